From an optimization exercise on the open Yosys and OpenROAD flow, aimed at small area, a short achievable clock period and few clock cycles; shortcuts taken in it are not production practice. Where RTL was checked, it was by simulation tests only, not by an equivalence proof against the original. Runs are listed by start time; runs that overlapped did not see each other's results, and the first one shown may already differ from the original design. Not every run is shown, and edits may drop behaviour that the tests do not exercise. No functional check of the RTL was part of runs 6, 7 and 10. Power is estimated from default activity; no workload was simulated.

<file path="flow/constraint.sdc">
create_clock -name core_clock -period 8.0 [get_ports {clk}]
set_input_delay 1.6000 -clock core_clock [delete_from_list [all_inputs] [get_ports {clk}]]
set_output_delay 1.6000 -clock core_clock [all_outputs]
set_load 0.01 [all_outputs]
</file>
<file path="flow/design.v">
module puc (
    input  wire        clk,
    input  wire        rst,           
    input  wire        cmd_valid,
    input  wire [63:0] cmd_data,
    output wire        cmd_ready,
    output reg         rsp_valid,
    output reg  [63:0] rsp_data,
    output wire [31:0] status,
    output wire [63:0] fault_info,
    output wire        bus_req,
    output wire        bus_we,
    output wire [31:0] bus_addr,
    output wire [31:0] bus_wdata,
    input  wire        bus_ack,
    input  wire [31:0] bus_rdata
);
    localparam [31:0] BASE_GEN23    = 32'h3F000000;
    localparam [31:0] BASE_GEN4     = 32'hFE000000;
    localparam [31:0] BASE_FALLBACK = 32'h20000000;
    localparam [31:0] MBOX_GEN_MIN  = 32'd3;
    localparam [31:0] SETTLE        = 32'd150;
    localparam [31:0] MBOX_MSG_ADDR = 32'h00080010;
    localparam [3:0]  MBOX_CHANNEL  = 4'd8;
    localparam [31:0] MREQ          = (MBOX_MSG_ADDR & 32'hFFFFFFF0) | {28'd0, MBOX_CHANNEL};
    localparam [31:0] OFF_GPPUD     = 32'h00200094;
    localparam [31:0] OFF_GPPUDCLK0 = 32'h00200098;
    localparam [31:0] OFF_UART_DR   = 32'h00201000;
    localparam [31:0] OFF_UART_FR   = 32'h00201018;
    localparam [31:0] OFF_UART_IBRD = 32'h00201024;
    localparam [31:0] OFF_UART_FBRD = 32'h00201028;
    localparam [31:0] OFF_UART_LCRH = 32'h0020102C;
    localparam [31:0] OFF_UART_CR   = 32'h00201030;
    localparam [31:0] OFF_UART_IMSC = 32'h00201038;
    localparam [31:0] OFF_UART_ICR  = 32'h00201044;
    localparam [31:0] OFF_MBOX_READ = 32'h0000B880;
    localparam [31:0] OFF_MBOX_STAT = 32'h0000B898;
    localparam [31:0] OFF_MBOX_WRITE= 32'h0000B8A0;
    localparam [31:0] V_CR_OFF      = 32'h00000000;
    localparam [31:0] V_PUD_OFF     = 32'h00000000;
    localparam [31:0] V_PUDCLK_UART = 32'h0000C000;
    localparam [31:0] V_PUDCLK_NONE = 32'h00000000;
    localparam [31:0] V_ICR_ALL     = 32'h000007FF;
    localparam [31:0] IBRD_VAL      = 32'h00000001;
    localparam [31:0] FBRD_VAL      = 32'h00000028;
    localparam [31:0] V_LCRH        = 32'h00000070;
    localparam [31:0] V_IMSC        = 32'h000007F2;
    localparam [31:0] V_CR_ON       = 32'h00000301;
    localparam [31:0] M_TXFF        = 32'h00000020;
    localparam [31:0] M_RXFE        = 32'h00000010;
    localparam [31:0] M_FULL        = 32'h80000000;
    localparam [31:0] M_EMPTY       = 32'h40000000;
    localparam [7:0]  LB_CAP        = 8'd128;
    localparam [3:0] OP_RESOLVE = 4'h1, OP_REGR = 4'h2, OP_REGW  = 4'h3,
                     OP_DELAY   = 4'h4, OP_MBOX = 4'h5, OP_INIT  = 4'h6,
                     OP_PUTB    = 4'h7, OP_GETB = 4'h8, OP_PUTS  = 4'h9,
                     OP_GETS    = 4'hA, OP_PANIC = 4'hB;
    localparam [7:0] F_ILLEGAL = 8'd1, F_OVERFLOW = 8'd2, F_MISALIGN = 8'd3,
                     F_BEFORE_INIT = 8'd5, F_PANIC = 8'd6;
    localparam [4:0]
        S_IDLE      = 5'd0,
        S_DONE      = 5'd1,
        S_REG_ACC   = 5'd2,    
        S_REG_RSP   = 5'd3,    
        S_DELAY     = 5'd4,    
        S_INIT      = 5'd5,    
        S_INIT_WR   = 5'd6,    
        S_M2_RD     = 5'd7,    
        S_M2_CHK    = 5'd8,
        S_M3_WR     = 5'd9,    
        S_M4_RDS    = 5'd10,   
        S_M4_CHKS   = 5'd11,
        S_M4_RDD    = 5'd12,   
        S_M4_CHKD   = 5'd13,
        S_TX_RD     = 5'd14,   
        S_TX_CHK    = 5'd15,
        S_TX_WR     = 5'd16,   
        S_RX_RD     = 5'd17,   
        S_RX_CHK    = 5'd18,
        S_RX_DR     = 5'd19,   
        S_PUTS      = 5'd20,   
        S_PUTS_WORD = 5'd21,   
        S_GETS_RX   = 5'd22,   
        S_ECHO      = 5'd23,   
        S_GETS_LEN  = 5'd24,   
        S_GETS_DATA = 5'd25,   
        S_EMIT      = 5'd26,   
        S_HALT      = 5'd27;
    localparam [2:0] R_DONE = 3'd0, R_GETB = 3'd1, R_PUTS = 3'd2,
                     R_GETS = 3'd3, R_ECHO = 3'd4, R_EMIT = 3'd5;
    reg  [4:0]  state;
    reg  [31:0] base;
    reg         drv_ready;
    reg         halted;
    reg         busy;
    reg  [7:0]  fault_code;
    reg  [63:0] fault_info_r;
    reg  [63:0] cur;           
    reg  [31:0] rdata_q;       
    reg  [31:0] dcnt;
    reg  [3:0]  istep;         
    reg         mbox_in_init;
    reg  [2:0]  tx_ret;
    reg  [2:0]  rx_ret;
    reg  [7:0]  tx_byte;
    reg  [27:0] puts_left;     
    reg  [2:0]  puts_pos;      
    reg  [63:0] puts_word;
    reg  [7:0]  lb [0:127];
    reg  [7:0]  len;
    reg  [23:0] echo_bytes;    
    reg  [1:0]  echo_cnt;
    reg  [4:0]  rsp_idx;       
    reg  [3:0]  pidx;
    reg  [7:0]  rx_b;          
    wire [3:0]  c_opc = cmd_data[63:60];
    wire [27:0] c_a   = cmd_data[59:32];
    wire [31:0] c_b   = cmd_data[31:0];
    reg c_legal;
    always @* begin
        case (c_opc)
            OP_RESOLVE: c_legal = (c_a == 28'd0);
            OP_REGR:    c_legal = (c_b == 32'd0);
            OP_REGW:    c_legal = 1'b1;
            OP_DELAY:   c_legal = (c_a == 28'd0);
            OP_MBOX:    c_legal = (c_a == 28'd0) && (c_b == 32'd0);
            OP_INIT:    c_legal = (c_a == 28'd0);
            OP_PUTB:    c_legal = (c_a == 28'd0) && (c_b[31:8] == 24'd0);
            OP_GETB:    c_legal = (c_a == 28'd0) && (c_b == 32'd0);
            OP_PUTS:    c_legal = (c_b == 32'd0);
            OP_GETS:    c_legal = (c_a == 28'd0) && (c_b == 32'd0);
            OP_PANIC:   c_legal = (c_a == 28'd0) && (c_b == 32'd0);
            default:    c_legal = 1'b0;
        endcase
    end
    function [31:0] lookup;
        input [31:0] platform;
        begin
            case (platform)
                32'd2, 32'd3: lookup = BASE_GEN23;
                32'd4:        lookup = BASE_GEN4;
                default:      lookup = BASE_FALLBACK;
            endcase
        end
    endfunction
    wire [32:0] c_ea       = {1'b0, base} + {5'd0, c_a};
    wire        c_overflow = c_ea[32];
    wire        c_misalign = (c_ea[1:0] != 2'b00);
    wire base_zero = (base == 32'd0);
    reg        acc_rd;         
    reg        acc_wr;         
    reg [31:0] acc_off;
    reg [31:0] acc_wdata;
    always @* begin
        acc_rd    = 1'b0;
        acc_wr    = 1'b0;
        acc_off   = 32'd0;
        acc_wdata = 32'd0;
        case (state)
            S_REG_ACC: begin
                acc_rd    = (cur[63:60] == OP_REGR);
                acc_wr    = (cur[63:60] == OP_REGW);
                acc_off   = {4'd0, cur[59:32]};
                acc_wdata = cur[31:0];
            end
            S_INIT_WR: begin
                acc_wr = 1'b1;
                case (istep)
                    4'd0:    begin acc_off = OFF_UART_CR;   acc_wdata = V_CR_OFF;      end
                    4'd1:    begin acc_off = OFF_GPPUD;     acc_wdata = V_PUD_OFF;     end
                    4'd3:    begin acc_off = OFF_GPPUDCLK0; acc_wdata = V_PUDCLK_UART; end
                    4'd5:    begin acc_off = OFF_GPPUDCLK0; acc_wdata = V_PUDCLK_NONE; end
                    4'd6:    begin acc_off = OFF_UART_ICR;  acc_wdata = V_ICR_ALL;     end
                    4'd8:    begin acc_off = OFF_UART_IBRD; acc_wdata = IBRD_VAL;      end
                    4'd9:    begin acc_off = OFF_UART_FBRD; acc_wdata = FBRD_VAL;      end
                    4'd10:   begin acc_off = OFF_UART_LCRH; acc_wdata = V_LCRH;        end
                    4'd11:   begin acc_off = OFF_UART_IMSC; acc_wdata = V_IMSC;        end
                    default: begin acc_off = OFF_UART_CR;   acc_wdata = V_CR_ON;       end
                endcase
            end
            S_M2_RD, S_M4_RDS: begin
                acc_rd  = 1'b1;
                acc_off = OFF_MBOX_STAT;
            end
            S_M3_WR: begin
                acc_wr    = 1'b1;
                acc_off   = OFF_MBOX_WRITE;
                acc_wdata = MREQ;
            end
            S_M4_RDD: begin
                acc_rd  = 1'b1;
                acc_off = OFF_MBOX_READ;
            end
            S_TX_RD, S_RX_RD: begin
                acc_rd  = 1'b1;
                acc_off = OFF_UART_FR;
            end
            S_TX_WR: begin
                acc_wr    = 1'b1;
                acc_off   = OFF_UART_DR;
                acc_wdata = {24'd0, tx_byte};
            end
            S_RX_DR: begin
                acc_rd  = 1'b1;
                acc_off = OFF_UART_DR;
            end
            default: ;
        endcase
    end
    wire acc      = acc_rd | acc_wr;
    wire acc_done = acc & (base_zero | bus_ack);
    wire [31:0] acc_value = base_zero ? 32'd0 : bus_rdata;
    assign bus_req   = acc & ~base_zero;
    assign bus_we    = acc_wr;
    assign bus_addr  = base + acc_off;
    assign bus_wdata = acc_wdata;
    assign cmd_ready  = ((state == S_IDLE) & ~halted) | (state == S_PUTS_WORD);
    assign status     = {16'd0, fault_code, 5'd0, halted, drv_ready, busy};
    assign fault_info = fault_info_r;
    reg [7:0] panic_char;
    always @* begin
        case (pidx)
            4'd0:  panic_char = 8'h54;
            4'd1:  panic_char = 8'h68;
            4'd2:  panic_char = 8'h72;
            4'd3:  panic_char = 8'h65;
            4'd4:  panic_char = 8'h61;
            4'd5:  panic_char = 8'h64;
            4'd6:  panic_char = 8'h20;
            4'd7:  panic_char = 8'h70;
            4'd8:  panic_char = 8'h61;
            4'd9:  panic_char = 8'h6E;
            4'd10: panic_char = 8'h69;
            4'd11: panic_char = 8'h63;
            default: panic_char = 8'h21;
        endcase
    end
    reg [63:0] gets_word;
    reg [7:0]  gets_pos;
    integer j;
    always @* begin
        for (j = 0; j < 8; j = j + 1) begin
            gets_pos = {rsp_idx[4:0], 3'b000} + j[7:0];
            if (gets_pos < len)
                gets_word[8*j +: 8] = lb[gets_pos[6:0]];
            else
                gets_word[8*j +: 8] = 8'h00;
        end
    end
    reg [63:0] pad_mask;
    always @* begin
        case (puts_left[2:0])
            3'd1:    pad_mask = 64'hFFFFFFFFFFFFFF00;
            3'd2:    pad_mask = 64'hFFFFFFFFFFFF0000;
            3'd3:    pad_mask = 64'hFFFFFFFFFF000000;
            3'd4:    pad_mask = 64'hFFFFFFFF00000000;
            3'd5:    pad_mask = 64'hFFFFFF0000000000;
            3'd6:    pad_mask = 64'hFFFF000000000000;
            3'd7:    pad_mask = 64'hFF00000000000000;
            default: pad_mask = 64'h0000000000000000;
        endcase
    end
    wire puts_last_word = (puts_left <= 28'd8);
    wire puts_pad_bad   = puts_last_word && ((cmd_data & pad_mask) != 64'd0);
    always @(posedge clk) begin
        rsp_valid <= 1'b0;
        if (rst) begin
            state        <= S_IDLE;
            base         <= 32'd0;
            drv_ready    <= 1'b0;
            halted       <= 1'b0;
            busy         <= 1'b0;
            fault_code   <= 8'd0;
            fault_info_r <= 64'd0;
            len          <= 8'd0;
            pidx         <= 4'd0;
            rsp_data     <= 64'd0;
        end else begin
            if (acc_done && acc_rd)
                rdata_q <= acc_value;
            case (state)
                S_IDLE: begin
                    if (cmd_valid && !halted) begin
                        cur  <= cmd_data;
                        busy <= 1'b1;
                        if (!c_legal) begin
                            fault_code   <= F_ILLEGAL;
                            fault_info_r <= cmd_data;
                            pidx         <= 4'd0;
                            state        <= S_EMIT;
                        end else begin
                            case (c_opc)
                                OP_RESOLVE: begin
                                    base  <= lookup(c_b);
                                    state <= S_DONE;
                                end
                                OP_REGR, OP_REGW: begin
                                    if (base_zero) begin
                                        if (c_opc == OP_REGR) begin
                                            rdata_q <= 32'd0;
                                            state   <= S_REG_RSP;
                                        end else begin
                                            state <= S_DONE;
                                        end
                                    end else if (c_overflow) begin
                                        fault_code   <= F_OVERFLOW;
                                        fault_info_r <= {36'd0, c_a};
                                        pidx         <= 4'd0;
                                        state        <= S_EMIT;
                                    end else if (c_misalign) begin
                                        fault_code   <= F_MISALIGN;
                                        fault_info_r <= {32'd0, c_ea[31:0]};
                                        pidx         <= 4'd0;
                                        state        <= S_EMIT;
                                    end else begin
                                        state <= S_REG_ACC;
                                    end
                                end
                                OP_DELAY: begin
                                    dcnt  <= c_b;
                                    state <= S_DELAY;
                                end
                                OP_MBOX: begin
                                    mbox_in_init <= 1'b0;
                                    state        <= S_M2_RD;
                                end
                                OP_INIT: begin
                                    base  <= lookup(c_b);
                                    istep <= 4'd0;
                                    state <= S_INIT;
                                end
                                OP_PANIC: begin
                                    fault_code   <= F_PANIC;
                                    fault_info_r <= 64'd0;
                                    pidx         <= 4'd0;
                                    state        <= S_EMIT;
                                end
                                default: begin
                                    if (!drv_ready && !base_zero) begin
                                        fault_code   <= F_BEFORE_INIT;
                                        fault_info_r <= cmd_data;
                                        pidx         <= 4'd0;
                                        state        <= S_EMIT;
                                    end else begin
                                        case (c_opc)
                                            OP_PUTB: begin
                                                tx_byte <= c_b[7:0];
                                                tx_ret  <= R_DONE;
                                                state   <= S_TX_RD;
                                            end
                                            OP_GETB: begin
                                                rx_ret <= R_GETB;
                                                state  <= S_RX_RD;
                                            end
                                            OP_PUTS: begin
                                                puts_left <= c_a;
                                                puts_pos  <= 3'd0;
                                                state     <= S_PUTS;
                                            end
                                            default: begin  
                                                len    <= 8'd0;
                                                rx_ret <= R_GETS;
                                                state  <= S_RX_RD;
                                            end
                                        endcase
                                    end
                                end
                            endcase
                        end
                    end
                end
                S_DONE: begin
                    busy  <= 1'b0;
                    state <= S_IDLE;
                end
                S_REG_ACC: begin
                    if (acc_done)
                        state <= acc_rd ? S_REG_RSP : S_DONE;
                end
                S_REG_RSP: begin
                    rsp_valid <= 1'b1;
                    rsp_data  <= {32'd0, rdata_q};
                    state     <= S_DONE;
                end
                S_DELAY: begin
                    if (dcnt == 32'd0) begin
                        state <= (cur[63:60] == OP_INIT) ? S_INIT : S_DONE;
                    end else begin
                        dcnt <= dcnt - 32'd1;
                    end
                end
                S_INIT: begin
                    case (istep)
                        4'd2, 4'd4: begin
                            dcnt  <= SETTLE;
                            istep <= istep + 4'd1;
                            state <= S_DELAY;
                        end
                        4'd7: begin
                            istep <= 4'd8;
                            if (cur[31:0] >= MBOX_GEN_MIN) begin
                                mbox_in_init <= 1'b1;
                                state        <= S_M2_RD;
                            end
                        end
                        4'd13: begin
                            drv_ready <= 1'b1;
                            state     <= S_DONE;
                        end
                        default: state <= S_INIT_WR;
                    endcase
                end
                S_INIT_WR: begin
                    if (acc_done) begin
                        istep <= istep + 4'd1;
                        state <= S_INIT;
                    end
                end
                S_M2_RD:   if (acc_done) state <= S_M2_CHK;
                S_M2_CHK:  state <= ((rdata_q & M_FULL) != 32'd0) ? S_M2_RD : S_M3_WR;
                S_M3_WR:   if (acc_done) state <= S_M4_RDS;
                S_M4_RDS:  if (acc_done) state <= S_M4_CHKS;
                S_M4_CHKS: state <= ((rdata_q & M_EMPTY) != 32'd0) ? S_M4_RDS : S_M4_RDD;
                S_M4_RDD:  if (acc_done) state <= S_M4_CHKD;
                S_M4_CHKD: begin
                    if (rdata_q != MREQ)
                        state <= S_M4_RDS;
                    else
                        state <= mbox_in_init ? S_INIT : S_DONE;
                end
                S_TX_RD:  if (acc_done) state <= S_TX_CHK;
                S_TX_CHK: state <= ((rdata_q & M_TXFF) != 32'd0) ? S_TX_RD : S_TX_WR;
                S_TX_WR: begin
                    if (acc_done) begin
                        case (tx_ret)
                            R_PUTS:  state <= S_PUTS;
                            R_ECHO:  state <= S_ECHO;
                            R_EMIT:  begin
                                pidx  <= pidx + 4'd1;
                                state <= S_EMIT;
                            end
                            default: state <= S_DONE;
                        endcase
                    end
                end
                S_RX_RD:  if (acc_done) state <= S_RX_CHK;
                S_RX_CHK: state <= ((rdata_q & M_RXFE) != 32'd0) ? S_RX_RD : S_RX_DR;
                S_RX_DR: begin
                    if (acc_done) begin
                        if (rx_ret == R_GETB) begin
                            rsp_valid <= 1'b1;
                            rsp_data  <= {56'd0, acc_value[7:0]};
                            state     <= S_DONE;
                        end else begin
                            state <= S_GETS_RX;
                        end
                    end
                end
                S_PUTS: begin
                    if (puts_left == 28'd0) begin
                        state <= S_DONE;
                    end else if (puts_pos == 3'd0) begin
                        state <= S_PUTS_WORD;
                    end else begin
                        tx_byte   <= puts_word[8*puts_pos +: 8];
                        puts_pos  <= puts_pos + 3'd1;
                        puts_left <= puts_left - 28'd1;
                        tx_ret    <= R_PUTS;
                        state     <= S_TX_RD;
                    end
                end
                S_PUTS_WORD: begin
                    if (cmd_valid) begin
                        if (puts_pad_bad) begin
                            fault_code   <= F_ILLEGAL;
                            fault_info_r <= cmd_data;
                            pidx         <= 4'd0;
                            state        <= S_EMIT;
                        end else begin
                            puts_word <= cmd_data;
                            tx_byte   <= cmd_data[7:0];
                            puts_pos  <= 3'd1;
                            puts_left <= puts_left - 28'd1;
                            tx_ret    <= R_PUTS;
                            state     <= S_TX_RD;
                        end
                    end
                end
                S_GETS_RX: begin
                    rx_b   <= rdata_q[7:0];
                    tx_ret <= R_ECHO;
                    state  <= S_ECHO;
                    if (rdata_q[7:0] == 8'h0A || rdata_q[7:0] == 8'h0D) begin
                        echo_bytes <= {8'h00, 8'h0A, 8'h0D};
                        echo_cnt   <= 2'd2;
                    end else if (rdata_q[7:0] == 8'h08) begin
                        echo_bytes <= {8'h08, 8'h20, 8'h08};
                        echo_cnt   <= 2'd3;
                    end else begin
                        echo_bytes <= {16'h0000, rdata_q[7:0]};
                        echo_cnt   <= 2'd1;
                    end
                end
                S_ECHO: begin
                    if (echo_cnt != 2'd0) begin
                        tx_byte    <= echo_bytes[7:0];
                        echo_bytes <= {8'h00, echo_bytes[23:8]};
                        echo_cnt   <= echo_cnt - 2'd1;
                        state      <= S_TX_RD;
                    end else begin
                        if (rx_b == 8'h0A || rx_b == 8'h0D) begin
                            state <= S_GETS_LEN;
                        end else if (rx_b == 8'h08) begin
                            if (len != 8'd0)
                                len <= len - 8'd1;
                            state <= S_RX_RD;
                        end else begin
                            lb[len[6:0]] <= rx_b;
                            len          <= len + 8'd1;
                            state        <= (len + 8'd1 == LB_CAP) ? S_GETS_LEN : S_RX_RD;
                        end
                    end
                end
                S_GETS_LEN: begin
                    rsp_valid <= 1'b1;
                    rsp_data  <= {56'd0, len};
                    rsp_idx   <= 5'd0;
                    state     <= (len == 8'd0) ? S_DONE : S_GETS_DATA;
                end
                S_GETS_DATA: begin
                    rsp_valid <= 1'b1;
                    rsp_data  <= gets_word;
                    rsp_idx   <= rsp_idx + 5'd1;
                    if ({rsp_idx + 5'd1, 3'b000} >= len)
                        state <= S_DONE;
                end
                S_EMIT: begin
                    if (pidx == 4'd13) begin
                        state <= S_HALT;
                    end else begin
                        tx_byte <= panic_char;
                        tx_ret  <= R_EMIT;
                        state   <= S_TX_RD;
                    end
                end
                S_HALT: begin
                    busy   <= 1'b0;
                    halted <= 1'b1;
                    state  <= S_IDLE;
                end
                default: state <= S_IDLE;
            endcase
        end
    end
endmodule
</file>
<file path="flow/config.mk">
export PLATFORM = sky130hd
export DESIGN_NAME = puc
export DESIGN_NICKNAME = puc
export VERILOG_FILES = /design/flow/design.v
export SDC_FILE = /design/flow/constraint.sdc
export NUM_CORES = 4
export LEC_CHECK = 0
export CAP_MARGIN = 20
export CORE_MARGIN = 2
export CORE_UTILIZATION = 40
export SLEW_MARGIN = 20
</file>
<file path="flow/run.sh">
#!/bin/bash
# synth_recipe.tcl (not shown) runs the flow's synth.tcl, then flattens the netlist and writes it again
# the make line also repeats each setting of config.mk as NAME=value (left out here)
make -C /OpenROAD-flow-scripts/flow DESIGN_CONFIG=/design/flow/config.mk WORK_HOME=/design/flow/orfs CLKGATE_MAP_FILE= SYNTH_SCRIPT=/design/flow/synth_recipe.tcl finish
</file>
==> results list, run 1 <==
- Before antenna repair, the detailed router went through 8 iterations.
* Max-cap violation count: 0
- Area occupied by multi-input gates: 18400 µm²
- At the placement stage, the worst setup path has a slack of 1.86 ns.
- Smallest setup slack after layout: 1.81 ns
- DRC violation total after the first TritonRoute iteration: 4435
- Setup violations remaining at the end of the flow were counted as 0.
* EDFF count, synth: 1290
* Area growth from synthesis to final layout: 17.1%
- The worst hold path terminates at fault_info_r[51].
* Vias in the first global route: 37286
- Share of layout cells above drive strength 1: 0.156
- Starting utilization of the core area: 0.403
- In this run the mean area of a mapped cell was 15.3 µm².
* Utilization of the core after routing: 0.472
* Clock root buffer: clkbuf_16
* Total number of placement rows: 144
* Average wire per standard cell: 28.1 µm
- Combined area of all synthesized cells: 62000 µm²
- Clk pin slew, worst setup/hold paths: 0.06 ns
- Share of async-settable or async-resettable flops after synthesis: 0
- The floorplan step defined a core boundary enclosing 154000 µm².
- Main area contributors after synthesis: edfxtp_1 62%, mux4_2 11%, dfxtp_1 5.8%
- The worst hold path begins at fault_info_r[51].
- For this design the static power due to leakage is 23.3 nW.
- Among all stages on the critical path, the largest delay is contributed by nor3_4.
- Once layout is complete, the cells apart from fillers number 6534.
* Wire length of the first global-routing pass: 265000 µm
- TritonCTS Buffers: 159
* Antenna violations before repair: 9
- The layout has 13259 filler cells.
- Dividing total power by cell area gives a power density of 259 nW/µm².
- Along the worst path, the maximum fanout reaches 21.
- Maximum clock rate: 161 MHz
* Max reg flops: 1024
* Total negative setup slack: 0 ns
- Minimum setup slack among reg-to-reg paths: 2.39 ns
- Data on the critical path arrives at its endpoint at 4.59 ns.
- Of the available clock period, the critical path in the final layout requires 0.774.
- The total overflow left after global routing is 0.
- Ranked by instance count, the synthesized netlist is headed by 1290 x edfxtp_1, 392 x nor2_1, 295 x mux4_2, 232 x nand2_1, 224 x a21oi_1.
* RSZ-0062 raised after global routing: false
- The share of synthesized area in the top cell type comes to 0.625.
* Sink Count: 1471
- Of the total power, the share spent switching nets is 0.263.
* Hold Path Stages: 2
- The run finished with no timing, DRC or antenna violations.
- Pin count of the biggest net entering global routing: 151
- Worst supply voltage drop on vdd: 0.000230 V
* Endpoint required time on the critical path: 6.40 ns
- Clock latency on the worst-skew pair, taken at its later pin, is 0.81 ns.
- Post-detailed-route count of antenna-violating nets: 0
- In this run the power spent charging and discharging nets is 4.95 mW.
- In the routed layout, each cell is associated on average with a via count of 5.85.
- The path class of the tightest hold or removal check is reg -> reg.
- Reg2Reg Capture Point: lb[94][6]
* Bufs on Longest Clock Path: 3
- Critical Setup Path Class: reg -> out
- Synth warnings: 1
* Clock share of power: 0.394
* Fin. max-slew vios: 0
* Startpoint of the worst register-to-register path: state[4]
- Biggest area consumer among synthesized cells: edfxtp_1
- #FFs+latches synth: 1471
- Total count of hold-check failures in the final report: 0
- Total Power Consumption: 18.8 mW
- DP Wirelength: 121000 µm
- Global Route Usage Sum: 0.229
* Kind of start point of the critical path: flop
* Combinational group share of total power: 0.136
* Worst setup skew after layout: 0.0540 ns
- In the routed design, unresolved DRC markers number 0.
- Combined flip-flop and latch cell area: 42400 µm²
* Reg2reg path depth: 9
* Via count: 38214
- Post-synthesis cell count: 4053
- # Post-CTS Setup Buffers: 0
- In this design, the stage delay of the slowest critical-path cell is 0.96 ns.
- Sequence of cells on the critical path: nor3_4 -> and3_1 -> ha_1 -> inv_1 -> fa_1 -> inv_1 -> a21oi_1 -> nor2_1 -> nor2_1 -> or3_1 -> xnor2_1 -> clkdlybuf4s50_1
* Floorplan die width: 398 µm
- For this design the top-level I/O count stands at 328.
- Detailed-route wire length: 184000 µm
- Of the total power, registers draw 0.470.
- The die is 398 µm tall.
* Slew of the pin with the lowest slew margin: 1.18 ns
- Headroom to the max-slew limit: 0.214
- Net count of the finished layout: 4502
- Of the synthesized area, sequential elements account for 0.683.
- TritonCTS built the clock tree.
* Netlist cell types: 91
* Min Tclk post-route: 6.19 ns
- Number of buffers inserted for hold repair after clock tree synthesis: 0
* Number of cells upsized or downsized after cts: 0
- Total internal power: 13.9 mW
* Placed Cells incl. Taps: 6232
- Number of buffers inserted by port buffering: 301
- By instance count, the leading cell after synthesis is edfxtp_1.
- The most used flip-flop cell after synthesis is edfxtp_1.
- The congestion estimate from routability-driven global placement came to 0.985.
- Overall die area: 158000 µm²
- Kind of capture point of the worst setup path: output pin
- The clock tree synthesis step divided the H-tree into 4 levels.
layout by cell type, fill, tap and decap left out, drive strengths merged, types with 27 or more instances in the layout:
cell and count:
nor3 92, nor2 392, edfxtp 1290, clkdlybuf4s50 300, nor2b 58, a22oi 34
xnor2 47, xor2 27, mux2 27, nand3 111, and3 47, a211oi 46
o21ai 105, mux2i 58, a21oi 225, dfxtp 181, clkinv 69, nand2 232
buf 91, inv 58, a221oi 41, mux4 295, ha 50, clkbuf 204
nor4 50
power groups by stage:
| stage | Combinational, mW | Clock, mW | Sequential (mW) |
|---|---|---|---|
| final | 2.56 | 7.42 | 8.86 |
| after global routing | 2.72 | 7.83 | 8.87 |
| after CTS | 2.53 | 7.53 | 8.86 |
| after detailed placement | 2.52 | 0 | 9.02 |
| after global placement | 2.50 | 0 | 9.02 |
| after floorplan | 1.34 | 0 | 8.93 |
layer usage:
metal  wire length (µm)  GRT usage  vias up
li1                   -          -    16492
met3              15000     0.0452      340
met1              74600      0.311    19519
met4               6850     0.0832        8
met5                 40          0        -
met2              87200      0.368     1855
how the worst max path moves through the flow:
stage	slack (ns)	cells past startpoint	start	to
floorplan	1.12	3	rst	cur[0]
global placement	1.86	15	cmd_data[49]	flop
finish	1.81	12	state[0]	bus_addr[30]
global route	1.60	12	state[0]	bus_addr[30]
detailed placement	1.86	15	cmd_data[52]	flop
CTS	1.79	12	state[0]	bus_addr[30]
worst max-delay path, delay by kind of cell (launching register included):
family          cells  cell delay, ns
compound gates      1            0.06
xor+xnor            1            0.14
fa+ha+maj           2            0.58
buf+inv             3            0.71
flops               1            0.57
simple gates        5            1.74
area by class of cell:
| cell class | instances | share of cell area |
|---|---|---|
| multi-input cells | 2274 | 0.254 |
| clock inverters | 93 | 0.0134 |
| diodes | 4 | 0.000138 |
| clock buffers | 204 | 0.0598 |
| repair buffers | 391 | 0.0516 |
| flip-flops and latches | 1471 | 0.583 |
| well taps | 2044 | 0.0352 |
| inverters | 53 | 0.00274 |
metrics by stage:
stage	hold WS, ns	instance area, µm²
after floorplan	0.424	62100
after detailed placement	0.446	67300
after global routing	0.477	72600
after global placement	0.439	67200
after CTS	0.454	72600
final	0.451	72600
logic make-up after synthesis:
| logic type | Yosys count | synth area share |
|---|---|---|
| XOR/XNOR | 74 | 0.0105 |
| AO/OA/AOI/OAI | 634 | 0.0667 |
| adder cells (fa/ha/maj) | 52 | 0.0107 |
| flip-flops | 1471 | 0.683 |
| buffers and inverters | 333 | 0.0230 |
| multiplexers | 380 | 0.121 |
| AND/OR/NAND/NOR | 1108 | 0.0846 |
| other | 1 | 0.0000605 |
Testbench counts, summed over its fixed seeds: cycles 219,728.
==> inputs of run 2 (changes only) <==
==> flow/design.v (replaced) <==
module puc (
    input  wire        clk,
    input  wire        rst,           
    input  wire        cmd_valid,
    input  wire [63:0] cmd_data,
    output wire        cmd_ready,
    output wire        rsp_valid,
    output wire [63:0] rsp_data,
    output wire [31:0] status,
    output wire [63:0] fault_info,
    output wire        bus_req,
    output wire        bus_we,
    output wire [31:0] bus_addr,
    output wire [31:0] bus_wdata,
    input  wire        bus_ack,
    input  wire [31:0] bus_rdata
);
    localparam [31:0] SETTLE        = 32'd150;
    localparam [31:0] MREQ          = 32'h00080018;
    localparam [21:0] A_GPPUD     = 22'h200094 >> 2;
    localparam [21:0] A_GPPUDCLK0 = 22'h200098 >> 2;
    localparam [21:0] A_DR        = 22'h201000 >> 2;
    localparam [21:0] A_FR        = 22'h201018 >> 2;
    localparam [21:0] A_IBRD      = 22'h201024 >> 2;
    localparam [21:0] A_FBRD      = 22'h201028 >> 2;
    localparam [21:0] A_LCRH      = 22'h20102C >> 2;
    localparam [21:0] A_CR        = 22'h201030 >> 2;
    localparam [21:0] A_IMSC      = 22'h201038 >> 2;
    localparam [21:0] A_ICR       = 22'h201044 >> 2;
    localparam [21:0] A_MREAD     = 22'h00B880 >> 2;
    localparam [21:0] A_MSTAT     = 22'h00B898 >> 2;
    localparam [21:0] A_MWRITE    = 22'h00B8A0 >> 2;
    localparam [3:0] OP_RESOLVE = 4'h1, OP_REGR = 4'h2, OP_REGW  = 4'h3,
                     OP_DELAY   = 4'h4, OP_MBOX = 4'h5, OP_INIT  = 4'h6,
                     OP_PUTB    = 4'h7, OP_GETB = 4'h8, OP_PUTS  = 4'h9,
                     OP_GETS    = 4'hA, OP_PANIC = 4'hB;
    localparam [3:0]
        S_IDLE = 4'd0,     
        S_TXFR = 4'd1,     
        S_TXWT = 4'd2,     
        S_TXDR = 4'd3,     
        S_RXFR = 4'd4,     
        S_RXDR = 4'd5,     
        S_REG  = 4'd6,     
        S_FIN  = 4'd7,     
        S_DLY  = 4'd8,     
        S_IW   = 4'd9,     
        S_MST1 = 4'd10,    
        S_MW   = 4'd11,    
        S_MST2 = 4'd12,    
        S_MRD  = 4'd13,    
        S_MCHK = 4'd14,    
        S_GW   = 4'd15;    
    localparam [2:0] C_PUTB = 3'd0, C_PUTS = 3'd1, C_GETB = 3'd2,
                     C_GETS = 3'd3, C_PANIC = 3'd4;
    function [7:0] bbyte;           
        input [1:0] s;
        case (s)
            2'd1:    bbyte = 8'h20;
            2'd2:    bbyte = 8'h3F;
            2'd3:    bbyte = 8'hFE;
            default: bbyte = 8'h00;
        endcase
    endfunction
    function [7:0] pchar;           
        input [3:0] i;
        case (i)
            4'd0:  pchar = 8'h54;
            4'd1:  pchar = 8'h68;
            4'd2:  pchar = 8'h72;
            4'd3:  pchar = 8'h65;
            4'd4:  pchar = 8'h61;
            4'd5:  pchar = 8'h64;
            4'd6:  pchar = 8'h20;
            4'd7:  pchar = 8'h70;
            4'd8:  pchar = 8'h61;
            4'd9:  pchar = 8'h6E;
            4'd10: pchar = 8'h69;
            4'd11: pchar = 8'h63;
            default: pchar = 8'h21;
        endcase
    endfunction
    function [21:0] iw_off;         
        input [3:0] i;
        case (i)
            4'd0:    iw_off = A_CR;
            4'd1:    iw_off = A_GPPUD;
            4'd2:    iw_off = A_GPPUDCLK0;
            4'd3:    iw_off = A_GPPUDCLK0;
            4'd4:    iw_off = A_ICR;
            4'd5:    iw_off = A_IBRD;
            4'd6:    iw_off = A_FBRD;
            4'd7:    iw_off = A_LCRH;
            4'd8:    iw_off = A_IMSC;
            default: iw_off = A_CR;
        endcase
    endfunction
    function [31:0] iw_val;         
        input [3:0] i;
        case (i)
            4'd2:    iw_val = 32'h0000C000;
            4'd4:    iw_val = 32'h000007FF;
            4'd5:    iw_val = 32'h00000001;
            4'd6:    iw_val = 32'h00000028;
            4'd7:    iw_val = 32'h00000070;
            4'd8:    iw_val = 32'h000007F2;
            4'd9:    iw_val = 32'h00000301;
            default: iw_val = 32'h00000000;
        endcase
    endfunction
    reg  [3:0]  st;
    reg  [2:0]  ctx;
    reg         busy, halted, drv_ready;
    reg  [2:0]  fcode;
    reg  [63:0] finfo;
    reg         cr;                
    reg  [1:0]  bsel;              
    reg         breq, bwe;
    reg  [29:0] baddr;             
    reg  [31:0] bwd;
    reg         rv;
    reg  [63:0] rd;
    reg  [31:0] cnt;               
    reg  [2:0]  pos;               
    reg         need;              
    reg         allld;             
    reg         lastw;             
    reg  [7:0]  rxb;               
    reg         rxnew;
    reg  [1:0]  ecls;              
    reg  [1:0]  ei;
    reg         eol;
    reg  [7:0]  len;
    reg  [3:0]  widx;
    reg  [3:0]  pidx;
    reg  [3:0]  istep;
    reg         ge3, mbinit, dlyinit;
    reg  [3:0]  meq;
    reg  [1023:0] lb;
    reg         pdok;              
    reg  [7:0]  pnz;               
    reg         pzah;              
    reg         pnle8;             
    reg  [1:0]  plook;             
    reg         pge3;              
    reg  [7:0]  ptop;              
    reg         povf, pmis;
    assign cmd_ready  = cr;
    assign rsp_valid  = rv;
    assign rsp_data   = rd;
    assign status     = {16'd0, 5'd0, fcode, 5'd0, halted, drv_ready, busy};
    assign fault_info = finfo;
    assign bus_req    = breq;
    assign bus_we     = bwe;
    assign bus_addr   = {baddr, 2'b00};
    assign bus_wdata  = bwd;
    wire       take = cr & cmd_valid;
    wire       bz   = (bsel == 2'd0);
    wire [7:0] bb   = bbyte(bsel);
    wire       adv  = bz | bus_ack;               
    wire [31:0] rdv = bz ? 32'd0 : bus_rdata;
    wire [31:0] cnt_dec = cnt - 32'd1;
    wire cnt_le1 = (cnt[31:1] == 31'd0);
    wire cnt_is1 = cnt_le1 & cnt[0];
    wire cnt_le9 = (cnt[31:4] == 28'd0) && (cnt[3:0] <= 4'd9);
    reg pad_bad_w;
    always @* begin
        case (cnt[2:0])
            3'd1:    pad_bad_w = |pnz[7:1];
            3'd2:    pad_bad_w = |pnz[7:2];
            3'd3:    pad_bad_w = |pnz[7:3];
            3'd4:    pad_bad_w = |pnz[7:4];
            3'd5:    pad_bad_w = |pnz[7:5];
            3'd6:    pad_bad_w = |pnz[7:6];
            3'd7:    pad_bad_w = pnz[7];
            default: pad_bad_w = 1'b0;
        endcase
    end
    wire [7:0] putc = cmd_data[{pos, 3'b000} +: 8];
    wire [63:0] lbword = lb[{widx, 6'd0} +: 64];
    wire        wfull  = ({1'b0, widx, 3'b111} < len);
    reg  [63:0] gword;
    integer j;
    always @* begin
        for (j = 0; j < 8; j = j + 1)
            gword[8*j +: 8] = (wfull || (j < len[2:0])) ? lbword[8*j +: 8] : 8'h00;
    end
    wire [3:0] opc  = cmd_data[63:60];
    wire       zA   = pzah & ~pnz[6] & ~pnz[5] & ~pnz[4];
    wire       zBh  = ~pnz[3] & ~pnz[2] & ~pnz[1];
    wire       zB   = zBh & ~pnz[0];
    reg        legal;
    always @* begin
        case (opc)
            OP_RESOLVE: legal = zA;
            OP_REGR:    legal = zB;
            OP_REGW:    legal = 1'b1;
            OP_DELAY:   legal = zA;
            OP_MBOX:    legal = zA & zB;
            OP_INIT:    legal = zA;
            OP_PUTB:    legal = zA & zBh;
            OP_GETB:    legal = zA & zB;
            OP_PUTS:    legal = zB;
            OP_GETS:    legal = zA & zB;
            OP_PANIC:   legal = zA & zB;
            default:    legal = 1'b0;
        endcase
    end
    wire is_byteop = (opc == OP_PUTB) | (opc == OP_GETB) | (opc == OP_PUTS) | (opc == OP_GETS);
    wire is_reg    = (opc == OP_REGR) | (opc == OP_REGW);
    wire f_ill = ~legal;
    wire f_bi  = is_byteop & ~drv_ready & ~bz;
    wire f_reg = is_reg & ~bz & (povf | pmis);
    wire f_pan = (opc == OP_PANIC);
    wire fault = f_ill | f_bi | f_reg | f_pan;
    reg  [3:0]  st_n;
    reg  [2:0]  ctx_n;
    reg         busy_n, halted_n, drv_n;
    reg  [2:0]  fcode_n;
    reg  [63:0] finfo_n;
    reg  [1:0]  bsel_n;
    reg         breq_n, bwe_n;
    reg  [29:0] baddr_n;
    reg  [31:0] bwd_n;
    reg         rv_n;
    reg  [63:0] rd_n;
    reg  [31:0] cnt_n;
    reg  [2:0]  pos_n;
    reg         need_n, allld_n, lastw_n;
    reg  [7:0]  rxb_n;
    reg         rxnew_n;
    reg  [1:0]  ecls_n, ei_n;
    reg         eol_n;
    reg  [7:0]  len_n;
    reg  [3:0]  widx_n, pidx_n, istep_n;
    reg         ge3_n, mbinit_n, dlyinit_n;
    reg  [3:0]  meq_n;
    reg         pay_n;
    reg         lb_we;
    reg         puts_more, ld;
    always @* begin
        st_n = st; ctx_n = ctx; busy_n = busy; halted_n = halted; drv_n = drv_ready;
        fcode_n = fcode; finfo_n = finfo; bsel_n = bsel;
        breq_n = breq; bwe_n = bwe; baddr_n = baddr; bwd_n = bwd;
        rv_n = 1'b0; rd_n = rd;
        cnt_n = cnt; pos_n = pos; need_n = need; allld_n = allld; lastw_n = lastw;
        rxb_n = rxb; rxnew_n = 1'b0; ecls_n = ecls; ei_n = ei; eol_n = eol; len_n = len;
        widx_n = widx; pidx_n = pidx; istep_n = istep;
        ge3_n = ge3; mbinit_n = mbinit; dlyinit_n = dlyinit; meq_n = meq;
        pay_n = 1'b0; lb_we = 1'b0;
        puts_more = (ctx == C_PUTS) &
                    (need | ((st == S_TXDR) & adv & ~allld));
        ld = puts_more & cmd_valid & ~cr & (~(lastw & (pos == 3'd0)) | pdok);
        if (rxnew) begin
            if (rxb == 8'h0A || rxb == 8'h0D) begin
                ecls_n = 2'd1;
                eol_n  = 1'b1;
                bwd_n[7:0] = 8'h0D;
            end else if (rxb == 8'h08) begin
                ecls_n = 2'd2;
                if (len != 8'd0)
                    len_n = len - 8'd1;
            end else begin
                ecls_n = 2'd0;
                lb_we  = 1'b1;
                len_n  = len + 8'd1;
                if (len == 8'd127)
                    eol_n = 1'b1;
            end
        end
        case (st)
            S_IDLE: begin
                if (take) begin
                    busy_n = 1'b1;
                    if (fault) begin
                        if (f_ill) begin
                            fcode_n = 3'd1; finfo_n = cmd_data;
                        end else if (f_bi) begin
                            fcode_n = 3'd5; finfo_n = cmd_data;
                        end else if (f_pan) begin
                            fcode_n = 3'd6; finfo_n = 64'd0;
                        end else if (povf) begin
                            fcode_n = 3'd2; finfo_n = {36'd0, cmd_data[59:32]};
                        end else begin
                            fcode_n = 3'd3; finfo_n = {32'd0, ptop, cmd_data[55:32]};
                        end
                        ctx_n   = C_PANIC;
                        pidx_n  = 4'd0;
                        need_n  = 1'b0;
                        bwd_n   = {24'd0, 8'h54};
                        st_n    = S_TXFR;
                        breq_n  = ~bz;
                        bwe_n   = 1'b0;
                        baddr_n = {bb, A_FR};
                    end else begin
                        case (opc)
                            OP_RESOLVE: begin
                                bsel_n = plook;
                                st_n   = S_FIN;
                            end
                            OP_REGR, OP_REGW: begin
                                if (bz) begin
                                    if (opc == OP_REGR) begin
                                        rv_n = 1'b1;
                                        rd_n = 64'd0;
                                    end
                                    st_n = S_FIN;
                                end else begin
                                    st_n    = S_REG;
                                    breq_n  = 1'b1;
                                    bwe_n   = (opc == OP_REGW);
                                    baddr_n = {ptop, cmd_data[55:34]};
                                    bwd_n   = cmd_data[31:0];
                                end
                            end
                            OP_DELAY: begin
                                cnt_n     = cmd_data[31:0];
                                dlyinit_n = 1'b0;
                                st_n      = S_DLY;
                            end
                            OP_MBOX: begin
                                mbinit_n = 1'b0;
                                st_n     = S_MST1;
                                breq_n   = ~bz;
                                bwe_n    = 1'b0;
                                baddr_n  = {bb, A_MSTAT};
                            end
                            OP_INIT: begin
                                bsel_n  = plook;
                                ge3_n   = pge3;
                                istep_n = 4'd0;
                                st_n    = S_IW;
                                breq_n  = 1'b1;
                                bwe_n   = 1'b1;
                                baddr_n = {bbyte(plook), A_CR};
                                bwd_n   = 32'd0;
                            end
                            OP_PUTB: begin
                                ctx_n   = C_PUTB;
                                need_n  = 1'b0;
                                bwd_n   = {24'd0, cmd_data[7:0]};
                                st_n    = S_TXFR;
                                breq_n  = ~bz;
                                bwe_n   = 1'b0;
                                baddr_n = {bb, A_FR};
                            end
                            OP_GETB, OP_GETS: begin
                                ctx_n   = (opc == OP_GETB) ? C_GETB : C_GETS;
                                len_n   = 8'd0;
                                eol_n   = 1'b0;
                                st_n    = S_RXFR;
                                breq_n  = ~bz;
                                bwe_n   = 1'b0;
                                baddr_n = {bb, A_FR};
                            end
                            default: begin  
                                if (zA) begin
                                    st_n = S_FIN;
                                end else begin
                                    ctx_n   = C_PUTS;
                                    cnt_n   = {4'd0, cmd_data[59:32]};
                                    pos_n   = 3'd0;
                                    need_n  = 1'b1;
                                    allld_n = 1'b0;
                                    lastw_n = pnle8;
                                    st_n    = S_TXFR;
                                    breq_n  = ~bz;
                                    bwe_n   = 1'b0;
                                    baddr_n = {bb, A_FR};
                                end
                            end
                        endcase
                    end
                end
            end
            S_FIN: begin
                busy_n = 1'b0;
                st_n   = S_IDLE;
            end
            S_TXFR: begin
                if (adv & ~rdv[5]) begin
                    if (~((ctx == C_PUTS) & need) | ld) begin
                        st_n    = S_TXDR;
                        bwe_n   = 1'b1;
                        baddr_n = {bb, A_DR};
                    end else begin
                        st_n   = S_TXWT;
                        breq_n = 1'b0;
                    end
                end
            end
            S_TXWT: begin
                if (~((ctx == C_PUTS) & need) | ld) begin
                    st_n    = S_TXDR;
                    breq_n  = ~bz;
                    bwe_n   = 1'b1;
                    baddr_n = {bb, A_DR};
                end
            end
            S_TXDR: begin
                if (adv) begin
                    case (ctx)
                        C_PUTS: begin
                            if (allld) begin
                                busy_n = 1'b0;
                                st_n   = S_IDLE;
                                breq_n = 1'b0;
                            end else begin
                                need_n  = 1'b1;
                                st_n    = S_TXFR;
                                bwe_n   = 1'b0;
                                baddr_n = {bb, A_FR};
                            end
                        end
                        C_GETS: begin
                            if (ecls != 2'd0 && ei != ecls) begin
                                ei_n    = ei + 2'd1;
                                bwd_n   = {24'd0, (ecls == 2'd1) ? 8'h0A :
                                                  (ei == 2'd0) ? 8'h20 : 8'h08};
                                st_n    = S_TXFR;
                                bwe_n   = 1'b0;
                                baddr_n = {bb, A_FR};
                            end else if (eol) begin
                                rv_n   = 1'b1;
                                rd_n   = {56'd0, len};
                                widx_n = 4'd0;
                                st_n   = (len == 8'd0) ? S_FIN : S_GW;
                                breq_n = 1'b0;
                            end else begin
                                st_n    = S_RXFR;
                                bwe_n   = 1'b0;
                                baddr_n = {bb, A_FR};
                            end
                        end
                        C_PANIC: begin
                            if (pidx == 4'd12) begin
                                busy_n   = 1'b0;
                                halted_n = 1'b1;
                                st_n     = S_IDLE;
                                breq_n   = 1'b0;
                            end else begin
                                pidx_n  = pidx + 4'd1;
                                bwd_n   = {24'd0, pchar(pidx + 4'd1)};
                                st_n    = S_TXFR;
                                bwe_n   = 1'b0;
                                baddr_n = {bb, A_FR};
                            end
                        end
                        default: begin  
                            busy_n = 1'b0;
                            st_n   = S_IDLE;
                            breq_n = 1'b0;
                        end
                    endcase
                end
            end
            S_RXFR: begin
                if (adv & ~rdv[4]) begin
                    st_n    = S_RXDR;
                    baddr_n = {bb, A_DR};
                end
            end
            S_RXDR: begin
                if (adv) begin
                    if (ctx == C_GETB) begin
                        rv_n   = 1'b1;
                        rd_n   = {56'd0, rdv[7:0]};
                        st_n   = S_FIN;
                        breq_n = 1'b0;
                    end else begin
                        rxb_n   = rdv[7:0];
                        rxnew_n = 1'b1;
                        bwd_n   = {24'd0, rdv[7:0]};
                        ei_n    = 2'd0;
                        st_n    = S_TXFR;
                        baddr_n = {bb, A_FR};
                    end
                end
            end
            S_GW: begin
                rv_n   = 1'b1;
                rd_n   = gword;
                widx_n = widx + 4'd1;
                if ({1'b0, widx, 3'b000} + 8'd8 >= len)
                    st_n = S_FIN;
            end
            S_REG: begin
                if (adv) begin
                    breq_n = 1'b0;
                    if (~bwe) begin
                        rv_n = 1'b1;
                        rd_n = {32'd0, rdv};
                        st_n = S_FIN;
                    end else begin
                        busy_n = 1'b0;
                        st_n   = S_IDLE;
                    end
                end
            end
            S_DLY: begin
                if (cnt_le1) begin
                    if (dlyinit) begin
                        st_n   = S_IW;
                        breq_n = 1'b1;
                    end else begin
                        busy_n = 1'b0;
                        st_n   = S_IDLE;
                    end
                end else begin
                    cnt_n = cnt_dec;
                end
            end
            S_IW: begin
                if (adv) begin
                    istep_n = istep + 4'd1;
                    baddr_n = {bb, iw_off(istep + 4'd1)};
                    bwd_n   = iw_val(istep + 4'd1);
                    case (istep)
                        4'd1, 4'd2: begin
                            cnt_n     = SETTLE;
                            dlyinit_n = 1'b1;
                            st_n      = S_DLY;
                            breq_n    = 1'b0;
                        end
                        4'd4: begin
                            if (ge3) begin
                                mbinit_n = 1'b1;
                                st_n     = S_MST1;
                                bwe_n    = 1'b0;
                                baddr_n  = {bb, A_MSTAT};
                            end
                        end
                        4'd9: begin
                            drv_n  = 1'b1;
                            busy_n = 1'b0;
                            st_n   = S_IDLE;
                            breq_n = 1'b0;
                        end
                        default: ;
                    endcase
                end
            end
            S_MST1: begin
                if (adv & ~rdv[31]) begin
                    st_n    = S_MW;
                    bwe_n   = 1'b1;
                    baddr_n = {bb, A_MWRITE};
                    bwd_n   = MREQ;
                end
            end
            S_MW: begin
                if (adv) begin
                    st_n    = S_MST2;
                    bwe_n   = 1'b0;
                    baddr_n = {bb, A_MSTAT};
                end
            end
            S_MST2: begin
                if (adv & ~rdv[30]) begin
                    st_n    = S_MRD;
                    baddr_n = {bb, A_MREAD};
                end
            end
            S_MRD: begin
                if (adv) begin
                    meq_n = {rdv[31:24] == MREQ[31:24], rdv[23:16] == MREQ[23:16],
                             rdv[15:8]  == MREQ[15:8],  rdv[7:0]   == MREQ[7:0]};
                    st_n   = S_MCHK;
                    breq_n = 1'b0;
                end
            end
            S_MCHK: begin
                if (&meq) begin
                    if (mbinit) begin
                        st_n    = S_IW;
                        breq_n  = 1'b1;
                        bwe_n   = 1'b1;
                        baddr_n = {bb, iw_off(istep)};
                        bwd_n   = iw_val(istep);
                    end else begin
                        busy_n = 1'b0;
                        st_n   = S_IDLE;
                    end
                end else begin
                    st_n    = S_MST2;
                    breq_n  = ~bz;
                    bwe_n   = 1'b0;
                    baddr_n = {bb, A_MSTAT};
                end
            end
            default: st_n = S_IDLE;
        endcase
        if (ld) begin
            need_n = 1'b0;
            if (lastw & (pos == 3'd0) & pad_bad_w) begin
                fcode_n = 3'd1;
                finfo_n = cmd_data;
                ctx_n   = C_PANIC;
                pidx_n  = 4'd0;
                bwd_n   = {24'd0, 8'h54};
            end else begin
                bwd_n = {24'd0, putc};
                pos_n = pos + 3'd1;
                cnt_n = cnt_dec;
                if (cnt_is1)
                    allld_n = 1'b1;
                if (cnt_is1 | (pos == 3'd7))
                    pay_n = 1'b1;
                if (pos == 3'd7)
                    lastw_n = cnt_le9;
            end
        end
    end
    genvar gi;
    generate
        for (gi = 0; gi < 128; gi = gi + 1) begin : g_lb
            always @(posedge clk)
                if (lb_we && len[6:0] == gi)
                    lb[8*gi +: 8] <= rxb;
        end
    endgenerate
    always @(posedge clk) begin
        pdok  <= ~rst & cmd_valid & ~cr;
        pnz   <= {|cmd_data[63:56], |cmd_data[55:48], |cmd_data[47:40], |cmd_data[39:32],
                  |cmd_data[31:24], |cmd_data[23:16], |cmd_data[15:8],  |cmd_data[7:0]};
        pzah  <= (cmd_data[59:56] == 4'd0);
        pnle8 <= (cmd_data[59:36] == 24'd0) && (cmd_data[35:32] <= 4'd8);
        plook <= (cmd_data[31:0] == 32'd2 || cmd_data[31:0] == 32'd3) ? 2'd2 :
                 (cmd_data[31:0] == 32'd4) ? 2'd3 : 2'd1;
        pge3  <= (cmd_data[31:0] >= 32'd3);
        case (bsel)
            2'd2:    ptop <= 8'h3F + {4'd0, cmd_data[59:56]};
            2'd3:    ptop <= 8'hFE + {4'd0, cmd_data[59:56]};
            default: ptop <= 8'h20 + {4'd0, cmd_data[59:56]};
        endcase
        povf  <= (bsel == 2'd3) && (cmd_data[59:57] != 3'd0);
        pmis  <= (cmd_data[33:32] != 2'd0);
        if (rst) begin
            st        <= S_IDLE;
            busy      <= 1'b0;
            halted    <= 1'b0;
            drv_ready <= 1'b0;
            fcode     <= 3'd0;
            finfo     <= 64'd0;
            cr        <= 1'b0;
            bsel      <= 2'd0;
            breq      <= 1'b0;
            rv        <= 1'b0;
            len       <= 8'd0;
            need      <= 1'b0;
            rxnew     <= 1'b0;
        end else begin
            st        <= st_n;
            busy      <= busy_n;
            halted    <= halted_n;
            drv_ready <= drv_n;
            fcode     <= fcode_n;
            finfo     <= finfo_n;
            cr        <= (~busy_n & ~halted_n & cmd_valid & ~take) | pay_n;
            bsel      <= bsel_n;
            breq      <= breq_n;
            rv        <= rv_n;
            len       <= len_n;
            need      <= need_n;
            rxnew     <= rxnew_n;
        end
        ctx    <= ctx_n;
        bwe    <= bwe_n;
        baddr  <= baddr_n;
        bwd    <= bwd_n;
        rd     <= rd_n;
        cnt    <= cnt_n;
        pos    <= pos_n;
        allld  <= allld_n;
        lastw  <= lastw_n;
        rxb    <= rxb_n;
        ecls   <= ecls_n;
        ei     <= ei_n;
        eol    <= eol_n;
        widx   <= widx_n;
        pidx   <= pidx_n;
        istep  <= istep_n;
        ge3    <= ge3_n;
        mbinit <= mbinit_n;
        dlyinit <= dlyinit_n;
        meq    <= meq_n;
    end
endmodule
==> results list, run 2 <==
* Ports: 328 (unchanged)
- The number of flip-flops and latches in the synthesized netlist came to 1343 (-8.7%).
- The worst relative slew slack came to 0.258 (+0.0441).
- CP max FO: 27 (+29%)
* Via count: 36083 (-5.6%)
* Worst slack at placement: 1.92 ns (+0.0571 ns)
- The worst ir drop on vdd was 0.000255 V (+11%).
- Post-route cell area: 67300 µm² (-7.4%)
- Share of layout cells above drive strength 1: 0.139 (-0.0173)
- The number of hold-repair buffers added at the cts stage was 0 (unchanged).
- Overall overflow remaining after global route: 0 (unchanged)
- The commonest cells after synthesis are 1170 x edfxtp_1, 336 x nor2_1, 240 x mux4_2, 236 x nand2_1, 185 x o21ai_0.
* Number of cells upsized or downsized after cts: 0 (unchanged)
- In this run the critical register-to-register path is captured at lb[346].
- The final-report setup violation count is 0 (unchanged).
* Max reg flops: 1024 (unchanged)
- The power consumption came to 17.2 mW (-8.4%).
* Smallest setup slack after layout: 2.82 ns (+1.01 ns)
* Utilization of the core after routing: 0.474 (+0.00293)
- Most common cell after layout, fill and taps aside: edfxtp_1
* Post-synthesis share of cell area spent on and, or, nand and nor gates: 0.0832 (-0.00144)
- Post-detailed-route count of antenna-violating nets: 0 (unchanged)
* Starting utilization of the core area: 0.404 (+0.00109)
- Arrival time at the worst endpoint: 5.91 ns (+1.32 ns)
* Worst hold margin: 0.427 ns (-0.0245 ns)
- The cell depth of the worst hold path came to 0 (-2).
- Slew of the pin with the lowest slew margin: 1.11 ns (-0.0627 ns)
- Synth Area per Inst: 14.9 µm² (-2.5%)
- The warning count from the yosys run is 1 (unchanged).
- Setup repair after global routing left no endpoint under its margin.
- The flow ran to the end and the layout has no timing, DRC or antenna violations.
* Total negative setup slack: 0 ns (unchanged)
- Number of buffers inserted by port buffering: 299 (-0.66%)
- The clock net sink count is 1343 (-8.7%).
- Bufs on Longest Clock Path: 3 (unchanged)
- The area of the core region was 142000 µm² (-8.0%).
* Overall die area: 146000 µm² (-7.7%)
* Most instantiated library cell after synthesis: edfxtp_1
- EDFF count, synth: 1170 (-9.3%)
* Height of the die: 382 µm (-3.9%)
- The clock latency reported for the late side of the worst-skew pair is 0.78 ns (-0.03 ns).
- The number of violations of the max-capacitance limit was 0 (unchanged).
- The horizontal die dimension was 382 µm (-3.9%).
* Global Route Usage Sum: 0.229 (-0.000386)
- Placement Cell Area: 62300 µm² (-7.5%)
- The number of core rows is 138 (-4.2%).
- Antenna violations before repair: 4 (-5)
- TritonCTS Buffers: 142 (-11%)
- Pin count of the biggest net entering global routing: 103 (-32%)
* Reg2reg path depth: 9 (unchanged)
- In this run the most critical hold path is launched from pge3.
- The number of remaining DRC errors was 0 (unchanged).
* Fill cells: 12095 (-8.8%)
* Biggest area consumer among synthesized cells: edfxtp_1
- The top cell types in the final layout, fill and taps aside, are 1170 x edfxtp_1, 332 x nor2_1, 299 x clkdlybuf4s50_1.
- Share of async-settable or async-resettable flops after synthesis: 0 (unchanged)
* Critical Setup Path Class: in -> reg
* Count of non-filler cells in the finished layout: 6144 (-6.0%)
* Startpoint of the worst register-to-register path: rxb[0]
* Via density per instance: 5.87 (+0.42%)
- DRC violation total after the first TritonRoute iteration: 3990 (-10%)
* Ys flop type: edfxtp_1
* Proportion of netlist area held by the largest area contributor: 0.614 (-0.0106)
- Area occupied by multi-input gates: 17400 µm² (-5.8%)
- Average wire per standard cell: 27.7 µm (-1.4%)
- The share of synthesized cell area in full adder, half adder and majority cells was 0.00962 (-0.00111).
- Net count of the finished layout: 4279 (-5.0%)
* Combined area of all synthesized cells: 57200 µm² (-7.7%)
* Placed Cells incl. Taps: 5879 (-5.7%)
* Xor/xnor share of the synthesized area: 0.00321 (-0.00724)
- The placed wire-length estimate after detailed placement is 114000 µm (-5.8%).
- Clock tree synthesis selected as its root buffer the cell clkbuf_16.
- TritonCTS built the clock tree.
* Main area contributors after synthesis: edfxtp_1 61%, mux4_2 9.4%, dfxtp_1 6.1%
* Regs by FF count: lb: 1024 flops, finfo: 64 flops, rd: 64 flops
* Min Tclk post-route: 5.18 ns (-1.01 ns)
- Combinational family with the most area after synthesis: multiplexers
* Combined flip-flop and latch cell area: 38600 µm² (-8.9%)
- The achievable clock frequency came to 193 MHz (+20%).
* Compound-gate portion of the synthesized area: 0.0838 (+0.0172)
- The wire length after detailed routing is 170000 µm (-7.3%).
- The critical path starts at cmd_data[60].
* Minimum setup slack among reg-to-reg paths: 3.47 ns (+1.08 ns)
* Power per unit of standard cell area: 256 nW/µm² (-1.1%)
* Endpoint required time on the critical path: 8.73 ns (+2.33 ns)
* # Post-CTS Setup Buffers: 0 (unchanged)
- Number of iterations in the first detailed-routing pass: 6 (-2)
- The clock-pin slew of the registers on the worst-case setup and hold paths was 0.06 ns (about the same).
* Wire length of the first global-routing pass: 246000 µm (-7.4%)
- The number of hold violations in the final report came to 0 (unchanged).
- The multiplexer fraction of the synthesized cell area was 0.121 (-0.000676).
- The via count of the first global-routing pass came to 35299 (-5.3%).
* Hold crit path type: reg -> reg
* Kind of capture point of the worst setup path: flop
* Area growth from synthesis to final layout: 17.5%
- The total count of max-transition violations in the final report was 0 (unchanged).
- The sequential cell area fraction in the yosys report came to 0.675 (-0.00855).
- Static leakage: 23.7 nW (+1.8%)
- STA classifies the critical path startpoint as an input pin.
- The synthesized instance count came to 3837 (-5.3%).
* Worst setup skew after layout: 0.0340 ns (-0.0200 ns)
- The maximum level of the CTS H-tree is 4 (unchanged).
- End point of the worst hold path: ge3
- Netlist cell types: 93 (+2.2%)
- The global placer's final weighted congestion was 0.970 (-1.6%).
- The final cycle utilization of the critical path came to 0.648 (-0.127).
[run 2: cell families (layout without fill, tap and decap cells)]
kind of cell               Yosys count  count (layout)
AOI/OAI and AO/OA                  727             727
buffers and inverters              327             715
DFF                               1343            1343
and+or+nand+nor                    984             984
other                                1              30
adders and majority gates           44              44
xor gates and xnor gates            21              21
muxes                              390             390
[run 2: per-layer routing]
metal	track usage	routed length, µm	vias up
met3	0.0449	13000	343
met2	0.374	81800	1652
met4	0.0883	6930	0
li1	-	-	15684
met1	0.302	68700	18404
met5	0	0	-
[run 2: report_power, final]
| part | leakage, nW | internal [mW] | switching [mW] |
|---|---|---|---|
| combinational | 8.51 | 0.845 | 1.33 |
| clock | 2.38 | 4.10 | 2.83 |
| sequential | 12.8 | 7.93 | 0.221 |
| total | 23.7 | 12.9 | 4.38 |
[run 2: worst max path at each step]
stage,to,slack [ns],cells after the start
4_1_cts,rd[4],2.72,10
3_3_place_gp,rd[20],2.05,10
6_report,finfo[30],2.82,10
3_5_place_dp,rd[20],1.92,10
5_1_grt,finfo[29],2.65,10
2_1_floorplan,rd[0],1.82,8
[run 2: cell type report]
type / instances / area share
inverters: 62 / 0.00346
multi-input cells: 2194 / 0.258
clock buffers: 182 / 0.0568
well taps: 1890 / 0.0352
repair buffers: 392 / 0.0557
diodes: 2 / 0.0000744
flip-flops and latches: 1343 / 0.574
clock inverters: 79 / 0.0167
[run 2: critical path, cell delays in order]
cell             delay, ns
clkdlybuf4s50_1       0.83
buf_4                 0.39
nor3b_1               0.16
nor2_1                0.13
nor3_2                0.06
or3_1                 0.68
nand2_1               0.26
nand2_1               0.63
nor4_1                0.93
a21o_1                0.21
Testbench counts for the RTL of run 2, summed over its fixed seeds: cycles 162,840.
==> inputs of run 3 (changes only) <==
--- a/flow/design.v
+++ b/flow/design.v
@@ -147,2 +147,6 @@
     reg         povf, pmis;
+    reg         p_ill, p_pan, p_byte, p_regf;        
+    reg         p_resolve, p_reg, p_regw, p_delay, p_mbox, p_init;
+    reg         p_putb, p_getb, p_gets, p_puts, p_puts0;
+    reg         p_fi_ovf;                            
     assign cmd_ready  = cr;
@@ -187,30 +191,30 @@
     end
-    wire [3:0] opc  = cmd_data[63:60];
-    wire       zA   = pzah & ~pnz[6] & ~pnz[5] & ~pnz[4];
-    wire       zBh  = ~pnz[3] & ~pnz[2] & ~pnz[1];
-    wire       zB   = zBh & ~pnz[0];
-    reg        legal;
+    wire [3:0] c_opc = cmd_data[63:60];
+    wire       c_zA  = (cmd_data[59:32] == 28'd0);
+    wire       c_zBh = (cmd_data[31:8] == 24'd0);
+    wire       c_zB  = c_zBh & (cmd_data[7:0] == 8'd0);
+    reg        c_legal;
     always @* begin
-        case (opc)
-            OP_RESOLVE: legal = zA;
-            OP_REGR:    legal = zB;
-            OP_REGW:    legal = 1'b1;
-            OP_DELAY:   legal = zA;
-            OP_MBOX:    legal = zA & zB;
-            OP_INIT:    legal = zA;
-            OP_PUTB:    legal = zA & zBh;
-            OP_GETB:    legal = zA & zB;
-            OP_PUTS:    legal = zB;
-            OP_GETS:    legal = zA & zB;
-            OP_PANIC:   legal = zA & zB;
-            default:    legal = 1'b0;
+        case (c_opc)
+            OP_RESOLVE: c_legal = c_zA;
+            OP_REGR:    c_legal = c_zB;
+            OP_REGW:    c_legal = 1'b1;
+            OP_DELAY:   c_legal = c_zA;
+            OP_MBOX:    c_legal = c_zA & c_zB;
+            OP_INIT:    c_legal = c_zA;
+            OP_PUTB:    c_legal = c_zA & c_zBh;
+            OP_GETB:    c_legal = c_zA & c_zB;
+            OP_PUTS:    c_legal = c_zB;
+            OP_GETS:    c_legal = c_zA & c_zB;
+            OP_PANIC:   c_legal = c_zA & c_zB;
+            default:    c_legal = 1'b0;
         endcase
     end
-    wire is_byteop = (opc == OP_PUTB) | (opc == OP_GETB) | (opc == OP_PUTS) | (opc == OP_GETS);
-    wire is_reg    = (opc == OP_REGR) | (opc == OP_REGW);
-    wire f_ill = ~legal;
-    wire f_bi  = is_byteop & ~drv_ready & ~bz;
-    wire f_reg = is_reg & ~bz & (povf | pmis);
-    wire f_pan = (opc == OP_PANIC);
-    wire fault = f_ill | f_bi | f_reg | f_pan;
+    wire c_mis = (cmd_data[33:32] != 2'd0);
+    wire c_ovf = (bsel == 2'd3) && (cmd_data[59:57] != 3'd0);
+    wire f_bi  = p_byte & ~drv_ready & ~bz;
+    wire f_reg = p_regf & ~bz;
+    wire fault = p_ill | p_pan | f_bi | f_reg;
+    wire r_term = (bus_rdata[7:0] == 8'h0A) | (bus_rdata[7:0] == 8'h0D);
+    wire r_bs   = (bus_rdata[7:0] == 8'h08);
     reg  [3:0]  st_n;
@@ -254,17 +258,18 @@
         if (rxnew) begin
-            if (rxb == 8'h0A || rxb == 8'h0D) begin
-                ecls_n = 2'd1;
-                eol_n  = 1'b1;
-                bwd_n[7:0] = 8'h0D;
-            end else if (rxb == 8'h08) begin
-                ecls_n = 2'd2;
-                if (len != 8'd0)
-                    len_n = len - 8'd1;
-            end else begin
-                ecls_n = 2'd0;
-                lb_we  = 1'b1;
-                len_n  = len + 8'd1;
-                if (len == 8'd127)
+            case (ecls)
+                2'd1: begin
                     eol_n = 1'b1;
-            end
+                    bwd_n[7:0] = 8'h0D;
+                end
+                2'd2: begin
+                    if (len != 8'd0)
+                        len_n = len - 8'd1;
+                end
+                default: begin
+                    lb_we = 1'b1;
+                    len_n = len + 8'd1;
+                    if (len == 8'd127)
+                        eol_n = 1'b1;
+                end
+            endcase
         end
@@ -272,2 +277,41 @@
             S_IDLE: begin
+                cnt_n   = p_puts ? {4'd0, cmd_data[59:32]} : cmd_data[31:0];
+                pos_n   = 3'd0;
+                allld_n = 1'b0;
+                lastw_n = pnle8;
+                ge3_n   = pge3;
+                istep_n = 4'd0;
+                mbinit_n  = 1'b0;
+                dlyinit_n = 1'b0;
+                pidx_n  = 4'd0;
+                len_n   = 8'd0;
+                eol_n   = 1'b0;
+                rd_n    = 64'd0;
+                bwe_n   = (p_init | p_regw) & ~fault;
+                if (fault)
+                    ctx_n = C_PANIC;
+                else if (p_puts)
+                    ctx_n = C_PUTS;
+                else if (p_getb)
+                    ctx_n = C_GETB;
+                else if (p_gets)
+                    ctx_n = C_GETS;
+                else
+                    ctx_n = C_PUTB;
+                if (p_reg & ~fault)
+                    baddr_n = {ptop, cmd_data[55:34]};
+                else if (p_init & ~fault)
+                    baddr_n = {bbyte(plook), A_CR};
+                else if (p_mbox & ~fault)
+                    baddr_n = {bb, A_MSTAT};
+                else
+                    baddr_n = {bb, A_FR};
+                if (fault)
+                    bwd_n = {24'd0, 8'h54};
+                else if (p_init)
+                    bwd_n = 32'd0;
+                else if (p_putb)
+                    bwd_n = {24'd0, cmd_data[7:0]};
+                else
+                    bwd_n = cmd_data[31:0];
                 if (take) begin
@@ -275,9 +319,8 @@
                     if (fault) begin
-                        if (f_ill) begin
-                            fcode_n = 3'd1; finfo_n = cmd_data;
-                        end else if (f_bi) begin
-                            fcode_n = 3'd5; finfo_n = cmd_data;
-                        end else if (f_pan) begin
+                        if (p_ill | f_bi) begin
+                            fcode_n = p_ill ? 3'd1 : 3'd5;
+                            finfo_n = cmd_data;
+                        end else if (p_pan) begin
                             fcode_n = 3'd6; finfo_n = 64'd0;
-                        end else if (povf) begin
+                        end else if (p_fi_ovf) begin
                             fcode_n = 3'd2; finfo_n = {36'd0, cmd_data[59:32]};
@@ -286,88 +329,34 @@
                         end
-                        ctx_n   = C_PANIC;
-                        pidx_n  = 4'd0;
                         need_n  = 1'b0;
-                        bwd_n   = {24'd0, 8'h54};
                         st_n    = S_TXFR;
                         breq_n  = ~bz;
-                        bwe_n   = 1'b0;
-                        baddr_n = {bb, A_FR};
-                    end else begin
-                        case (opc)
-                            OP_RESOLVE: begin
-                                bsel_n = plook;
-                                st_n   = S_FIN;
-                            end
-                            OP_REGR, OP_REGW: begin
-                                if (bz) begin
-                                    if (opc == OP_REGR) begin
-                                        rv_n = 1'b1;
-                                        rd_n = 64'd0;
-                                    end
-                                    st_n = S_FIN;
-                                end else begin
-                                    st_n    = S_REG;
-                                    breq_n  = 1'b1;
-                                    bwe_n   = (opc == OP_REGW);
-                                    baddr_n = {ptop, cmd_data[55:34]};
-                                    bwd_n   = cmd_data[31:0];
-                                end
-                            end
-                            OP_DELAY: begin
-                                cnt_n     = cmd_data[31:0];
-                                dlyinit_n = 1'b0;
-                                st_n      = S_DLY;
-                            end
-                            OP_MBOX: begin
-                                mbinit_n = 1'b0;
-                                st_n     = S_MST1;
-                                breq_n   = ~bz;
-                                bwe_n    = 1'b0;
-                                baddr_n  = {bb, A_MSTAT};
-                            end
-                            OP_INIT: begin
-                                bsel_n  = plook;
-                                ge3_n   = pge3;
-                                istep_n = 4'd0;
-                                st_n    = S_IW;
-                                breq_n  = 1'b1;
-                                bwe_n   = 1'b1;
-                                baddr_n = {bbyte(plook), A_CR};
-                                bwd_n   = 32'd0;
-                            end
-                            OP_PUTB: begin
-                                ctx_n   = C_PUTB;
-                                need_n  = 1'b0;
-                                bwd_n   = {24'd0, cmd_data[7:0]};
-                                st_n    = S_TXFR;
-                                breq_n  = ~bz;
-                                bwe_n   = 1'b0;
-                                baddr_n = {bb, A_FR};
-                            end
-                            OP_GETB, OP_GETS: begin
-                                ctx_n   = (opc == OP_GETB) ? C_GETB : C_GETS;
-                                len_n   = 8'd0;
-                                eol_n   = 1'b0;
-                                st_n    = S_RXFR;
-                                breq_n  = ~bz;
-                                bwe_n   = 1'b0;
-                                baddr_n = {bb, A_FR};
-                            end
-                            default: begin  
-                                if (zA) begin
-                                    st_n = S_FIN;
-                                end else begin
-                                    ctx_n   = C_PUTS;
-                                    cnt_n   = {4'd0, cmd_data[59:32]};
-                                    pos_n   = 3'd0;
-                                    need_n  = 1'b1;
-                                    allld_n = 1'b0;
-                                    lastw_n = pnle8;
-                                    st_n    = S_TXFR;
-                                    breq_n  = ~bz;
-                                    bwe_n   = 1'b0;
-                                    baddr_n = {bb, A_FR};
-                                end
-                            end
-                        endcase
+                    end else if (p_resolve) begin
+                        bsel_n = plook;
+                        st_n   = S_FIN;
+                    end else if (p_reg) begin
+                        if (bz) begin
+                            rv_n = ~p_regw;
+                            st_n = S_FIN;
+                        end else begin
+                            st_n   = S_REG;
+                            breq_n = 1'b1;
+                        end
+                    end else if (p_delay) begin
+                        st_n = S_DLY;
+                    end else if (p_mbox) begin
+                        st_n   = S_MST1;
+                        breq_n = ~bz;
+                    end else if (p_init) begin
+                        bsel_n = plook;
+                        st_n   = S_IW;
+                        breq_n = 1'b1;
+                    end else if (p_getb | p_gets) begin
+                        st_n   = S_RXFR;
+                        breq_n = ~bz;
+                    end else if (p_puts0) begin
+                        st_n = S_FIN;
+                    end else begin  
+                        need_n = p_puts;
+                        st_n   = S_TXFR;
+                        breq_n = ~bz;
                     end
@@ -472,2 +461,3 @@
                         rxnew_n = 1'b1;
+                        ecls_n  = bz ? 2'd0 : r_term ? 2'd1 : r_bs ? 2'd2 : 2'd0;
                         bwd_n   = {24'd0, rdv[7:0]};
@@ -635,4 +625,20 @@
         endcase
-        povf  <= (bsel == 2'd3) && (cmd_data[59:57] != 3'd0);
-        pmis  <= (cmd_data[33:32] != 2'd0);
+        povf  <= c_ovf;
+        pmis  <= c_mis;
+        p_ill     <= ~c_legal;
+        p_pan     <= (c_opc == OP_PANIC);
+        p_byte    <= (c_opc == OP_PUTB) | (c_opc == OP_GETB) | (c_opc == OP_PUTS) | (c_opc == OP_GETS);
+        p_regf    <= ((c_opc == OP_REGR) | (c_opc == OP_REGW)) & (c_ovf | c_mis);
+        p_fi_ovf  <= c_ovf;
+        p_resolve <= (c_opc == OP_RESOLVE);
+        p_reg     <= (c_opc == OP_REGR) | (c_opc == OP_REGW);
+        p_regw    <= (c_opc == OP_REGW);
+        p_delay   <= (c_opc == OP_DELAY);
+        p_mbox    <= (c_opc == OP_MBOX);
+        p_init    <= (c_opc == OP_INIT);
+        p_putb    <= (c_opc == OP_PUTB);
+        p_getb    <= (c_opc == OP_GETB);
+        p_gets    <= (c_opc == OP_GETS);
+        p_puts    <= (c_opc == OP_PUTS);
+        p_puts0   <= (c_opc == OP_PUTS) & c_zA;
         if (rst) begin
--- a/flow/config.mk
+++ b/flow/config.mk
@@ -10,2 +10,3 @@
 export CORE_UTILIZATION = 40
+export SETUP_SLACK_MARGIN = 4.5
 export SLEW_MARGIN = 20
==> results list, run 3 <==
- Sequential-to-total area share from yosys stat: 0.674 (-0.000710)
- Combined area of all synthesized cells: 57700 µm² (+0.75%)
- The maximum level of the CTS H-tree came to 4 (unchanged).
- Sink Count: 1355 (+0.89%)
* Worst supply voltage drop on vdd: 0.000182 V (-29%)
- The summed negative setup slack over all endpoints was 0 ns (unchanged).
- Ranked by total cell area, the synthesized netlist is headed by edfxtp_1 61%, mux4_2 8.4%, dfxtp_1 6.4%.
- Worst hold margin: 0.412 ns (-0.0144 ns)
- Clk pin slew, worst setup/hold paths: 0.06 ns (about the same)
* Overall die area: 147000 µm² (+0.74%)
- The effective utilization at floorplan came to 0.402 (-0.00135).
* Combinational family with the most area after synthesis: multiplexers
* Fill cells: 12351 (+2.1%)
- Post-synthesis cell count: 3828 (-0.23%)
* Kind of cell adding the most delay to the critical path: simple AND/OR/NAND/NOR gates
- Floorplan die width: 384 µm (+0.37%)
- The highest net fanout along the worst path is 8 (-70%).
* Global Route Usage Sum: 0.227 (-0.00234)
* Power per unit of standard cell area: 261 nW/µm² (+1.9%)
- Number of buffers inserted by port buffering: 299 (unchanged)
- The share of flip-flops with an asynchronous set or reset after synthesis came to 0 (unchanged).
- Buffers plus inverters on the worst setup path: 1 (-1)
* Synth warnings: 1 (unchanged)
* Via density per instance: 5.91 (+0.65%)
- The worst setup slack before clock tree synthesis is 3.03 ns (+1.11 ns).
- Adder-cell share of the synthesized area: 0.0109 (+0.00132)
- Average wire per standard cell: 27.8 µm (+0.22%)
- Wire length of the first global-routing pass: 245000 µm (-0.39%)
- The data arrival time of the worst path was 3.99 ns (-1.92 ns).
- The area overhead of the layout relative to synthesis is 17.5% (about the same).
- Pin count of the biggest net entering global routing: 107 (+3.9%)
- The achievable clock frequency came to 278 MHz (+44%).
- The clock latency reported for the late side of the worst-skew pair was 0.79 ns (about the same).
- The static leakage power came to 20.9 nW (-12%).
- Most used cells in the layout excluding fill and tap cells: 1171 x edfxtp_1, 291 x clkdlybuf4s50_1, 274 x nor2_1
- Total count of hold-check failures in the final report: 0 (unchanged)
- The wire length after detailed routing was 171000 µm (+0.23%).
- Fin. max-slew vios: 0 (unchanged)
* Proportion of netlist area held by the largest area contributor: 0.610 (-0.00408)
- The tree is rooted in a clkbuf_16.
- The share of the synthesized area in compound gates (AO/OA/AOI/OAI) is 0.0848 (+0.000957).
* Endpoint required time on the critical path: 8.40 ns (-0.33 ns)
- # setup viols final: 0 (unchanged)
- Max-cap violation count: 0 (unchanged)
- The slowest stage of the critical path is the nor2_1 cell.
- Height of the die: 384 µm (+0.37%)
* Netlist cell types: 95 (+2.2%)
- The synthesized design spends more area on one cell type than any other, namely edfxtp_1.
* Bufs on Longest Clock Path: 3 (unchanged)
* Utilization of the core after routing: 0.473 (-0.00166)
- Ys flop type: edfxtp_1
- Hold crit path type: reg -> reg
- The number of flip-flops under the largest register name came to 1024 (unchanged).
- Placer's final routability congestion estimate: 0.935 (-3.6%)
* Overall overflow remaining after global route: 0 (unchanged)
- Regs by FF count: lb: 1024 flops, finfo: 64 flops, rd: 64 flops
- The total I/O pin count came to 328 (unchanged).
* Multiplexer share of the synthesized area: 0.123 (+0.00220)
- Via count: 36323 (+0.67%)
- Sequence of cells on the critical path: inv_1 -> ha_1 -> nand2b_1 -> nor3_1 -> nand3_1 -> nor2_1
- DRC violation total after the first TritonRoute iteration: 3995 (+0.13%)
- CTS tree: built
- DP Wirelength: 109000 µm (-4.2%)
- Headroom to the max-slew limit: 0.182 (-0.0758)
- The smallest setup slack after layout is 4.41 ns (+1.59 ns).
- Highest cell delay on the worst timing path: 0.90 ns (-0.03 ns)
* Kind of capture point of the worst setup path: flop
- Share of layout cells above drive strength 1: 0.143 (+0.00447)
- The simple-gate area share of the yosys netlist was 0.0793 (-0.00383).
* Residual DRC count: 0 (unchanged)
- The number of flip-flops and latches in the synthesized netlist came to 1355 (+0.89%).
- Net count of the finished layout: 4267 (-0.28%)
- Post-detailed-route count of antenna-violating nets: 0 (unchanged)
- Xor/xnor share of the synthesized area: 0.00404 (+0.000822)
- The number of enable-type register cells in the synthesized netlist came to 1171 (+0.085%).
- Critical Setup Path Class: reg -> reg
* Number of iterations in the first detailed-routing pass: 9 (+3)
* Kind of start point of the critical path: flop
- The number of core rows came to 139 (+0.72%).
* Synth Area per Inst: 15.1 µm² (+0.99%)
- The area of the core region was 143000 µm² (+1.1%).
- TritonCTS Buffers: 143 (+0.70%)
- Worst setup skew after layout: 0.0550 ns (+0.0210 ns)
* Most common cell after layout, fill and taps aside: edfxtp_1
- Number of buffers inserted for hold repair after clock tree synthesis: 0 (unchanged)
* Most used standard cells in the synthesized netlist: 1171 x edfxtp_1, 304 x nor2_1, 227 x nand2_1, 216 x mux4_2, 213 x mux2i_1
* Most instantiated library cell after synthesis: edfxtp_1
- The final cycle utilization of the critical path was 0.449 (-0.199).
* Min Tclk post-route: 3.59 ns (-1.59 ns)
* Slew of the pin with the lowest slew margin: 1.23 ns (+0.114 ns)
- Vias in the first global route: 34475 (-2.3%)
* Outcome: finished clean
- The initial antenna violation count is 6 (+2).
- Setup repair after global routing could not meet its margin everywhere.
run 3: worst paths after layout:
check	startpoint	to	cells after the start	slack [ns]
worst min-delay path	pge3	ge3	0	0.41
worst min register to register	pge3	ge3	0	0.41
worst max-delay path	ecls[0]	lb[883]	6	4.41
worst max register to register	ecls[0]	lb[883]	6	4.41
run 3: logic make-up after synthesis:
family,Yosys count
multiplexers,437
buffers and inverters,328
AO/OA/AOI/OAI,693
other,1
adder cells (fa/ha/maj),50
XOR/XNOR,25
AND/OR/NAND/NOR,939
flip-flops,1355
run 3: cell type report:
type	instances	area (µm²)	area share
multi-input cells	2175	17900	0.264
clock inverters	93	930	0.0137
repair buffers	381	3750	0.0553
diodes	4	10.0	0.000148
well taps	1903	2380	0.0351
inverters	62	233	0.00343
flip-flops and latches	1355	38900	0.573
clock buffers	172	3730	0.0550
run 3: timing repair:
action                                  CTS  global route
pin swaps                                 1             2
gates cloned                              2             2
gates resized for setup                  40            48
endpoints found under the setup margin  285           388
setup buffers                             2             5
run 3: per-stage QoR:
stage	std cells	area (µm²)	power [mW]
global route	6141	67700	18.3
floorplan	3855	57800	9.86
detailed placement	5864	62700	11.2
finish	6145	67800	17.7
CTS	6133	67500	17.8
global placement	5864	62700	11.2
run 3: routing by layer:
metal | global-route usage | up-vias | share of wire
met5 | 0 | - | 0.00023
li1 | - | 15742 | -
met1 | 0.317 | 18466 | 0.42
met4 | 0.0775 | 6 | 0.033
met3 | 0.0457 | 339 | 0.083
met2 | 0.354 | 1770 | 0.46
run 3: report_power, final:
| group | total [mW] | internal [mW] | switching (mW) |
|---|---|---|---|
| combinational | 2.68 | 1.12 | 1.56 |
| sequential | 8.46 | 8.13 | 0.330 |
| clock | 6.55 | 3.68 | 2.88 |
Testbench counts for the RTL of run 3, summed over its fixed seeds: cycles 162,840.
==> inputs of run 4 (changes only) <==
--- a/flow/config.mk
+++ b/flow/config.mk
@@ -7,2 +7,3 @@
 export LEC_CHECK = 0
+export ABC_CLOCK_PERIOD_IN_PS = 3000
 export CAP_MARGIN = 20
@@ -10,3 +11,3 @@
 export CORE_UTILIZATION = 40
-export SETUP_SLACK_MARGIN = 4.5
+export SETUP_SLACK_MARGIN = 5.0
 export SLEW_MARGIN = 20
==> results list, run 4 <==
- The flow ran to the end and the layout has no timing, DRC or antenna violations.
- Sorting the synthesized cells by how often they occur yields 1171 x edfxtp_1, 304 x nor2_1, 227 x nand2_1, 216 x mux4_2, 213 x mux2i_1.
* Share of layout cells above drive strength 1: 0.235 (+0.0922)
- Max-cap violation count: 0 (unchanged)
* Critical Path Slowest Stage Cell: edfxtp_1
- Headroom to the max-slew limit: 0.234 (+0.0522)
- The sequential cell area fraction in the yosys report came to 0.674 (unchanged).
- Most used cells in the layout excluding fill and tap cells: 1171 x edfxtp_1, 219 x nand2_1, 216 x mux4_2
* Power per unit of standard cell area: 259 nW/µm² (-0.88%)
- The number of nets at the end of the flow came to 4294 (+0.63%).
* Starting utilization of the core area: 0.402 (unchanged)
* Main area contributors after synthesis: edfxtp_1 61%, mux4_2 8.4%, dfxtp_1 6.4%
* Total count of hold-check failures in the final report: 0 (unchanged)
- Total internal power: 12.9 mW (-0.17%)
- The largest registers in the layout are lb: 1024 flops, finfo: 64 flops, rd: 64 flops.
- Sw power: 4.78 mW (+0.24%)
- The worst setup slack for register-to-register paths was 4.96 ns (+0.55 ns).
- Clock share of power: 0.380 (+0.010)
- CP max FO: 1 (-7)
- Via count: 36693 (+1.0%)
- The via count of the first global-routing pass came to 35181 (+2.0%).
- The post-placement cell area was 62800 µm² (+0.25%).
- The slew of the pin with the lowest slew margin is 1.14 ns (-0.0881 ns).
- Kind of capture point of the worst setup path: output pin
- The share of flip-flops with an asynchronous set or reset after synthesis was 0 (unchanged).
* Kind of start point of the critical path: flop
- Fin. max-slew vios: 0 (unchanged)
* Clk Latency, worst-skew pair: 0.79 ns (about the same)
* Height of the die: 384 µm (unchanged)
* CTS tree: built
- The cell depth of the worst hold path is 0 (unchanged).
- The sum of buffers and inverters on the critical path came to 1 (unchanged).
- Floorplan die width: 384 µm (unchanged)
* Clk pin slew, worst setup/hold paths: 0.06 ns (about the same)
- Sequence of cells on the critical path: buf_2
* Ports: 328 (unchanged)
- Most common cell after layout, fill and taps aside: edfxtp_1
- The initial antenna violation count came to 16 (+10).
* DRC violation total after the first TritonRoute iteration: 4231 (+5.9%)
- Total Power Consumption: 17.7 mW (about the same)
- Min-delay src: pge3
- The count of antenna-violating nets left after detailed routing came to 0 (unchanged).
* Detailed-route wire length: 171000 µm (+0.15%)
- Sink Count: 1355 (unchanged)
- Synth Area per Inst: 15.1 µm² (unchanged)
* Maximum clock rate: 326 MHz (+17%)
- Setup repair after global routing could not meet its margin everywhere.
- Reg2Reg Capture Point: lb[498]
- The placed cell count is 5857 (-0.12%).
- The number of hold-repair buffers added at the cts stage was 0 (unchanged).
- The maximum level of the CTS H-tree is 4 (unchanged).
- The worst ir drop on vdd is 0.000208 V (+14%).
- The minimum clock period came to 3.07 ns (-0.527 ns).
- The area of the core region was 143000 µm² (unchanged).
- The TritonCTS buffer count is 147 (+2.8%).
- Worst hold margin: 0.409 ns (-0.00319 ns)
- Net switching fraction of the power: 0.270 (+0.000804)
- The global placer's final weighted congestion was 0.946 (+1.2%).
- Arrival time at the worst endpoint: 1.47 ns (-2.52 ns)
- Post-route cell area: 68300 µm² (+0.83%)
* Clock root buffer: clkbuf_16
* Final worst-path cycle share: 0.383 (-0.0659)
- Combined area of all synthesized cells: 57700 µm² (unchanged)
- Sequential Power Share: 0.478 (about the same)
* Residual DRC count: 0 (unchanged)
* Wire length of the first global-routing pass: 246000 µm (+0.35%)
- The area of the die was 147000 µm² (unchanged).
* Via density per instance: 5.95 (+0.61%)
- Reg2reg path depth: 6 (unchanged)
* DP Wirelength: 108000 µm (-1.3%)
- The number of core rows came to 139 (unchanged).
* Global Route Usage Sum: 0.227 (about the same)
- Count of non-filler cells in the finished layout: 6170 (+0.41%)
- The portion of synthesized cell area occupied by the leading cell type came to 0.610 (unchanged).
* Synth warnings: 1 (unchanged)
- The maximum count of clock buffers along a single path came to 3 (unchanged).
- Worst setup skew after layout: 0.0636 ns (+0.00862 ns)
- The final-report setup violation count came to 0 (unchanged).
* #FFs+latches synth: 1355 (unchanged)
* Most instantiated library cell after synthesis: edfxtp_1
- Post-synthesis cell count: 3828 (unchanged)
- The sum of overflow across all layers after global routing came to 0 (unchanged).
* Startpoint of the worst register-to-register path: ecls[1]
- The number of enable-type register cells in the synthesized netlist was 1171 (unchanged).
- Relative to the synthesized area, the layout overhead comes to 18.5%.
- The static leakage power was 21.6 nW (+3.1%).
- The wire length per cell after detailed routing was 27.7 µm (-0.25%).
- Max reg flops: 1024 (unchanged)
- The summed negative setup slack over all endpoints was 0 ns (unchanged).
* Endpoint required time on the critical path: 6.40 ns (-2.00 ns)
- Pin count of the biggest net entering global routing: 103 (-3.7%)
* Hold crit path type: reg -> reg
- Kind of cell adding the most delay to the critical path: flip-flops
* Biggest area consumer among synthesized cells: edfxtp_1
- The count of unique library cells instantiated by Yosys was 95 (unchanged).
* Highest cell delay on the worst timing path: 0.50 ns (-0.40 ns)
- The proportion of power drawn by combinational gates was 0.142 (-0.010).
- Ys flop type: edfxtp_1
- The critical path is of the reg -> out type.
- The number of buffer cells added on primary ports came to 299 (unchanged).
- The number of search-and-repair iterations in the first detailed-routing pass is 6 (-3).
* End point of the worst hold path: ge3
[run 4: kinds of logic after synthesis]
| kind of cell | Yosys count | share of synthesized area |
|---|---|---|
| fa+ha+maj | 50 | 0.0109 |
| simple gates | 939 | 0.0793 |
| other cells | 1 | 0.0000650 |
| mux | 437 | 0.123 |
| buf+inv | 328 | 0.0241 |
| compound gates | 693 | 0.0848 |
| flops | 1355 | 0.674 |
| xor+xnor | 25 | 0.00404 |
[run 4: what timing repair did]
action / 4_1_cts / 5_1_grt
setup buffers: 19 / 8
pin swaps: 8 / 5
gates resized for setup: 895 / 147
endpoints found under the setup margin: 1060 / 994
cloned: 8 / 3
[run 4: metal layers]
layer,global-route usage,part of all wire,vias to the layer above
li1,-,-,15809
met4,0.0780,0.033,12
met3,0.0451,0.082,339
met5,0,0.00032,-
met1,0.315,0.42,18809
met2,0.356,0.47,1724
[run 4: stage by stage]
stage                      util  setup WS, ns
after floorplan               -          4.29
after global placement    0.438          2.88
after detailed placement  0.438          2.82
after CTS                 0.474          4.80
after global routing      0.477          4.82
final                     0.477          4.93
[run 4: power by group through the flow]
| stage | Clock, mW | Combinational, mW | Sequential [mW] |
|---|---|---|---|
| floorplan | 0 | 1.29 | 8.64 |
| global placement | 0 | 2.57 | 8.60 |
| detailed placement | 0 | 2.58 | 8.60 |
| CTS | 6.83 | 2.45 | 8.45 |
| global route | 7.12 | 2.70 | 8.50 |
| finish | 6.72 | 2.52 | 8.45 |
[run 4: worst max path at each step]
| stage | startpoint | to | cells past startpoint |
|---|---|---|---|
| after floorplan | bus_ack | baddr[0] | 5 |
| after global placement | bus_ack | cnt[5] | 7 |
| after detailed placement | bus_ack | cnt[5] | 7 |
| after CTS | ecls[1] | lb[209] | 6 |
| after global routing | ecls[1] | lb[524] | 6 |
| final | rd[0] | rsp_data[0] | 1 |
[run 4: layout make-up]
class	count	area, µm²
Antenna cell	6	15.0
Clock buffer	182	3890
Clock inverter	83	891
Fill cell	12357	75000
Inverter	62	235
Multi-Input combinational cell	2178	18600
Sequential cell	1355	38900
Tap cell	1903	2380
Timing Repair Buffer	401	3340
==> inputs of run 5 (changes only) <==
--- a/flow/config.mk
+++ b/flow/config.mk
@@ -7,3 +7,3 @@
 export LEC_CHECK = 0
-export ABC_CLOCK_PERIOD_IN_PS = 3000
+export ABC_CLOCK_PERIOD_IN_PS = 2700
 export CAP_MARGIN = 20
@@ -11,2 +11,4 @@
 export CORE_UTILIZATION = 40
+export CTS_CLUSTER_DIAMETER = 100
+export CTS_CLUSTER_SIZE = 28
 export SETUP_SLACK_MARGIN = 5.0
==> results list, run 5 <==
- The post-detailed-route via-to-cell ratio came to 5.98 (+0.51%).
* Residual DRC count: 0 (unchanged)
- Height of the die: 384 µm (unchanged)
- The portion of synthesized cell area occupied by the leading cell type is 0.610 (unchanged).
* Final worst-path cycle share: 0.386 (+0.00239)
- H-tree levels: 2 (-2)
- The synthesized instance count was 3828 (unchanged).
- The average footprint of a synthesized cell is 15.1 µm² (unchanged).
- The via count of the first global-routing pass is 34096 (-3.1%).
- In this run the critical register-to-register path is captured at lb[777].
- Maximum clock rate: 324 MHz (-0.62%)
- The aggregate global-route resource usage came to 0.221 (-0.00566).
* Post-route cell area: 65500 µm² (-4.1%)
- The power density normalized to cell area is 224 nW/µm² (-13%).
- Multiplexer share of the synthesized area: 0.123 (unchanged)
* Number of buffers inserted by port buffering: 299 (unchanged)
- Grt met2 use: 0.354 (-0.00230)
- Most used cells in the layout excluding fill and tap cells: 1171 x edfxtp_1, 219 x nand2_1, 216 x mux4_2
* Clock root buffer: clkbuf_16
* Post-detailed-route count of antenna-violating nets: 0 (unchanged)
- The worst setup path is launched from a flop.
- The share of the synthesized area in compound gates (AO/OA/AOI/OAI) was 0.0848 (unchanged).
- The run finished with no timing, DRC or antenna violations.
- The number of enable-type register cells in the synthesized netlist came to 1171 (unchanged).
- The simple-gate area share of the yosys netlist was 0.0793 (unchanged).
* Placer's final routability congestion estimate: 0.946 (unchanged)
- Netlist cell types: 95 (unchanged)
- Startpoint of the worst register-to-register path: ecls[1]
* Utilization of the core after routing: 0.457 (-0.0197)
- Ports: 328 (unchanged)
- Wire length of the first global-routing pass: 241000 µm (-1.8%)
- By area, the combinational part of the netlist is dominated by multiplexers.
* Share of async-settable or async-resettable flops after synthesis: 0 (unchanged)
- DRC violation total after the first TritonRoute iteration: 4023 (-4.9%)
- Placement Cell Area: 62800 µm² (unchanged)
- The library cell used most frequently in the layout, excluding fill and tap cells, is edfxtp_1.
* Worst setup skew after layout: 0.0476 ns (-0.0160 ns)
* Number of buffers inserted for hold repair after clock tree synthesis: 0 (unchanged)
* Biggest area consumer among synthesized cells: edfxtp_1
* Floorplan die width: 384 µm (unchanged)
- Setup repair after global routing could not meet its margin everywhere.
- The sum of overflow across all layers after global routing came to 0 (unchanged).
- Static leakage: 20.2 nW (-6.3%)
- The number of violations of the max-capacitance limit is 0 (unchanged).
* Slew of the pin with the lowest slew margin: 1.08 ns (-0.0594 ns)
- Total count of hold-check failures in the final report: 0 (unchanged)
- Detailed-route wire length: 168000 µm (-1.8%)
- Bufs on Longest Clock Path: 3 (unchanged)
* Total number of placement rows: 139 (unchanged)
- The effective utilization at floorplan came to 0.402 (unchanged).
* Min-delay src: pge3
* Fin. max-slew vios: 0 (unchanged)
* Average wire per standard cell: 28.0 µm (+1.2%)
- Hold Path Stages: 0 (unchanged)
- The sequential cell area fraction in the yosys report is 0.674 (unchanged).
- The detailed-route via count came to 35810 (-2.4%).
- The global-route met1 utilization is 0.313 (-0.00229).
* Ys flop type: edfxtp_1
* Sequence of cells on the critical path: inv_1 -> ha_1 -> nand2b_1 -> nor3_2 -> nand2_1 -> nor2_2
- Total negative setup slack: 0 ns (unchanged)
* #FFs+latches synth: 1355 (unchanged)
- Total Power Consumption: 14.7 mW (-17%)
* Endpoint required time on the critical path: 8.33 ns (+1.93 ns)
- Number of iterations in the first detailed-routing pass: 6 (unchanged)
- Clk Latency, worst-skew pair: 0.74 ns (-0.05 ns)
- End point of the worst hold path: ge3
- The TritonCTS buffer count is 58 (-61%).
- The data arrival time of the worst path came to 3.42 ns (+1.95 ns).
- The total standard cell area after synthesis is 57700 µm² (unchanged).
- Most used standard cells in the synthesized netlist: 1171 x edfxtp_1, 304 x nor2_1, 227 x nand2_1, 216 x mux4_2, 213 x mux2i_1
* Xor/xnor share of the synthesized area: 0.00404 (unchanged)
- Main area contributors after synthesis: edfxtp_1 61%, mux4_2 8.4%, dfxtp_1 6.4%
- The area of the core region was 143000 µm² (unchanged).
* Reg2reg path depth: 6 (unchanged)
- met2 is the most crowded layer.
* CTS tree: built
- The initial antenna violation count came to 15 (-1).
- Most instantiated library cell after synthesis: edfxtp_1
- The area of the die was 147000 µm² (unchanged).
* Share of layout cells above drive strength 1: 0.191 (-0.0440)
- Highest cell delay on the worst timing path: 0.56 ns (+0.06 ns)
- The worst relative slew slack is 0.280 (+0.0461).
- The worst setup slack for register-to-register paths was 4.92 ns (-0.04 ns).
- The warning count from the yosys run is 1 (unchanged).
- The clock-pin slew of the registers on the worst-case setup and hold paths was 0.10 ns (+0.04 ns).
- The minimum clock period was 3.08 ns (+0.0191 ns).
* Max reg flops: 1024 (unchanged)
* Sink Count: 1355 (unchanged)
- Adder-cell share of the synthesized area: 0.0109 (unchanged)
- # setup viols final: 0 (unchanged)
* CP max FO: 8 (+7)
* Critical Path Slowest Stage Cell: nor3_2
- From synthesis to final layout, the design area changed by 13.6%.
- The worst ir drop on vdd is 0.000233 V (+12%).
* DP Wirelength: 108000 µm (unchanged)
- The number of nets at the end of the flow is 4208 (-2.0%).
* Pin count of the biggest net entering global routing: 103 (unchanged)
- In this run the worst hold path is classified as reg -> reg.
- The met3 demand-to-capacity share in global routing was 0.0354 (-0.00972).
* Kind of capture point of the worst setup path: flop
- Critical Setup Path Class: reg -> reg
* Regs by FF count: lb: 1024 flops, finfo: 64 flops, rd: 64 flops
[run 5: logic make-up after synthesis]
group,Yosys count
flip-flops,1355
AND/OR/NAND/NOR,939
AO/OA/AOI/OAI,693
multiplexers,437
buffers and inverters,328
adder cells (fa/ha/maj),50
XOR/XNOR,25
other,1
[run 5: routing by layer]
layer,routed length [µm],vias to the layer above
met3,13500,262
met1,70700,18412
li1,-,15516
met5,50,-
met4,5250,10
met2,78500,1610
[run 5: stage by stage]
step | hold WS, ns | setup slack (ns) | cells
final | 0.421 | 4.92 | 5991
after detailed placement | 0.392 | 2.82 | 5857
after CTS | 0.425 | 4.91 | 5964
after global placement | 0.393 | 2.88 | 5857
after floorplan | 0.386 | 4.29 | 3855
after global routing | 0.425 | 4.83 | 5984
[run 5: where the power goes]
group          switching, mW  internal [mW]  total [mW]
Sequential             0.317           8.12        8.44
Combinational           1.57          0.974        2.55
Clock                   2.23           1.46        3.69
[run 5: how the worst max path moves through the flow]
stage	from	to	slack, ns	cells after the start
after CTS	rd[43]	rsp_data[43]	4.91	1
final	ecls[1]	lb[777]	4.92	6
after global routing	ecls[1]	lb[739]	4.83	6
after global placement	bus_ack	cnt[5]	2.88	7
after floorplan	bus_ack	baddr[0]	4.29	5
after detailed placement	bus_ack	cnt[5]	2.82	7
[run 5: layout make-up]
| cell class | count | area, µm² |
|---|---|---|
| Antenna cell | 8 | 20.0 |
| Inverter | 62 | 235 |
| Sequential cell | 1355 | 38900 |
| Timing Repair Buffer | 404 | 3580 |
| Fill cell | 12614 | 77800 |
| Multi-Input combinational cell | 2178 | 18600 |
| Clock inverter | 15 | 268 |
| Tap cell | 1903 | 2380 |
| Clock buffer | 66 | 1500 |
[run 5: timing repair]
| item | in CTS | in global routing |
|---|---|---|
| pin swaps | 9 | 5 |
| resized for setup | 701 | 151 |
| gates cloned | 8 | 3 |
| endpoints found under the setup margin | 1063 | 811 |
| setup buffers | 18 | 12 |
[run 5: critical path, delay by kind of cell, from the launching register on]
kind | cells | cell delay, ns
buffers and inverters | 1 | 0.11
adders and majority gates | 1 | 0.23
and+or+nand+nor | 4 | 1.91
DFF | 1 | 0.45
==> inputs of run 6 (changes only) <==
--- a/flow/design.v
+++ b/flow/design.v
@@ -244,7 +244,8 @@
     reg         puts_more, ld;
+    reg         bwd_l, baddr_l, bwe_l, finfo_l, fcode_l, busy_l, halted_l, drv_l, breq_l;
     always @* begin
         st_n = st; ctx_n = ctx; busy_n = busy; halted_n = halted; drv_n = drv_ready;
-        fcode_n = fcode; finfo_n = finfo; bsel_n = bsel;
-        breq_n = breq; bwe_n = bwe; baddr_n = baddr; bwd_n = bwd;
-        rv_n = 1'b0; rd_n = rd;
+        fcode_n = 3'd0; finfo_n = 64'd0; bsel_n = bsel;
+        breq_n = 1'b0; bwe_n = 1'b0; baddr_n = 30'd0; bwd_n = 32'd0;
+        rv_n = 1'b0; rd_n = 64'd0;
         cnt_n = cnt; pos_n = pos; need_n = need; allld_n = allld; lastw_n = lastw;
@@ -254,2 +255,4 @@
         pay_n = 1'b0; lb_we = 1'b0;
+        bwd_l = 1'b0; baddr_l = 1'b0; bwe_l = 1'b0; finfo_l = 1'b0; fcode_l = 1'b0;
+        busy_l = 1'b0; halted_l = 1'b0; drv_l = 1'b0; breq_l = 1'b0;
         puts_more = (ctx == C_PUTS) &
@@ -258,2 +261,3 @@
         if (rxnew) begin
+            lb_we = 1'b1;
             case (ecls)
@@ -261,3 +265,3 @@
                     eol_n = 1'b1;
-                    bwd_n[7:0] = 8'h0D;
+                    begin bwd_l = 1'b1; bwd_n = {24'd0, 8'h0D}; end
                 end
@@ -268,3 +272,2 @@
                 default: begin
-                    lb_we = 1'b1;
                     len_n = len + 8'd1;
@@ -289,3 +292,3 @@
                 rd_n    = 64'd0;
-                bwe_n   = (p_init | p_regw) & ~fault;
+                begin bwe_l = 1'b1; bwe_n = (p_init | p_regw) & ~fault; end
                 if (fault)
@@ -301,29 +304,29 @@
                 if (p_reg & ~fault)
-                    baddr_n = {ptop, cmd_data[55:34]};
+                    begin baddr_l = 1'b1; baddr_n = {ptop, cmd_data[55:34]}; end
                 else if (p_init & ~fault)
-                    baddr_n = {bbyte(plook), A_CR};
+                    begin baddr_l = 1'b1; baddr_n = {bbyte(plook), A_CR}; end
                 else if (p_mbox & ~fault)
-                    baddr_n = {bb, A_MSTAT};
+                    begin baddr_l = 1'b1; baddr_n = {bb, A_MSTAT}; end
                 else
-                    baddr_n = {bb, A_FR};
+                    begin baddr_l = 1'b1; baddr_n = {bb, A_FR}; end
                 if (fault)
-                    bwd_n = {24'd0, 8'h54};
+                    begin bwd_l = 1'b1; bwd_n = {24'd0, 8'h54}; end
                 else if (p_init)
-                    bwd_n = 32'd0;
+                    begin bwd_l = 1'b1; bwd_n = 32'd0; end
                 else if (p_putb)
-                    bwd_n = {24'd0, cmd_data[7:0]};
+                    begin bwd_l = 1'b1; bwd_n = {24'd0, cmd_data[7:0]}; end
                 else
-                    bwd_n = cmd_data[31:0];
+                    begin bwd_l = 1'b1; bwd_n = cmd_data[31:0]; end
                 if (take) begin
-                    busy_n = 1'b1;
+                    begin busy_l = 1'b1; busy_n = 1'b1; end
                     if (fault) begin
                         if (p_ill | f_bi) begin
-                            fcode_n = p_ill ? 3'd1 : 3'd5;
-                            finfo_n = cmd_data;
+                            begin fcode_l = 1'b1; fcode_n = p_ill ? 3'd1 : 3'd5; end
+                            begin finfo_l = 1'b1; finfo_n = cmd_data; end
                         end else if (p_pan) begin
-                            fcode_n = 3'd6; finfo_n = 64'd0;
+                            begin fcode_l = 1'b1; fcode_n = 3'd6; end begin finfo_l = 1'b1; finfo_n = 64'd0; end
                         end else if (p_fi_ovf) begin
-                            fcode_n = 3'd2; finfo_n = {36'd0, cmd_data[59:32]};
+                            begin fcode_l = 1'b1; fcode_n = 3'd2; end begin finfo_l = 1'b1; finfo_n = {36'd0, cmd_data[59:32]}; end
                         end else begin
-                            fcode_n = 3'd3; finfo_n = {32'd0, ptop, cmd_data[55:32]};
+                            begin fcode_l = 1'b1; fcode_n = 3'd3; end begin finfo_l = 1'b1; finfo_n = {32'd0, ptop, cmd_data[55:32]}; end
                         end
@@ -331,3 +334,3 @@
                         st_n    = S_TXFR;
-                        breq_n  = ~bz;
+                        begin breq_l = 1'b1; breq_n = ~bz; end
                     end else if (p_resolve) begin
@@ -341,3 +344,3 @@
                             st_n   = S_REG;
-                            breq_n = 1'b1;
+                            begin breq_l = 1'b1; breq_n = 1'b1; end
                         end
@@ -347,3 +350,3 @@
                         st_n   = S_MST1;
-                        breq_n = ~bz;
+                        begin breq_l = 1'b1; breq_n = ~bz; end
                     end else if (p_init) begin
@@ -351,6 +354,6 @@
                         st_n   = S_IW;
-                        breq_n = 1'b1;
+                        begin breq_l = 1'b1; breq_n = 1'b1; end
                     end else if (p_getb | p_gets) begin
                         st_n   = S_RXFR;
-                        breq_n = ~bz;
+                        begin breq_l = 1'b1; breq_n = ~bz; end
                     end else if (p_puts0) begin
@@ -360,3 +363,3 @@
                         st_n   = S_TXFR;
-                        breq_n = ~bz;
+                        begin breq_l = 1'b1; breq_n = ~bz; end
                     end
@@ -365,3 +368,3 @@
             S_FIN: begin
-                busy_n = 1'b0;
+                begin busy_l = 1'b1; busy_n = 1'b0; end
                 st_n   = S_IDLE;
@@ -372,7 +375,7 @@
                         st_n    = S_TXDR;
-                        bwe_n   = 1'b1;
-                        baddr_n = {bb, A_DR};
+                        begin bwe_l = 1'b1; bwe_n = 1'b1; end
+                        begin baddr_l = 1'b1; baddr_n = {bb, A_DR}; end
                     end else begin
                         st_n   = S_TXWT;
-                        breq_n = 1'b0;
+                        begin breq_l = 1'b1; breq_n = 1'b0; end
                     end
@@ -383,5 +386,5 @@
                     st_n    = S_TXDR;
-                    breq_n  = ~bz;
-                    bwe_n   = 1'b1;
-                    baddr_n = {bb, A_DR};
+                    begin breq_l = 1'b1; breq_n = ~bz; end
+                    begin bwe_l = 1'b1; bwe_n = 1'b1; end
+                    begin baddr_l = 1'b1; baddr_n = {bb, A_DR}; end
                 end
@@ -393,5 +396,5 @@
                             if (allld) begin
-                                busy_n = 1'b0;
+                                begin busy_l = 1'b1; busy_n = 1'b0; end
                                 st_n   = S_IDLE;
-                                breq_n = 1'b0;
+                                begin breq_l = 1'b1; breq_n = 1'b0; end
                             end else begin
@@ -399,4 +402,4 @@
                                 st_n    = S_TXFR;
-                                bwe_n   = 1'b0;
-                                baddr_n = {bb, A_FR};
+                                begin bwe_l = 1'b1; bwe_n = 1'b0; end
+                                begin baddr_l = 1'b1; baddr_n = {bb, A_FR}; end
                             end
@@ -406,7 +409,7 @@
                                 ei_n    = ei + 2'd1;
-                                bwd_n   = {24'd0, (ecls == 2'd1) ? 8'h0A :
-                                                  (ei == 2'd0) ? 8'h20 : 8'h08};
+                                begin bwd_l = 1'b1; bwd_n = {24'd0, (ecls == 2'd1) ? 8'h0A :
+                                                  (ei == 2'd0) ? 8'h20 : 8'h08}; end
                                 st_n    = S_TXFR;
-                                bwe_n   = 1'b0;
-                                baddr_n = {bb, A_FR};
+                                begin bwe_l = 1'b1; bwe_n = 1'b0; end
+                                begin baddr_l = 1'b1; baddr_n = {bb, A_FR}; end
                             end else if (eol) begin
@@ -416,7 +419,7 @@
                                 st_n   = (len == 8'd0) ? S_FIN : S_GW;
-                                breq_n = 1'b0;
+                                begin breq_l = 1'b1; breq_n = 1'b0; end
                             end else begin
                                 st_n    = S_RXFR;
-                                bwe_n   = 1'b0;
-                                baddr_n = {bb, A_FR};
+                                begin bwe_l = 1'b1; bwe_n = 1'b0; end
+                                begin baddr_l = 1'b1; baddr_n = {bb, A_FR}; end
                             end
@@ -425,12 +428,12 @@
                             if (pidx == 4'd12) begin
-                                busy_n   = 1'b0;
-                                halted_n = 1'b1;
+                                begin busy_l = 1'b1; busy_n = 1'b0; end
+                                begin halted_l = 1'b1; halted_n = 1'b1; end
                                 st_n     = S_IDLE;
-                                breq_n   = 1'b0;
+                                begin breq_l = 1'b1; breq_n = 1'b0; end
                             end else begin
                                 pidx_n  = pidx + 4'd1;
-                                bwd_n   = {24'd0, pchar(pidx + 4'd1)};
+                                begin bwd_l = 1'b1; bwd_n = {24'd0, pchar(pidx + 4'd1)}; end
                                 st_n    = S_TXFR;
-                                bwe_n   = 1'b0;
-                                baddr_n = {bb, A_FR};
+                                begin bwe_l = 1'b1; bwe_n = 1'b0; end
+                                begin baddr_l = 1'b1; baddr_n = {bb, A_FR}; end
                             end
@@ -438,5 +441,5 @@
                         default: begin  
-                            busy_n = 1'b0;
+                            begin busy_l = 1'b1; busy_n = 1'b0; end
                             st_n   = S_IDLE;
-                            breq_n = 1'b0;
+                            begin breq_l = 1'b1; breq_n = 1'b0; end
                         end
@@ -448,3 +451,3 @@
                     st_n    = S_RXDR;
-                    baddr_n = {bb, A_DR};
+                    begin baddr_l = 1'b1; baddr_n = {bb, A_DR}; end
                 end
@@ -457,3 +460,3 @@
                         st_n   = S_FIN;
-                        breq_n = 1'b0;
+                        begin breq_l = 1'b1; breq_n = 1'b0; end
                     end else begin
@@ -462,6 +465,6 @@
                         ecls_n  = bz ? 2'd0 : r_term ? 2'd1 : r_bs ? 2'd2 : 2'd0;
-                        bwd_n   = {24'd0, rdv[7:0]};
+                        begin bwd_l = 1'b1; bwd_n = {24'd0, rdv[7:0]}; end
                         ei_n    = 2'd0;
                         st_n    = S_TXFR;
-                        baddr_n = {bb, A_FR};
+                        begin baddr_l = 1'b1; baddr_n = {bb, A_FR}; end
                     end
@@ -478,3 +481,3 @@
                 if (adv) begin
-                    breq_n = 1'b0;
+                    begin breq_l = 1'b1; breq_n = 1'b0; end
                     if (~bwe) begin
@@ -484,3 +487,3 @@
                     end else begin
-                        busy_n = 1'b0;
+                        begin busy_l = 1'b1; busy_n = 1'b0; end
                         st_n   = S_IDLE;
@@ -493,5 +496,5 @@
                         st_n   = S_IW;
-                        breq_n = 1'b1;
+                        begin breq_l = 1'b1; breq_n = 1'b1; end
                     end else begin
-                        busy_n = 1'b0;
+                        begin busy_l = 1'b1; busy_n = 1'b0; end
                         st_n   = S_IDLE;
@@ -505,4 +508,4 @@
                     istep_n = istep + 4'd1;
-                    baddr_n = {bb, iw_off(istep + 4'd1)};
-                    bwd_n   = iw_val(istep + 4'd1);
+                    begin baddr_l = 1'b1; baddr_n = {bb, iw_off(istep + 4'd1)}; end
+                    begin bwd_l = 1'b1; bwd_n = iw_val(istep + 4'd1); end
                     case (istep)
@@ -512,3 +515,3 @@
                             st_n      = S_DLY;
-                            breq_n    = 1'b0;
+                            begin breq_l = 1'b1; breq_n = 1'b0; end
                         end
@@ -518,4 +521,4 @@
                                 st_n     = S_MST1;
-                                bwe_n    = 1'b0;
-                                baddr_n  = {bb, A_MSTAT};
+                                begin bwe_l = 1'b1; bwe_n = 1'b0; end
+                                begin baddr_l = 1'b1; baddr_n = {bb, A_MSTAT}; end
                             end
@@ -523,6 +526,6 @@
                         4'd9: begin
-                            drv_n  = 1'b1;
-                            busy_n = 1'b0;
+                            begin drv_l = 1'b1; drv_n = 1'b1; end
+                            begin busy_l = 1'b1; busy_n = 1'b0; end
                             st_n   = S_IDLE;
-                            breq_n = 1'b0;
+                            begin breq_l = 1'b1; breq_n = 1'b0; end
                         end
@@ -535,5 +538,5 @@
                     st_n    = S_MW;
-                    bwe_n   = 1'b1;
-                    baddr_n = {bb, A_MWRITE};
-                    bwd_n   = MREQ;
+                    begin bwe_l = 1'b1; bwe_n = 1'b1; end
+                    begin baddr_l = 1'b1; baddr_n = {bb, A_MWRITE}; end
+                    begin bwd_l = 1'b1; bwd_n = MREQ; end
                 end
@@ -543,4 +546,4 @@
                     st_n    = S_MST2;
-                    bwe_n   = 1'b0;
-                    baddr_n = {bb, A_MSTAT};
+                    begin bwe_l = 1'b1; bwe_n = 1'b0; end
+                    begin baddr_l = 1'b1; baddr_n = {bb, A_MSTAT}; end
                 end
@@ -550,3 +553,3 @@
                     st_n    = S_MRD;
-                    baddr_n = {bb, A_MREAD};
+                    begin baddr_l = 1'b1; baddr_n = {bb, A_MREAD}; end
                 end
@@ -558,3 +561,3 @@
                     st_n   = S_MCHK;
-                    breq_n = 1'b0;
+                    begin breq_l = 1'b1; breq_n = 1'b0; end
                 end
@@ -565,8 +568,8 @@
                         st_n    = S_IW;
-                        breq_n  = 1'b1;
-                        bwe_n   = 1'b1;
-                        baddr_n = {bb, iw_off(istep)};
-                        bwd_n   = iw_val(istep);
+                        begin breq_l = 1'b1; breq_n = 1'b1; end
+                        begin bwe_l = 1'b1; bwe_n = 1'b1; end
+                        begin baddr_l = 1'b1; baddr_n = {bb, iw_off(istep)}; end
+                        begin bwd_l = 1'b1; bwd_n = iw_val(istep); end
                     end else begin
-                        busy_n = 1'b0;
+                        begin busy_l = 1'b1; busy_n = 1'b0; end
                         st_n   = S_IDLE;
@@ -575,5 +578,5 @@
                     st_n    = S_MST2;
-                    breq_n  = ~bz;
-                    bwe_n   = 1'b0;
-                    baddr_n = {bb, A_MSTAT};
+                    begin breq_l = 1'b1; breq_n = ~bz; end
+                    begin bwe_l = 1'b1; bwe_n = 1'b0; end
+                    begin baddr_l = 1'b1; baddr_n = {bb, A_MSTAT}; end
                 end
@@ -585,9 +588,9 @@
             if (lastw & (pos == 3'd0) & pad_bad_w) begin
-                fcode_n = 3'd1;
-                finfo_n = cmd_data;
+                begin fcode_l = 1'b1; fcode_n = 3'd1; end
+                begin finfo_l = 1'b1; finfo_n = cmd_data; end
                 ctx_n   = C_PANIC;
                 pidx_n  = 4'd0;
-                bwd_n   = {24'd0, 8'h54};
+                begin bwd_l = 1'b1; bwd_n = {24'd0, 8'h54}; end
             end else begin
-                bwd_n = {24'd0, putc};
+                begin bwd_l = 1'b1; bwd_n = {24'd0, putc}; end
                 pos_n = pos + 3'd1;
@@ -653,2 +656,5 @@
             breq      <= 1'b0;
+            bwe       <= 1'b0;
+            baddr     <= 30'd0;
+            bwd       <= 32'd0;
             rv        <= 1'b0;
@@ -659,10 +665,13 @@
             st        <= st_n;
-            busy      <= busy_n;
-            halted    <= halted_n;
-            drv_ready <= drv_n;
-            fcode     <= fcode_n;
-            finfo     <= finfo_n;
+            busy      <= (busy & ~busy_l) | (busy_n & busy_l);
+            halted    <= (halted & ~halted_l) | (halted_n & halted_l);
+            drv_ready <= (drv_ready & ~drv_l) | (drv_n & drv_l);
+            fcode     <= (fcode & ~{3{fcode_l}}) | (fcode_n & {3{fcode_l}});
+            finfo     <= (finfo & ~{64{finfo_l}}) | (finfo_n & {64{finfo_l}});
             cr        <= (~busy_n & ~halted_n & cmd_valid & ~take) | pay_n;
             bsel      <= bsel_n;
-            breq      <= breq_n;
+            breq      <= (breq & ~breq_l) | (breq_n & breq_l);
+            bwe       <= (bwe & ~bwe_l) | (bwe_n & bwe_l);
+            baddr     <= (baddr & ~{30{baddr_l}}) | (baddr_n & {30{baddr_l}});
+            bwd       <= (bwd & ~{32{bwd_l}}) | (bwd_n & {32{bwd_l}});
             rv        <= rv_n;
@@ -673,5 +682,2 @@
         ctx    <= ctx_n;
-        bwe    <= bwe_n;
-        baddr  <= baddr_n;
-        bwd    <= bwd_n;
         rd     <= rd_n;
==> flow/flow/run.sh (new file) <==
#!/bin/bash
set -euo pipefail
export SETUP_SLACK_MARGIN=5.3
bash standard.sh > standard_sh.log 2>&1
==> flow/standard.sh (new file) <==
#!/bin/bash
# synth_recipe.tcl (not shown) runs the flow's synth.tcl, then flattens the netlist and writes it again
# the make line also repeats each setting of config.mk as NAME=value (left out here)
make -C /OpenROAD-flow-scripts/flow DESIGN_CONFIG=/design/flow/config.mk WORK_HOME=/design/flow/orfs CLKGATE_MAP_FILE= SYNTH_SCRIPT=/design/flow/synth_recipe.tcl "${@:-finish}"
--- a/flow/config.mk
+++ b/flow/config.mk
@@ -13,3 +13,2 @@
 export CTS_CLUSTER_SIZE = 28
-export SETUP_SLACK_MARGIN = 5.0
 export SLEW_MARGIN = 20
removed: flow/run.sh
==> results list, run 6 <==
- The portion of synthesized cell area occupied by the leading cell type was 0.558 (-0.0518).
- The number of enable-type register cells in the synthesized netlist came to 1052 (-10%).
- The worst hold path terminates at ge3.
- By count the netlist is led by 1052 x edfxtp_1, 440 x nor2_1, 303 x dfxtp_1, 240 x mux4_2, 191 x nand2_1.
- The total count of max-transition violations in the final report was 0 (unchanged).
- The global-route met1 utilization is 0.312 (-0.000761).
- # setup viols final: 0 (unchanged)
- The run finished with no timing, DRC or antenna violations.
- Min Tclk post-route: 2.88 ns (-0.202 ns)
* Residual DRC count: 0 (unchanged)
- Static leakage: 23.7 nW (+17%)
- Detailed-route wire length: 172000 µm (+2.5%)
- The highest net fanout along the worst path was 8 (unchanged).
* H-tree levels: 2 (unchanged)
* Total Power Consumption: 15.2 mW (+3.4%)
- DP Wirelength: 107000 µm (-0.34%)
* Total count of hold-check failures in the final report: 0 (unchanged)
- Smallest setup slack after layout: 5.12 ns (+0.202 ns)
- Post-detailed-route count of antenna-violating nets: 0 (unchanged)
- The number of buffer cells added on primary ports is 299 (unchanged).
- The clock net sink count was 1355 (unchanged).
* RSZ-0062 raised after global routing: true
- The global-route wire length before repair was 247000 µm (+2.2%).
- Power per unit of standard cell area: 223 nW/µm² (-0.52%)
* Worst setup skew after layout: 0.0309 ns (-0.0167 ns)
- Hold crit path type: reg -> reg
* Via density per instance: 5.90 (-1.3%)
- The global placer's final weighted congestion is 0.942 (-0.47%).
- Via count: 36680 (+2.4%)
- The height of the die came to 380 µm (-0.91%).
- The share of final-layout standard cells stronger than drive strength 1 came to 0.331 (+0.140).
* Min-delay src: pge3
* Critical Path Slowest Stage Cell: nor2_1
- The number of core rows is 138 (-0.72%).
- Overall die area: 145000 µm² (-1.8%)
- Number of buffers inserted for hold repair after clock tree synthesis: 0 (unchanged)
- Sequence of cells on the critical path: nand2_1 -> nor2_1 -> nand2_1 -> nor2_1
- The number of search-and-repair iterations in the first detailed-routing pass came to 8 (+2).
- Minimum setup slack among reg-to-reg paths: 5.12 ns (+0.20 ns)
* Buffers plus inverters on the worst setup path: 0 (-1)
- The worst ir drop on vdd was 0.000223 V (-4.2%).
- Hold Path Stages: 0 (unchanged)
- The final cycle utilization of the critical path came to 0.360 (-0.0253).
- Maximum clock rate: 347 MHz (+7.0%)
- The startpoint identified for the worst register-to-register timing path is rxnew.
* Endpoint required time on the critical path: 8.36 ns (+0.03 ns)
- Netlist cell types: 108 (+14%)
- The tree is rooted in a clkbuf_16.
- Critical Setup Path Class: reg -> reg
- In the layout the commonest cells are 1052 x edfxtp_1, 320 x nor2_1, 240 x mux4_2.
* Most common cell after layout, fill and taps aside: edfxtp_1
* Synth warnings: 1 (unchanged)
* DRC violation total after the first TritonRoute iteration: 4256 (+5.8%)
* Worst slack at placement: 2.71 ns (-0.105 ns)
* Starting utilization of the core area: 0.401 (-0.00110)
- Most instantiated library cell after synthesis: edfxtp_1
* Met3 Usage GRT: 0.0437 (+0.00824)
- The maximum count of clock buffers along a single path came to 3 (unchanged).
* Ys flop type: edfxtp_1
* Placed Cells incl. Taps: 5865 (+0.14%)
- The worst setup path is launched from a flop.
- Main area contributors after synthesis: edfxtp_1 56%, dfxtp_1 11%, mux4_2 9.6%
* Reg2reg path depth: 4 (-2)
- The sequential cell area fraction in the yosys report was 0.665 (-0.00847).
* Share of async-settable or async-resettable flops after synthesis: 0 (unchanged)
* Vias in the first global route: 34799 (+2.1%)
* Max-cap violation count: 0 (unchanged)
- STA classifies the critical path endpoint as a flop.
- The endpoint identified for the worst register-to-register timing path is lb[448].
- The layer flagged by global routing as most heavily used is met2.
- Pin count of the biggest net entering global routing: 101 (-1.9%)
- The largest incremental delay on the critical path came to 0.75 ns (+0.19 ns).
- TritonCTS built the clock tree.
- Headroom to the max-slew limit: 0.253 (-0.0278)
- The total I/O pin count came to 328 (unchanged).
- The total standard cell area after synthesis is 56600 µm² (-1.8%).
* Average wire per standard cell: 27.7 µm (-1.2%)
- The sum of overflow across all layers after global routing was 0 (unchanged).
- Global Route Usage Sum: 0.229 (+0.00769)
* Kind of cell adding the most delay to the critical path: simple AND/OR/NAND/NOR gates
* Grt met2 use: 0.372 (+0.0184)
- Area growth from synthesis to final layout: 20.3%
* Biggest area consumer among synthesized cells: edfxtp_1
- Synth Area per Inst: 14.7 µm² (-2.1%)
- Post-synthesis cell count: 3840 (+0.31%)
* Count of non-filler cells in the finished layout: 6220 (+3.8%)
- Arrival time at the worst endpoint: 3.24 ns (-0.18 ns)
- Total negative setup slack: 0 ns (unchanged)
- The clock latency reported for the late side of the worst-skew pair is 0.72 ns (-0.02 ns).
- The number of flip-flops and latches in the synthesized netlist is 1355 (unchanged).
- Antenna violations before repair: 12 (-3)
- Core area: 141000 µm² (-1.6%)
* Slew of the pin with the lowest slew margin: 1.12 ns (+0.0417 ns)
* Net count of the finished layout: 4427 (+5.2%)
- Clk pin slew, worst setup/hold paths: 0.12 ns (+0.02 ns)
- The horizontal die dimension came to 380 µm (-0.91%).
- TritonCTS Buffers: 57 (-1.7%)
run 6: cell count changes after synthesis, moves of 45 or more:
cell / change
clkbuf_1: -45
dfxtp_1: +119
o21ai_0: +45
nor2_1: +136
edfxtp_1: -119
o221ai_1: -45
run 6: routing by layer:
layer,wire length (µm),part of all wire,vias up
li1,-,-,15809
met1,70900,0.41,18912
met2,81300,0.47,1649
met3,13800,0.080,298
met4,6110,0.035,12
met5,72,0.00042,-
run 6: area by class of cell:
cell class	instances	area, µm²
Sequential cell	1355	37900
Fill cell	12184	73000
Tap cell	1890	2360
Antenna cell	1	2.50
Multi-Input combinational cell	2189	19500
Inverter	70	293
Clock inverter	14	209
Timing Repair Buffer	608	6200
Clock buffer	93	1570
run 6: power by group:
part           switching, mW  leakage [nW]  internal [mW]
Clock                   2.24         0.847           1.43
Sequential             0.286          12.0           7.94
Combinational           1.90          10.9           1.39
Total                   4.42          23.7           10.7
run 6: metrics by stage:
step / hold WS, ns / cell area [µm²] / util
CTS: 0.409 / 66500 / 0.471
detailed placement: 0.395 / 62000 / 0.439
global placement: 0.395 / 62000 / 0.439
global route: 0.430 / 68100 / 0.482
finish: 0.414 / 68100 / 0.482
floorplan: 0.386 / 57500 / -
run 6: cells by family after synthesis:
family / share of synthesized area
AOI/OAI and AO/OA: 0.0856
xor gates and xnor gates: 0.00325
adders and majority gates: 0.0103
buffers and inverters: 0.0272
DFF: 0.665
muxes: 0.128
other: 0.0000663
and+or+nand+nor: 0.0806
run 6: worst max-delay path by stage:
stage,from,to,slack (ns),cells past startpoint
floorplan,bus_ack,flop,4.72,9
global placement,bus_ack,flop,2.80,10
detailed placement,bus_ack,flop,2.71,10
CTS,rd[6],rsp_data[6],5.11,1
global route,rxnew,lb[195],5.10,4
finish,rxnew,lb[448],5.12,4
run 6: repair_timing:
item | CTS | global route
endpoints found under the hold margin | 0 | 0
setup buffers | 144 | 75
gates resized for setup | 1574 | 236
endpoints found under the setup margin | 1039 | 1217
pin swaps | 54 | 59
gates cloned | 15 | 12
run 6: worst reg2reg max path, stage by stage (launching register included):
cell	delay, ns
dfxtp_1	0.65
nand2_1	0.11
nor2_1	0.53
nand2_1	0.48
nor2_1	0.75
==> inputs of run 7 (changes only) <==
==> flow/flow/run.sh (replaced) <==
#!/bin/bash
set -euo pipefail
export SETUP_SLACK_MARGIN=5.6
bash standard.sh > standard_sh.log 2>&1
==> results list, run 7 <==
* Outcome: finished clean
- Biggest area consumer among synthesized cells: edfxtp_1
- The horizontal die dimension came to 380 µm (unchanged).
- By area, the combinational part of the netlist is dominated by multiplexers.
- Worst slack at placement: 2.73 ns (+0.0177 ns)
* DRC violation total after the first TritonRoute iteration: 4326 (+1.6%)
- Number of buffers inserted for hold repair after clock tree synthesis: 0 (unchanged)
- The summed negative setup slack over all endpoints came to 0 ns (unchanged).
* Final worst-path cycle share: 0.360 (about the same)
- Fin. max-slew vios: 0 (unchanged)
- Clock share of power: 0.240 (-0.002)
* Ports: 328 (unchanged)
- Xor/xnor share of the synthesized area: 0.00325 (unchanged)
- The final-report setup violation count came to 0 (unchanged).
* Proportion of netlist area held by the largest area contributor: 0.558 (unchanged)
- Worst setup skew after layout: 0.0572 ns (+0.0263 ns)
* Placer's final routability congestion estimate: 0.928 (-1.5%)
- Synth warnings: 1 (unchanged)
- Overall overflow remaining after global route: 0 (unchanged)
- The maximum count of clock buffers along a single path came to 3 (unchanged).
- Buffers plus inverters on the worst setup path: 6 (+6)
- Total count of hold-check failures in the final report: 0 (unchanged)
- Residual DRC count: 0 (unchanged)
- Counting instances in the post-synthesis netlist gives the leading cell types as 1052 x edfxtp_1, 440 x nor2_1, 303 x dfxtp_1, 240 x mux4_2, 191 x nand2_1.
- The number of flip-flops and latches in the synthesized netlist came to 1355 (unchanged).
* EDFF count, synth: 1052 (unchanged)
- Total number of placement rows: 138 (unchanged)
* Min Tclk post-route: 2.88 ns (+0.000560 ns)
- Startpoint of the worst register-to-register path: cnt[0]
- The height of the die was 380 µm (unchanged).
- Via density per instance: 5.95 (+0.87%)
* Static leakage: 25.4 nW (+7.1%)
* Placed Cells incl. Taps: 5858 (-0.12%)
- Post-synthesis share of cell area spent on and, or, nand and nor gates: 0.0806 (unchanged)
- Utilization of the core after routing: 0.512 (+0.0299)
* Launch point of the worst path: bus_ack
- Clock root buffer: clkbuf_16
- The area of the core region was 141000 µm² (unchanged).
* Number of iterations in the first detailed-routing pass: 9 (+1)
- Number of buffers inserted by port buffering: 299 (unchanged)
* Starting utilization of the core area: 0.401 (unchanged)
- The synthesized instance count came to 3840 (unchanged).
- The design internal power is 11.1 mW (+3.4%).
* Most instantiated library cell after synthesis: edfxtp_1
- Hold Path Stages: 0 (unchanged)
- Pin count of the biggest net entering global routing: 105 (+4.0%)
* CP max FO: 6 (-2)
* DP Wirelength: 107000 µm (+0.18%)
* Kind of start point of the critical path: input pin
- Net count of the finished layout: 4619 (+4.3%)
- Kind of capture point of the worst setup path: flop
- Share of layout cells above drive strength 1: 0.407 (+0.0757)
- The count of inserted antenna diode cells was 0 (-1).
- Main area contributors after synthesis: edfxtp_1 56%, dfxtp_1 11%, mux4_2 9.6%
- The number of violations of the max-capacitance limit was 0 (unchanged).
- Critical Path Slowest Stage Cell: o211a_4
* Adder-cell share of the synthesized area: 0.0103 (unchanged)
- The min-delay analysis places its worst path in the category reg -> reg.
* Clk pin slew, worst setup/hold paths: 0.12 ns (about the same)
- Leaving out fill and tap cells, the most frequent cell in the layout is edfxtp_1.
- The multiplexer fraction of the synthesized cell area came to 0.128 (unchanged).
- The achievable clock frequency is 347 MHz (about the same).
- The depth of the worst register-to-register path is 12 (+8).
* Arrival time at the worst endpoint: 3.49 ns (+0.25 ns)
* Post-detailed-route count of antenna-violating nets: 0 (unchanged)
* Worst supply voltage drop on vdd: 0.000201 V (-10%)
* Area growth from synthesis to final layout: 27.7%
- The power density normalized to cell area was 219 nW/µm² (-1.6%).
- The area of the die came to 145000 µm² (unchanged).
* Smallest setup slack after layout: 5.12 ns (-0.000560 ns)
- Worst path most repeated cell: buf_12
* Share of async-settable or async-resettable flops after synthesis: 0 (unchanged)
- Global Route Usage Sum: 0.242 (+0.0135)
- The kind of cell with the highest combined delay along the critical path is compound AO/OA/AOI/OAI gates.
* Compound-gate portion of the synthesized area: 0.0856 (unchanged)
* Cell count along the critical path: 13 (+9)
- The wire length per cell after detailed routing was 28.7 µm (+3.8%).
* Combinational group share of total power: 0.240 (+0.024)
- Netlist cell types: 108 (unchanged)
- The global-route wire length before repair is 260000 µm (+5.4%).
- Count of non-filler cells in the finished layout: 6411 (+3.1%)
* TritonCTS Buffers: 58 (+1.8%)
- The clock latency reported for the late side of the worst-skew pair is 0.76 ns (+0.04 ns).
- Sequence of cells on the critical path: buf_12 -> o21ba_4 -> nor3_4 -> o211a_4 -> buf_6 -> a21oi_4 -> nor2_4 -> buf_12 -> buf_12 -> buf_12 -> buf_16 -> a22oi_2 -> nor2_1
- Min-delay src: pge3
* Detailed-route wire length: 184000 µm (+6.9%)
- Synth Area per Inst: 14.7 µm² (unchanged)
* Vias in the first global route: 36813 (+5.8%)
- Sequential-to-total area share from yosys stat: 0.665 (unchanged)
- Sequential Power Share: 0.520 (-0.022)
- Critical Setup Path Class: in -> reg
- H-tree levels: 2 (unchanged)
* Via count: 38134 (+4.0%)
- Most used cells in the layout excluding fill and tap cells: 1052 x edfxtp_1, 307 x buf_4, 285 x nor2_1
* Slew of the pin with the lowest slew margin: 1.13 ns (+0.00904 ns)
* Combined area of all synthesized cells: 56600 µm² (unchanged)
- In the synthesized netlist the dominant register cell turns out to be edfxtp_1.
- Sw power: 4.74 mW (+7.2%)
* Highest cell delay on the worst timing path: 0.29 ns (-0.46 ns)
- The worst relative slew slack came to 0.247 (-0.00603).
* Net switching fraction of the power: 0.299 (+0.00753)
* Endpoint required time on the critical path: 8.60 ns (+0.24 ns)
* CTS tree: built
- RSZ-0062 raised after global routing: true
* Sink Count: 1355 (unchanged)
* Antenna violations before repair: 6 (-6)
run 7: cell counts after synthesis:
No cell type changed its count.
run 7: worst register-to-register path, delay by kind of cell, from the launching register on:
family          cells  cell delay (ns)
buf+inv             4             0.50
simple gates        1             0.06
fa+ha+maj           1             0.21
flops               1             0.39
compound gates      6             1.41
run 7: final timing paths:
check / end / slack (ns)
setup / recovery: flop / 5.12
setup reg to reg: cnt[8] / 5.29
hold / removal: ge3 / 0.40
hold reg to reg: ge3 / 0.40
run 7: kinds of logic (layout without fill, tap and decap cells):
| logic type | after synthesis | in the layout |
|---|---|---|
| flops | 1355 | 1355 |
| simple gates | 967 | 982 |
| compound gates | 697 | 700 |
| mux | 421 | 421 |
| buf+inv | 332 | 968 |
| fa+ha+maj | 46 | 46 |
| xor+xnor | 21 | 21 |
| other cells | 1 | 28 |
run 7: metal layers:
layer	vias up	routed length (µm)	track usage
met3	447	15600	0.0459
met5	-	79	0
met1	19484	72700	0.322
li1	16258	-	-
met2	1933	87100	0.390
met4	12	8660	0.100
run 7: repair_timing:
action	in CTS	in global routing
pin swaps	168	141
gates cloned	56	18
setup buffers	271	100
setup endpoints to repair	1774	1192
gates resized for setup	2083	348
run 7: area by class of cell:
class	instances	area, µm²
Clock inverter	14	246
Timing Repair Buffer	790	8800
Tap cell	1890	2360
Inverter	70	303
Multi-Input combinational cell	2198	21000
Sequential cell	1355	38000
Clock buffer	94	1610
Fill cell	11679	68800
run 7: power groups by stage:
stage               sequential [mW]  combinational (mW)  clock (mW)
finish                         8.25                3.80        3.80
global route                   8.27                3.98        4.08
CTS                            8.22                3.39        3.85
detailed placement             8.36                2.40           0
global placement               8.36                2.38           0
floorplan                      8.38                1.47           0
run 7: metrics by stage:
step	hold slack (ns)	power, mW	instance area (µm²)
after floorplan	0.386	9.85	57600
after detailed placement	0.397	10.8	62000
after CTS	0.397	15.5	69900
final	0.403	15.9	72300
after global placement	0.396	10.7	62000
after global routing	0.407	16.3	72300
==> inputs of run 8 (changes only) <==
--- a/flow/design.v
+++ b/flow/design.v
@@ -125,2 +125,3 @@
     reg         need;              
+    reg         ldq;               
     reg         allld;             
@@ -135,3 +136,3 @@
     reg  [3:0]  pidx;
-    reg  [3:0]  istep;
+    reg  [3:0]  istep;             
     reg         ge3, mbinit, dlyinit;
@@ -139,5 +140,6 @@
     reg  [1023:0] lb;
+    reg  [15:0] lbrow;             
+    reg  [7:0]  lbcol;
     reg         pdok;              
     reg  [7:0]  pnz;               
-    reg         pzah;              
     reg         pnle8;             
@@ -146,3 +148,2 @@
     reg  [7:0]  ptop;              
-    reg         povf, pmis;
     reg         p_ill, p_pan, p_byte, p_regf;        
@@ -183,2 +184,5 @@
     wire [7:0] putc = cmd_data[{pos, 3'b000} +: 8];
+    wire [7:0] echo_b = (ei == 2'd0) ? ((ecls == 2'd1) ? 8'h0D : rxb) :
+                        (ecls == 2'd1) ? 8'h0A :
+                        (ei == 2'd1) ? 8'h20 : 8'h08;
     wire [63:0] lbword = lb[{widx, 6'd0} +: 64];
@@ -217,4 +221,2 @@
     wire fault = p_ill | p_pan | f_bi | f_reg;
-    wire r_term = (bus_rdata[7:0] == 8'h0A) | (bus_rdata[7:0] == 8'h0D);
-    wire r_bs   = (bus_rdata[7:0] == 8'h08);
     reg  [3:0]  st_n;
@@ -226,4 +228,7 @@
     reg         breq_n, bwe_n;
-    reg  [29:0] baddr_n;
-    reg  [31:0] bwd_n;
+    reg  [24:0] bah_n;             
+    reg  [3:0]  bam_n;             
+    reg         bal_n;             
+    reg  [23:0] bwh_n;             
+    reg  [7:0]  bwl_n;             
     reg         rv_n;
@@ -232,3 +237,3 @@
     reg  [2:0]  pos_n;
-    reg         need_n, allld_n, lastw_n;
+    reg         need_n, ldq_n, allld_n, lastw_n;
     reg  [7:0]  rxb_n;
@@ -242,5 +247,5 @@
     reg         pay_n;
-    reg         lb_we;
-    reg         puts_more, ld;
-    reg         bwd_l, baddr_l, bwe_l, finfo_l, fcode_l, busy_l, halted_l, drv_l, breq_l;
+    reg         busy_l, halted_l, drv_l, fcode_l, finfo_l, breq_l, bwe_l;
+    reg         bah_l, bam_l, bwh_l, bwl_l;
+    reg         in_tx, chk, ld_plain, ld_chk, ld, tx_ok;
     always @* begin
@@ -248,5 +253,6 @@
         fcode_n = 3'd0; finfo_n = 64'd0; bsel_n = bsel;
-        breq_n = 1'b0; bwe_n = 1'b0; baddr_n = 30'd0; bwd_n = 32'd0;
+        breq_n = 1'b0; bwe_n = 1'b0;
+        bah_n = 25'd0; bam_n = 4'd0; bal_n = 1'b0; bwh_n = 24'd0; bwl_n = 8'd0;
         rv_n = 1'b0; rd_n = 64'd0;
-        cnt_n = cnt; pos_n = pos; need_n = need; allld_n = allld; lastw_n = lastw;
+        cnt_n = cnt; pos_n = pos; need_n = need; ldq_n = 1'b0; allld_n = allld; lastw_n = lastw;
         rxb_n = rxb; rxnew_n = 1'b0; ecls_n = ecls; ei_n = ei; eol_n = eol; len_n = len;
@@ -254,19 +260,17 @@
         ge3_n = ge3; mbinit_n = mbinit; dlyinit_n = dlyinit; meq_n = meq;
-        pay_n = 1'b0; lb_we = 1'b0;
-        bwd_l = 1'b0; baddr_l = 1'b0; bwe_l = 1'b0; finfo_l = 1'b0; fcode_l = 1'b0;
-        busy_l = 1'b0; halted_l = 1'b0; drv_l = 1'b0; breq_l = 1'b0;
-        puts_more = (ctx == C_PUTS) &
-                    (need | ((st == S_TXDR) & adv & ~allld));
-        ld = puts_more & cmd_valid & ~cr & (~(lastw & (pos == 3'd0)) | pdok);
+        pay_n = 1'b0;
+        busy_l = 1'b0; halted_l = 1'b0; drv_l = 1'b0; fcode_l = 1'b0; finfo_l = 1'b0;
+        breq_l = 1'b0; bwe_l = 1'b0; bah_l = 1'b0; bam_l = 1'b0; bwh_l = 1'b0; bwl_l = 1'b0;
+        in_tx    = (st == S_TXFR) | (st == S_TXWT);
+        chk      = lastw & (pos == 3'd0);
+        ld_plain = need & (ctx == C_PUTS) & in_tx & ~chk & cmd_valid & ~cr;
+        ld_chk   = need & (ctx == C_PUTS) & in_tx & chk & pdok & ~cr;
+        ld       = ld_plain | ld_chk;
+        tx_ok    = ~need | (ctx != C_PUTS) | ld;
+        if (ldq)
+            cnt_n = cnt_dec;
         if (rxnew) begin
-            lb_we = 1'b1;
             case (ecls)
-                2'd1: begin
-                    eol_n = 1'b1;
-                    begin bwd_l = 1'b1; bwd_n = {24'd0, 8'h0D}; end
-                end
-                2'd2: begin
-                    if (len != 8'd0)
-                        len_n = len - 8'd1;
-                end
+                2'd1: eol_n = 1'b1;
+                2'd2: if (len != 8'd0) len_n = len - 8'd1;
                 default: begin
@@ -291,4 +295,4 @@
                 eol_n   = 1'b0;
-                rd_n    = 64'd0;
-                begin bwe_l = 1'b1; bwe_n = (p_init | p_regw) & ~fault; end
+                need_n  = p_puts & ~fault;
+                bwe_l = 1'b1; bwe_n = (p_init | p_regw) & ~fault;
                 if (fault)
@@ -303,34 +307,41 @@
                     ctx_n = C_PUTB;
+                bah_l = 1'b1; bam_l = 1'b1;
                 if (p_reg & ~fault)
-                    begin baddr_l = 1'b1; baddr_n = {ptop, cmd_data[55:34]}; end
+                    {bah_n, bam_n, bal_n} = {ptop, cmd_data[55:34]};
                 else if (p_init & ~fault)
-                    begin baddr_l = 1'b1; baddr_n = {bbyte(plook), A_CR}; end
+                    {bah_n, bam_n, bal_n} = {bbyte(plook), A_CR};
                 else if (p_mbox & ~fault)
-                    begin baddr_l = 1'b1; baddr_n = {bb, A_MSTAT}; end
+                    {bah_n, bam_n, bal_n} = {bb, A_MSTAT};
                 else
-                    begin baddr_l = 1'b1; baddr_n = {bb, A_FR}; end
+                    {bah_n, bam_n, bal_n} = {bb, A_FR};
+                bwh_l = 1'b1; bwl_l = 1'b1;
                 if (fault)
-                    begin bwd_l = 1'b1; bwd_n = {24'd0, 8'h54}; end
+                    {bwh_n, bwl_n} = {24'd0, 8'h54};
                 else if (p_init)
-                    begin bwd_l = 1'b1; bwd_n = 32'd0; end
+                    {bwh_n, bwl_n} = 32'd0;
+                else if (p_mbox)
+                    {bwh_n, bwl_n} = MREQ;
                 else if (p_putb)
-                    begin bwd_l = 1'b1; bwd_n = {24'd0, cmd_data[7:0]}; end
+                    {bwh_n, bwl_n} = {24'd0, cmd_data[7:0]};
                 else
-                    begin bwd_l = 1'b1; bwd_n = cmd_data[31:0]; end
+                    {bwh_n, bwl_n} = cmd_data[31:0];
                 if (take) begin
-                    begin busy_l = 1'b1; busy_n = 1'b1; end
+                    busy_l = 1'b1; busy_n = 1'b1;
                     if (fault) begin
+                        fcode_l = 1'b1; finfo_l = 1'b1;
                         if (p_ill | f_bi) begin
-                            begin fcode_l = 1'b1; fcode_n = p_ill ? 3'd1 : 3'd5; end
-                            begin finfo_l = 1'b1; finfo_n = cmd_data; end
+                            fcode_n = p_ill ? 3'd1 : 3'd5;
+                            finfo_n = cmd_data;
                         end else if (p_pan) begin
-                            begin fcode_l = 1'b1; fcode_n = 3'd6; end begin finfo_l = 1'b1; finfo_n = 64'd0; end
+                            fcode_n = 3'd6;
+                            finfo_n = 64'd0;
                         end else if (p_fi_ovf) begin
-                            begin fcode_l = 1'b1; fcode_n = 3'd2; end begin finfo_l = 1'b1; finfo_n = {36'd0, cmd_data[59:32]}; end
+                            fcode_n = 3'd2;
+                            finfo_n = {36'd0, cmd_data[59:32]};
                         end else begin
-                            begin fcode_l = 1'b1; fcode_n = 3'd3; end begin finfo_l = 1'b1; finfo_n = {32'd0, ptop, cmd_data[55:32]}; end
+                            fcode_n = 3'd3;
+                            finfo_n = {32'd0, ptop, cmd_data[55:32]};
                         end
-                        need_n  = 1'b0;
-                        st_n    = S_TXFR;
-                        begin breq_l = 1'b1; breq_n = ~bz; end
+                        st_n = S_TXFR;
+                        breq_l = 1'b1; breq_n = ~bz;
                     end else if (p_resolve) begin
@@ -343,4 +354,4 @@
                         end else begin
-                            st_n   = S_REG;
-                            begin breq_l = 1'b1; breq_n = 1'b1; end
+                            st_n = S_REG;
+                            breq_l = 1'b1; breq_n = 1'b1;
                         end
@@ -349,4 +360,4 @@
                     end else if (p_mbox) begin
-                        st_n   = S_MST1;
-                        begin breq_l = 1'b1; breq_n = ~bz; end
+                        st_n = S_MST1;
+                        breq_l = 1'b1; breq_n = ~bz;
                     end else if (p_init) begin
@@ -354,6 +365,6 @@
                         st_n   = S_IW;
-                        begin breq_l = 1'b1; breq_n = 1'b1; end
+                        breq_l = 1'b1; breq_n = 1'b1;
                     end else if (p_getb | p_gets) begin
-                        st_n   = S_RXFR;
-                        begin breq_l = 1'b1; breq_n = ~bz; end
+                        st_n = S_RXFR;
+                        breq_l = 1'b1; breq_n = ~bz;
                     end else if (p_puts0) begin
@@ -361,5 +372,4 @@
                     end else begin  
-                        need_n = p_puts;
-                        st_n   = S_TXFR;
-                        begin breq_l = 1'b1; breq_n = ~bz; end
+                        st_n = S_TXFR;
+                        breq_l = 1'b1; breq_n = ~bz;
                     end
@@ -368,23 +378,35 @@
             S_FIN: begin
-                begin busy_l = 1'b1; busy_n = 1'b0; end
+                busy_l = 1'b1; busy_n = 1'b0;
                 st_n   = S_IDLE;
             end
-            S_TXFR: begin
-                if (adv & ~rdv[5]) begin
-                    if (~((ctx == C_PUTS) & need) | ld) begin
-                        st_n    = S_TXDR;
-                        begin bwe_l = 1'b1; bwe_n = 1'b1; end
-                        begin baddr_l = 1'b1; baddr_n = {bb, A_DR}; end
-                    end else begin
-                        st_n   = S_TXWT;
-                        begin breq_l = 1'b1; breq_n = 1'b0; end
-                    end
+            S_TXFR, S_TXWT: begin
+                if (need) begin
+                    case (ctx)
+                        C_PUTS:  ;
+                        C_PANIC: begin
+                            need_n = 1'b0;
+                            bwl_l = 1'b1; bwl_n = pchar(pidx);
+                        end
+                        default: begin  
+                            need_n = 1'b0;
+                            bwl_l = 1'b1; bwl_n = echo_b;
+                        end
+                    endcase
                 end
-            end
-            S_TXWT: begin
-                if (~((ctx == C_PUTS) & need) | ld) begin
-                    st_n    = S_TXDR;
-                    begin breq_l = 1'b1; breq_n = ~bz; end
-                    begin bwe_l = 1'b1; bwe_n = 1'b1; end
-                    begin baddr_l = 1'b1; baddr_n = {bb, A_DR}; end
+                if (st == S_TXFR) begin
+                    if (adv & ~rdv[5]) begin
+                        if (tx_ok) begin
+                            st_n = S_TXDR;
+                            bwe_l = 1'b1; bwe_n = 1'b1;
+                            bam_l = 1'b1; bam_n = A_DR[4:1];
+                        end else begin
+                            st_n = S_TXWT;
+                            breq_l = 1'b1; breq_n = 1'b0;
+                        end
+                    end
+                end else if (tx_ok) begin
+                    st_n = S_TXDR;
+                    breq_l = 1'b1; breq_n = ~bz;
+                    bwe_l = 1'b1; bwe_n = 1'b1;
+                    bam_l = 1'b1; bam_n = A_DR[4:1];
                 end
@@ -392,2 +414,3 @@
             S_TXDR: begin
+                rd_n = {56'd0, len};
                 if (adv) begin
@@ -396,10 +419,10 @@
                             if (allld) begin
-                                begin busy_l = 1'b1; busy_n = 1'b0; end
-                                st_n   = S_IDLE;
-                                begin breq_l = 1'b1; breq_n = 1'b0; end
+                                busy_l = 1'b1; busy_n = 1'b0;
+                                st_n = S_IDLE;
+                                breq_l = 1'b1; breq_n = 1'b0;
                             end else begin
-                                need_n  = 1'b1;
-                                st_n    = S_TXFR;
-                                begin bwe_l = 1'b1; bwe_n = 1'b0; end
-                                begin baddr_l = 1'b1; baddr_n = {bb, A_FR}; end
+                                need_n = 1'b1;
+                                st_n = S_TXFR;
+                                bwe_l = 1'b1; bwe_n = 1'b0;
+                                bam_l = 1'b1; bam_n = A_FR[4:1];
                             end
@@ -408,18 +431,16 @@
                             if (ecls != 2'd0 && ei != ecls) begin
-                                ei_n    = ei + 2'd1;
-                                begin bwd_l = 1'b1; bwd_n = {24'd0, (ecls == 2'd1) ? 8'h0A :
-                                                  (ei == 2'd0) ? 8'h20 : 8'h08}; end
-                                st_n    = S_TXFR;
-                                begin bwe_l = 1'b1; bwe_n = 1'b0; end
-                                begin baddr_l = 1'b1; baddr_n = {bb, A_FR}; end
+                                ei_n   = ei + 2'd1;
+                                need_n = 1'b1;
+                                st_n   = S_TXFR;
+                                bwe_l = 1'b1; bwe_n = 1'b0;
+                                bam_l = 1'b1; bam_n = A_FR[4:1];
                             end else if (eol) begin
                                 rv_n   = 1'b1;
-                                rd_n   = {56'd0, len};
                                 widx_n = 4'd0;
                                 st_n   = (len == 8'd0) ? S_FIN : S_GW;
-                                begin breq_l = 1'b1; breq_n = 1'b0; end
+                                breq_l = 1'b1; breq_n = 1'b0;
                             end else begin
-                                st_n    = S_RXFR;
-                                begin bwe_l = 1'b1; bwe_n = 1'b0; end
-                                begin baddr_l = 1'b1; baddr_n = {bb, A_FR}; end
+                                st_n = S_RXFR;
+                                bwe_l = 1'b1; bwe_n = 1'b0;
+                                bam_l = 1'b1; bam_n = A_FR[4:1];
                             end
@@ -428,12 +449,12 @@
                             if (pidx == 4'd12) begin
-                                begin busy_l = 1'b1; busy_n = 1'b0; end
-                                begin halted_l = 1'b1; halted_n = 1'b1; end
-                                st_n     = S_IDLE;
-                                begin breq_l = 1'b1; breq_n = 1'b0; end
+                                busy_l = 1'b1; busy_n = 1'b0;
+                                halted_l = 1'b1; halted_n = 1'b1;
+                                st_n = S_IDLE;
+                                breq_l = 1'b1; breq_n = 1'b0;
                             end else begin
-                                pidx_n  = pidx + 4'd1;
-                                begin bwd_l = 1'b1; bwd_n = {24'd0, pchar(pidx + 4'd1)}; end
-                                st_n    = S_TXFR;
-                                begin bwe_l = 1'b1; bwe_n = 1'b0; end
-                                begin baddr_l = 1'b1; baddr_n = {bb, A_FR}; end
+                                pidx_n = pidx + 4'd1;
+                                need_n = 1'b1;
+                                st_n   = S_TXFR;
+                                bwe_l = 1'b1; bwe_n = 1'b0;
+                                bam_l = 1'b1; bam_n = A_FR[4:1];
                             end
@@ -441,5 +462,5 @@
                         default: begin  
-                            begin busy_l = 1'b1; busy_n = 1'b0; end
-                            st_n   = S_IDLE;
-                            begin breq_l = 1'b1; breq_n = 1'b0; end
+                            busy_l = 1'b1; busy_n = 1'b0;
+                            st_n = S_IDLE;
+                            breq_l = 1'b1; breq_n = 1'b0;
                         end
@@ -450,4 +471,4 @@
                 if (adv & ~rdv[4]) begin
-                    st_n    = S_RXDR;
-                    begin baddr_l = 1'b1; baddr_n = {bb, A_DR}; end
+                    st_n = S_RXDR;
+                    bam_l = 1'b1; bam_n = A_DR[4:1];
                 end
@@ -455,16 +476,17 @@
             S_RXDR: begin
+                rxb_n  = rdv[7:0];
+                ecls_n = (rdv[7:0] == 8'h0A || rdv[7:0] == 8'h0D) ? 2'd1 :
+                         (rdv[7:0] == 8'h08) ? 2'd2 : 2'd0;
+                rd_n   = {56'd0, rdv[7:0]};
                 if (adv) begin
                     if (ctx == C_GETB) begin
-                        rv_n   = 1'b1;
-                        rd_n   = {56'd0, rdv[7:0]};
-                        st_n   = S_FIN;
-                        begin breq_l = 1'b1; breq_n = 1'b0; end
+                        rv_n = 1'b1;
+                        st_n = S_FIN;
+                        breq_l = 1'b1; breq_n = 1'b0;
                     end else begin
-                        rxb_n   = rdv[7:0];
                         rxnew_n = 1'b1;
-                        ecls_n  = bz ? 2'd0 : r_term ? 2'd1 : r_bs ? 2'd2 : 2'd0;
-                        begin bwd_l = 1'b1; bwd_n = {24'd0, rdv[7:0]}; end
+                        need_n  = 1'b1;
                         ei_n    = 2'd0;
                         st_n    = S_TXFR;
-                        begin baddr_l = 1'b1; baddr_n = {bb, A_FR}; end
+                        bam_l = 1'b1; bam_n = A_FR[4:1];
                     end
@@ -480,11 +502,11 @@
             S_REG: begin
+                rd_n = {32'd0, rdv};
                 if (adv) begin
-                    begin breq_l = 1'b1; breq_n = 1'b0; end
+                    breq_l = 1'b1; breq_n = 1'b0;
                     if (~bwe) begin
                         rv_n = 1'b1;
-                        rd_n = {32'd0, rdv};
                         st_n = S_FIN;
                     end else begin
-                        begin busy_l = 1'b1; busy_n = 1'b0; end
-                        st_n   = S_IDLE;
+                        busy_l = 1'b1; busy_n = 1'b0;
+                        st_n = S_IDLE;
                     end
@@ -493,9 +515,26 @@
             S_DLY: begin
+                if (dlyinit) begin
+                    bah_l = 1'b1; bam_l = 1'b1; bwh_l = 1'b1; bwl_l = 1'b1; bwe_l = 1'b1;
+                    if (istep == 4'd5 && ge3 && !mbinit) begin
+                        {bah_n, bam_n, bal_n} = {bb, A_MSTAT};
+                        {bwh_n, bwl_n} = MREQ;
+                        bwe_n = 1'b0;
+                    end else begin
+                        {bah_n, bam_n, bal_n} = {bb, iw_off(istep)};
+                        {bwh_n, bwl_n} = iw_val(istep);
+                        bwe_n = 1'b1;
+                    end
+                end
                 if (cnt_le1) begin
                     if (dlyinit) begin
-                        st_n   = S_IW;
-                        begin breq_l = 1'b1; breq_n = 1'b1; end
+                        breq_l = 1'b1; breq_n = 1'b1;
+                        if (istep == 4'd5 && ge3 && !mbinit) begin
+                            mbinit_n = 1'b1;
+                            st_n = S_MST1;
+                        end else begin
+                            st_n = S_IW;
+                        end
                     end else begin
-                        begin busy_l = 1'b1; busy_n = 1'b0; end
-                        st_n   = S_IDLE;
+                        busy_l = 1'b1; busy_n = 1'b0;
+                        st_n = S_IDLE;
                     end
@@ -506,29 +545,14 @@
             S_IW: begin
+                cnt_n     = (istep == 4'd1 || istep == 4'd2) ? SETTLE : 32'd0;
+                dlyinit_n = 1'b1;
                 if (adv) begin
                     istep_n = istep + 4'd1;
-                    begin baddr_l = 1'b1; baddr_n = {bb, iw_off(istep + 4'd1)}; end
-                    begin bwd_l = 1'b1; bwd_n = iw_val(istep + 4'd1); end
-                    case (istep)
-                        4'd1, 4'd2: begin
-                            cnt_n     = SETTLE;
-                            dlyinit_n = 1'b1;
-                            st_n      = S_DLY;
-                            begin breq_l = 1'b1; breq_n = 1'b0; end
-                        end
-                        4'd4: begin
-                            if (ge3) begin
-                                mbinit_n = 1'b1;
-                                st_n     = S_MST1;
-                                begin bwe_l = 1'b1; bwe_n = 1'b0; end
-                                begin baddr_l = 1'b1; baddr_n = {bb, A_MSTAT}; end
-                            end
-                        end
-                        4'd9: begin
-                            begin drv_l = 1'b1; drv_n = 1'b1; end
-                            begin busy_l = 1'b1; busy_n = 1'b0; end
-                            st_n   = S_IDLE;
-                            begin breq_l = 1'b1; breq_n = 1'b0; end
-                        end
-                        default: ;
-                    endcase
+                    breq_l = 1'b1; breq_n = 1'b0;
+                    if (istep == 4'd9) begin
+                        drv_l = 1'b1; drv_n = 1'b1;
+                        busy_l = 1'b1; busy_n = 1'b0;
+                        st_n = S_IDLE;
+                    end else begin
+                        st_n = S_DLY;
+                    end
                 end
@@ -537,6 +561,5 @@
                 if (adv & ~rdv[31]) begin
-                    st_n    = S_MW;
-                    begin bwe_l = 1'b1; bwe_n = 1'b1; end
-                    begin baddr_l = 1'b1; baddr_n = {bb, A_MWRITE}; end
-                    begin bwd_l = 1'b1; bwd_n = MREQ; end
+                    st_n = S_MW;
+                    bwe_l = 1'b1; bwe_n = 1'b1;
+                    bam_l = 1'b1; bam_n = A_MWRITE[4:1];
                 end
@@ -545,5 +568,5 @@
                 if (adv) begin
-                    st_n    = S_MST2;
-                    begin bwe_l = 1'b1; bwe_n = 1'b0; end
-                    begin baddr_l = 1'b1; baddr_n = {bb, A_MSTAT}; end
+                    st_n = S_MST2;
+                    bwe_l = 1'b1; bwe_n = 1'b0;
+                    bam_l = 1'b1; bam_n = A_MSTAT[4:1];
                 end
@@ -552,4 +575,4 @@
                 if (adv & ~rdv[30]) begin
-                    st_n    = S_MRD;
-                    begin baddr_l = 1'b1; baddr_n = {bb, A_MREAD}; end
+                    st_n = S_MRD;
+                    bam_l = 1'b1; bam_n = A_MREAD[4:1];
                 end
@@ -557,7 +580,8 @@
             S_MRD: begin
+                meq_n = {rdv[31:24] == MREQ[31:24], rdv[23:16] == MREQ[23:16],
+                         rdv[15:8]  == MREQ[15:8],  rdv[7:0]   == MREQ[7:0]};
+                cnt_n = 32'd0;
                 if (adv) begin
-                    meq_n = {rdv[31:24] == MREQ[31:24], rdv[23:16] == MREQ[23:16],
-                             rdv[15:8]  == MREQ[15:8],  rdv[7:0]   == MREQ[7:0]};
-                    st_n   = S_MCHK;
-                    begin breq_l = 1'b1; breq_n = 1'b0; end
+                    st_n = S_MCHK;
+                    breq_l = 1'b1; breq_n = 1'b0;
                 end
@@ -567,16 +591,11 @@
                     if (mbinit) begin
-                        st_n    = S_IW;
-                        begin breq_l = 1'b1; breq_n = 1'b1; end
-                        begin bwe_l = 1'b1; bwe_n = 1'b1; end
-                        begin baddr_l = 1'b1; baddr_n = {bb, iw_off(istep)}; end
-                        begin bwd_l = 1'b1; bwd_n = iw_val(istep); end
+                        st_n = S_DLY;
                     end else begin
-                        begin busy_l = 1'b1; busy_n = 1'b0; end
-                        st_n   = S_IDLE;
+                        busy_l = 1'b1; busy_n = 1'b0;
+                        st_n = S_IDLE;
                     end
                 end else begin
-                    st_n    = S_MST2;
-                    begin breq_l = 1'b1; breq_n = ~bz; end
-                    begin bwe_l = 1'b1; bwe_n = 1'b0; end
-                    begin baddr_l = 1'b1; baddr_n = {bb, A_MSTAT}; end
+                    st_n = S_MST2;
+                    breq_l = 1'b1; breq_n = ~bz;
+                    bam_l = 1'b1; bam_n = A_MSTAT[4:1];
                 end
@@ -587,12 +606,12 @@
             need_n = 1'b0;
-            if (lastw & (pos == 3'd0) & pad_bad_w) begin
-                begin fcode_l = 1'b1; fcode_n = 3'd1; end
-                begin finfo_l = 1'b1; finfo_n = cmd_data; end
+            if (ld_chk & pad_bad_w) begin
+                fcode_l = 1'b1; fcode_n = 3'd1;
+                finfo_l = 1'b1; finfo_n = cmd_data;
                 ctx_n   = C_PANIC;
                 pidx_n  = 4'd0;
-                begin bwd_l = 1'b1; bwd_n = {24'd0, 8'h54}; end
+                bwl_l = 1'b1; bwl_n = 8'h54;
             end else begin
-                begin bwd_l = 1'b1; bwd_n = {24'd0, putc}; end
+                bwl_l = 1'b1; bwl_n = putc;
                 pos_n = pos + 3'd1;
-                cnt_n = cnt_dec;
+                ldq_n = 1'b1;
                 if (cnt_is1)
@@ -610,3 +629,3 @@
             always @(posedge clk)
-                if (lb_we && len[6:0] == gi)
+                if (lbrow[gi / 8] & lbcol[gi % 8])
                     lb[8*gi +: 8] <= rxb;
@@ -618,3 +637,2 @@
                   |cmd_data[31:24], |cmd_data[23:16], |cmd_data[15:8],  |cmd_data[7:0]};
-        pzah  <= (cmd_data[59:56] == 4'd0);
         pnle8 <= (cmd_data[59:36] == 24'd0) && (cmd_data[35:32] <= 4'd8);
@@ -628,4 +646,2 @@
         endcase
-        povf  <= c_ovf;
-        pmis  <= c_mis;
         p_ill     <= ~c_legal;
@@ -646,2 +662,4 @@
         p_puts0   <= (c_opc == OP_PUTS) & c_zA;
+        lbrow <= (st == S_RXDR) ? (16'd1 << len[6:3]) : 16'd0;
+        lbcol <= 8'd1 << len[2:0];
         if (rst) begin
@@ -662,2 +680,3 @@
             need      <= 1'b0;
+            ldq       <= 1'b0;
             rxnew     <= 1'b0;
@@ -674,4 +693,7 @@
             bwe       <= (bwe & ~bwe_l) | (bwe_n & bwe_l);
-            baddr     <= (baddr & ~{30{baddr_l}}) | (baddr_n & {30{baddr_l}});
-            bwd       <= (bwd & ~{32{bwd_l}}) | (bwd_n & {32{bwd_l}});
+            baddr[29:5] <= (baddr[29:5] & ~{25{bah_l}}) | (bah_n & {25{bah_l}});
+            baddr[0]    <= (baddr[0] & ~bah_l) | (bal_n & bah_l);
+            baddr[4:1]  <= (baddr[4:1] & ~{4{bam_l}}) | (bam_n & {4{bam_l}});
+            bwd[31:8] <= (bwd[31:8] & ~{24{bwh_l}}) | (bwh_n & {24{bwh_l}});
+            bwd[7:0]  <= (bwd[7:0] & ~{8{bwl_l}}) | (bwl_n & {8{bwl_l}});
             rv        <= rv_n;
@@ -679,6 +701,7 @@
             need      <= need_n;
+            ldq       <= ldq_n;
             rxnew     <= rxnew_n;
         end
-        ctx    <= ctx_n;
         rd     <= rd_n;
+        ctx    <= ctx_n;
         cnt    <= cnt_n;
==> flow/run.sh (new file) <==
#!/bin/bash
# synth_recipe.tcl (not shown) runs the flow's synth.tcl, then flattens the netlist and writes it again
# the make line also repeats each setting of config.mk as NAME=value (left out here)
make -C /OpenROAD-flow-scripts/flow DESIGN_CONFIG=/design/flow/config.mk WORK_HOME=/design/flow/orfs CLKGATE_MAP_FILE= SYNTH_SCRIPT=/design/flow/synth_recipe.tcl finish
--- a/flow/config.mk
+++ b/flow/config.mk
@@ -13,2 +13,3 @@
 export CTS_CLUSTER_SIZE = 28
+export SETUP_SLACK_MARGIN = 5.0
 export SLEW_MARGIN = 20
removed: flow/flow/run.sh
removed: flow/standard.sh
==> results list, run 8 <==
- Clock root buffer: clkbuf_16
- Combined area of all synthesized cells: 57100 µm² (+0.88%)
- Residual DRC count: 0 (unchanged)
- The number of cells on the critical path is 6 (-7).
- The largest incremental delay on the critical path was 0.71 ns (+0.42 ns).
* Buffers plus inverters on the worst setup path: 1 (-5)
- DP Wirelength: 104000 µm (-2.8%)
- The TritonCTS buffer count is 58 (unchanged).
- The summed negative setup slack over all endpoints was 0 ns (unchanged).
* Fin. max-slew vios: 0 (unchanged)
* Post-Route M1 WL: 67000 µm (-7.9%)
* WL met3: 12700 µm (-19%)
* Kind of cell adding the most delay to the critical path: compound AO/OA/AOI/OAI gates
- The sequential cell area fraction in the yosys report is 0.671 (+0.00540).
- The total I/O pin count is 328 (unchanged).
* Worst slack at placement: 4.00 ns (+1.27 ns)
- Number of buffers inserted by port buffering: 299 (unchanged)
* Endpoint required time on the critical path: 8.61 ns (about the same)
* Min Tclk post-route: 3.00 ns (+0.116 ns)
- The share of final-layout standard cells stronger than drive strength 1 came to 0.178 (-0.229).
- The flow ran to the end and the layout has no timing, DRC or antenna violations.
- The depth of the worst register-to-register path is 8 (-4).
- H-tree levels: 2 (unchanged)
* Top Layer Used: met5
- Static leakage: 20.7 nW (-18%)
* Core area: 142000 µm² (+0.37%)
* Wire length on met2: 79200 µm (-9.1%)
- Synth warnings: 1 (unchanged)
* Smallest setup slack after layout: 5.00 ns (-0.116 ns)
* Most used cells in the layout excluding fill and tap cells: 1052 x edfxtp_1, 336 x mux4_2, 275 x dfxtp_1
- The worst setup path is captured at a flop.
- The portion of synthesized cell area occupied by the leading cell type was 0.553 (-0.00488).
- Most used standard cells in the synthesized netlist: 1052 x edfxtp_1, 336 x mux4_2, 335 x dfxtp_1, 192 x nor2_1, 159 x nand2_1
- Launch point of the worst path: bus_rdata[30]
- Netlist cell types: 97 (-10%)
* Vias in the first global route: 32576 (-12%)
- TritonCTS built the clock tree.
* Worst supply voltage drop on vdd: 0.000191 V (-4.6%)
- EDFF count, synth: 1052 (unchanged)
- Sequence of cells on the critical path: clkdlybuf4s50_1 -> mux2i_1 -> a21oi_1 -> o31ai_1 -> nor4_2 -> a22o_1
- The sum of overflow across all layers after global routing is 0 (unchanged).
- Antenna violations before repair: 17 (+11)
- Average wire per standard cell: 28.4 µm (-1.3%)
- The aggregate global-route resource usage is 0.219 (-0.0233).
- Placer's final routability congestion estimate: 0.933 (+0.56%)
* Number of iterations in the first detailed-routing pass: 6 (-3)
* RSZ-0062 raised after global routing: true
* Biggest area consumer among synthesized cells: edfxtp_1
- The critical path in this run is classified as in -> reg.
* Clk pin slew, worst setup/hold paths: 0.12 ns (about the same)
* Overall die area: 146000 µm² (+0.87%)
- Height of the die: 382 µm (+0.44%)
* Worst setup skew after layout: 0.0532 ns (-0.00409 ns)
- Via density per instance: 5.84 (-1.8%)
- Detailed-route wire length: 164000 µm (-11%)
- Total count of hold-check failures in the final report: 0 (unchanged)
- #FFs+latches synth: 1387 (+2.4%)
- Sink Count: 1387 (+2.4%)
* Max-cap violation count: 0 (unchanged)
- The final-report setup violation count was 0 (unchanged).
* Most common cell after layout, fill and taps aside: edfxtp_1
- Starting utilization of the core area: 0.403 (+0.00206)
* Wire length of the first global-routing pass: 235000 µm (-9.5%)
* Bufs on Longest Clock Path: 3 (unchanged)
- The slew of the pin with the lowest slew margin was 1.11 ns (-0.0247 ns).
- The average footprint of a synthesized cell came to 15.8 µm² (+7.2%).
- The data arrival time of the worst path came to 3.60 ns (+0.11 ns).
- The highest net fanout along the worst path is 4 (-2).
- The power consumption is 13.9 mW (-12%).
* Net count of the finished layout: 3985 (-14%)
* Critical Path Slowest Stage Cell: clkdlybuf4s50_1
- Most instantiated library cell after synthesis: edfxtp_1
- The number of core rows came to 138 (unchanged).
- Main area contributors after synthesis: edfxtp_1 55%, mux4_2 13%, dfxtp_1 12%
- The min-delay analysis places its worst path in the category reg -> reg.
- Fill cells: 12404 (+6.2%)
* Final worst-path cycle share: 0.375 (+0.0146)
* Minimum setup slack among reg-to-reg paths: 5.07 ns (-0.22 ns)
- The achievable clock frequency was 333 MHz (-3.9%).
- The power density normalized to cell area came to 216 nW/µm² (-1.5%).
- Area growth from synthesis to final layout: 12.7%
- The startpoint identified for the worst register-to-register timing path is st[0].
- The synthesized instance count was 3613 (-5.9%).
- The worst relative slew slack came to 0.263 (+0.0165).
* Floorplan die width: 382 µm (+0.44%)
* Pin count of the biggest net entering global routing: 97 (-7.6%)
* Area occupied by multi-input gates: 17700 µm² (-16%)
* Kind of start point of the critical path: input pin
- Post-detailed-route count of antenna-violating nets: 0 (unchanged)
- Share of async-settable or async-resettable flops after synthesis: 0 (unchanged)
- The detailed-route via count was 33808 (-11%).
* Number of buffers inserted for hold repair after clock tree synthesis: 0 (unchanged)
* DRC violation total after the first TritonRoute iteration: 4016 (-7.2%)
* Combined flip-flop and latch cell area: 38400 µm² (+1.2%)
- Clk Latency, worst-skew pair: 0.75 ns (about the same)
- Ys flop type: edfxtp_1
[run 8: worst min-delay path by stage]
stage	startpoint	endpoint	slack, ns	cells after the start
after global routing	pge3	ge3	0.44	0
after detailed placement	pge3	ge3	0.41	0
final	pge3	ge3	0.43	0
after floorplan	pge3	ge3	0.39	0
after global placement	pge3	ge3	0.39	0
after CTS	pge3	ge3	0.43	0
[run 8: power breakdown]
group / leakage [nW] / switching (mW) / internal (mW) / total [mW]
sequential: 12.3 / 0.284 / 7.95 / 8.23
clock: 0.842 / 2.27 / 1.43 / 3.70
combinational: 7.57 / 1.29 / 0.685 / 1.97
[run 8: routing by layer]
metal  track usage  vias to the layer above
li1              -                    14581
met4        0.0627                       14
met5             0                        -
met1         0.301                    17354
met2         0.361                     1586
met3        0.0344                      273
[run 8: final cells by class]
type | instances | area share
Multi-Input combinational cell | 1902 | 0.275
Clock buffer | 97 | 0.0248
Antenna cell | 5 | 0.000194
Timing Repair Buffer | 378 | 0.0560
Sequential cell | 1387 | 0.597
Tap cell | 1890 | 0.0368
Clock inverter | 11 | 0.00290
Inverter | 116 | 0.00679
[run 8: kinds of logic (layout without fill, tap and decap cells)]
family,after synthesis,count (layout),share of synthesized area
DFF,1387,1387,0.671
and+or+nand+nor,831,832,0.0765
AOI/OAI and AO/OA,583,585,0.0700
muxes,395,395,0.143
buffers and inverters,354,602,0.0271
adders and majority gates,42,42,0.00934
xor gates and xnor gates,20,20,0.00307
other,1,33,0.0000657
[run 8: repair_timing]
action	in CTS	in global routing
setup buffers	10	9
gates resized for setup	474	67
endpoints found under the setup margin	447	168
gates cloned	3	2
hold endpoints to repair	0	0
pin swaps	7	7
[run 8: through the flow]
step	utilization	instances	hold WS [ns]	instance area (µm²)
after global placement	0.438	5647	0.389	62000
final	0.454	5786	0.426	64300
after detailed placement	0.438	5648	0.410	62000
after CTS	0.452	5769	0.427	64000
after floorplan	-	3640	0.386	57300
after global routing	0.454	5785	0.435	64300
Testbench counts for the RTL of run 8, summed over its fixed seeds: cycles 163,192.
==> inputs of run 9 (changes only) <==
==> flow/flow/run.sh (new file) <==
#!/bin/bash
set -euo pipefail
export SETUP_SLACK_MARGIN=5.3
bash standard.sh > standard_sh.log 2>&1
==> flow/standard.sh (new file) <==
#!/bin/bash
# synth_recipe.tcl (not shown) runs the flow's synth.tcl, then flattens the netlist and writes it again
# the make line also repeats each setting of config.mk as NAME=value (left out here)
make -C /OpenROAD-flow-scripts/flow DESIGN_CONFIG=/design/flow/config.mk WORK_HOME=/design/flow/orfs CLKGATE_MAP_FILE= SYNTH_SCRIPT=/design/flow/synth_recipe.tcl "${@:-finish}"
--- a/flow/config.mk
+++ b/flow/config.mk
@@ -13,3 +13,2 @@
 export CTS_CLUSTER_SIZE = 28
-export SETUP_SLACK_MARGIN = 5.0
 export SLEW_MARGIN = 20
removed: flow/run.sh
==> results list, run 9 <==
- The data required time at the worst endpoint came to 6.40 ns (-2.21 ns).
* Vias in the first global route: 33277 (+2.2%)
* Hold crit path type: reg -> reg
- Number of buffers inserted for hold repair after clock tree synthesis: 0 (unchanged)
- Ys flop type: edfxtp_1
- The area of all placed cells without fillers is 66100 µm² (+2.8%).
- The worst ir drop on vdd came to 0.000206 V (+7.6%).
- The summed negative setup slack over all endpoints was 0 ns (unchanged).
- The worst setup slack before clock tree synthesis is 4.03 ns (+0.0230 ns).
- Highest cell delay on the worst timing path: 0.42 ns (-0.29 ns)
- Summed over all instances, the cell type with the most area after synthesis is edfxtp_1.
* Pin count of the biggest net entering global routing: 101 (+4.1%)
* Headroom to the max-slew limit: 0.280 (+0.0169)
* Fin. max-slew vios: 0 (unchanged)
- The horizontal die dimension was 382 µm (unchanged).
- The multiplexer fraction of the synthesized cell area is 0.143 (unchanged).
- The power consumption was 14.4 mW (+3.2%).
* Post-synthesis cell count: 3613 (unchanged)
- The highest net fanout along the worst path came to 1 (-3).
* Count of non-filler cells in the finished layout: 5872 (+1.5%)
* RSZ-0062 raised after global routing: true
- Share of layout cells above drive strength 1: 0.273 (+0.0951)
* Sequential-to-total area share from yosys stat: 0.671 (unchanged)
- The post-detailed-route via-to-cell ratio is 5.88 (+0.56%).
* Overall die area: 146000 µm² (unchanged)
- Post-detailed-route count of antenna-violating nets: 0 (unchanged)
- The number of search-and-repair iterations in the first detailed-routing pass is 6 (unchanged).
- Kind of start point of the critical path: flop
- Placer's final routability congestion estimate: 0.923 (-1.1%)
- The global-route wire length before repair is 240000 µm (+2.0%).
- Detailed-route wire length: 167000 µm (+1.9%)
- Clk pin slew, worst setup/hold paths: 0.12 ns (about the same)
- The number of violations of the max-capacitance limit came to 0 (unchanged).
* Height of the die: 382 µm (unchanged)
- The maximum count of clock buffers along a single path was 3 (unchanged).
- The placed wire-length estimate after detailed placement is 105000 µm (+0.23%).
* Sw power: 4.02 mW (+4.7%)
- Slew of the pin with the lowest slew margin: 1.08 ns (-0.0254 ns)
* Antenna violations before repair: 10 (-7)
- TritonCTS Buffers: 59 (+1.7%)
- From synthesis to final layout, the design area changed by 15.8%.
* Placement Cell Area: 62100 µm² (+0.17%)
* #FFs+latches synth: 1387 (unchanged)
* Maximum clock rate: 346 MHz (+3.7%)
- Worst hold margin: 0.454 ns (+0.0287 ns)
* Kind of cell adding the most delay to the critical path: flip-flops
* Final worst-path cycle share: 0.361 (-0.0134)
* Via count: 34504 (+2.1%)
* Proportion of netlist area held by the largest area contributor: 0.553 (unchanged)
* Ports: 328 (unchanged)
- The critical path is of the reg -> out type.
- Synth warnings: 1 (unchanged)
* Combined area of all synthesized cells: 57100 µm² (unchanged)
- The smallest setup slack after layout came to 5.11 ns (+0.107 ns).
- The sum of buffers and inverters on the critical path was 1 (unchanged).
- The proportion of power drawn by flip-flops and latches is 0.575 (-0.017).
* Net switching fraction of the power: 0.280 (+0.00392)
- The aggregate global-route resource usage came to 0.223 (+0.00384).
- Post-synthesis share of cell area spent on and, or, nand and nor gates: 0.0765 (unchanged)
* Combinational group share of total power: 0.159 (+0.017)
- The clock net sink count was 1387 (unchanged).
- H-tree levels: 2 (unchanged)
- The number of hold violations in the final report came to 0 (unchanged).
- Power per unit of standard cell area: 217 nW/µm² (+0.46%)
- Most common cell after layout, fill and taps aside: edfxtp_1
- The flow ran to the end and the layout has no timing, DRC or antenna violations.
- The number of core rows was 138 (unchanged).
* Most used standard cells in the synthesized netlist: 1052 x edfxtp_1, 336 x mux4_2, 335 x dfxtp_1, 192 x nor2_1, 159 x nand2_1
- Sequence of cells on the critical path: buf_6
- Adder-cell share of the synthesized area: 0.00934 (unchanged)
* Kind of capture point of the worst setup path: output pin
- The number of enable-type register cells in the synthesized netlist was 1052 (unchanged).
* CTS tree: built
- # setup viols final: 0 (unchanged)
- The share of flip-flops with an asynchronous set or reset after synthesis is 0 (unchanged).
* Static leakage: 21.5 nW (+3.7%)
- Main area contributors after synthesis: edfxtp_1 55%, mux4_2 13%, dfxtp_1 12%
* Netlist cell types: 97 (unchanged)
- By area, the combinational part of the netlist is dominated by multiplexers.
* Compound-gate portion of the synthesized area: 0.0700 (unchanged)
* Starting utilization of the core area: 0.403 (unchanged)
- Worst setup skew after layout: 0.0793 ns (+0.0261 ns)
- The placed cell count came to 5644 (-0.071%).
- Critical Path Slowest Stage Cell: dfxtp_4
- Xor/xnor share of the synthesized area: 0.00307 (unchanged)
- DRC violation total after the first TritonRoute iteration: 3844 (-4.3%)
- The number of nets at the end of the flow was 4068 (+2.1%).
* Average wire per standard cell: 28.5 µm (+0.43%)
* Most used cells in the layout excluding fill and tap cells: 1052 x edfxtp_1, 336 x mux4_2, 183 x nor2_1
- Among all cell types in the netlist, the one instantiated most often is edfxtp_1.
- The minimum clock period came to 2.89 ns (-0.107 ns).
- Clock root buffer: clkbuf_16
- Clock share of power: 0.266 (about the same)
- The number of buffer cells added on primary ports was 299 (unchanged).
- The average footprint of a synthesized cell came to 15.8 µm² (unchanged).
- The data arrival time of the worst path was 1.29 ns (-2.31 ns).
* Core area: 142000 µm² (unchanged)
* Overall overflow remaining after global route: 0 (unchanged)
- Residual DRC count: 0 (unchanged)
- The design internal power is 10.3 mW (+2.7%).
* Clk Latency, worst-skew pair: 0.77 ns (+0.02 ns)
- Utilization of the core after routing: 0.467 (+0.0125)
-- run 9: per-layer routing --
metal	wire (µm)	global-route usage
met4	5010	0.0583
met5	37	0
met2	80400	0.365
met3	14500	0.0393
met1	67200	0.307
-- run 9: final cells by class --
class	instances	area (µm²)
tap	1890	2360
inverter	116	442
clock inverter	12	251
sequential	1387	38600
antenna	7	17.5
timing repair buffer	458	4790
clock buffer	98	1630
fill	12237	75500
multi-input combinational	1904	18000
-- run 9: worst paths after layout --
path | from | end | slack, ns | cells after the start
worst min register to register | pge3 | ge3 | 0.45 | 0
worst min-delay path | pge3 | ge3 | 0.45 | 0
worst max-delay path | rd[6] | rsp_data[6] | 5.11 | 1
worst max register to register | st[1] | cr | 5.34 | 7
-- run 9: cells by family (layout without fill, tap and decap cells) --
kind of cell               after synthesis  after routing
DFF                                   1387           1387
xor gates and xnor gates                20             20
buffers and inverters                  354            684
muxes                                  395            395
adders and majority gates               42             42
other                                    1             35
and+or+nand+nor                        831            833
AOI/OAI and AO/OA                      583            586
-- run 9: power groups by stage --
stage	combinational [mW]	clock [mW]	sequential (mW)
detailed placement	1.92	0	8.37
finish	2.29	3.82	8.25
CTS	2.15	3.90	8.24
global route	2.43	4.13	8.27
global placement	1.91	0	8.37
floorplan	1.18	0	8.33
-- run 9: timing repair --
item,in CTS,in global routing
pin swaps,15,9
gates resized for setup,1327,101
setup endpoints to repair,514,359
gates cloned,9,5
setup buffers,60,33
==> inputs of run 10 (changes only) <==
--- a/flow/design.v
+++ b/flow/design.v
@@ -187,3 +187,12 @@
                         (ei == 2'd1) ? 8'h20 : 8'h08;
-    wire [63:0] lbword = lb[{widx, 6'd0} +: 64];
+    wire [15:0] wsel = 16'd1 << widx;
+    reg  [63:0] lbword;
+    integer k, w;
+    always @* begin
+        for (k = 0; k < 64; k = k + 1) begin
+            lbword[k] = 1'b0;
+            for (w = 0; w < 16; w = w + 1)
+                lbword[k] = lbword[k] | (lb[64*w + k] & wsel[w]);
+        end
+    end
     wire        wfull  = ({1'b0, widx, 3'b111} < len);
==> results list, run 10 <==
- Wire length of the first global-routing pass: 281000 µm (+17%)
- The number of hold violations in the final report came to 0 (unchanged).
* CP max FO: 7 (+6)
- Synth warnings: 1 (unchanged)
- The initial antenna violation count is 12 (+2).
- Most used standard cells in the synthesized netlist: 1052 x edfxtp_1, 335 x dfxtp_1, 240 x nand2_1, 235 x nor2_1, 215 x clkbuf_1
* Clk Latency, worst-skew pair: 0.75 ns (-0.02 ns)
- Proportion of netlist area held by the largest area contributor: 0.570 (+0.0169)
- The clock net sink count was 1387 (unchanged).
* Min Tclk post-route: 2.94 ns (+0.0490 ns)
- The number of DRC markers in iteration 0 is 5698 (+48%).
- The kind of cell with the highest combined delay along the critical path is simple AND/OR/NAND/NOR gates.
* Height of the die: 376 µm (-1.5%)
- Endpoint required time on the critical path: 8.64 ns (+2.24 ns)
* Detailed-route wire length: 205000 µm (+22%)
- The total count of max-transition violations in the final report is 0 (unchanged).
* Number of iterations in the first detailed-routing pass: 6 (unchanged)
* Kind of start point of the critical path: flop
* # setup viols final: 0 (unchanged)
- The power density normalized to cell area is 210 nW/µm² (-3.5%).
- Clock tree synthesis selected as its root buffer the cell clkbuf_16.
* RSZ-0062 raised after global routing: true
* Core area: 137000 µm² (-2.9%)
- Highest cell delay on the worst timing path: 0.57 ns (+0.15 ns)
- The total I/O pin count came to 328 (unchanged).
* H-tree levels: 2 (unchanged)
- The TritonCTS buffer count was 58 (-1.7%).
- Kind of capture point of the worst setup path: flop
* Number of buffers inserted by port buffering: 299 (unchanged)
- The worst setup skew after layout came to 0.0637 ns (-0.0155 ns).
* Share of async-settable or async-resettable flops after synthesis: 0 (unchanged)
* Final worst-path cycle share: 0.368 (+0.00613)
- Compared with the post-synthesis result, the final layout area differs by 20.6%.
- Critical Setup Path Class: reg -> reg
* Min-delay src: pge3
* Clk pin slew, worst setup/hold paths: 0.10 ns (-0.02 ns)
- Number of buffers inserted for hold repair after clock tree synthesis: 0 (unchanged)
* Buffers plus inverters on the worst setup path: 2 (+1)
- Starting utilization of the core area: 0.403 (about the same)
- TritonCTS built the clock tree.
- Most instantiated library cell after synthesis: edfxtp_1
- The number of core rows was 136 (-1.4%).
- The horizontal die dimension was 376 µm (-1.5%).
- The largest total area in the synthesized netlist belongs to edfxtp_1.
- Static leakage: 22.5 nW (+4.7%)
* Placer's final routability congestion estimate: 0.954 (+3.4%)
- Via count: 39681 (+15%)
- Total negative setup slack: 0 ns (unchanged)
- Max-cap violation count: 0 (unchanged)
- The number of remaining DRC errors came to 0 (unchanged).
* Net count of the finished layout: 4584 (+13%)
* Post-route cell area: 66800 µm² (+1.1%)
- Most common cell after layout, fill and taps aside: edfxtp_1
- Maximum clock rate: 340 MHz (-1.7%)
- The worst ir drop on vdd is 0.000184 V (-10%).
- Sorting the synthesized cells by area gives the leading types as edfxtp_1 57%, dfxtp_1 12%, a22oi_1 2.7%.
- The count of unique library cells instantiated by Yosys is 91 (-6.2%).
- The flow ran to the end and the layout has no timing, DRC or antenna violations.
- The average footprint of a synthesized cell was 13.7 µm² (-13%).
- The sequential cell area fraction in the yosys report was 0.691 (+0.0204).
* Post-synthesis cell count: 4038 (+12%)
- Vias in the first global route: 37080 (+11%)
- Arrival time at the worst endpoint: 3.58 ns (+2.29 ns)
* Combined area of all synthesized cells: 55400 µm² (-3.0%)
- Slew of the pin with the lowest slew margin: 1.12 ns (+0.0385 ns)
* Share of layout cells above drive strength 1: 0.253 (-0.0204)
* Placement Cell Area: 60800 µm² (-2.2%)
* Via density per instance: 6.31 (+7.5%)
- Post-detailed-route count of antenna-violating nets: 0 (unchanged)
- The most numerous cell type found on the critical path is or4_4.
* Overall die area: 142000 µm² (-2.9%)
- Pin count of the biggest net entering global routing: 97 (-4.0%)
- Bufs on Longest Clock Path: 3 (unchanged)
- The number of enable-type register cells in the synthesized netlist came to 1052 (unchanged).
- The critical path starts at cnt[19].
* Overall overflow remaining after global route: 0 (unchanged)
- Total Power Consumption: 14.0 mW (-2.4%)
* Most used cells in the layout excluding fill and tap cells: 1052 x edfxtp_1, 222 x nand2_1, 212 x nor2_1, 212 x buf_6, 201 x a22oi_1
* Hold crit path type: reg -> reg
- The startpoint identified for the worst register-to-register timing path is cnt[19].
- The number of flip-flops and latches in the synthesized netlist is 1387 (unchanged).
- DP Wirelength: 122000 µm (+17%)
* Sequence of cells on the critical path: or4_4 -> or4b_4 -> or4_4 -> a21boi_4 -> buf_12 -> buf_16 -> o21ai_1 -> a211o_1
* Ys flop type: edfxtp_1
- The wire length per cell after detailed routing is 32.6 µm (+14%).
- Critical Path Slowest Stage Cell: or4b_4
- Headroom to the max-slew limit: 0.254 (-0.0257)
- Global Route Usage Sum: 0.276 (+0.0536)
-- run 10: cell types whose count changed in the layout (fill, tap and decap cells not counted), moves of 65 or more --
cell / delta
mux4_2: -320
a22oi_1: +123
a22o_1: +82
a222oi_1: +69
buf_4: +69
nand2_1: +67
a221oi_1: +65
-- run 10: worst paths after layout --
check | endpoint | slack, ns | cells after the start
setup / recovery | cnt[16] | 5.06 | 8
hold / removal | ge3 | 0.41 | 0
setup reg to reg | cnt[16] | 5.06 | 8
hold reg to reg | ge3 | 0.41 | 0
-- run 10: report_power, final --
group / switching [mW] / internal [mW]
Sequential: 0.264 / 7.88
Clock: 2.34 / 1.44
Combinational: 1.25 / 0.843
-- run 10: stage by stage --
step	hold WS, ns	std cells	worst slack (ns)	utilization
6_report	0.413	6284	5.06	0.486
3_5_place_dp	0.391	5957	3.74	0.442
2_1_floorplan	0.386	4065	4.56	-
5_1_grt	0.433	6278	5.00	0.486
3_3_place_gp	0.392	5954	3.70	0.441
4_1_cts	0.416	6203	5.08	0.475
-- run 10: worst reg2reg max path: stages, from the launching register on --
cell      delay [ns]
dfxtp_2         0.33
or4_4           0.53
or4b_4          0.57
or4_4           0.55
a21boi_4        0.26
buf_12          0.15
buf_16          0.12
o21ai_1         0.06
a211o_1         0.28
-- run 10: cells by family (layout without fill, tap and decap cells) --
| logic type | after synthesis | after routing | synth area share |
|---|---|---|---|
| other | 1 | 37 | 0.0000677 |
| DFF | 1387 | 1387 | 0.691 |
| muxes | 166 | 166 | 0.0351 |
| and+or+nand+nor | 1001 | 1008 | 0.0913 |
| adders and majority gates | 49 | 49 | 0.0112 |
| buffers and inverters | 352 | 757 | 0.0264 |
| xor gates and xnor gates | 15 | 15 | 0.00237 |
| AOI/OAI and AO/OA | 1067 | 1071 | 0.142 |
-- run 10: cell type report --
| type | instances | area (µm²) |
|---|---|---|
| clock buffers | 94 | 1610 |
| inverters | 74 | 318 |
| flip-flops and latches | 1387 | 38600 |
| diodes | 9 | 22.5 |
| well taps | 1794 | 2240 |
| repair buffers | 578 | 6330 |
| multi-input cells | 2337 | 17500 |
| fillers | 11894 | 70600 |
| clock inverters | 11 | 185 |
-- run 10: timing repair --
action	CTS	global route
gates resized for setup	1542	202
pin swaps	60	58
gates cloned	23	8
setup buffers	118	63
setup endpoints to repair	485	409
-- run 10: metal layers --
metal	vias to the layer above	GRT usage	wire length, µm	share of wire
li1	16606	-	-	-
met3	386	0.0488	21900	0.11
met5	-	0	12	0.000059
met1	20183	0.388	81500	0.40
met2	2504	0.427	92800	0.45
met4	2	0.105	8460	0.041
==> inputs of run 11 (changes only) <==
--- a/flow/design.v
+++ b/flow/design.v
@@ -187,12 +187,3 @@
                         (ei == 2'd1) ? 8'h20 : 8'h08;
-    wire [15:0] wsel = 16'd1 << widx;
-    reg  [63:0] lbword;
-    integer k, w;
-    always @* begin
-        for (k = 0; k < 64; k = k + 1) begin
-            lbword[k] = 1'b0;
-            for (w = 0; w < 16; w = w + 1)
-                lbword[k] = lbword[k] | (lb[64*w + k] & wsel[w]);
-        end
-    end
+    wire [63:0] lbword = lb[{widx, 6'd0} +: 64];
     wire        wfull  = ({1'b0, widx, 3'b111} < len);
==> flow/flow/run.sh (replaced) <==
#!/bin/bash
set -euo pipefail
export SETUP_SLACK_MARGIN=5.5
bash standard.sh > standard_sh.log 2>&1
--- a/flow/config.mk
+++ b/flow/config.mk
@@ -10,3 +10,3 @@
 export CORE_MARGIN = 2
-export CORE_UTILIZATION = 40
+export CORE_UTILIZATION = 60
 export CTS_CLUSTER_DIAMETER = 100
==> results list, run 11 <==
* Combined area of all synthesized cells: 57100 µm² (+3.0%)
- The power dissipated by switching net loads came to 4.20 mW (+8.9%).
- From synthesis to final layout, the design area changed by 18.3%.
- Biggest area consumer among synthesized cells: edfxtp_1
- The slew of the pin with the lowest slew margin was 1.12 ns (+0.00516 ns).
- DP Wirelength: 104000 µm (-15%)
- The number of flip-flops and latches in the synthesized netlist came to 1387 (unchanged).
* Total count of hold-check failures in the final report: 0 (unchanged)
- Number of buffers inserted for hold repair after clock tree synthesis: 0 (unchanged)
- The initial antenna violation count is 10 (-2).
- The power consumption is 14.7 mW (+5.0%).
- Placer's final routability congestion estimate: 0.943 (-1.2%)
* Post-detailed-route count of antenna-violating nets: 0 (unchanged)
* Number of iterations in the first detailed-routing pass: 6 (unchanged)
* Final worst-path cycle share: 0.355 (-0.0129)
* TritonCTS Buffers: 57 (-1.7%)
* Clk Latency, worst-skew pair: 0.76 ns (about the same)
- Arrival time at the worst endpoint: 1.24 ns (-2.34 ns)
- In the synthesized netlist, the cells that appear most often are 1052 x edfxtp_1, 336 x mux4_2, 335 x dfxtp_1, 192 x nor2_1, 159 x nand2_1.
- The final standard cell count with taps included and fillers excluded was 5377 (-14%).
- Core area: 94600 µm² (-31%)
- The wire length per cell after detailed routing is 32.2 µm (-1.1%).
- The proportion of power drawn by flip-flops and latches is 0.563 (-0.018).
* Sequence of cells on the critical path: buf_6
* Clock share of power: 0.246 (-0.023)
- Total internal power: 10.5 mW (+3.5%)
* Via count: 36622 (-7.7%)
- CTS tree: built
* Overall die area: 97600 µm² (-31%)
* Worst slack at placement: 3.81 ns (+0.0677 ns)
* Net switching fraction of the power: 0.285 (+0.0103)
- The worst setup skew after layout was 0.0647 ns (+0.000933 ns).
- Most used cells in the layout excluding fill and tap cells: 1052 x edfxtp_1, 336 x mux4_2, 195 x buf_6
* Ports: 328 (unchanged)
* Hold crit path type: reg -> reg
* Kind of cell adding the most delay to the critical path: flip-flops
- The via count of the first global-routing pass came to 35189 (-5.1%).
* Critical Setup Path Class: reg -> out
* Number of buffers inserted by port buffering: 299 (unchanged)
- The number of remaining DRC errors was 0 (unchanged).
- Detailed-route wire length: 173000 µm (-15%)
* Endpoint required time on the critical path: 6.40 ns (-2.24 ns)
- Headroom to the max-slew limit: 0.251 (-0.00344)
* DRC violation total after the first TritonRoute iteration: 5321 (-6.6%)
- CP max FO: 2 (-5)
- Post-route cell area: 67600 µm² (+1.1%)
- The final worst hold slack came to 0.425 ns (+0.0121 ns).
- Sink Count: 1387 (unchanged)
- Placement Cell Area: 61400 µm² (+1.1%)
- The slowest stage of the critical path is the dfxtp_4 cell.
- Maximum clock rate: 352 MHz (+3.6%)
* Power per unit of standard cell area: 218 nW/µm² (+3.9%)
- The global-route wire length before repair was 245000 µm (-13%).
- Share of layout cells above drive strength 1: 0.333 (+0.0807)
* Overall overflow remaining after global route: 0 (unchanged)
- Static leakage: 22.3 nW (-0.92%)
- Kind of capture point of the worst setup path: output pin
- Global Route Usage Sum: 0.344 (+0.0679)
- Ys flop type: edfxtp_1
- Max-cap violation count: 0 (unchanged)
- By instance count, the leading cell after synthesis is edfxtp_1.
- The worst ir drop on vdd came to 0.000209 V (+13%).
* Main area contributors after synthesis: edfxtp_1 55%, mux4_2 13%, dfxtp_1 12%
* Bufs on Longest Clock Path: 3 (unchanged)
- The maximum level of the CTS H-tree was 2 (unchanged).
* Clock root buffer: clkbuf_16
- Total negative setup slack: 0 ns (unchanged)
* Kind of start point of the critical path: flop
- Height of the die: 312 µm (-17%)
* Area occupied by multi-input gates: 18900 µm² (+7.6%)
- Smallest setup slack after layout: 5.16 ns (+0.103 ns)
* Via density per instance: 6.81 (+7.9%)
- Highest cell delay on the worst timing path: 0.41 ns (-0.16 ns)
- The flow ran to the end and the layout has no timing, DRC or antenna violations.
* Utilization of the core after routing: 0.714 (+0.228)
- The share of flip-flops with an asynchronous set or reset after synthesis was 0 (unchanged).
* Clk pin slew, worst setup/hold paths: 0.11 ns (about the same)
- Starting utilization of the core area: 0.604 (+0.201)
- The final-report setup violation count came to 0 (unchanged).
- Leaving out fill and tap cells, the most frequent cell in the layout is edfxtp_1.
- RSZ-0062 raised after global routing: true
- Synth Area per Inst: 15.8 µm² (+15%)
* Combined flip-flop and latch cell area: 38600 µm² (about the same)
- Net count of the finished layout: 4195 (-8.5%)
* Total number of placement rows: 113 (-17%)
- The total count of max-transition violations in the final report was 0 (unchanged).
- The minimum clock period is 2.84 ns (-0.103 ns).
- Proportion of netlist area held by the largest area contributor: 0.553 (-0.0169)
- Netlist cell types: 97 (+6.6%)
- The sum of buffers and inverters on the critical path is 1 (-1).
* Post-synthesis cell count: 3613 (-11%)
- The warning count from the yosys run was 1 (unchanged).
- The final-layout fill cell count is 5983 (-50%).
- The placed cell count was 5017 (-16%).
* EDFF count, synth: 1052 (unchanged)
* Pin count of the biggest net entering global routing: 98 (+1.0%)
* Sequential-to-total area share from yosys stat: 0.671 (-0.0204)
* Floorplan die width: 312 µm (-17%)
- Combinational group share of total power: 0.191 (+0.042)
-- run 11: cell count changes after synthesis, moves of 45 or more --
cell,previous run,this run
a221oi_1,89,10
a222oi_1,71,2
a22o_1,118,36
a22oi_1,201,81
clkbuf_1,215,130
inv_1,68,113
mux2_2,68,12
mux4_2,16,336
nand2_1,240,159
-- run 11: cell families (layout without fill, tap and decap cells) --
| family | after synthesis | count (layout) | share of synthesized area |
|---|---|---|---|
| and+or+nand+nor | 831 | 835 | 0.0765 |
| AOI/OAI and AO/OA | 583 | 588 | 0.0700 |
| muxes | 395 | 395 | 0.143 |
| buffers and inverters | 354 | 804 | 0.0271 |
| DFF | 1387 | 1387 | 0.671 |
| adders and majority gates | 42 | 42 | 0.00934 |
| other | 1 | 41 | 0.0000657 |
| xor gates and xnor gates | 20 | 20 | 0.00307 |
-- run 11: final timing paths --
check	start	endpoint	slack, ns	cells past startpoint
max	flop	bus_wdata[7]	5.16	1
min reg2reg	pge3	ge3	0.43	0
max reg2reg	pnz[6]	flop	5.38	8
min	pge3	ge3	0.43	0
-- run 11: area by class of cell --
type,count,area share
flip-flops and latches,1387,0.572
multi-input cells,1908,0.279
repair inverters,1,0.000130
inverters,116,0.00694
well taps,1265,0.0234
diodes,13,0.000481
repair buffers,582,0.0932
clock buffers,94,0.0232
clock inverters,11,0.00206
-- run 11: power groups by stage --
stage / combinational [mW] / clock (mW) / sequential, mW
global placement: 1.91 / 0 / 8.37
global route: 2.94 / 3.88 / 8.31
CTS: 2.42 / 3.63 / 8.25
finish: 2.81 / 3.62 / 8.28
detailed placement: 1.95 / 0 / 8.37
floorplan: 1.19 / 0 / 8.33
-- run 11: timing repair --
item / CTS / global route
setup buffers: 109 / 88
pin swaps: 44 / 89
gates resized for setup: 1487 / 260
cloned: 28 / 15
setup endpoints to repair: 501 / 425
-- run 11: metal layers --
metal  GRT usage  vias up  routed length, µm
met5           0        -                 34
met4       0.119        4               7070
met1       0.490    18769              66100
li1            -    15071                  -
met3      0.0634      434              17800
met2       0.543     2344              82200
Testbench counts for the RTL of run 11, summed over its fixed seeds: cycles 163,192.
==> inputs of run 12 (changes only) <==
==> flow/flow/run.sh (replaced) <==
#!/bin/bash
set -euo pipefail
export SETUP_SLACK_MARGIN=5.3
bash standard.sh > standard_sh.log 2>&1
==> results list, run 12 <==
- Main area contributors after synthesis: edfxtp_1 55%, mux4_2 13%, dfxtp_1 12%
- The final-layout fill cell count came to 6258 (+4.6%).
* Combined area of all synthesized cells: 57100 µm² (unchanged)
- Total internal power: 10.2 mW (-2.9%)
* Synth Area per Inst: 15.8 µm² (unchanged)
- Relative to the synthesized area, the layout overhead comes to 14.2%.
- The achievable clock frequency is 349 MHz (-0.84%).
* Worst setup path end: rsp_data[0]
- The post-detailed-route via-to-cell ratio is 6.72 (-1.3%).
* Biggest area consumer among synthesized cells: edfxtp_1
- Proportion of netlist area held by the largest area contributor: 0.553 (unchanged)
- Final worst-path cycle share: 0.358 (+0.00300)
- Clock share of power: 0.257 (+0.011)
- Net count of the finished layout: 4066 (-3.1%)
- The proportion of power drawn by flip-flops and latches came to 0.584 (+0.021).
- Height of the die: 312 µm (unchanged)
- Ports: 328 (unchanged)
- Sequence of cells on the critical path: buf_6
- The number of DRC markers in iteration 0 came to 4731 (-11%).
- The summed negative setup slack over all endpoints is 0 ns (unchanged).
* Hold crit path type: reg -> reg
- Starting utilization of the core area: 0.604 (unchanged)
- Bufs on Longest Clock Path: 3 (unchanged)
* EDFF count, synth: 1052 (unchanged)
* Most instantiated library cell after synthesis: edfxtp_1
* Number of iterations in the first detailed-routing pass: 6 (unchanged)
- The net switching fraction of the power was 0.276 (-0.00931).
- The power dissipated by switching net loads came to 3.89 mW (-7.2%).
- Critical Setup Path Class: reg -> out
* Most common cell after layout, fill and taps aside: edfxtp_1
- The highest net fanout along the worst path is 1 (-1).
- Core area: 94600 µm² (unchanged)
- Minimum setup slack among reg-to-reg paths: 5.35 ns (-0.03 ns)
- Among all flip-flop cells after synthesis, the most frequent one is edfxtp_1.
- The global placer's final weighted congestion came to 0.964 (+2.2%).
- The share of the core filled with cells came to 0.689 (-0.0248).
* Most used cells in the layout excluding fill and tap cells: 1052 x edfxtp_1, 336 x mux4_2, 186 x buf_6
- The initial antenna violation count was 16 (+6).
- Share of async-settable or async-resettable flops after synthesis: 0 (unchanged)
- Min Tclk post-route: 2.86 ns (+0.0240 ns)
- The wire length per cell after detailed routing came to 31.2 µm (-3.2%).
- Max-cap violation count: 0 (unchanged)
- Post-synthesis cell count: 3613 (unchanged)
- The horizontal die dimension is 312 µm (unchanged).
- The detailed-route via count was 35242 (-3.8%).
- CTS tree: built
- The worst setup skew after layout is 0.0249 ns (-0.0398 ns).
- Global Route Usage Sum: 0.333 (-0.0112)
* # setup viols final: 0 (unchanged)
* Combinational group share of total power: 0.159 (-0.032)
* Static leakage: 21.5 nW (-3.9%)
- The maximum level of the CTS H-tree was 2 (unchanged).
- Outcome: finished clean
- The area used by sequential logic in the layout came to 38600 µm² (about the same).
* Most used standard cells in the synthesized netlist: 1052 x edfxtp_1, 336 x mux4_2, 335 x dfxtp_1, 192 x nor2_1, 159 x nand2_1
- STA classifies the critical path endpoint as an output pin.
* Worst supply voltage drop on vdd: 0.000274 V (+31%)
- Kind of cell adding the most delay to the critical path: flip-flops
- The worst relative slew slack is 0.262 (+0.0107).
- Post-detailed-route count of antenna-violating nets: 0 (unchanged)
- Critical Path Slowest Stage Cell: dfxtp_4
- Synth warnings: 1 (unchanged)
- Sequential-to-total area share from yosys stat: 0.671 (unchanged)
- Number of buffers inserted for hold repair after clock tree synthesis: 0 (unchanged)
* Kind of start point of the critical path: flop
* Wire length of the first global-routing pass: 238000 µm (-2.8%)
* Launch point of the worst path: rd[0]
- The slew of the pin with the lowest slew margin came to 1.11 ns (-0.0175 ns).
* Fin. max-slew vios: 0 (unchanged)
* TritonCTS Buffers: 57 (unchanged)
- Startpoint of the worst register-to-register path: pnz[7]
* Area occupied by multi-input gates: 18100 µm² (-4.0%)
- Total Power Consumption: 14.1 mW (-4.1%)
- Overall die area: 97600 µm² (unchanged)
- Endpoint required time on the critical path: 6.40 ns (about the same)
* #FFs+latches synth: 1387 (unchanged)
- Clk pin slew, worst setup/hold paths: 0.11 ns (about the same)
- Total count of hold-check failures in the final report: 0 (unchanged)
* Total number of placement rows: 113 (unchanged)
* Sink Count: 1387 (unchanged)
* Residual DRC count: 0 (unchanged)
- Buffers plus inverters on the worst setup path: 1 (unchanged)
- Clk Latency, worst-skew pair: 0.72 ns (-0.04 ns)
- The count of unique library cells instantiated by Yosys is 97 (unchanged).
- The share of final-layout standard cells stronger than drive strength 1 came to 0.280 (-0.0535).
- Clock root buffer: clkbuf_16
- The placed wire-length estimate after detailed placement came to 104000 µm (+0.28%).
- Power per unit of standard cell area: 216 nW/µm² (-0.65%)
* Number of buffers inserted by port buffering: 299 (unchanged)
* Vias in the first global route: 34766 (-1.2%)
- The data arrival time of the worst path came to 1.26 ns (+0.02 ns).
- The wire length after detailed routing was 164000 µm (-5.6%).
* RSZ-0062 raised after global routing: true
- The largest incremental delay on the critical path was 0.42 ns (about the same).
* Pin count of the biggest net entering global routing: 97 (-1.0%)
- Overall overflow remaining after global route: 0 (unchanged)
- Cell count along the critical path: 1 (unchanged)
* Reg2reg path depth: 7 (-1)
## run 12: cell counts after synthesis
Identical to the previous run, type by type.
## run 12: worst min-delay path by stage
stage | startpoint | to | cells past startpoint
global placement | flop | flop | 2
detailed placement | pge3 | ge3 | 0
floorplan | pge3 | ge3 | 0
global route | pge3 | ge3 | 0
finish | flop | flop | 2
CTS | pge3 | ge3 | 0
## run 12: stage by stage
stage	area, µm²	hold slack [ns]	cells	setup WS, ns
after floorplan	57400	0.386	3640	5.00
after global placement	61300	0.446	5017	3.88
after detailed placement	61300	0.440	5019	3.76
after CTS	64600	0.460	5211	5.12
after global routing	65200	0.460	5239	5.10
final	65200	0.474	5241	5.14
## run 12: power by group through the flow
stage / combinational, mW / clock, mW / sequential [mW]
final: 2.24 / 3.62 / 8.25
after global routing: 2.38 / 3.89 / 8.28
after CTS: 2.12 / 3.65 / 8.23
after detailed placement: 1.93 / 0 / 8.36
after global placement: 1.90 / 0 / 8.36
after floorplan: 1.18 / 0 / 8.33
## run 12: cells by family (layout without fill, tap and decap cells)
logic type | Yosys count | count (layout) | share of synthesized area
AOI/OAI and AO/OA | 583 | 588 | 0.0700
and+or+nand+nor | 831 | 832 | 0.0765
muxes | 395 | 395 | 0.143
buffers and inverters | 354 | 679 | 0.0271
DFF | 1387 | 1387 | 0.671
xor gates and xnor gates | 20 | 20 | 0.00307
other | 1 | 33 | 0.0000657
adders and majority gates | 42 | 42 | 0.00934
## run 12: per-layer routing
metal,wire length [µm],global-route usage,vias to the layer above
met5,63,0,-
met4,6750,0.126,10
met3,16300,0.0638,371
met2,76000,0.510,2057
met1,64400,0.481,18048
li1,-,-,14756
## run 12: final cells by class
type	count	area share
tap	1265	0.0243
clock inverter	8	0.00186
timing repair buffer	457	0.0728
antenna	5	0.000192
inverter	116	0.00693
sequential	1387	0.592
clock buffer	98	0.0247
multi-input combinational	1905	0.277
## run 12: timing repair
action / in CTS / in global routing
setup buffers: 73 / 22
gates resized for setup: 1345 / 110
cloned: 13 / 1
pin swaps: 18 / 8
endpoints found under the setup margin: 475 / 362
hold endpoints to repair: 0 / 0
==> inputs of run 13 (changes only) <==
--- a/flow/design.v
+++ b/flow/design.v
@@ -138,3 +138,3 @@
     reg         ge3, mbinit, dlyinit;
-    reg  [3:0]  meq;
+    reg         meq;               
     reg  [1023:0] lb;
@@ -143,3 +143,3 @@
     reg         pdok;              
-    reg  [7:0]  pnz;               
+    reg         ppad;              
     reg         pnle8;             
@@ -147,3 +147,2 @@
     reg         pge3;              
-    reg  [7:0]  ptop;              
     reg         p_ill, p_pan, p_byte, p_regf;        
@@ -170,13 +169,13 @@
     wire cnt_le9 = (cnt[31:4] == 28'd0) && (cnt[3:0] <= 4'd9);
-    reg pad_bad_w;
+    reg c_pad;
     always @* begin
         case (cnt[2:0])
-            3'd1:    pad_bad_w = |pnz[7:1];
-            3'd2:    pad_bad_w = |pnz[7:2];
-            3'd3:    pad_bad_w = |pnz[7:3];
-            3'd4:    pad_bad_w = |pnz[7:4];
-            3'd5:    pad_bad_w = |pnz[7:5];
-            3'd6:    pad_bad_w = |pnz[7:6];
-            3'd7:    pad_bad_w = pnz[7];
-            default: pad_bad_w = 1'b0;
+            3'd1:    c_pad = (cmd_data[63:8]  != 56'd0);
+            3'd2:    c_pad = (cmd_data[63:16] != 48'd0);
+            3'd3:    c_pad = (cmd_data[63:24] != 40'd0);
+            3'd4:    c_pad = (cmd_data[63:32] != 32'd0);
+            3'd5:    c_pad = (cmd_data[63:40] != 24'd0);
+            3'd6:    c_pad = (cmd_data[63:48] != 16'd0);
+            3'd7:    c_pad = (cmd_data[63:56] != 8'd0);
+            default: c_pad = 1'b0;
         endcase
@@ -217,2 +216,10 @@
     wire c_mis = (cmd_data[33:32] != 2'd0);
+    reg [7:0] ptop;
+    always @* begin
+        case (bsel)
+            2'd2:    ptop = 8'h3F + {4'd0, cmd_data[59:56]};
+            2'd3:    ptop = 8'hFE + {4'd0, cmd_data[59:56]};
+            default: ptop = 8'h20 + {4'd0, cmd_data[59:56]};
+        endcase
+    end
     wire c_ovf = (bsel == 2'd3) && (cmd_data[59:57] != 3'd0);
@@ -245,3 +252,3 @@
     reg         ge3_n, mbinit_n, dlyinit_n;
-    reg  [3:0]  meq_n;
+    reg         meq_n;
     reg         pay_n;
@@ -580,4 +587,3 @@
             S_MRD: begin
-                meq_n = {rdv[31:24] == MREQ[31:24], rdv[23:16] == MREQ[23:16],
-                         rdv[15:8]  == MREQ[15:8],  rdv[7:0]   == MREQ[7:0]};
+                meq_n = (rdv == MREQ);
                 cnt_n = 32'd0;
@@ -589,3 +595,3 @@
             S_MCHK: begin
-                if (&meq) begin
+                if (meq) begin
                     if (mbinit) begin
@@ -606,3 +612,3 @@
             need_n = 1'b0;
-            if (ld_chk & pad_bad_w) begin
+            if (ld_chk & ppad) begin
                 fcode_l = 1'b1; fcode_n = 3'd1;
@@ -635,4 +641,3 @@
         pdok  <= ~rst & cmd_valid & ~cr;
-        pnz   <= {|cmd_data[63:56], |cmd_data[55:48], |cmd_data[47:40], |cmd_data[39:32],
-                  |cmd_data[31:24], |cmd_data[23:16], |cmd_data[15:8],  |cmd_data[7:0]};
+        ppad  <= c_pad;
         pnle8 <= (cmd_data[59:36] == 24'd0) && (cmd_data[35:32] <= 4'd8);
@@ -641,7 +646,2 @@
         pge3  <= (cmd_data[31:0] >= 32'd3);
-        case (bsel)
-            2'd2:    ptop <= 8'h3F + {4'd0, cmd_data[59:56]};
-            2'd3:    ptop <= 8'hFE + {4'd0, cmd_data[59:56]};
-            default: ptop <= 8'h20 + {4'd0, cmd_data[59:56]};
-        endcase
         p_ill     <= ~c_legal;
==> results list, run 13 <==
- Vias in the first global route: 33092 (-4.8%)
- TritonCTS Buffers: 55 (-3.5%)
- The data required time at the worst endpoint is 8.61 ns (+2.21 ns).
- The clock-pin slew of the registers on the worst-case setup and hold paths was 0.12 ns (about the same).
- Outcome: finished clean
* Reg2reg path depth: 6 (-1)
- Proportion of netlist area held by the largest area contributor: 0.563 (+0.00950)
- The global placer's final weighted congestion was 0.969 (+0.50%).
* Wire length of the first global-routing pass: 226000 µm (-4.8%)
- Overall overflow remaining after global route: 0 (unchanged)
* Biggest area consumer among synthesized cells: edfxtp_1
- The sequential cell area fraction in the yosys report is 0.678 (+0.00685).
- STA classifies the critical path endpoint as a flop.
- Arrival time at the worst endpoint: 3.51 ns (+2.25 ns)
- DP Wirelength: 101000 µm (-2.4%)
- Kind of start point of the critical path: input pin
* Clk Latency, worst-skew pair: 0.71 ns (about the same)
* Slew of the pin with the lowest slew margin: 1.15 ns (+0.0437 ns)
- Clock root buffer: clkbuf_16
- The total standard cell area after synthesis is 56000 µm² (-2.0%).
- Share of async-settable or async-resettable flops after synthesis: 0 (unchanged)
- The commonest cells after synthesis are 1049 x edfxtp_1, 336 x mux4_2, 321 x dfxtp_1, 235 x nor2_1, 148 x nand2_1.
* Ys flop type: edfxtp_1
- Via density per instance: 6.67 (-0.85%)
- The smallest setup slack after layout is 5.09 ns (-0.0445 ns).
- Setup repair after global routing could not meet its margin everywhere.
* Post-detailed-route count of antenna-violating nets: 0 (unchanged)
* Total number of placement rows: 112 (-0.88%)
* Core area: 92900 µm² (-1.8%)
* Combined flip-flop and latch cell area: 38200 µm² (-0.92%)
* Total negative setup slack: 0 ns (unchanged)
- The number of remaining DRC errors was 0 (unchanged).
- Static leakage: 21.8 nW (+1.6%)
- Hold Path Stages: 0 (-2)
- Bufs on Longest Clock Path: 3 (unchanged)
* DRC violation total after the first TritonRoute iteration: 4419 (-6.6%)
- The number of hold violations in the final report was 0 (unchanged).
- Worst supply voltage drop on vdd: 0.000184 V (-33%)
* Ports: 328 (unchanged)
- Area occupied by multi-input gates: 17600 µm² (-2.6%)
- Worst slack at placement: 3.63 ns (-0.134 ns)
- The worst relative slew slack came to 0.232 (-0.0292).
- The warning count from the yosys run is 1 (unchanged).
- The minimum clock period came to 2.91 ns (+0.0445 ns).
* Sink Count: 1370 (-1.2%)
- The library cells used most frequently in the layout, excluding fill and tap cells, are 1049 x edfxtp_1, 336 x mux4_2, 226 x nor2_1.
- The startpoint identified for the worst register-to-register timing path is st[3].
* Number of buffers inserted by port buffering: 299 (unchanged)
- The library cell used most frequently in the layout, excluding fill and tap cells, is edfxtp_1.
- The number of nets at the end of the flow was 3957 (-2.7%).
* Max-cap violation count: 0 (unchanged)
* Fill cells: 6348 (+1.4%)
- Via count: 34141 (-3.1%)
- The total count of max-transition violations in the final report came to 0 (unchanged).
* Worst hold margin: 0.425 ns (-0.0489 ns)
- The synthesized instance count was 3489 (-3.4%).
- Main area contributors after synthesis: edfxtp_1 56%, mux4_2 14%, dfxtp_1 11%
* Netlist cell types: 89 (-8.2%)
- The share of final-layout standard cells stronger than drive strength 1 was 0.300 (+0.0196).
* CP max FO: 6 (+5)
- The number of search-and-repair iterations in the first detailed-routing pass was 10 (+4).
- The number of enable-type register cells in the synthesized netlist was 1049 (-0.29%).
- Area growth from synthesis to final layout: 14.9%
* Pin count of the biggest net entering global routing: 105 (+8.2%)
- The worst hold path terminates at ge3.
- The initial antenna violation count is 8 (-8).
* Detailed-route wire length: 160000 µm (-2.1%)
- #FFs+latches synth: 1370 (-1.2%)
- The maximum level of the CTS H-tree is 2 (unchanged).
- The power density normalized to cell area came to 223 nW/µm² (+2.9%).
- Worst setup skew after layout: 0.0348 ns (+0.00993 ns)
- The final cycle utilization of the critical path came to 0.363 (+0.00556).
* Global Route Usage Sum: 0.328 (-0.00528)
* Maximum clock rate: 344 MHz (-1.5%)
- The height of the die came to 309 µm (-0.98%).
- Hold crit path type: reg -> reg
- Reg2Reg Capture Point: rd[7]
* Floorplan die width: 309 µm (-0.98%)
* Synth Area per Inst: 16.0 µm² (+1.5%)
- Utilization of the core after routing: 0.692 (+0.00277)
- Min-delay src: pge3
* Most instantiated library cell after synthesis: edfxtp_1
* Critical Setup Path Class: in -> reg
* Starting utilization of the core area: 0.602 (-0.00119)
- CTS tree: built
- The final-report setup violation count is 0 (unchanged).
- Overall die area: 95700 µm² (-1.9%)
- The worst setup slack for register-to-register paths is 5.35 ns (about the same).
- Average wire per standard cell: 31.3 µm (+0.17%)
[run 13: kinds of logic after synthesis]
| kind of cell | share of synthesized area |
|---|---|
| flip-flops | 0.678 |
| adder cells (fa/ha/maj) | 0.00975 |
| other | 0.0000670 |
| buffers and inverters | 0.0253 |
| AO/OA/AOI/OAI | 0.0630 |
| XOR/XNOR | 0.00344 |
| AND/OR/NAND/NOR | 0.0757 |
| multiplexers | 0.145 |
[run 13: power breakdown]
part	switching, mW	leakage (nW)	internal, mW	total (mW)
combinational	1.70	8.84	0.989	2.68
clock	2.12	0.767	1.38	3.49
sequential	0.257	12.2	7.88	8.13
total	4.07	21.8	10.2	14.3
[run 13: how the worst max path moves through the flow]
stage | cells after the start | endpoint | slack, ns | startpoint
CTS | 1 | fault_info[21] | 5.16 | flop
global placement | 8 | p_ill | 3.72 | cmd_data[48]
detailed placement | 8 | p_ill | 3.63 | cmd_data[53]
global route | 8 | p_ill | 5.06 | cmd_data[34]
floorplan | 7 | p_ill | 4.74 | cmd_data[4]
finish | 7 | p_ill | 5.09 | cmd_data[33]
[run 13: metal layers]
metal / up-vias / track usage / part of all wire
met3: 381 / 0.0601 / 0.096
met4: 4 / 0.115 / 0.039
met1: 17638 / 0.466 / 0.39
li1: 14295 / - / -
met2: 1823 / 0.516 / 0.48
met5: - / 0 / 0.00016
[run 13: final cells by class]
class / count / area share
inverters: 83 / 0.00547
repair inverters: 1 / 0.000136
flip-flops and latches: 1370 / 0.594
clock buffers: 96 / 0.0241
diodes: 9 / 0.000350
repair buffers: 474 / 0.0760
multi-input cells: 1829 / 0.274
clock inverters: 5 / 0.00103
well taps: 1254 / 0.0244
[run 13: through the flow]
stage | power (mW) | cell area [µm²] | cells
2_1_floorplan | 9.71 | 56500 | 3516
3_3_place_gp | 10.5 | 60300 | 4882
3_5_place_dp | 10.5 | 60300 | 4883
4_1_cts | 14.1 | 63500 | 5072
5_1_grt | 14.7 | 64300 | 5114
6_report | 14.3 | 64300 | 5121
[run 13: critical path: stages]
cell	delay (ns)
clkdlybuf4s15_2	0.32
or3_4	0.41
nor4_4	0.33
o2111ai_2	0.20
a211oi_2	0.33
a311oi_1	0.09
o21a_1	0.23
[run 13: timing repair]
action | in CTS | in global routing
setup endpoints to repair | 465 | 392
hold buffers | 0 | 0
resized for setup | 1551 | 108
setup buffers | 81 | 33
pin swaps | 35 | 23
gates cloned | 7 | 7
hold endpoints to repair | 0 | 0
Testbench counts for the RTL of run 13, summed over its fixed seeds: cycles 163,192.
==> inputs of run 14 (changes only) <==
==> flow/flow/run.sh (replaced) <==
#!/bin/bash
set -euo pipefail
export SETUP_SLACK_MARGIN=5.3
export BUFFER_PORTS_ARGS="-buffer_cell sky130_fd_sc_hd__buf_2"
export CTS_ARGS="-sink_clustering_enable -repair_clock_nets -sink_clustering_size 28 -sink_clustering_max_diameter 100 -dont_use_dummy_load"
bash standard.sh > standard_sh.log 2>&1
==> results list, run 14 <==
- The share of final-layout standard cells stronger than drive strength 1 is 0.315 (+0.0149).
- Post-route cell area: 63600 µm² (-1.1%)
* Endpoint required time on the critical path: 8.54 ns (-0.07 ns)
- The number of violations of the max-capacitance limit is 0 (unchanged).
- TritonCTS built the clock tree.
- Post-synthesis cell count: 3489 (unchanged)
* Net count of the finished layout: 3951 (-0.15%)
- The data arrival time of the worst path came to 3.38 ns (-0.13 ns).
- Sink Count: 1370 (unchanged)
- Total negative setup slack: 0 ns (unchanged)
- The area of the die came to 95700 µm² (unchanged).
- The flow ran to the end and the layout has no timing, DRC or antenna violations.
* Slew of the pin with the lowest slew margin: 1.19 ns (+0.0363 ns)
- The share of flip-flops with an asynchronous set or reset after synthesis is 0 (unchanged).
- Biggest area consumer among synthesized cells: edfxtp_1
- The number of hold violations in the final report came to 0 (unchanged).
- The horizontal die dimension was 309 µm (unchanged).
* Buffers plus inverters on the worst setup path: 2 (+1)
- Relative to the synthesized area, the layout overhead comes to 13.7%.
* Number of buffers inserted by port buffering: 299 (unchanged)
- Most common cell after layout, fill and taps aside: edfxtp_1
* Final worst-path cycle share: 0.355 (-0.00855)
- The path class of the tightest hold or removal check is reg -> reg.
- Setup repair after global routing could not meet its margin everywhere.
- Clk Latency, worst-skew pair: 0.71 ns (about the same)
* CP max FO: 2 (-4)
* Highest cell delay on the worst timing path: 0.56 ns (+0.15 ns)
- Clk pin slew, worst setup/hold paths: 0.11 ns (about the same)
- Bufs on Longest Clock Path: 3 (unchanged)
- Ys flop type: edfxtp_1
- The power density normalized to cell area came to 223 nW/µm² (+0.30%).
* Kind of capture point of the worst setup path: flop
- H-tree levels: 2 (unchanged)
- Most used cells in the layout excluding fill and tap cells: 1049 x edfxtp_1, 336 x mux4_2, 225 x nor2_1
- Number of iterations in the first detailed-routing pass: 7 (-3)
- The count of antenna-violating nets left after detailed routing came to 0 (unchanged).
- DP Wirelength: 102000 µm (+1.0%)
- STA classifies the critical path startpoint as an input pin.
- The sequential cell area fraction in the yosys report was 0.678 (unchanged).
* Most instantiated library cell after synthesis: edfxtp_1
- Clock tree synthesis selected as its root buffer the cell clkbuf_16.
* Global Route Usage Sum: 0.325 (-0.00306)
- Fin. max-slew vios: 0 (unchanged)
- Worst supply voltage drop on vdd: 0.000254 V (+38%)
- The worst setup skew after layout was 0.0667 ns (+0.0318 ns).
- Main area contributors after synthesis: edfxtp_1 56%, mux4_2 14%, dfxtp_1 11%
- The slowest stage of the critical path belongs to the cell or4_4.
- Proportion of netlist area held by the largest area contributor: 0.563 (unchanged)
- Walking the worst path, the cells encountered are buf_8 -> or4_4 -> nor4b_4 -> buf_4 -> o2111ai_2 -> a211oi_2 -> a311oi_1 -> o21a_1.
- The global placer's final weighted congestion came to 0.957 (-1.2%).
* TritonCTS Buffers: 55 (unchanged)
* Overall overflow remaining after global route: 0 (unchanged)
- Ports: 328 (unchanged)
* Detailed-route wire length: 158000 µm (-0.97%)
- The achievable clock frequency came to 352 MHz (+2.4%).
- The average footprint of a synthesized cell was 16.0 µm² (unchanged).
- Placement Cell Area: 58800 µm² (-2.4%)
* Netlist cell types: 89 (unchanged)
- Synth warnings: 1 (unchanged)
- The via count of the first global-routing pass came to 32892 (-0.60%).
* DRC violation total after the first TritonRoute iteration: 4744 (+7.4%)
- #FFs+latches synth: 1370 (unchanged)
- The final-report setup violation count came to 0 (unchanged).
* Critical Setup Path Class: in -> reg
- The area of the core region was 92900 µm² (unchanged).
- The post-detailed-route via-to-cell ratio was 6.71 (+0.58%).
* Kind of cell adding the most delay to the critical path: simple AND/OR/NAND/NOR gates
- The wire length per cell after detailed routing was 31.2 µm (about the same).
* Min Tclk post-route: 2.84 ns (-0.0684 ns)
- The number of core rows was 112 (unchanged).
* Static leakage: 21.7 nW (-0.69%)
- Starting utilization of the core area: 0.602 (unchanged)
- Antenna violations before repair: 10 (+2)
- Headroom to the max-slew limit: 0.208 (-0.0242)
- Wire length of the first global-routing pass: 225000 µm (-0.52%)
* Most used standard cells in the synthesized netlist: 1049 x edfxtp_1, 336 x mux4_2, 321 x dfxtp_1, 235 x nor2_1, 148 x nand2_1
* EDFF count, synth: 1049 (unchanged)
* Via count: 34016 (-0.37%)
- Height of the die: 309 µm (unchanged)
- The largest net degree at the start of global routing came to 97 (-7.6%).
- Combined area of all synthesized cells: 56000 µm² (unchanged)
- The number of remaining DRC errors came to 0 (unchanged).
==> run 14: cell counts after synthesis <==
Identical to the previous run, type by type.
==> run 14: cell type report <==
| cell class | count | area, µm² |
|---|---|---|
| Antenna cell | 13 | 32.5 |
| Fill cell | 6165 | 29300 |
| Multi-Input combinational cell | 1827 | 17600 |
| Tap cell | 1254 | 1570 |
| Timing Repair inverter | 1 | 8.76 |
| Sequential cell | 1370 | 38200 |
| Clock buffer | 55 | 1380 |
| Inverter | 83 | 364 |
| Timing Repair Buffer | 470 | 4480 |
==> run 14: metal layers <==
| metal | part of all wire | up-vias | global-route usage | wire [µm] |
|---|---|---|---|---|
| met1 | 0.39 | 17533 | 0.455 | 61100 |
| met3 | 0.099 | 351 | 0.0697 | 15700 |
| met2 | 0.48 | 1871 | 0.519 | 76100 |
| met4 | 0.035 | 4 | 0.0960 | 5620 |
| met5 | 0.00015 | - | 0 | 24 |
| li1 | - | 14257 | - | - |
==> run 14: where the power goes <==
group	switching [mW]	internal, mW	leakage (nW)	total (mW)
registers	0.266	7.88	12.2	8.15
logic	1.74	1.05	8.78	2.78
clock network	2.03	1.23	0.678	3.27
==> run 14: path summary, 6_finish.rpt <==
kind | slack, ns | from | cells past startpoint | to
min reg2reg | 0.40 | pge3 | 0 | ge3
max reg2reg | 5.35 | st[0] | 10 | flop
max | 5.16 | cmd_data[7] | 8 | p_ill
min | 0.40 | pge3 | 0 | ge3
==> run 14: worst register-to-register path: stages (launching register included) <==
cell	delay, ns
dfxtp_2	0.35
buf_12	0.17
or4_4	0.57
buf_16	0.19
clkinv_16	0.10
nand3_4	0.12
nor2_4	0.19
nor2_4	0.11
clkbuf_16	0.20
a222oi_1	0.39
nor2_1	0.09
==> run 14: kinds of logic after synthesis <==
kind of cell    share of synthesized area
buf+inv                            0.0253
other cells                     0.0000670
flops                               0.678
fa+ha+maj                         0.00975
mux                                 0.145
xor+xnor                          0.00344
simple gates                       0.0757
compound gates                     0.0630
==> run 14: repair_timing <==
action | CTS | global route
endpoints found under the setup margin | 453 | 391
gates resized for setup | 489 | 125
setup buffers | 66 | 42
hold buffers | 0 | 0
pin swaps | 22 | 42
cloned | 6 | 6
==> run 14: metrics by stage <==
| step | hold slack (ns) | utilization | worst slack, ns | total power, mW | cells |
|---|---|---|---|---|---|
| finish | 0.403 | 0.685 | 5.16 | 14.2 | 5073 |
| global route | 0.405 | 0.684 | 5.07 | 14.7 | 5061 |
| CTS | 0.395 | 0.674 | 5.14 | 13.9 | 5011 |
| detailed placement | 0.398 | 0.633 | 4.21 | 10.5 | 4884 |
| global placement | 0.392 | 0.633 | 4.31 | 10.4 | 4884 |
| floorplan | 0.386 | - | 4.74 | 9.71 | 3516 |
==> inputs of run 15 (changes only) <==
--- a/flow/design.v
+++ b/flow/design.v
@@ -135,2 +135,3 @@
     reg  [3:0]  widx;
+    reg         glast;             
     reg  [3:0]  pidx;
@@ -147,3 +148,4 @@
     reg         pge3;              
-    reg         p_ill, p_pan, p_byte, p_regf;        
+    reg         p_pan, p_byte, p_regf;               
+    reg         p_zA, p_zB, p_zBh;                   
     reg         p_resolve, p_reg, p_regw, p_delay, p_mbox, p_init;
@@ -198,19 +200,2 @@
     wire       c_zB  = c_zBh & (cmd_data[7:0] == 8'd0);
-    reg        c_legal;
-    always @* begin
-        case (c_opc)
-            OP_RESOLVE: c_legal = c_zA;
-            OP_REGR:    c_legal = c_zB;
-            OP_REGW:    c_legal = 1'b1;
-            OP_DELAY:   c_legal = c_zA;
-            OP_MBOX:    c_legal = c_zA & c_zB;
-            OP_INIT:    c_legal = c_zA;
-            OP_PUTB:    c_legal = c_zA & c_zBh;
-            OP_GETB:    c_legal = c_zA & c_zB;
-            OP_PUTS:    c_legal = c_zB;
-            OP_GETS:    c_legal = c_zA & c_zB;
-            OP_PANIC:   c_legal = c_zA & c_zB;
-            default:    c_legal = 1'b0;
-        endcase
-    end
     wire c_mis = (cmd_data[33:32] != 2'd0);
@@ -225,2 +210,6 @@
     wire c_ovf = (bsel == 2'd3) && (cmd_data[59:57] != 3'd0);
+    wire p_legal = (p_resolve & p_zA) | (p_reg & ~p_regw & p_zB) | p_regw |
+                   (p_delay & p_zA) | ((p_mbox | p_getb | p_gets | p_pan) & p_zA & p_zB) |
+                   (p_init & p_zA) | (p_putb & p_zA & p_zBh) | (p_puts & p_zB);
+    wire p_ill = ~p_legal;
     wire f_bi  = p_byte & ~drv_ready & ~bz;
@@ -505,3 +494,3 @@
                 widx_n = widx + 4'd1;
-                if ({1'b0, widx, 3'b000} + 8'd8 >= len)
+                if (glast)
                     st_n = S_FIN;
@@ -646,3 +635,5 @@
         pge3  <= (cmd_data[31:0] >= 32'd3);
-        p_ill     <= ~c_legal;
+        p_zA      <= c_zA;
+        p_zB      <= c_zB;
+        p_zBh     <= c_zBh;
         p_pan     <= (c_opc == OP_PANIC);
@@ -715,2 +706,3 @@
         widx   <= widx_n;
+        glast  <= (st == S_GW) ? ({1'b0, widx, 3'b000} + 8'd16 >= {1'b0, len}) : (len <= 8'd8);
         pidx   <= pidx_n;
==> results list, run 15 <==
- Sink Count: 1373 (+0.22%)
- The number of core rows was 112 (unchanged).
* Min Tclk post-route: 2.83 ns (-0.00452 ns)
- Global Route Usage Sum: 0.337 (+0.0124)
- The number of flip-flops and latches in the synthesized netlist came to 1373 (+0.22%).
- Most instantiated library cell after synthesis: edfxtp_1
- The post-placement cell area was 59400 µm² (+0.94%).
- The worst ir drop on vdd was 0.000190 V (-25%).
- Hold crit path type: reg -> reg
- Core area: 93500 µm² (+0.60%)
- In the layout the commonest cells are 1049 x edfxtp_1, 221 x nor2_1, 218 x mux4_2.
- The total standard cell area after synthesis came to 56600 µm² (+1.1%).
- The achievable clock frequency came to 353 MHz (+0.16%).
* Power per unit of standard cell area: 212 nW/µm² (-4.8%)
- The number of DRC markers in iteration 0 came to 5065 (+6.8%).
- Total count of hold-check failures in the final report: 0 (unchanged)
- Minimum setup slack among reg-to-reg paths: 5.27 ns (-0.08 ns)
- edfxtp_1 takes more of the synthesized area than any other cell.
- Netlist cell types: 92 (+3.4%)
- The worst setup path is launched from a flop.
- The number of buffer cells added on primary ports came to 299 (unchanged).
- Share of layout cells above drive strength 1: 0.303 (-0.0118)
- The sum of buffers and inverters on the critical path came to 1 (-1).
* Number of buffers inserted for hold repair after clock tree synthesis: 0 (unchanged)
- Worst hold margin: 0.420 ns (+0.0175 ns)
* CP max FO: 1 (-1)
* Proportion of netlist area held by the largest area contributor: 0.557 (-0.00626)
- The area of the die came to 96800 µm² (+1.1%).
- Placer's final routability congestion estimate: 0.943 (-1.5%)
- Traced cell by cell, the critical path runs through buf_6.
* Synth warnings: 1 (unchanged)
- The global-route wire length before repair was 240000 µm (+6.6%).
- The setup path with the least slack is of type reg -> out.
- For this design, the slowest cell found on the critical path is dfxtp_4.
- Count of non-filler cells in the finished layout: 5306 (+4.6%)
- Ys flop type: edfxtp_1
- The largest incremental delay on the critical path was 0.42 ns (-0.14 ns).
- The largest net degree at the start of global routing came to 113 (+16%).
- Fin. max-slew vios: 0 (unchanged)
- The number of nets at the end of the flow came to 4186 (+5.9%).
* CTS tree: built
- Final worst-path cycle share: 0.354 (-0.000565)
- The number of remaining DRC errors came to 0 (unchanged).
- Most common cell after layout, fill and taps aside: edfxtp_1
- The wire length after detailed routing is 167000 µm (+5.6%).
- Overall overflow remaining after global route: 0 (unchanged)
* Endpoint required time on the critical path: 6.40 ns (-2.14 ns)
- Clk pin slew, worst setup/hold paths: 0.11 ns (about the same)
* Clk Latency, worst-skew pair: 0.72 ns (about the same)
- Average wire per standard cell: 31.5 µm (+0.94%)
- The placed cell count was 5095 (+4.3%).
- Slew of the pin with the lowest slew margin: 1.15 ns (-0.0361 ns)
- Antenna violations before repair: 16 (+6)
- Fill cells: 6278 (+1.8%)
* Total negative setup slack: 0 ns (unchanged)
- The average footprint of a synthesized cell is 15.2 µm² (-5.5%).
* Most used standard cells in the synthesized netlist: 1049 x edfxtp_1, 324 x dfxtp_1, 232 x nor2_1, 218 x mux4_2, 180 x clkbuf_1
* TritonCTS Buffers: 56 (+1.8%)
* Post-detailed-route count of antenna-violating nets: 0 (unchanged)
- The tree is rooted in a clkbuf_16.
- The area of all placed cells without fillers is 64700 µm² (+1.8%).
- The worst setup path is captured at an output pin.
- Height of the die: 311 µm (+0.55%)
* Via density per instance: 6.80 (+1.5%)
* Vias in the first global route: 34912 (+6.1%)
* Static leakage: 21.9 nW (+1.0%)
* Headroom to the max-slew limit: 0.232 (+0.0241)
- Number of iterations in the first detailed-routing pass: 6 (-1)
- Sequential-to-total area share from yosys stat: 0.671 (-0.00647)
- The worst setup skew after layout was 0.0592 ns (-0.00746 ns).
- Max-cap violation count: 0 (unchanged)
* Floorplan die width: 311 µm (+0.55%)
- Arrival time at the worst endpoint: 1.23 ns (-2.15 ns)
- The detailed-route via count was 36106 (+6.1%).
* Area growth from synthesis to final layout: 14.4%
* Ports: 328 (unchanged)
* # setup viols final: 0 (unchanged)
- Kind of cell adding the most delay to the critical path: flip-flops
- Share of async-settable or async-resettable flops after synthesis: 0 (unchanged)
* Main area contributors after synthesis: edfxtp_1 56%, dfxtp_1 11%, mux4_2 8.7%
- The maximum level of the CTS H-tree was 2 (unchanged).
- The placed wire-length estimate after detailed placement is 105000 µm (+2.2%).
- Outcome: finished clean
* EDFF count, synth: 1049 (unchanged)
- The effective utilization at floorplan came to 0.606 (+0.00312).
* Post-synthesis cell count: 3734 (+7.0%)
* Bufs on Longest Clock Path: 3 (unchanged)
* RSZ-0062 raised after global routing: true
## run 15: cell types whose count changed in the layout (fill, tap and decap cells not counted), moves of 17 or more
cell       previous run  this run
a222oi_1             29         3
nand3_1              30        69
a2111oi_2             0        19
o22ai_1              21        65
dfxtp_4              18        35
mux4_2              336       218
a22o_1                3        26
mux2_2                5        68
mux2i_1              43       130
a21oi_1             105        76
a221oi_1              7        29
a211oi_1             12        44
a311oi_1              4        38
inv_1                74        45
## run 15: kinds of logic after synthesis
| family | Yosys count | share of synthesized area |
|---|---|---|
| AO/OA/AOI/OAI | 688 | 0.0884 |
| XOR/XNOR | 13 | 0.00201 |
| adder cells (fa/ha/maj) | 44 | 0.00986 |
| buffers and inverters | 328 | 0.0251 |
| flip-flops | 1373 | 0.671 |
| multiplexers | 423 | 0.125 |
| other | 1 | 0.0000663 |
| AND/OR/NAND/NOR | 864 | 0.0789 |
## run 15: metrics by stage
step / worst slack (ns) / utilization / power [mW]
2_1_floorplan: 4.93 / - / 9.34
3_3_place_gp: 3.89 / 0.635 / 9.95
3_5_place_dp: 3.81 / 0.635 / 10.0
4_1_cts: 5.15 / 0.682 / 13.5
5_1_grt: 5.14 / 0.693 / 14.1
6_report: 5.17 / 0.693 / 13.8
## run 15: layout make-up
cell class                      count  area (µm²)  share of cell area
Multi-Input combinational cell   2070       18500               0.286
Antenna cell                       12        30.0            0.000464
Clock buffer                       56        1400              0.0216
Tap cell                         1254        1570              0.0242
Timing Repair Buffer              484        4660              0.0720
Timing Repair inverter              1        5.00           0.0000773
Inverter                           56         234             0.00361
Sequential cell                  1373       38300               0.592
## run 15: power breakdown
group          switching [mW]  total, mW  leakage, nW  internal [mW]
Sequential              0.264       8.07         13.1           7.80
Clock                    2.06       3.32        0.690           1.26
Combinational            1.46       2.37         8.12          0.908
## run 15: layer usage
metal | vias up | global-route usage | share of wire
met5 | - | 0 | 0.00030
met4 | 8 | 0.140 | 0.046
met3 | 422 | 0.0573 | 0.091
met2 | 1973 | 0.533 | 0.47
met1 | 18440 | 0.469 | 0.39
li1 | 15263 | - | -
## run 15: repair_timing
item                                    CTS  global route
endpoints found under the setup margin  462           375
pin swaps                                11            35
setup buffers                            77            43
cloned                                   17             6
resized for setup                       574           124
hold endpoints to repair                  0             0
## run 15: worst paths after layout
check	depth (start not counted)	from	to
worst max register to register	8	cnt[23]	cnt[5]
worst min-delay path	0	pge3	ge3
worst min register to register	0	pge3	ge3
worst max-delay path	1	rd[14]	rsp_data[14]
Testbench counts for the RTL of run 15, summed over its fixed seeds: cycles 163,192.
==> inputs of run 16 (changes only) <==
==> flow/flow/run.sh (replaced) <==
#!/bin/bash
set -euo pipefail
export SETUP_SLACK_MARGIN=5.2
export BUFFER_PORTS_ARGS="-buffer_cell sky130_fd_sc_hd__buf_2"
export CTS_ARGS="-sink_clustering_enable -repair_clock_nets -sink_clustering_size 24 -sink_clustering_max_diameter 80 -dont_use_dummy_load"
bash standard.sh > standard_sh.log 2>&1
--- a/flow/config.mk
+++ b/flow/config.mk
@@ -11,4 +11,4 @@
 export CORE_UTILIZATION = 60
-export CTS_CLUSTER_DIAMETER = 100
-export CTS_CLUSTER_SIZE = 28
+export CTS_CLUSTER_DIAMETER = 80
+export CTS_CLUSTER_SIZE = 24
 export SLEW_MARGIN = 20
==> results list, run 16 <==
- Post-Route M1 WL: 64600 µm (-0.79%)
* Adder-cell share of the synthesized area: 0.00986 (unchanged)
- WL met3: 15200 µm (-0.75%)
- Min-delay src: pge3
* Most used cells in the layout excluding fill and tap cells: 1049 x edfxtp_1, 285 x buf_2, 280 x dfxtp_1
- The global-route wire length before repair is 236000 µm (-1.8%).
- The final cycle utilization of the critical path was 0.355 (+0.000371).
- Floorplan die width: 311 µm (unchanged)
- By area, the combinational part of the netlist is dominated by multiplexers.
- The post-placement cell area was 59400 µm² (about the same).
- The area of the core region is 93500 µm² (unchanged).
- The achievable clock frequency came to 353 MHz (-0.10%).
- Headroom to the max-slew limit: 0.273 (+0.0411)
- The effective utilization at floorplan was 0.606 (unchanged).
- Overall die area: 96800 µm² (unchanged)
* Area growth from synthesis to final layout: 10.2%
- The largest incremental delay on the critical path is 0.42 ns (about the same).
- The share of the synthesized area in compound gates (AO/OA/AOI/OAI) is 0.0884 (unchanged).
- The final standard cell count with taps included and fillers excluded is 5232 (-1.4%).
- The area of all placed cells without fillers came to 62400 µm² (-3.7%).
* Max-cap violation count: 0 (unchanged)
- The number of buffer cells added on primary ports was 299 (unchanged).
- Total number of placement rows: 112 (unchanged)
- Residual DRC count: 0 (unchanged)
* Clk pin slew, worst setup/hold paths: 0.10 ns (about the same)
* Critical Setup Path Class: in -> reg
* Most common cell after layout, fill and taps aside: edfxtp_1
* Sequence of cells on the critical path: buf_2 -> inv_1 -> ha_1 -> mux2_2 -> o21ai_0 -> nand3_1 -> a311oi_1
- The number of DRC markers in iteration 0 is 4933 (-2.6%).
* Outcome: finished clean
- The placed cell count came to 5104 (+0.18%).
- Total count of hold-check failures in the final report: 0 (unchanged)
- The total standard cell area after synthesis came to 56600 µm² (unchanged).
- The average footprint of a synthesized cell is 15.2 µm² (unchanged).
* Ys flop type: edfxtp_1
- The warning count from the yosys run was 1 (unchanged).
- Number of iterations in the first detailed-routing pass: 9 (+3)
- Endpoint required time on the critical path: 8.55 ns (+2.15 ns)
- Ports: 328 (unchanged)
- Via count: 35636 (-1.3%)
- Proportion of netlist area held by the largest area contributor: 0.557 (unchanged)
* Post-detailed-route count of antenna-violating nets: 0 (unchanged)
- The synthesized instance count is 3734 (unchanged).
- The height of the die came to 311 µm (unchanged).
- Minimum setup slack among reg-to-reg paths: 5.26 ns (about the same)
- For hold timing, the worst endpoint is ge3.
- Placer's final routability congestion estimate: 0.991 (+5.1%)
- Kind of capture point of the worst setup path: flop
* RSZ-0062 raised after global routing: true
* Fin. max-slew vios: 0 (unchanged)
* Smallest setup slack after layout: 5.16 ns (-0.00297 ns)
- The initial antenna violation count came to 21 (+5).
* Global Route Usage Sum: 0.330 (-0.00671)
- The min-delay analysis places its worst path in the category reg -> reg.
- Share of layout cells above drive strength 1: 0.238 (-0.0646)
* Clock root buffer: clkbuf_16
* Average wire per standard cell: 31.1 µm (-1.4%)
* TritonCTS Buffers: 68 (+21%)
- The data arrival time of the worst path came to 3.39 ns (+2.16 ns).
* EDFF count, synth: 1049 (unchanged)
- The clock latency reported for the late side of the worst-skew pair is 0.66 ns (-0.06 ns).
* CP max FO: 8 (+7)
* Kind of start point of the critical path: input pin
* Bufs on Longest Clock Path: 3 (unchanged)
* Critical Path Slowest Stage Cell: o21ai_0
* Netlist cell types: 92 (unchanged)
- The multiplexer fraction of the synthesized cell area was 0.125 (unchanged).
* Biggest area consumer among synthesized cells: edfxtp_1
- Main area contributors after synthesis: edfxtp_1 56%, dfxtp_1 11%, mux4_2 8.7%
- The power density normalized to cell area was 221 nW/µm² (+4.0%).
- The slew of the pin with the lowest slew margin is 1.09 ns (-0.0615 ns).
* Post-synthesis share of cell area spent on and, or, nand and nor gates: 0.0789 (unchanged)
- In this run the top signal layer used is met5.
* Fill cells: 6612 (+5.3%)
* Static leakage: 21.3 nW (-2.7%)
* Pin count of the biggest net entering global routing: 105 (-7.1%)
- The met2 wire length is 76400 µm (-3.6%).
* Worst setup skew after layout: 0.0543 ns (-0.00492 ns)
- #FFs+latches synth: 1373 (unchanged)
* DP Wirelength: 103000 µm (-1.7%)
* Min Tclk post-route: 2.84 ns (+0.00297 ns)
- Number of buffers inserted for hold repair after clock tree synthesis: 0 (unchanged)
- The maximum level of the CTS H-tree was 3 (+1).
* Sequential-to-total area share from yosys stat: 0.671 (unchanged)
- CTS tree: built
- The via count of the first global-routing pass is 34555 (-1.0%).
- In this run the critical register-to-register path is launched from p_mbox.
- The worst ir drop on vdd is 0.000201 V (+5.8%).
- Most instantiated library cell after synthesis: edfxtp_1
* Reg2reg path depth: 7 (-1)
* Via density per instance: 6.81 (about the same)
- The clock net sink count came to 1373 (unchanged).
- The sum of overflow across all layers after global routing is 0 (unchanged).
- # setup viols final: 0 (unchanged)
- The share of flip-flops with an asynchronous set or reset after synthesis is 0 (unchanged).
- Hold Path Stages: 0 (unchanged)
* Worst slack at placement: 4.23 ns (+0.413 ns)
* Net count of the finished layout: 4119 (-1.6%)
- The commonest cells after synthesis are 1049 x edfxtp_1, 324 x dfxtp_1, 232 x nor2_1, 218 x mux4_2, 180 x clkbuf_1.
* Total negative setup slack: 0 ns (unchanged)
- The share of the synthesized netlist area taken by xor and xnor gates is 0.00201 (unchanged).
- The wire length after detailed routing came to 163000 µm (-2.8%).
[run 16: stage by stage]
stage               hold slack, ns   util  power, mW
floorplan                    0.386      -       9.32
global placement             0.393  0.635       9.95
detailed placement           0.391  0.635       10.0
CTS                          0.395  0.663       13.7
global route                 0.399  0.667       14.2
finish                       0.396  0.667       13.8
[run 16: layout make-up]
class,instances,area [µm²],area share
Multi-Input combinational cell,2064,18000,0.288
Sequential cell,1373,38100,0.611
Antenna cell,5,12.5,0.000201
Inverter,56,221,0.00355
Clock buffer,68,1700,0.0273
Timing Repair Buffer,411,2820,0.0452
Tap cell,1254,1570,0.0252
Timing Repair inverter,1,5.00,0.0000803
[run 16: cells by family after synthesis]
logic type | after synthesis
buf+inv | 328
simple gates | 864
xor+xnor | 13
other cells | 1
flops | 1373
fa+ha+maj | 44
compound gates | 688
mux | 423
[run 16: power breakdown]
part	switching, mW	total (mW)	internal (mW)
registers	0.217	8.01	7.79
clock network	2.13	3.65	1.53
logic	1.38	2.11	0.729
[run 16: how the worst max path moves through the flow]
stage               cells after the start     end         start
global route                            7   rd[7]       widx[0]
finish                                  7    flop  cmd_data[57]
floorplan                              10    flop       bus_ack
CTS                                     8  rd[11]       widx[0]
global placement                        8    flop        pos[0]
detailed placement                      9    flop        pos[0]
[run 16: worst max-delay path: cells and delay by family]
kind	cells	cell delay, ns
compound gates	2	0.69
buf+inv	2	0.38
fa+ha+maj	1	0.30
mux	1	0.28
simple gates	1	0.13
[run 16: what timing repair did]
item / CTS / global route
setup buffers: 23 / 16
pin swaps: 10 / 8
gates resized for setup: 146 / 41
setup endpoints to repair: 287 / 137
cloned: 13 / 2
[run 16: metal layers]
layer	up-vias	track usage
li1	15115	-
met1	18169	0.470
met2	1995	0.521
met3	347	0.0533
met4	10	0.121
met5	-	0.00346
==> inputs of run 17 (changes only) <==
--- a/flow/config.mk
+++ b/flow/config.mk
@@ -10,3 +10,3 @@
 export CORE_MARGIN = 2
-export CORE_UTILIZATION = 60
+export CORE_UTILIZATION = 70
 export CTS_CLUSTER_DIAMETER = 80
==> results list, run 17 <==
- The total standard cell area after synthesis is 56600 µm² (unchanged).
* Cell count along the critical path: 10 (+3)
- Most instantiated library cell after synthesis: edfxtp_1
- Floorplan die width: 288 µm (-7.3%)
- Setup repair after global routing could not meet its margin everywhere.
* Via count: 36448 (+2.3%)
- The share of flip-flops with an asynchronous set or reset after synthesis came to 0 (unchanged).
- The data required time at the worst endpoint is 8.45 ns (-0.10 ns).
- The clock-pin slew of the registers on the worst-case setup and hold paths is 0.09 ns (about the same).
* Synth Area per Inst: 15.2 µm² (unchanged)
- Power per unit of standard cell area: 223 nW/µm² (+0.89%)
- CP max FO: 29 (+21)
- Height of the die: 288 µm (-7.3%)
* Combined flip-flop and latch cell area: 38000 µm² (about the same)
- The worst hold path belongs to the class reg -> reg.
- Kind of cell adding the most delay to the critical path: simple AND/OR/NAND/NOR gates
* Detailed-route wire length: 163000 µm (-0.13%)
- Total count of hold-check failures in the final report: 0 (unchanged)
- Summed over all instances, the cell type with the most area after synthesis is edfxtp_1.
- Antenna violations before repair: 7 (-67%)
- Post-synthesis cell count: 3734 (unchanged)
- The number of hold-repair buffers added at the cts stage came to 0 (unchanged).
- Headroom to the max-slew limit: 0.248 (-0.0255)
* Maximum clock rate: 354 MHz (+0.33%)
* Total number of placement rows: 104 (-7.1%)
- Ranked by instance count, the synthesized netlist is headed by 1049 x edfxtp_1, 324 x dfxtp_1, 232 x nor2_1, 218 x mux4_2, 180 x clkbuf_1.
* Area occupied by multi-input gates: 18000 µm² (+0.54%)
- The area of all placed cells without fillers came to 62100 µm² (-0.42%).
- The share of final-layout standard cells stronger than drive strength 1 came to 0.236 (-0.00189).
* Sink Count: 1373 (unchanged)
* Total negative setup slack: 0 ns (unchanged)
- The TritonCTS buffer count is 69 (+1.5%).
- STA classifies the critical path endpoint as a flop.
* Via density per instance: 7.24 (+6.2%)
- Clk Latency, worst-skew pair: 0.66 ns (about the same)
- The via count of the first global-routing pass was 35281 (+2.1%).
- The sum of overflow across all layers after global routing was 0 (unchanged).
- The aggregate global-route resource usage came to 0.385 (+0.0549).
- The slew of the pin with the lowest slew margin is 1.13 ns (+0.0374 ns).
- Critical Setup Path Class: reg -> reg
* Number of buffers inserted by port buffering: 299 (unchanged)
- CTS tree: built
- The run finished with no timing, DRC or antenna violations.
- The total count of max-transition violations in the final report was 0 (unchanged).
* Clock root buffer: clkbuf_16
- Post-detailed-route count of antenna-violating nets: 0 (unchanged)
- Wire length of the first global-routing pass: 233000 µm (-0.93%)
* Final worst-path cycle share: 0.353 (-0.00116)
- The number of nets at the end of the flow came to 4117 (-0.049%).
- Most used cells in the layout excluding fill and tap cells: 1049 x edfxtp_1, 297 x buf_2, 292 x dfxtp_1
- DP Wirelength: 101000 µm (-2.3%)
* H-tree levels: 3 (unchanged)
- Proportion of netlist area held by the largest area contributor: 0.557 (unchanged)
- Max-cap violation count: 0 (unchanged)
- Most common cell after layout, fill and taps aside: edfxtp_1
- The wire length per cell after detailed routing is 32.3 µm (+3.7%).
- Buffers plus inverters on the worst setup path: 2 (unchanged)
* Ys flop type: edfxtp_1
- Arrival time at the worst endpoint: 3.28 ns (-0.11 ns)
- The largest net degree at the start of global routing is 97 (-7.6%).
- The total I/O pin count came to 328 (unchanged).
- Static leakage: 21.2 nW (-0.11%)
- The effective utilization at floorplan is 0.705 (+0.0994).
- The number of search-and-repair iterations in the first detailed-routing pass is 9 (unchanged).
* Sequence of cells on the critical path: buf_4 -> nor2b_1 -> nand2_1 -> o21ai_1 -> a32o_2 -> and2_4 -> inv_2 -> ha_1 -> nor4_4 -> a221oi_4
* DRC violation total after the first TritonRoute iteration: 5757 (+17%)
* Worst setup skew after layout: 0.108 ns (+0.0532 ns)
- Reg2reg path depth: 10 (+3)
- By area the synthesized netlist is led by edfxtp_1 56%, dfxtp_1 11%, mux4_2 8.7%.
- Placer's final routability congestion estimate: 0.953 (-3.7%)
* Overall die area: 83200 µm² (-14%)
- The maximum count of clock buffers along a single path is 3 (unchanged).
* Min Tclk post-route: 2.83 ns (-0.00925 ns)
- The sequential cell area fraction in the yosys report is 0.671 (unchanged).
* Kind of start point of the critical path: flop
* #FFs+latches synth: 1373 (unchanged)
- Fill cells: 4481 (-32%)
* Hold Path Stages: 0 (unchanged)
- For this design, the slowest cell found on the critical path is nor2b_1.
* Worst supply voltage drop on vdd: 0.000216 V (+7.3%)
- Core area: 80300 µm² (-14%)
* Residual DRC count: 0 (unchanged)
- The largest incremental delay on the critical path was 0.53 ns (+0.11 ns).
* EDFF count, synth: 1049 (unchanged)
* Area growth from synthesis to final layout: 9.71%
- The final-report setup violation count came to 0 (unchanged).
- Placement Cell Area: 59000 µm² (-0.64%)
* Netlist cell types: 92 (unchanged)
- The warning count from the yosys run was 1 (unchanged).
-- run 17: final cells by class --
class / count / share of cell area
Sequential cell: 1373 / 0.613
Multi-Input combinational cell: 2065 / 0.291
Timing Repair Buffer: 407 / 0.0436
Clock buffer: 69 / 0.0278
Tap cell: 1060 / 0.0214
Inverter: 56 / 0.00355
Antenna cell: 6 / 0.000242
Timing Repair inverter: 1 / 0.0000806
-- run 17: report_power, final --
group / internal (mW) / total, mW / leakage [nW] / switching, mW
sequential: 7.79 / 8.03 / 13.0 / 0.241
combinational: 0.784 / 2.15 / 7.42 / 1.37
clock: 1.55 / 3.65 / 0.850 / 2.11
-- run 17: cells by family (layout without fill, tap and decap cells) --
logic type	after synthesis	after routing	synth area share
xor gates and xnor gates	13	13	0.00201
AOI/OAI and AO/OA	688	693	0.0884
muxes	423	423	0.125
and+or+nand+nor	864	864	0.0789
other	1	34	0.0000663
buffers and inverters	328	533	0.0251
adders and majority gates	44	44	0.00986
DFF	1373	1373	0.671
-- run 17: routing by layer --
metal,routed length (µm),track usage,vias to the layer above
li1,-,-,15102
met1,58400,0.534,18278
met2,78300,0.613,2596
met3,17500,0.0604,468
met4,8260,0.176,4
met5,24,0,-
-- run 17: path summary, 6_finish.rpt --
path | from | end | slack [ns]
setup reg to reg | st[0] | flop | 5.17
hold / removal | pge3 | ge3 | 0.41
setup / recovery | st[0] | flop | 5.17
hold reg to reg | pge3 | ge3 | 0.41
-- run 17: metrics by stage --
step           hold WS [ns]  instances  worst slack, ns  power, mW  utilization
6_report              0.414       5037             5.17       13.8        0.773
5_1_grt               0.449       5035             5.00       14.2        0.773
4_1_cts               0.417       5002             5.15       13.5        0.767
3_5_place_dp          0.394       4899             4.20       9.95        0.735
3_3_place_gp          0.389       4899             4.34       9.89        0.735
2_1_floorplan         0.386       3761             4.93       9.32            -
-- run 17: repair_timing --
action                     4_1_cts  5_1_grt
pin swaps                        7       16
gates cloned                    10        5
setup buffers                   24       24
gates resized for setup        126       70
setup endpoints to repair      267      171
==> inputs of run 18 (changes only) <==
--- a/flow/design.v
+++ b/flow/design.v
@@ -188,3 +188,12 @@
                         (ei == 2'd1) ? 8'h20 : 8'h08;
-    wire [63:0] lbword = lb[{widx, 6'd0} +: 64];
+    wire [15:0] wsel = 16'd1 << widx;
+    reg  [63:0] lbword;
+    integer k, w;
+    always @* begin
+        for (k = 0; k < 64; k = k + 1) begin
+            lbword[k] = 1'b0;
+            for (w = 0; w < 16; w = w + 1)
+                lbword[k] = lbword[k] | (lb[64*w + k] & wsel[w]);
+        end
+    end
     wire        wfull  = ({1'b0, widx, 3'b111} < len);
--- a/flow/config.mk
+++ b/flow/config.mk
@@ -10,3 +10,3 @@
 export CORE_MARGIN = 2
-export CORE_UTILIZATION = 70
+export CORE_UTILIZATION = 60
 export CTS_CLUSTER_DIAMETER = 80
==> results list, run 18 <==
* Placed Cells incl. Taps: 5447 (+11%)
- The number of hold violations in the final report was 0 (unchanged).
* Endpoint required time on the critical path: 6.40 ns (-2.05 ns)
* Number of iterations in the first detailed-routing pass: 8 (-1)
- Number of buffers inserted by port buffering: 299 (unchanged)
- Worst setup skew after layout: 0.0583 ns (-0.0492 ns)
- The worst hold path begins at pge3.
* Most used standard cells in the synthesized netlist: 1049 x edfxtp_1, 324 x dfxtp_1, 311 x nand2_1, 241 x nor2_1, 196 x clkbuf_1
- The global-route met1 utilization is 0.558 (+0.0243).
- Ys flop type: edfxtp_1
* Most common cell after layout, fill and taps aside: edfxtp_1
- Sequential-to-total area share from yosys stat: 0.682 (+0.0107)
- The share of flip-flops with an asynchronous set or reset after synthesis came to 0 (unchanged).
- The detailed-route via count came to 39486 (+8.3%).
- The warning count from the yosys run was 1 (unchanged).
* Highest cell delay on the worst timing path: 0.43 ns (-0.10 ns)
- The final worst hold slack was 0.381 ns (-0.0332 ns).
- The number of DRC markers in iteration 0 came to 6459 (+12%).
* Overall overflow remaining after global route: 0 (unchanged)
- The count of antenna-violating nets left after detailed routing is 0 (unchanged).
* Most heavily used metal layer in global routing: met2
* RSZ-0062 raised after global routing: true
- The worst setup path is captured at an output pin.
- Worst supply voltage drop on vdd: 0.000232 V (+7.5%)
- #FFs+latches synth: 1373 (unchanged)
* CP max FO: 1 (-97%)
* Critical Path Slowest Stage Cell: dfxtp_4
* Grt met2 use: 0.581 (-0.0323)
- The post-placement cell area is 58400 µm² (-0.98%).
- Post-route cell area: 61700 µm² (-0.68%)
- Hold crit path type: reg -> reg
* Average wire per standard cell: 33.8 µm (+4.9%)
* Detailed-route wire length: 189000 µm (+17%)
- Fill cells: 6744 (+51%)
- The area of the core region was 91800 µm² (+14%).
- Maximum clock rate: 355 MHz (+0.26%)
- The height of the die came to 309 µm (+7.1%).
- The largest net degree at the start of global routing came to 105 (+8.2%).
- The static leakage power is 21.7 nW (+2.0%).
* Count of non-filler cells in the finished layout: 5595 (+11%)
- The flow ran to the end and the layout has no timing, DRC or antenna violations.
- The data arrival time of the worst path was 1.22 ns (-2.06 ns).
- Sink Count: 1373 (unchanged)
* Synth Area per Inst: 13.6 µm² (-10%)
* Number of buffers inserted for hold repair after clock tree synthesis: 0 (unchanged)
- Combined area of all synthesized cells: 55700 µm² (-1.6%)
- Clk Latency, worst-skew pair: 0.68 ns (+0.02 ns)
- The post-detailed-route via-to-cell ratio was 7.06 (-2.5%).
- The number of core rows was 111 (+6.7%).
- The count of unique library cells instantiated by Yosys was 109 (+18%).
- The kind of cell with the highest combined delay along the critical path is flip-flops.
- The total I/O pin count was 328 (unchanged).
- The slew of the pin with the lowest slew margin came to 1.03 ns (-0.0970 ns).
- The root buffer cell chosen for the clock tree is clkbuf_16.
- The number of remaining DRC errors is 0 (unchanged).
- Clk pin slew, worst setup/hold paths: 0.10 ns (about the same)
- Overall die area: 95300 µm² (+15%)
* Global Route Usage Sum: 0.389 (+0.00366)
- The power consumption is 13.8 mW (-0.21%).
- The placed wire-length estimate after detailed placement was 117000 µm (+16%).
* Startpoint of the worst register-to-register path: widx[3]
- The global-route wire length before repair was 264000 µm (+13%).
* EDFF count, synth: 1049 (unchanged)
* CTS tree: built
* # setup viols final: 0 (unchanged)
* Buffers plus inverters on the worst setup path: 1 (-1)
* Share of layout cells above drive strength 1: 0.182 (-0.0545)
- Floorplan die width: 309 µm (+7.1%)
- The worst setup slack before clock tree synthesis came to 4.00 ns (-0.202 ns).
- The share of the core filled with cells was 0.672 (-0.102).
- The synthesized instance count is 4103 (+9.9%).
- Power per unit of standard cell area: 224 nW/µm² (+0.47%)
- The effective utilization at floorplan came to 0.607 (-0.0981).
- The initial antenna violation count is 14 (+7).
- Most used cells in the layout excluding fill and tap cells: 1049 x edfxtp_1, 306 x nand2_1, 286 x dfxtp_1
- Total negative setup slack: 0 ns (unchanged)
- The smallest setup slack after layout was 5.18 ns (+0.00744 ns).
- Min Tclk post-route: 2.82 ns (-0.00744 ns)
- The total count of max-transition violations in the final report came to 0 (unchanged).
- Kind of start point of the critical path: flop
- In the post-synthesis netlist, the biggest area contributors are edfxtp_1 57%, dfxtp_1 12%, a22oi_1 2.5%.
* Most instantiated library cell after synthesis: edfxtp_1
- Final worst-path cycle share: 0.352 (-0.000930)
* Area growth from synthesis to final layout: 10.7%
- The setup path with the least slack is of type reg -> out.
- The number of violations of the max-capacitance limit is 0 (unchanged).
- The number of nets at the end of the flow was 4498 (+9.3%).
- Proportion of netlist area held by the largest area contributor: 0.565 (+0.00886)
* Bufs on Longest Clock Path: 3 (unchanged)
- The worst relative slew slack was 0.314 (+0.0662).
* Vias in the first global route: 36212 (+2.6%)
- Sequence of cells on the critical path: buf_6
- H-tree levels: 3 (unchanged)
* Met3 Usage GRT: 0.0917 (+0.0313)
- The TritonCTS buffer count is 69 (unchanged).
- The critical path starts at rd[3].
- The global placer's final weighted congestion came to 0.948 (-0.61%).
* Biggest area consumer among synthesized cells: edfxtp_1
-- run 18: changes by cell type in the layout (fill, tap and decap cells not counted), moves of 56 or more --
cell      change
a21oi_1      +56
a222oi_1     +74
a22o_1       +67
a22oi_1     +110
mux2i_1      -58
mux4_2      -202
nand2_1     +169
-- run 18: final cells by class --
cell class | count | area [µm²] | area share
sequential | 1373 | 38100 | 0.617
multi-input combinational | 2393 | 16900 | 0.274
timing repair buffer | 447 | 3140 | 0.0509
clock buffer | 69 | 1730 | 0.0280
tap | 1243 | 1560 | 0.0252
inverter | 65 | 288 | 0.00467
antenna | 4 | 10.0 | 0.000162
timing repair inverter | 1 | 8.76 | 0.000142
-- run 18: worst paths after layout --
path	end	slack [ns]	cells after the start
min	ge3	0.38	0
max reg2reg	rd[58]	5.18	9
min reg2reg	ge3	0.38	0
max	rsp_data[3]	5.18	1
-- run 18: repair_timing --
item / in CTS / in global routing
resized for setup: 155 / 58
setup endpoints to repair: 288 / 105
gates cloned: 6 / 2
pin swaps: 7 / 17
setup buffers: 26 / 39
-- run 18: per-layer routing --
metal,wire length (µm),share of wire
met3,25000,0.13
met1,71900,0.38
met2,84700,0.45
met4,7610,0.040
met5,91,0.00048
-- run 18: power by group --
part	total [mW]	leakage [nW]	switching, mW	internal, mW
logic	2.02	7.90	1.31	0.708
clock network	3.74	0.850	2.19	1.55
registers	8.05	12.9	0.254	7.80
total	13.8	21.7	3.75	10.1
-- run 18: logic make-up (layout without fill, tap and decap cells) --
logic type      after synthesis  count (layout)  synth area share
compound gates             1042            1042             0.141
xor+xnor                     19              19           0.00299
fa+ha+maj                    48              48            0.0109
buf+inv                     367             582            0.0289
flops                      1373            1373             0.682
mux                         156             156            0.0331
other cells                   1              32         0.0000673
simple gates               1097            1100             0.102
Testbench counts for the RTL of run 18, summed over its fixed seeds: cycles 163,192.

==> re-timing with driven ports <==
In the flow no input, the clock included, has a driving cell. The finished layouts below were timed again as built, in two steps.
Step 1 assumes that a clkbuf_16 drives the clock port and a buf_2 every other input.
Step 2 moves the port delays by t, midway between the first and last clock arrival at a register: inputs arrive t later, outputs are due t later. That takes back most of the time a late clock gives input paths.
Slacks: ideal / step 1 / step 2; pairs: ideal / step 1.
run	t, ns	setup slack, ns	hold slack, ns	cell pins on the clock port's net
run 1	0.861	1.806 / 1.726 / 1.776	0.451 / 0.451 / 0.451	1
run 2	0.843	2.818 / 2.867 / 2.024	0.427 / 0.427 / 0.427	1
run 3	0.853	4.408 / 4.408 / 3.581	0.412 / 0.412 / 0.412	1
run 4	0.847	4.935 / 4.848 / 4.177	0.409 / 0.409 / 0.409	1
run 5	0.790	4.916 / 4.902 / 4.229	0.421 / 0.421 / 0.421	1
run 6	0.790	5.118 / 5.055 / 4.334	0.414 / 0.414 / 0.414	1
run 7	0.814	5.117 / 5.053 / 4.335	0.403 / 0.403 / 0.403	1
run 8	0.788	5.001 / 4.951 / 4.202	0.426 / 0.426 / 0.426	1
run 9	0.802	5.108 / 5.029 / 4.449	0.454 / 0.454 / 0.454	1
run 10	0.795	5.059 / 5.042 / 4.421	0.413 / 0.413 / 0.413	1
run 11	0.802	5.162 / 5.086 / 4.629	0.425 / 0.425 / 0.425	1
run 12	0.783	5.138 / 5.064 / 4.465	0.474 / 0.474 / 0.474	1
run 13	0.762	5.094 / 5.105 / 4.366	0.425 / 0.425 / 0.425	1
run 14	0.742	5.162 / 5.116 / 4.445	0.403 / 0.403 / 0.403	1
run 15	0.762	5.167 / 5.091 / 4.582	0.420 / 0.420 / 0.420	1
run 16	0.709	5.164 / 5.156 / 4.496	0.396 / 0.396 / 0.396	1
run 17	0.683	5.173 / 5.124 / 4.584	0.414 / 0.414 / 0.414	1
run 18	0.727	5.180 / 5.106 / 4.524	0.381 / 0.381 / 0.381	1
After both steps every run listed still meets setup and hold. The setup slack of run 3, which loses most, moves by 0.000 ns with the drivers and by -0.827 ns with both steps.
